This design comes from an exercise in tuning for small area, a short achievable clock period and few clock cycles per item on the open sky130 flow, not from production work. Function was checked by simulation only, so behaviour that the tests miss may differ from the original. Runs are listed by start time; runs that overlapped did not see each other's results, and the first one shown may already differ from the original design. Some runs may be left out. An edit can pass the tests and still lose a function that they never use.

`flow/run.sh`:
```
#!/bin/bash
# synth_recipe.tcl (not shown) runs the flow's synth.tcl, then flattens the netlist and writes it again
# the make line also repeats each setting of config.mk as NAME=value (left out here)
make -C /OpenROAD-flow-scripts/flow DESIGN_CONFIG=/design/flow/config.mk WORK_HOME=/design/flow/orfs CLKGATE_MAP_FILE= SYNTH_SCRIPT=/design/flow/synth_recipe.tcl finish
```
`flow/config.mk`:
```
export PLATFORM = sky130hd
export DESIGN_NAME = meteor_flt
export DESIGN_NICKNAME = meteor_flt
export VERILOG_FILES = /design/flow/design.v
export SDC_FILE = /design/flow/constraint.sdc
export NUM_CORES = 4
export LEC_CHECK = 0
export CAP_MARGIN = 20
export CORE_MARGIN = 2
export CORE_UTILIZATION = 40
export SLEW_MARGIN = 20
```
`flow/constraint.sdc`:
```
create_clock -name core_clock -period 18.0 [get_ports {clk}]
set_input_delay 3.6000 -clock core_clock [delete_from_list [all_inputs] [get_ports {clk}]]
set_output_delay 3.6000 -clock core_clock [all_outputs]
set_load 0.01 [all_outputs]
```
`flow/design.v`:
```
module fp32_add (
    input  wire [31:0] a,
    input  wire [31:0] b,
    output reg  [31:0] y
);
    wire        sa = a[31];
    wire        sb = b[31];
    wire [7:0]  ea = a[30:23];
    wire [7:0]  eb = b[30:23];
    wire [22:0] fa = a[22:0];
    wire [22:0] fb = b[22:0];
    wire a_nan = (ea == 8'hff) && (fa != 0);
    wire b_nan = (eb == 8'hff) && (fb != 0);
    wire a_inf = (ea == 8'hff) && (fa == 0);
    wire b_inf = (eb == 8'hff) && (fb == 0);
    wire        swap = (a[30:0] < b[30:0]);
    wire        sL   = swap ? sb : sa;
    wire        sS   = swap ? sa : sb;
    wire [7:0]  eL_raw = swap ? eb : ea;
    wire [7:0]  eS_raw = swap ? ea : eb;
    wire [22:0] fL   = swap ? fb : fa;
    wire [22:0] fS   = swap ? fa : fb;
    wire [7:0]  eL = (eL_raw == 0) ? 8'd1 : eL_raw;
    wire [7:0]  eS = (eS_raw == 0) ? 8'd1 : eS_raw;
    wire [23:0] mL = {eL_raw != 0, fL};
    wire [23:0] mS = {eS_raw != 0, fS};
    wire [7:0]  d = eL - eS;
    wire        eff_sub = sL ^ sS;
    wire [26:0] mLx = {mL, 3'b000};
    wire [26:0] mSx = {mS, 3'b000};
    reg  [26:0] aligned;
    reg  [26:0] lost;
    always @* begin
        if (d >= 8'd27) begin
            aligned = 27'd0;
            lost    = mSx;
        end else begin
            aligned = mSx >> d;
            lost    = mSx & ((27'd1 << d) - 27'd1);
        end
        aligned[0] = aligned[0] | (lost != 0);
    end
    reg [27:0] sum;
    reg [26:0] s;
    reg [9:0]  e;         
    reg [4:0]  lz;
    reg [4:0]  sh;
    integer    i;
    always @* begin
        sum = 28'd0;
        s   = 27'd0;
        e   = {2'b00, eL};
        lz  = 5'd0;
        sh  = 5'd0;
        if (!eff_sub) begin
            sum = {1'b0, mLx} + {1'b0, aligned};
            if (sum[27]) begin
                s = {sum[27:2], sum[1] | sum[0]};
                e = {2'b00, eL} + 10'd1;
            end else begin
                s = sum[26:0];
            end
        end else begin
            s = mLx - aligned;
            lz = 5'd27;
            for (i = 0; i <= 26; i = i + 1)
                if (s[i]) lz = 5'd26 - i[4:0];
            if ({5'd0, lz} > ({2'b00, eL} - 10'd1))
                sh = eL[4:0] - 5'd1;
            else
                sh = lz;
            s = s << sh;
            e = {2'b00, eL} - {5'd0, sh};
        end
    end
    wire [23:0] mant  = s[26:3];
    wire        guard = s[2];
    wire        rest  = s[1] | s[0];
    wire        rup   = guard & (rest | mant[0]);
    wire [24:0] mr    = {1'b0, mant} + {24'd0, rup};
    wire [9:0]  e_r   = mr[24] ? e + 10'd1 : e;
    wire [23:0] m_r   = mr[24] ? mr[24:1] : mr[23:0];
    wire [7:0]  e_field = m_r[23] ? e_r[7:0] : 8'd0;
    always @* begin
        if (a_nan || b_nan || (a_inf && b_inf && (sa != sb)))
            y = 32'h7fc00000;
        else if (a_inf)
            y = a;
        else if (b_inf)
            y = b;
        else if (eff_sub && (s == 0))
            y = 32'h00000000;                
        else if (e_r >= 10'd255)
            y = {sL, 8'hff, 23'd0};          
        else
            y = {sL, e_field, m_r[22:0]};
    end
endmodule
module fp32_mul (
    input  wire [31:0] a,
    input  wire [31:0] b,
    output reg  [31:0] y
);
    wire        sy = a[31] ^ b[31];
    wire [7:0]  ea = a[30:23];
    wire [7:0]  eb = b[30:23];
    wire [22:0] fa = a[22:0];
    wire [22:0] fb = b[22:0];
    wire a_nan  = (ea == 8'hff) && (fa != 0);
    wire b_nan  = (eb == 8'hff) && (fb != 0);
    wire a_inf  = (ea == 8'hff) && (fa == 0);
    wire b_inf  = (eb == 8'hff) && (fb == 0);
    wire a_zero = (a[30:0] == 0);
    wire b_zero = (b[30:0] == 0);
    wire [23:0] ma = {ea != 0, fa};
    wire [23:0] mb = {eb != 0, fb};
    wire [9:0]  ea1 = (ea == 0) ? 10'd1 : {2'b00, ea};
    wire [9:0]  eb1 = (eb == 0) ? 10'd1 : {2'b00, eb};
    wire [47:0] p = ma * mb;
    reg  [5:0]  lz;
    integer     i;
    always @* begin
        lz = 6'd48;
        for (i = 0; i <= 47; i = i + 1)
            if (p[i]) lz = 6'd47 - i[5:0];
    end
    wire [47:0] pn = p << lz;
    wire signed [11:0] en = $signed({2'b00, ea1}) + $signed({2'b00, eb1})
                            - 12'sd126 - $signed({6'd0, lz});
    wire signed [11:0] under = 12'sd1 - en;
    reg  [6:0]  rsh;
    reg  [9:0]  e;
    always @* begin
        if (en < 12'sd1) begin
            rsh = (under > 12'sd50) ? 7'd50 : under[6:0];
            e   = 10'd1;
        end else begin
            rsh = 7'd0;
            e   = en[9:0];
        end
    end
    wire [95:0] ext     = {pn, 48'd0} >> rsh;
    wire [47:0] kept    = ext[95:48];
    wire        sticky0 = (ext[47:0] != 0);
    wire [23:0] mant  = kept[47:24];
    wire        guard = kept[23];
    wire        rest  = (kept[22:0] != 0) | sticky0;
    wire        rup   = guard & (rest | mant[0]);
    wire [24:0] mr    = {1'b0, mant} + {24'd0, rup};
    wire [9:0]  e_r   = mr[24] ? e + 10'd1 : e;
    wire [23:0] m_r   = mr[24] ? mr[24:1] : mr[23:0];
    wire [7:0]  e_field = m_r[23] ? e_r[7:0] : 8'd0;
    wire        ovf   = !en[11] && (e_r >= 10'd255);
    always @* begin
        if (a_nan || b_nan || (a_inf && b_zero) || (b_inf && a_zero))
            y = 32'h7fc00000;
        else if (a_inf || b_inf)
            y = {sy, 8'hff, 23'd0};
        else if (a_zero || b_zero)
            y = {sy, 31'd0};
        else if (ovf)
            y = {sy, 8'hff, 23'd0};
        else
            y = {sy, e_field, m_r[22:0]};
    end
endmodule
module meteor_flt (
    input  wire        clk,
    input  wire        rst,           
    input  wire        load,
    input  wire [31:0] load_coef,
    input  wire        in_valid,
    output wire        in_ready,
    input  wire [31:0] in_re,
    input  wire [31:0] in_im,
    output reg         out_valid,
    input  wire        out_ready,
    output reg  [31:0] out_re,
    output reg  [31:0] out_im
);
    localparam S_IDLE = 2'd0;
    localparam S_SUB  = 2'd1;
    localparam S_MUL  = 2'd2;
    localparam S_ADD  = 2'd3;
    reg [1:0]  state;
    reg [31:0] coef;
    reg [31:0] acc_re, acc_im;
    reg [31:0] x_re, x_im;        
    reg [31:0] t_re, t_im;        
    assign in_ready = (state == S_IDLE);
    wire [31:0] add_a_re = (state == S_SUB) ? x_re : acc_re;
    wire [31:0] add_b_re = (state == S_SUB) ? {~acc_re[31], acc_re[30:0]} : t_re;
    wire [31:0] add_a_im = (state == S_SUB) ? x_im : acc_im;
    wire [31:0] add_b_im = (state == S_SUB) ? {~acc_im[31], acc_im[30:0]} : t_im;
    wire [31:0] sum_re, sum_im, prod_re, prod_im;
    fp32_add u_add_re (.a(add_a_re), .b(add_b_re), .y(sum_re));
    fp32_add u_add_im (.a(add_a_im), .b(add_b_im), .y(sum_im));
    fp32_mul u_mul_re (.a(coef), .b(x_re), .y(prod_re));
    fp32_mul u_mul_im (.a(coef), .b(x_im), .y(prod_im));
    wire out_free = !out_valid || out_ready;
    always @(posedge clk) begin
        if (rst) begin
            state     <= S_IDLE;
            coef      <= 32'd0;
            acc_re    <= 32'd0;
            acc_im    <= 32'd0;
            out_valid <= 1'b0;
        end else begin
            if (out_valid && out_ready)
                out_valid <= 1'b0;
            case (state)
                S_IDLE: begin
                    if (load) begin
                        coef   <= load_coef;
                        acc_re <= 32'd0;
                        acc_im <= 32'd0;
                    end else if (in_valid) begin
                        x_re  <= in_re;
                        x_im  <= in_im;
                        state <= S_SUB;
                    end
                end
                S_SUB: begin
                    x_re  <= sum_re;
                    x_im  <= sum_im;
                    state <= S_MUL;
                end
                S_MUL: begin
                    t_re  <= prod_re;
                    t_im  <= prod_im;
                    state <= S_ADD;
                end
                S_ADD: begin
                    if (out_free) begin
                        acc_re    <= sum_re;
                        acc_im    <= sum_im;
                        out_re    <= sum_re;
                        out_im    <= sum_im;
                        out_valid <= 1'b1;
                        state     <= S_IDLE;
                    end
                end
            endcase
        end
    end
endmodule
```
==> results.ini, run 1 <==
[run_status]
result_of_the_run = complete, no violations

[min_path]
worst_hold_path_type = register to register
hold_path.startpoint = coef[23]

[grt]
grt_overflow_total = 0
grt_first_pass_wirelength_um = 661000
grt_max_degree = 79
overall_global_routing_usage_pct = 35.2
first_global_vias = 98700
initial_antenna_violation_count = 20

[finish]
final_layout_size_suffix_gt1_share_pct = 9.41
final_net_count = 14700
area_growth_syn_to_layout_pct = 9.84
final_cell_count_no_fill = 16200
num-fill-cells = 24800

[logic_synthesis]
synthDominantAreaCellType = sky130_fd_sc_hd__fa_1
synth.top_cells.by_count = 1741 x sky130_fd_sc_hd__nand2_1, 1257 x sky130_fd_sc_hd__inv_1, 974 x sky130_fd_sc_hd__fa_1
yosys_warnings = 3
post_synth.cell_area_avg_um2 = 7.47
synth.lib_cells_used.distinct = 133
syn_nets = 14700
synth-seq-area-share_pct = 7.99
synth_flop_cell = sky130_fd_sc_hd__edfxtp_1
post-synth-top-count-cell = sky130_fd_sc_hd__nand2_1
async_flop_share_pct = 0
post_synth_main_area_contributors = sky130_fd_sc_hd__fa_1 20%, sky130_fd_sc_hd__ha_1 7.6%, sky130_fd_sc_hd__nand2_1 6.7%
syn_inst = 13000
synthesis.area_mm2 = 0.0970
synth-edff-count = 192
post-synth-top-area-fraction_pct = 20.1
synth_seq_cells = 291

[worst_setup_path]
slowest_stage = sky130_fd_sc_hd__nor4_1
end_kind = register
critPathArrivalTime_ns = 17.88
worstPathRequired_ns = 18.52
worstReg2RegStart = state[1]
worstSetupStartpointType = register
setup.worst_path.start = state[1]
critPathMaxFanout = 40
critical_path.max_stage_delay_ns = 0.80
timing_worst_setup_path_type = register to register
worst_path_most_repeated_cell = sky130_fd_sc_hd__buf_4

[clock_network]
worst_setup_hold_path_clk_slew_ns = 0.06
clk_latency_ns = 0.66
root_buffer = sky130_fd_sc_hd__clkbuf_16
ctsLongestPathBuffers = 3
numCtsBuffers = 37
postCtsHoldBufs = 0
cts_sinks = 291
cts_htree_levels = 2
tritoncts = done

[die]
die_w_um = 496
die_height_um = 496
fp-row-count = 180
floorplan.initialDensity_pct = 40.3
io_pins = 167
die_area_mm2 = 0.246
placeableCoreArea_mm2 = 0.241

[sta]
worst_hold_slack_ns = 0.501
final_hold_viol_count = 0
setup_tns_ns = 0
finalClockSkew_ns = 0.0598
min_period_over_period_pct = 96.5
min_period_ns = 17.37
setup_violations = 0
maxSlewHeadroom_pct = 10.7
max_freq_mhz = 57.6
worst_slew_pin_slew_ns = 1.33
report.final.slew_viol_count = 0

[detailed_routing]
detailed_router_iteration_count_before_antenna_repair = 8
vias_per_cell = 6.39
route.final.wire_length_um = 447000
antenna_violating_nets_post_route = 0
initialDrtViolationCount = 13000
vias = 104000
drc = 0
routed_wire_length_per_instance_um = 27.5

[run]
max-cap-violations = 0

[place]
dpl.cell_count = 16100
gp_routability_congestion = 1.09
hpwlAfterDp_um = 362000
port_buffers = 166

==> metal layers <==
layer	track usage, %	share of wire [%]
met2	53.7	43
met4	18.3	6.7
met1	47.6	41
met3	6.05	9.9
met5	0	0.0092
==> area by class of cell <==
class                   count  area [um2]  share of cell area (%)
flip-flops and latches    291        7800                    7.32
inverters                1273        4780                    4.49
diodes                     12        30.0                  0.0282
well taps                3185        3990                    3.74
clock buffers              43        1000                   0.939
clock inverters            24         233                   0.218
repair buffers            874        7360                    6.91
multi-input cells       10500       81300                    76.4
==> sequential cells by signal (all words and copies together) (netlist names) <==
register	count
acc_re	32
coef	32
t_im	32
state	2
acc_im	32
t_re	32
out_re	32
x_im	32
out_im	32
out_valid	1
x_re	32
==> through the flow <==
stage	cell area (um2)	utilization (%)	setup WS [ns]
after floorplan	97000	-	0.00423
after global placement	104000	43.4	0.192
after detailed placement	104000	43.4	0.230
after CTS	106000	43.9	0.103
after global routing	106000	44.2	-0.0365
final	107000	44.2	0.632
==> worst paths after layout <==
| path | end | slack (ns) | cells past startpoint |
|---|---|---|---|
| setup / recovery | x_im[3] | 0.63 | 69 |
| hold / removal | coef[23] | 0.50 | 2 |
| setup reg to reg | x_im[3] | 0.63 | 69 |
| hold reg to reg | coef[23] | 0.50 | 2 |
==> placed cells by master (no fill, tap or decap), types with 69 or more instances in the layout <==
cell type,Yosys,routed
sky130_fd_sc_hd__nor4_1,129,125
sky130_fd_sc_hd__a211oi_1,246,242
sky130_fd_sc_hd__a21o_1,136,136
sky130_fd_sc_hd__nand3_1,354,351
sky130_fd_sc_hd__dfxtp_1,99,70
sky130_fd_sc_hd__nand2_1,1741,1738
sky130_fd_sc_hd__xor2_1,111,108
sky130_fd_sc_hd__nor2_1,964,947
sky130_fd_sc_hd__or3_1,87,87
sky130_fd_sc_hd__and3_1,90,90
sky130_fd_sc_hd__o21a_1,92,92
sky130_fd_sc_hd__nand4_1,139,139
sky130_fd_sc_hd__xnor2_1,236,229
sky130_fd_sc_hd__o21ai_0,577,574
sky130_fd_sc_hd__mux2i_1,277,274
sky130_fd_sc_hd__inv_1,1257,1257
sky130_fd_sc_hd__fa_1,974,973
sky130_fd_sc_hd__nor2b_1,73,69
sky130_fd_sc_hd__mux2_2,121,121
sky130_fd_sc_hd__nor3_1,336,331
sky130_fd_sc_hd__a31oi_1,129,129
sky130_fd_sc_hd__buf_4,25,675
sky130_fd_sc_hd__o211ai_1,201,201
sky130_fd_sc_hd__o22ai_1,118,118
sky130_fd_sc_hd__and2_1,517,517
sky130_fd_sc_hd__nand2b_1,89,89
sky130_fd_sc_hd__ha_1,590,587
sky130_fd_sc_hd__or2_2,73,73
sky130_fd_sc_hd__clkdlybuf4s50_1,0,165
sky130_fd_sc_hd__o31ai_1,97,93
sky130_fd_sc_hd__a21oi_1,757,749
sky130_fd_sc_hd__edfxtp_1,192,192
==> cell families (layout without fill, tap and decap cells) <==
| kind of cell | Yosys count | count (layout) | share of synthesized area (%) |
|---|---|---|---|
| other | 0 | 12 | 0 |
| DFF | 291 | 291 | 7.99 |
| buffers and inverters | 2154 | 2214 | 8.70 |
| xor gates and xnor gates | 348 | 348 | 3.15 |
| AOI/OAI and AO/OA | 3399 | 3399 | 24.0 |
| muxes | 416 | 416 | 4.66 |
| adders and majority gates | 1567 | 1567 | 27.8 |
| and+or+nand+nor | 4813 | 4813 | 23.7 |
==> critical path, delay by kind of cell (launching register included) <==
kind            cells  cell delay (ns)
buf+inv            13             2.72
compound gates     27             6.56
flops               1             0.34
fa+ha+maj           5             1.43
mux                 2             0.69
simple gates       22             5.40
==> what timing repair did <==
action	CTS	global route
setup buffers	0	38
resized for setup	0	72
setup endpoints to repair	0	254
Testbench counts, summed over its fixed seeds: cycles 16,392, items 4,096.
Power of run 1 is not shown: default switching activity piles up to over one toggle a cycle in this logic, so the estimate is an artifact.
==> run 2: changes to the inputs <==
==> flow/design.v (replaced) <==
module lzc32 (
    input  wire [31:0] x,
    output wire [5:0]  n
);
    wire [15:0] v1; wire [15:0] p1;           
    wire [7:0]  v2; wire [15:0] p2;           
    wire [3:0]  v3; wire [11:0] p3;           
    wire [1:0]  v4; wire [7:0]  p4;           
    genvar i;
    generate
        for (i = 0; i < 16; i = i + 1) begin : l1
            assign v1[i] = x[2*i+1] | x[2*i];
            assign p1[i] = ~x[2*i+1];
        end
        for (i = 0; i < 8; i = i + 1) begin : l2
            assign v2[i] = v1[2*i+1] | v1[2*i];
            assign p2[2*i+1:2*i] = v1[2*i+1] ? {1'b0, p1[2*i+1]} : {1'b1, p1[2*i]};
        end
        for (i = 0; i < 4; i = i + 1) begin : l3
            assign v3[i] = v2[2*i+1] | v2[2*i];
            assign p3[3*i+2:3*i] = v2[2*i+1] ? {1'b0, p2[4*i+3:4*i+2]} : {1'b1, p2[4*i+1:4*i]};
        end
        for (i = 0; i < 2; i = i + 1) begin : l4
            assign v4[i] = v3[2*i+1] | v3[2*i];
            assign p4[4*i+3:4*i] = v3[2*i+1] ? {1'b0, p3[6*i+5:6*i+3]} : {1'b1, p3[6*i+2:6*i]};
        end
    endgenerate
    wire [4:0] p5 = v4[1] ? {1'b0, p4[7:4]} : {1'b1, p4[3:0]};
    assign n = (v4[1] | v4[0]) ? {1'b0, p5} : 6'd32;
endmodule
module fp_add_core #(
    parameter FULLNORM = 0       
) (
    input  wire [31:0] a,
    input  wire [31:0] b,
    output wire        sgn,      
    output wire [10:0] e_r,      
    output wire [23:0] m_r,      
    output wire        zero,     
    output wire        zsgn,     
    output wire        is_nan,
    output wire        is_inf,   
    output wire        inf_sgn
);
    wire        sa = a[31];
    wire        sb = b[31];
    wire [7:0]  ea = a[30:23];
    wire [7:0]  eb = b[30:23];
    wire [22:0] fa = a[22:0];
    wire [22:0] fb = b[22:0];
    wire a_max = &ea;
    wire b_max = &eb;
    wire a_nan = a_max & (|fa);
    wire b_nan = b_max & (|fb);
    wire a_inf = a_max & ~(|fa);
    wire b_inf = b_max & ~(|fb);
    assign is_nan  = a_nan | b_nan | (a_inf & b_inf & (sa ^ sb));
    assign is_inf  = a_inf | b_inf;
    assign inf_sgn = a_inf ? sa : sb;
    wire        swap = (a[30:0] < b[30:0]);
    wire        sL   = swap ? sb : sa;
    wire        sS   = swap ? sa : sb;
    wire [7:0]  eLr  = swap ? eb : ea;
    wire [7:0]  eSr  = swap ? ea : eb;
    wire [22:0] fL   = swap ? fb : fa;
    wire [22:0] fS   = swap ? fa : fb;
    wire        hL = |eLr;
    wire        hS = |eSr;
    wire [7:0]  eL = {eLr[7:1], eLr[0] | ~hL};
    wire [7:0]  eS = {eSr[7:1], eSr[0] | ~hS};
    wire [7:0]  d  = eL - eS;
    wire        eff_sub = sL ^ sS;
    wire [4:0]  dd = (d > 8'd26) ? 5'd26 : d[4:0];
    wire [49:0] shx = {hS, fS, 26'd0} >> dd;
    wire [26:0] aligned = {shx[49:24], |shx[23:0]};
    wire [26:0] mLx = {hL, fL, 3'b000};
    wire [27:0] sum = {1'b0, mLx} + ({1'b0, aligned} ^ {28{eff_sub}}) + {27'd0, eff_sub};
    wire [26:0] s0  = sum[26:0];
    wire        cy  = sum[27] & ~eff_sub;
    wire [5:0]  lz;
    lzc32 u_lzc (.x({s0, 5'b11111}), .n(lz));
    wire [4:0]  lz5 = lz[4:0];
    wire [4:0]  sh;
    generate
        if (FULLNORM) begin : g_full
            assign sh = lz5;
        end else begin : g_clamp
            wire [7:0] lim = eL - 8'd1;
            assign sh = ({3'b000, lz5} > lim) ? lim[4:0] : lz5;
        end
    endgenerate
    wire [26:0] sl  = s0 << sh;
    wire [26:0] s   = cy ? {sum[27:2], sum[1] | sum[0]} : sl;
    wire [10:0] e   = cy ? {3'b000, eL} + 11'd1 : {3'b000, eL} - {6'd0, sh};
    wire [23:0] mant  = s[26:3];
    wire        guard = s[2];
    wire        rest  = s[1] | s[0];
    wire        rup   = guard & (rest | mant[0]);
    wire [24:0] mr    = {1'b0, mant} + {24'd0, rup};
    assign e_r  = mr[24] ? e + 11'd1 : e;
    assign m_r  = mr[24] ? mr[24:1] : mr[23:0];
    assign sgn  = sL;
    assign zero = ~(|sum);
    assign zsgn = sL & ~eff_sub;
endmodule
module fp_add (
    input  wire [31:0] a,
    input  wire [31:0] b,
    output reg  [31:0] y
);
    wire        sgn, zero, zsgn, is_nan, is_inf, inf_sgn;
    wire [10:0] e_r;
    wire [23:0] m_r;
    fp_add_core #(.FULLNORM(0)) u (
        .a(a), .b(b), .sgn(sgn), .e_r(e_r), .m_r(m_r), .zero(zero), .zsgn(zsgn),
        .is_nan(is_nan), .is_inf(is_inf), .inf_sgn(inf_sgn));
    wire [7:0] e_field = m_r[23] ? e_r[7:0] : 8'd0;
    always @* begin
        if (is_nan)
            y = 32'h7fc00000;
        else if (is_inf)
            y = {inf_sgn, 8'hff, 23'd0};
        else if (zero)
            y = {zsgn, 31'd0};
        else if (e_r >= 11'd255)
            y = {sgn, 8'hff, 23'd0};
        else
            y = {sgn, e_field, m_r[22:0]};
    end
endmodule
module fp_add_n (
    input  wire [31:0] a,
    input  wire [31:0] b,
    output wire        n_sgn,
    output wire [10:0] n_exp,
    output wire [23:0] n_sig,
    output wire        n_zero,
    output wire        n_inf,
    output wire        n_nan
);
    wire        sgn, zero, zsgn, is_nan, is_inf, inf_sgn;
    wire [10:0] e_r;
    wire [23:0] m_r;
    fp_add_core #(.FULLNORM(1)) u (
        .a(a), .b(b), .sgn(sgn), .e_r(e_r), .m_r(m_r), .zero(zero), .zsgn(zsgn),
        .is_nan(is_nan), .is_inf(is_inf), .inf_sgn(inf_sgn));
    wire ovf = ~e_r[10] & (e_r >= 11'd255);
    assign n_nan  = is_nan;
    assign n_inf  = ~is_nan & (is_inf | (~zero & ovf));
    assign n_zero = ~is_nan & ~is_inf & zero;
    assign n_sgn  = is_inf ? inf_sgn : zero ? zsgn : sgn;
    assign n_exp  = e_r;
    assign n_sig  = m_r;
endmodule
module mul24cs (
    input  wire [23:0] a,
    input  wire [23:0] b,
    output wire [47:0] s,
    output wire [47:0] c
);
    wire [27:0] ae = {3'b000, a, 1'b0};
    wire [12:0] neg, nneg, one, two;
    genvar i;
    generate for (i = 0; i < 13; i = i + 1) begin : g_booth
        wire [2:0] dg = ae[2*i+2:2*i];
        assign neg[i]  = dg[2] & ~(dg[1] & dg[0]);
        assign nneg[i] = ~neg[i];
        assign one[i]  = dg[1] ^ dg[0];
        assign two[i]  = (dg == 3'b011) | (dg == 3'b100);
    end endgenerate
    wire [24:0] pp0 = (({25{one[0]}} & {1'b0, b}) | ({25{two[0]}} & {b, 1'b0})) ^ {25{neg[0]}};
    wire [24:0] pp1 = (({25{one[1]}} & {1'b0, b}) | ({25{two[1]}} & {b, 1'b0})) ^ {25{neg[1]}};
    wire [24:0] pp2 = (({25{one[2]}} & {1'b0, b}) | ({25{two[2]}} & {b, 1'b0})) ^ {25{neg[2]}};
    wire [24:0] pp3 = (({25{one[3]}} & {1'b0, b}) | ({25{two[3]}} & {b, 1'b0})) ^ {25{neg[3]}};
    wire [24:0] pp4 = (({25{one[4]}} & {1'b0, b}) | ({25{two[4]}} & {b, 1'b0})) ^ {25{neg[4]}};
    wire [24:0] pp5 = (({25{one[5]}} & {1'b0, b}) | ({25{two[5]}} & {b, 1'b0})) ^ {25{neg[5]}};
    wire [24:0] pp6 = (({25{one[6]}} & {1'b0, b}) | ({25{two[6]}} & {b, 1'b0})) ^ {25{neg[6]}};
    wire [24:0] pp7 = (({25{one[7]}} & {1'b0, b}) | ({25{two[7]}} & {b, 1'b0})) ^ {25{neg[7]}};
    wire [24:0] pp8 = (({25{one[8]}} & {1'b0, b}) | ({25{two[8]}} & {b, 1'b0})) ^ {25{neg[8]}};
    wire [24:0] pp9 = (({25{one[9]}} & {1'b0, b}) | ({25{two[9]}} & {b, 1'b0})) ^ {25{neg[9]}};
    wire [24:0] pp10 = (({25{one[10]}} & {1'b0, b}) | ({25{two[10]}} & {b, 1'b0})) ^ {25{neg[10]}};
    wire [24:0] pp11 = (({25{one[11]}} & {1'b0, b}) | ({25{two[11]}} & {b, 1'b0})) ^ {25{neg[11]}};
    wire [24:0] pp12 = (({25{one[12]}} & {1'b0, b}) | ({25{two[12]}} & {b, 1'b0})) ^ {25{neg[12]}};
  wire hs0, hc0; assign {hc0, hs0} = pp0[24] + pp1[22];
  wire hs1, hc1; assign {hc1, hs1} = neg[0] + pp1[23];
  wire fs2, fc2; assign {fc2, fs2} = nneg[0] + pp1[24] + pp2[22];
  wire hs3, hc3; assign {hc3, hs3} = neg[1] + pp2[23];
  wire hs4, hc4; assign {hc4, hs4} = pp0[16] + pp1[14];
  wire hs5, hc5; assign {hc5, hs5} = pp0[17] + pp1[15];
  wire fs6, fc6; assign {fc6, fs6} = pp0[18] + pp1[16] + pp2[14];
  wire hs7, hc7; assign {hc7, hs7} = pp3[12] + pp4[10];
  wire fs8, fc8; assign {fc8, fs8} = pp0[19] + pp1[17] + pp2[15];
  wire hs9, hc9; assign {hc9, hs9} = pp3[13] + pp4[11];
  wire fs10, fc10; assign {fc10, fs10} = pp0[20] + pp1[18] + pp2[16];
  wire fs11, fc11; assign {fc11, fs11} = pp3[14] + pp4[12] + pp5[10];
  wire hs12, hc12; assign {hc12, hs12} = pp6[8] + pp7[6];
  wire fs13, fc13; assign {fc13, fs13} = pp0[21] + pp1[19] + pp2[17];
  wire fs14, fc14; assign {fc14, fs14} = pp3[15] + pp4[13] + pp5[11];
  wire hs15, hc15; assign {hc15, hs15} = pp6[9] + pp7[7];
  wire fs16, fc16; assign {fc16, fs16} = pp0[22] + pp1[20] + pp2[18];
  wire fs17, fc17; assign {fc17, fs17} = pp3[16] + pp4[14] + pp5[12];
  wire fs18, fc18; assign {fc18, fs18} = pp6[10] + pp7[8] + pp8[6];
  wire hs19, hc19; assign {hc19, hs19} = pp9[4] + pp10[2];
  wire fs20, fc20; assign {fc20, fs20} = pp0[23] + pp1[21] + pp2[19];
  wire fs21, fc21; assign {fc21, fs21} = pp3[17] + pp4[15] + pp5[13];
  wire fs22, fc22; assign {fc22, fs22} = pp6[11] + pp7[9] + pp8[7];
  wire hs23, hc23; assign {hc23, hs23} = pp9[5] + pp10[3];
  wire fs24, fc24; assign {fc24, fs24} = pp2[20] + pp3[18] + pp4[16];
  wire fs25, fc25; assign {fc25, fs25} = pp5[14] + pp6[12] + pp7[10];
  wire fs26, fc26; assign {fc26, fs26} = pp8[8] + pp9[6] + pp10[4];
  wire fs27, fc27; assign {fc27, fs27} = pp11[2] + pp12[0] + neg[12];
  wire fs28, fc28; assign {fc28, fs28} = pp2[21] + pp3[19] + pp4[17];
  wire fs29, fc29; assign {fc29, fs29} = pp5[15] + pp6[13] + pp7[11];
  wire fs30, fc30; assign {fc30, fs30} = pp8[9] + pp9[7] + pp10[5];
  wire fs31, fc31; assign {fc31, fs31} = pp11[3] + pp12[1] + hs1;
  wire fs32, fc32; assign {fc32, fs32} = pp3[20] + pp4[18] + pp5[16];
  wire fs33, fc33; assign {fc33, fs33} = pp6[14] + pp7[12] + pp8[10];
  wire fs34, fc34; assign {fc34, fs34} = pp9[8] + pp10[6] + pp11[4];
  wire fs35, fc35; assign {fc35, fs35} = pp12[2] + 1'b1 + fs2;
  wire fs36, fc36; assign {fc36, fs36} = pp3[21] + pp4[19] + pp5[17];
  wire fs37, fc37; assign {fc37, fs37} = pp6[15] + pp7[13] + pp8[11];
  wire fs38, fc38; assign {fc38, fs38} = pp9[9] + pp10[7] + pp11[5];
  wire fs39, fc39; assign {fc39, fs39} = pp12[3] + 1'b1 + hs3;
  wire fs40, fc40; assign {fc40, fs40} = nneg[1] + pp2[24] + pp3[22];
  wire fs41, fc41; assign {fc41, fs41} = pp4[20] + pp5[18] + pp6[16];
  wire fs42, fc42; assign {fc42, fs42} = pp7[14] + pp8[12] + pp9[10];
  wire fs43, fc43; assign {fc43, fs43} = pp10[8] + pp11[6] + pp12[4];
  wire fs44, fc44; assign {fc44, fs44} = neg[2] + pp3[23] + pp4[21];
  wire fs45, fc45; assign {fc45, fs45} = pp5[19] + pp6[17] + pp7[15];
  wire fs46, fc46; assign {fc46, fs46} = pp8[13] + pp9[11] + pp10[9];
  wire hs47, hc47; assign {hc47, hs47} = pp11[7] + pp12[5];
  wire fs48, fc48; assign {fc48, fs48} = nneg[2] + pp3[24] + pp4[22];
  wire fs49, fc49; assign {fc49, fs49} = pp5[20] + pp6[18] + pp7[16];
  wire fs50, fc50; assign {fc50, fs50} = pp8[14] + pp9[12] + pp10[10];
  wire fs51, fc51; assign {fc51, fs51} = neg[3] + pp4[23] + pp5[21];
  wire fs52, fc52; assign {fc52, fs52} = pp6[19] + pp7[17] + pp8[15];
  wire hs53, hc53; assign {hc53, hs53} = pp9[13] + pp10[11];
  wire fs54, fc54; assign {fc54, fs54} = nneg[3] + pp4[24] + pp5[22];
  wire fs55, fc55; assign {fc55, fs55} = pp6[20] + pp7[18] + pp8[16];
  wire fs56, fc56; assign {fc56, fs56} = neg[4] + pp5[23] + pp6[21];
  wire hs57, hc57; assign {hc57, hs57} = pp7[19] + pp8[17];
  wire fs58, fc58; assign {fc58, fs58} = nneg[4] + pp5[24] + pp6[22];
  wire hs59, hc59; assign {hc59, hs59} = neg[5] + pp6[23];
  wire hs60, hc60; assign {hc60, hs60} = pp0[10] + pp1[8];
  wire hs61, hc61; assign {hc61, hs61} = pp0[11] + pp1[9];
  wire fs62, fc62; assign {fc62, fs62} = pp0[12] + pp1[10] + pp2[8];
  wire hs63, hc63; assign {hc63, hs63} = pp3[6] + pp4[4];
  wire fs64, fc64; assign {fc64, fs64} = pp0[13] + pp1[11] + pp2[9];
  wire hs65, hc65; assign {hc65, hs65} = pp3[7] + pp4[5];
  wire fs66, fc66; assign {fc66, fs66} = pp0[14] + pp1[12] + pp2[10];
  wire fs67, fc67; assign {fc67, fs67} = pp3[8] + pp4[6] + pp5[4];
  wire hs68, hc68; assign {hc68, hs68} = pp6[2] + pp7[0];
  wire fs69, fc69; assign {fc69, fs69} = pp0[15] + pp1[13] + pp2[11];
  wire fs70, fc70; assign {fc70, fs70} = pp3[9] + pp4[7] + pp5[5];
  wire hs71, hc71; assign {hc71, hs71} = pp6[3] + pp7[1];
  wire fs72, fc72; assign {fc72, fs72} = pp2[12] + pp3[10] + pp4[8];
  wire fs73, fc73; assign {fc73, fs73} = pp5[6] + pp6[4] + pp7[2];
  wire fs74, fc74; assign {fc74, fs74} = pp8[0] + neg[8] + hs4;
  wire fs75, fc75; assign {fc75, fs75} = pp2[13] + pp3[11] + pp4[9];
  wire fs76, fc76; assign {fc76, fs76} = pp5[7] + pp6[5] + pp7[3];
  wire fs77, fc77; assign {fc77, fs77} = pp8[1] + hs5 + hc4;
  wire fs78, fc78; assign {fc78, fs78} = pp5[8] + pp6[6] + pp7[4];
  wire fs79, fc79; assign {fc79, fs79} = pp8[2] + pp9[0] + neg[9];
  wire fs80, fc80; assign {fc80, fs80} = fs6 + hs7 + hc5;
  wire fs81, fc81; assign {fc81, fs81} = pp5[9] + pp6[7] + pp7[5];
  wire fs82, fc82; assign {fc82, fs82} = pp8[3] + pp9[1] + fs8;
  wire fs83, fc83; assign {fc83, fs83} = hs9 + fc6 + hc7;
  wire fs84, fc84; assign {fc84, fs84} = pp8[4] + pp9[2] + pp10[0];
  wire fs85, fc85; assign {fc85, fs85} = neg[10] + fs10 + fs11;
  wire fs86, fc86; assign {fc86, fs86} = hs12 + fc8 + hc9;
  wire fs87, fc87; assign {fc87, fs87} = pp8[5] + pp9[3] + pp10[1];
  wire fs88, fc88; assign {fc88, fs88} = fs13 + fs14 + hs15;
  wire fs89, fc89; assign {fc89, fs89} = fc10 + fc11 + hc12;
  wire fs90, fc90; assign {fc90, fs90} = pp11[0] + neg[11] + fs16;
  wire fs91, fc91; assign {fc91, fs91} = fs17 + fs18 + hs19;
  wire fs92, fc92; assign {fc92, fs92} = fc13 + fc14 + hc15;
  wire fs93, fc93; assign {fc93, fs93} = pp11[1] + fs20 + fs21;
  wire fs94, fc94; assign {fc94, fs94} = fs22 + hs23 + fc16;
  wire fs95, fc95; assign {fc95, fs95} = fc17 + fc18 + hc19;
  wire fs96, fc96; assign {fc96, fs96} = hs0 + fs24 + fs25;
  wire fs97, fc97; assign {fc97, fs97} = fs26 + fs27 + fc20;
  wire fs98, fc98; assign {fc98, fs98} = fc21 + fc22 + hc23;
  wire fs99, fc99; assign {fc99, fs99} = hc0 + fs28 + fs29;
  wire fs100, fc100; assign {fc100, fs100} = fs30 + fs31 + fc24;
  wire fs101, fc101; assign {fc101, fs101} = fc25 + fc26 + fc27;
  wire fs102, fc102; assign {fc102, fs102} = hc1 + fs32 + fs33;
  wire fs103, fc103; assign {fc103, fs103} = fs34 + fs35 + fc28;
  wire fs104, fc104; assign {fc104, fs104} = fc29 + fc30 + fc31;
  wire fs105, fc105; assign {fc105, fs105} = fc2 + fs36 + fs37;
  wire fs106, fc106; assign {fc106, fs106} = fs38 + fs39 + fc32;
  wire fs107, fc107; assign {fc107, fs107} = fc33 + fc34 + fc35;
  wire fs108, fc108; assign {fc108, fs108} = hc3 + fs40 + fs41;
  wire fs109, fc109; assign {fc109, fs109} = fs42 + fs43 + fc36;
  wire fs110, fc110; assign {fc110, fs110} = fc37 + fc38 + fc39;
  wire fs111, fc111; assign {fc111, fs111} = 1'b1 + fs44 + fs45;
  wire fs112, fc112; assign {fc112, fs112} = fs46 + hs47 + fc40;
  wire fs113, fc113; assign {fc113, fs113} = fc41 + fc42 + fc43;
  wire fs114, fc114; assign {fc114, fs114} = pp11[8] + pp12[6] + fs48;
  wire fs115, fc115; assign {fc115, fs115} = fs49 + fs50 + fc44;
  wire fs116, fc116; assign {fc116, fs116} = fc45 + fc46 + hc47;
  wire fs117, fc117; assign {fc117, fs117} = pp11[9] + pp12[7] + 1'b1;
  wire fs118, fc118; assign {fc118, fs118} = fs51 + fs52 + hs53;
  wire fs119, fc119; assign {fc119, fs119} = fc48 + fc49 + fc50;
  wire fs120, fc120; assign {fc120, fs120} = pp9[14] + pp10[12] + pp11[10];
  wire fs121, fc121; assign {fc121, fs121} = pp12[8] + fs54 + fs55;
  wire fs122, fc122; assign {fc122, fs122} = fc51 + fc52 + hc53;
  wire fs123, fc123; assign {fc123, fs123} = pp9[15] + pp10[13] + pp11[11];
  wire fs124, fc124; assign {fc124, fs124} = pp12[9] + 1'b1 + fs56;
  wire fs125, fc125; assign {fc125, fs125} = hs57 + fc54 + fc55;
  wire fs126, fc126; assign {fc126, fs126} = pp7[20] + pp8[18] + pp9[16];
  wire fs127, fc127; assign {fc127, fs127} = pp10[14] + pp11[12] + pp12[10];
  wire fs128, fc128; assign {fc128, fs128} = fs58 + fc56 + hc57;
  wire fs129, fc129; assign {fc129, fs129} = pp7[21] + pp8[19] + pp9[17];
  wire fs130, fc130; assign {fc130, fs130} = pp10[15] + pp11[13] + pp12[11];
  wire fs131, fc131; assign {fc131, fs131} = 1'b1 + hs59 + fc58;
  wire fs132, fc132; assign {fc132, fs132} = nneg[5] + pp6[24] + pp7[22];
  wire fs133, fc133; assign {fc133, fs133} = pp8[20] + pp9[18] + pp10[16];
  wire fs134, fc134; assign {fc134, fs134} = pp11[14] + pp12[12] + hc59;
  wire fs135, fc135; assign {fc135, fs135} = neg[6] + pp7[23] + pp8[21];
  wire fs136, fc136; assign {fc136, fs136} = pp9[19] + pp10[17] + pp11[15];
  wire hs137, hc137; assign {hc137, hs137} = pp12[13] + 1'b1;
  wire fs138, fc138; assign {fc138, fs138} = nneg[6] + pp7[24] + pp8[22];
  wire fs139, fc139; assign {fc139, fs139} = pp9[20] + pp10[18] + pp11[16];
  wire fs140, fc140; assign {fc140, fs140} = neg[7] + pp8[23] + pp9[21];
  wire hs141, hc141; assign {hc141, hs141} = pp10[19] + pp11[17];
  wire fs142, fc142; assign {fc142, fs142} = nneg[7] + pp8[24] + pp9[22];
  wire hs143, hc143; assign {hc143, hs143} = neg[8] + pp9[23];
  wire hs144, hc144; assign {hc144, hs144} = pp0[6] + pp1[4];
  wire hs145, hc145; assign {hc145, hs145} = pp0[7] + pp1[5];
  wire fs146, fc146; assign {fc146, fs146} = pp0[8] + pp1[6] + pp2[4];
  wire hs147, hc147; assign {hc147, hs147} = pp3[2] + pp4[0];
  wire fs148, fc148; assign {fc148, fs148} = pp0[9] + pp1[7] + pp2[5];
  wire hs149, hc149; assign {hc149, hs149} = pp3[3] + pp4[1];
  wire fs150, fc150; assign {fc150, fs150} = pp2[6] + pp3[4] + pp4[2];
  wire fs151, fc151; assign {fc151, fs151} = pp5[0] + neg[5] + hs60;
  wire fs152, fc152; assign {fc152, fs152} = pp2[7] + pp3[5] + pp4[3];
  wire fs153, fc153; assign {fc153, fs153} = pp5[1] + hs61 + hc60;
  wire fs154, fc154; assign {fc154, fs154} = pp5[2] + pp6[0] + neg[6];
  wire fs155, fc155; assign {fc155, fs155} = fs62 + hs63 + hc61;
  wire fs156, fc156; assign {fc156, fs156} = pp5[3] + pp6[1] + fs64;
  wire fs157, fc157; assign {fc157, fs157} = hs65 + fc62 + hc63;
  wire fs158, fc158; assign {fc158, fs158} = neg[7] + fs66 + fs67;
  wire fs159, fc159; assign {fc159, fs159} = hs68 + fc64 + hc65;
  wire fs160, fc160; assign {fc160, fs160} = fs69 + fs70 + hs71;
  wire fs161, fc161; assign {fc161, fs161} = fc66 + fc67 + hc68;
  wire fs162, fc162; assign {fc162, fs162} = fs72 + fs73 + fs74;
  wire fs163, fc163; assign {fc163, fs163} = fc69 + fc70 + hc71;
  wire fs164, fc164; assign {fc164, fs164} = fs75 + fs76 + fs77;
  wire fs165, fc165; assign {fc165, fs165} = fc72 + fc73 + fc74;
  wire fs166, fc166; assign {fc166, fs166} = fs78 + fs79 + fs80;
  wire fs167, fc167; assign {fc167, fs167} = fc75 + fc76 + fc77;
  wire fs168, fc168; assign {fc168, fs168} = fs81 + fs82 + fs83;
  wire fs169, fc169; assign {fc169, fs169} = fc78 + fc79 + fc80;
  wire fs170, fc170; assign {fc170, fs170} = fs84 + fs85 + fs86;
  wire fs171, fc171; assign {fc171, fs171} = fc81 + fc82 + fc83;
  wire fs172, fc172; assign {fc172, fs172} = fs87 + fs88 + fs89;
  wire fs173, fc173; assign {fc173, fs173} = fc84 + fc85 + fc86;
  wire fs174, fc174; assign {fc174, fs174} = fs90 + fs91 + fs92;
  wire fs175, fc175; assign {fc175, fs175} = fc87 + fc88 + fc89;
  wire fs176, fc176; assign {fc176, fs176} = fs93 + fs94 + fs95;
  wire fs177, fc177; assign {fc177, fs177} = fc90 + fc91 + fc92;
  wire fs178, fc178; assign {fc178, fs178} = fs96 + fs97 + fs98;
  wire fs179, fc179; assign {fc179, fs179} = fc93 + fc94 + fc95;
  wire fs180, fc180; assign {fc180, fs180} = fs99 + fs100 + fs101;
  wire fs181, fc181; assign {fc181, fs181} = fc96 + fc97 + fc98;
  wire fs182, fc182; assign {fc182, fs182} = fs102 + fs103 + fs104;
  wire fs183, fc183; assign {fc183, fs183} = fc99 + fc100 + fc101;
  wire fs184, fc184; assign {fc184, fs184} = fs105 + fs106 + fs107;
  wire fs185, fc185; assign {fc185, fs185} = fc102 + fc103 + fc104;
  wire fs186, fc186; assign {fc186, fs186} = fs108 + fs109 + fs110;
  wire fs187, fc187; assign {fc187, fs187} = fc105 + fc106 + fc107;
  wire fs188, fc188; assign {fc188, fs188} = fs111 + fs112 + fs113;
  wire fs189, fc189; assign {fc189, fs189} = fc108 + fc109 + fc110;
  wire fs190, fc190; assign {fc190, fs190} = fs114 + fs115 + fs116;
  wire fs191, fc191; assign {fc191, fs191} = fc111 + fc112 + fc113;
  wire fs192, fc192; assign {fc192, fs192} = fs117 + fs118 + fs119;
  wire fs193, fc193; assign {fc193, fs193} = fc114 + fc115 + fc116;
  wire fs194, fc194; assign {fc194, fs194} = fs120 + fs121 + fs122;
  wire fs195, fc195; assign {fc195, fs195} = fc117 + fc118 + fc119;
  wire fs196, fc196; assign {fc196, fs196} = fs123 + fs124 + fs125;
  wire fs197, fc197; assign {fc197, fs197} = fc120 + fc121 + fc122;
  wire fs198, fc198; assign {fc198, fs198} = fs126 + fs127 + fs128;
  wire fs199, fc199; assign {fc199, fs199} = fc123 + fc124 + fc125;
  wire fs200, fc200; assign {fc200, fs200} = fs129 + fs130 + fs131;
  wire fs201, fc201; assign {fc201, fs201} = fc126 + fc127 + fc128;
  wire fs202, fc202; assign {fc202, fs202} = fs132 + fs133 + fs134;
  wire fs203, fc203; assign {fc203, fs203} = fc129 + fc130 + fc131;
  wire fs204, fc204; assign {fc204, fs204} = fs135 + fs136 + hs137;
  wire fs205, fc205; assign {fc205, fs205} = fc132 + fc133 + fc134;
  wire fs206, fc206; assign {fc206, fs206} = pp12[14] + fs138 + fs139;
  wire fs207, fc207; assign {fc207, fs207} = fc135 + fc136 + hc137;
  wire fs208, fc208; assign {fc208, fs208} = pp12[15] + 1'b1 + fs140;
  wire fs209, fc209; assign {fc209, fs209} = hs141 + fc138 + fc139;
  wire fs210, fc210; assign {fc210, fs210} = pp10[20] + pp11[18] + pp12[16];
  wire fs211, fc211; assign {fc211, fs211} = fs142 + fc140 + hc141;
  wire fs212, fc212; assign {fc212, fs212} = pp10[21] + pp11[19] + pp12[17];
  wire fs213, fc213; assign {fc213, fs213} = 1'b1 + hs143 + fc142;
  wire fs214, fc214; assign {fc214, fs214} = nneg[8] + pp9[24] + pp10[22];
  wire fs215, fc215; assign {fc215, fs215} = pp11[20] + pp12[18] + hc143;
  wire fs216, fc216; assign {fc216, fs216} = neg[9] + pp10[23] + pp11[21];
  wire hs217, hc217; assign {hc217, hs217} = pp12[19] + 1'b1;
  wire fs218, fc218; assign {fc218, fs218} = nneg[9] + pp10[24] + pp11[22];
  wire hs219, hc219; assign {hc219, hs219} = neg[10] + pp11[23];
  wire hs220, hc220; assign {hc220, hs220} = pp0[4] + pp1[2];
  wire hs221, hc221; assign {hc221, hs221} = pp0[5] + pp1[3];
  wire fs222, fc222; assign {fc222, fs222} = pp2[2] + pp3[0] + neg[3];
  wire fs223, fc223; assign {fc223, fs223} = pp2[3] + pp3[1] + hs145;
  wire fs224, fc224; assign {fc224, fs224} = neg[4] + fs146 + hs147;
  wire fs225, fc225; assign {fc225, fs225} = fs148 + hs149 + fc146;
  wire fs226, fc226; assign {fc226, fs226} = fs150 + fs151 + fc148;
  wire fs227, fc227; assign {fc227, fs227} = fs152 + fs153 + fc150;
  wire fs228, fc228; assign {fc228, fs228} = fs154 + fs155 + fc152;
  wire fs229, fc229; assign {fc229, fs229} = fs156 + fs157 + fc154;
  wire fs230, fc230; assign {fc230, fs230} = fs158 + fs159 + fc156;
  wire fs231, fc231; assign {fc231, fs231} = fs160 + fs161 + fc158;
  wire fs232, fc232; assign {fc232, fs232} = fs162 + fs163 + fc160;
  wire fs233, fc233; assign {fc233, fs233} = fs164 + fs165 + fc162;
  wire fs234, fc234; assign {fc234, fs234} = fs166 + fs167 + fc164;
  wire fs235, fc235; assign {fc235, fs235} = fs168 + fs169 + fc166;
  wire fs236, fc236; assign {fc236, fs236} = fs170 + fs171 + fc168;
  wire fs237, fc237; assign {fc237, fs237} = fs172 + fs173 + fc170;
  wire fs238, fc238; assign {fc238, fs238} = fs174 + fs175 + fc172;
  wire fs239, fc239; assign {fc239, fs239} = fs176 + fs177 + fc174;
  wire fs240, fc240; assign {fc240, fs240} = fs178 + fs179 + fc176;
  wire fs241, fc241; assign {fc241, fs241} = fs180 + fs181 + fc178;
  wire fs242, fc242; assign {fc242, fs242} = fs182 + fs183 + fc180;
  wire fs243, fc243; assign {fc243, fs243} = fs184 + fs185 + fc182;
  wire fs244, fc244; assign {fc244, fs244} = fs186 + fs187 + fc184;
  wire fs245, fc245; assign {fc245, fs245} = fs188 + fs189 + fc186;
  wire fs246, fc246; assign {fc246, fs246} = fs190 + fs191 + fc188;
  wire fs247, fc247; assign {fc247, fs247} = fs192 + fs193 + fc190;
  wire fs248, fc248; assign {fc248, fs248} = fs194 + fs195 + fc192;
  wire fs249, fc249; assign {fc249, fs249} = fs196 + fs197 + fc194;
  wire fs250, fc250; assign {fc250, fs250} = fs198 + fs199 + fc196;
  wire fs251, fc251; assign {fc251, fs251} = fs200 + fs201 + fc198;
  wire fs252, fc252; assign {fc252, fs252} = fs202 + fs203 + fc200;
  wire fs253, fc253; assign {fc253, fs253} = fs204 + fs205 + fc202;
  wire fs254, fc254; assign {fc254, fs254} = fs206 + fs207 + fc204;
  wire fs255, fc255; assign {fc255, fs255} = fs208 + fs209 + fc206;
  wire fs256, fc256; assign {fc256, fs256} = fs210 + fs211 + fc208;
  wire fs257, fc257; assign {fc257, fs257} = fs212 + fs213 + fc210;
  wire fs258, fc258; assign {fc258, fs258} = fs214 + fs215 + fc212;
  wire fs259, fc259; assign {fc259, fs259} = fs216 + hs217 + fc214;
  wire fs260, fc260; assign {fc260, fs260} = pp12[20] + fs218 + fc216;
  wire fs261, fc261; assign {fc261, fs261} = pp12[21] + 1'b1 + hs219;
  wire fs262, fc262; assign {fc262, fs262} = nneg[10] + pp11[24] + pp12[22];
  wire hs263, hc263; assign {hc263, hs263} = neg[11] + pp12[23];
  wire hs264, hc264; assign {hc264, hs264} = pp0[2] + pp1[0];
  wire hs265, hc265; assign {hc265, hs265} = pp0[3] + pp1[1];
  wire fs266, fc266; assign {fc266, fs266} = pp2[0] + neg[2] + hs220;
  wire fs267, fc267; assign {fc267, fs267} = pp2[1] + hs221 + hc220;
  wire fs268, fc268; assign {fc268, fs268} = hs144 + fs222 + hc221;
  wire fs269, fc269; assign {fc269, fs269} = hc144 + fs223 + fc222;
  wire fs270, fc270; assign {fc270, fs270} = hc145 + fs224 + fc223;
  wire fs271, fc271; assign {fc271, fs271} = hc147 + fs225 + fc224;
  wire fs272, fc272; assign {fc272, fs272} = hc149 + fs226 + fc225;
  wire fs273, fc273; assign {fc273, fs273} = fc151 + fs227 + fc226;
  wire fs274, fc274; assign {fc274, fs274} = fc153 + fs228 + fc227;
  wire fs275, fc275; assign {fc275, fs275} = fc155 + fs229 + fc228;
  wire fs276, fc276; assign {fc276, fs276} = fc157 + fs230 + fc229;
  wire fs277, fc277; assign {fc277, fs277} = fc159 + fs231 + fc230;
  wire fs278, fc278; assign {fc278, fs278} = fc161 + fs232 + fc231;
  wire fs279, fc279; assign {fc279, fs279} = fc163 + fs233 + fc232;
  wire fs280, fc280; assign {fc280, fs280} = fc165 + fs234 + fc233;
  wire fs281, fc281; assign {fc281, fs281} = fc167 + fs235 + fc234;
  wire fs282, fc282; assign {fc282, fs282} = fc169 + fs236 + fc235;
  wire fs283, fc283; assign {fc283, fs283} = fc171 + fs237 + fc236;
  wire fs284, fc284; assign {fc284, fs284} = fc173 + fs238 + fc237;
  wire fs285, fc285; assign {fc285, fs285} = fc175 + fs239 + fc238;
  wire fs286, fc286; assign {fc286, fs286} = fc177 + fs240 + fc239;
  wire fs287, fc287; assign {fc287, fs287} = fc179 + fs241 + fc240;
  wire fs288, fc288; assign {fc288, fs288} = fc181 + fs242 + fc241;
  wire fs289, fc289; assign {fc289, fs289} = fc183 + fs243 + fc242;
  wire fs290, fc290; assign {fc290, fs290} = fc185 + fs244 + fc243;
  wire fs291, fc291; assign {fc291, fs291} = fc187 + fs245 + fc244;
  wire fs292, fc292; assign {fc292, fs292} = fc189 + fs246 + fc245;
  wire fs293, fc293; assign {fc293, fs293} = fc191 + fs247 + fc246;
  wire fs294, fc294; assign {fc294, fs294} = fc193 + fs248 + fc247;
  wire fs295, fc295; assign {fc295, fs295} = fc195 + fs249 + fc248;
  wire fs296, fc296; assign {fc296, fs296} = fc197 + fs250 + fc249;
  wire fs297, fc297; assign {fc297, fs297} = fc199 + fs251 + fc250;
  wire fs298, fc298; assign {fc298, fs298} = fc201 + fs252 + fc251;
  wire fs299, fc299; assign {fc299, fs299} = fc203 + fs253 + fc252;
  wire fs300, fc300; assign {fc300, fs300} = fc205 + fs254 + fc253;
  wire fs301, fc301; assign {fc301, fs301} = fc207 + fs255 + fc254;
  wire fs302, fc302; assign {fc302, fs302} = fc209 + fs256 + fc255;
  wire fs303, fc303; assign {fc303, fs303} = fc211 + fs257 + fc256;
  wire fs304, fc304; assign {fc304, fs304} = fc213 + fs258 + fc257;
  wire fs305, fc305; assign {fc305, fs305} = fc215 + fs259 + fc258;
  wire fs306, fc306; assign {fc306, fs306} = hc217 + fs260 + fc259;
  wire fs307, fc307; assign {fc307, fs307} = fc218 + fs261 + fc260;
  wire fs308, fc308; assign {fc308, fs308} = hc219 + fs262 + fc261;
  wire fs309, fc309; assign {fc309, fs309} = 1'b1 + hs263 + fc262;
    assign s = {fs309, fs308, fs307, fs306, fs305, fs304, fs303, fs302, fs301, fs300, fs299, fs298, fs297, fs296, fs295, fs294, fs293, fs292, fs291, fs290, fs289, fs288, fs287, fs286, fs285, fs284, fs283, fs282, fs281, fs280, fs279, fs278, fs277, fs276, fs275, fs274, fs273, fs272, fs271, fs270, fs269, fs268, fs267, fs266, hs265, neg[1], pp0[1], pp0[0]};
    assign c = {fc308, fc307, fc306, fc305, fc304, fc303, fc302, fc301, fc300, fc299, fc298, fc297, fc296, fc295, fc294, fc293, fc292, fc291, fc290, fc289, fc288, fc287, fc286, fc285, fc284, fc283, fc282, fc281, fc280, fc279, fc278, fc277, fc276, fc275, fc274, fc273, fc272, fc271, fc270, fc269, fc268, fc267, fc266, hc265, hc264, hs264, 1'b0, neg[0]};
endmodule
module fp_mul_round (
    input  wire [47:0] ps,
    input  wire [47:0] pc,
    input  wire [10:0] e_pre,
    input  wire        sgn,
    input  wire        t_nan,
    input  wire        t_inf,
    input  wire        t_zero,
    output reg  [31:0] y
);
    wire [47:0] p  = ps + pc;
    wire        hi = p[47];
    wire [23:0] n  = hi ? p[47:24] : p[46:23];
    wire        g  = hi ? p[23] : p[22];
    wire        st = hi ? (|p[22:0]) : (|p[21:0]);
    wire [10:0] e  = e_pre + {10'd0, hi};
    wire        sub = e[10] | (e == 11'd0);
    wire [10:0] k0  = 11'd1 - e;
    wire [4:0]  k   = ~sub ? 5'd0 : (k0 > 11'd26) ? 5'd26 : k0[4:0];
    wire [51:0] v   = {n, g, st, 26'd0} >> k;
    wire [23:0] mant  = v[51:28];
    wire        guard = v[27];
    wire        rest  = |v[26:0];
    wire        rup   = guard & (rest | mant[0]);
    wire [24:0] mr    = {1'b0, mant} + {24'd0, rup};
    wire [10:0] e_eff = sub ? 11'd1 : e;
    wire [10:0] e_r   = mr[24] ? e_eff + 11'd1 : e_eff;
    wire [23:0] m_r   = mr[24] ? mr[24:1] : mr[23:0];
    wire [7:0]  e_field = m_r[23] ? e_r[7:0] : 8'd0;
    wire        ovf   = ~sub & (e_r >= 11'd255);
    always @* begin
        if (t_nan)
            y = 32'h7fc00000;
        else if (t_inf)
            y = {sgn, 8'hff, 23'd0};
        else if (t_zero)
            y = {sgn, 31'd0};
        else if (ovf)
            y = {sgn, 8'hff, 23'd0};
        else
            y = {sgn, e_field, m_r[22:0]};
    end
endmodule
module meteor_flt (
    input  wire        clk,
    input  wire        rst,           
    input  wire        load,
    input  wire [31:0] load_coef,
    input  wire        in_valid,
    output wire        in_ready,
    input  wire [31:0] in_re,
    input  wire [31:0] in_im,
    output reg         out_valid,
    input  wire        out_ready,
    output wire [31:0] out_re,
    output wire [31:0] out_im
);
    reg        sA, sB, sC;
    reg        ld;                    
    reg [31:0] x_re, x_im;
    reg [31:0] acc_re, acc_im;
    reg        c_sgn, c_zero, c_inf, c_nan;
    reg [10:0] c_exp;
    reg [22:0] c_frac;
    reg [47:0] p_s, p_c;
    reg [10:0] p_exp;
    reg        p_sgn, p_nan, p_inf, p_zero;
    wire adv = !(out_valid && !out_ready);
    assign in_ready = !sA && !ld && adv;
    wire take_smp = in_ready && in_valid && !load;
    wire take_ld  = in_ready && load;
    assign out_re = acc_re;
    assign out_im = acc_im;
    wire [31:0] s1_x = sB ? x_im : x_re;
    wire [31:0] s1_a = sB ? acc_im : acc_re;
    wire        d_sgn, d_zero, d_inf, d_nan;
    wire [10:0] d_exp;
    wire [23:0] d_sig;
    fp_add_n u_sub (
        .a(s1_x), .b({~s1_a[31], s1_a[30:0]}),
        .n_sgn(d_sgn), .n_exp(d_exp), .n_sig(d_sig),
        .n_zero(d_zero), .n_inf(d_inf), .n_nan(d_nan));
    wire [47:0] m_s, m_c;
    mul24cs u_mul (.a({1'b1, c_frac}), .b(d_sig), .s(m_s), .c(m_c));
    wire t_nan  = c_nan | d_nan | (c_zero & d_inf) | (c_inf & d_zero);
    wire t_inf  = c_inf | d_inf;
    wire t_zero = c_zero | d_zero;
    wire [10:0] t_exp = c_exp + d_exp - 11'd127;
    wire [31:0] s2_a = sC ? acc_im : acc_re;
    wire [31:0] t;
    fp_mul_round u_rnd (
        .ps(p_s), .pc(p_c), .e_pre(p_exp), .sgn(p_sgn),
        .t_nan(p_nan), .t_inf(p_inf), .t_zero(p_zero), .y(t));
    wire [31:0] sum;
    fp_add u_add (.a(s2_a), .b(t), .y(sum));
    wire [7:0]  lc_e = x_re[30:23];
    wire [22:0] lc_f = x_re[22:0];
    wire [5:0]  lc_lz;
    lzc32 u_clz (.x({lc_f, 9'h1ff}), .n(lc_lz));
    wire        lc_sub = (lc_e == 8'd0);
    wire [22:0] lc_fn  = lc_sub ? (lc_f << (lc_lz[4:0] + 5'd1)) : lc_f;
    wire [10:0] lc_en  = lc_sub ? (11'd0 - {6'd0, lc_lz[4:0]}) : {3'd0, lc_e};
    always @(posedge clk) begin
        if (rst) begin
            sA        <= 1'b0;
            sB        <= 1'b0;
            sC        <= 1'b0;
            ld        <= 1'b0;
            out_valid <= 1'b0;
            acc_re    <= 32'd0;
            acc_im    <= 32'd0;
            c_sgn     <= 1'b0;
            c_zero    <= 1'b1;
            c_inf     <= 1'b0;
            c_nan     <= 1'b0;
            c_exp     <= 11'd0;
            c_frac    <= 23'd0;
        end else begin
            if (take_smp) begin
                x_re <= in_re;
                x_im <= in_im;
            end else if (take_ld) begin
                x_re <= load_coef;
            end
            if (take_ld)
                ld <= 1'b1;
            if (adv) begin
                sA <= take_smp;
                sB <= sA;
                sC <= sB;
                out_valid <= sC;
                p_s    <= m_s;
                p_c    <= m_c;
                p_exp  <= t_exp;
                p_sgn  <= c_sgn ^ d_sgn;
                p_nan  <= t_nan;
                p_inf  <= t_inf;
                p_zero <= t_zero;
                if (sB)
                    acc_re <= sum;
                if (sC)
                    acc_im <= sum;
                if (ld && !sB && !sC) begin
                    ld     <= 1'b0;
                    acc_re <= 32'd0;
                    acc_im <= 32'd0;
                    c_sgn  <= x_re[31];
                    c_zero <= (x_re[30:0] == 31'd0);
                    c_inf  <= (lc_e == 8'hff) && (lc_f == 23'd0);
                    c_nan  <= (lc_e == 8'hff) && (lc_f != 23'd0);
                    c_exp  <= lc_en;
                    c_frac <= lc_fn;
                end
            end
        end
    end
endmodule
--- a/flow/config.mk
+++ b/flow/config.mk
@@ -8,4 +8,5 @@
 export CAP_MARGIN = 20
 export CORE_MARGIN = 2
 export CORE_UTILIZATION = 40
+export SETUP_SLACK_MARGIN = 5
 export SLEW_MARGIN = 20
==> run 2 against run 1 <==
Against the previous run: now fails the layout checks on setup timing; sequential share of layout area grew 2.1 points; highest routed layer unchanged; fmax down 19%; first-iteration DRC count fell by 47%; critical path type unchanged; synthesized cell count down 46%; non-clock buffer count rose by 1376; global-route usage is 1.3 points lower.
==> results.ini, run 2 <==
[finish]
largest_reg_flops = 48
final_cell_count_no_fill = 10700
area_growth_syn_to_layout_pct = 42.0
final_layout_size_suffix_gt1_share_pct = 34.2
regMostFlops = p_s
num-fill-cells = 12500
final_common_cell = sky130_fd_sc_hd__buf_4
finalCoreUtilization_pct = 57.1
largest_registers = p_s: 48 flops, p_c: 47 flops
final_net_count = 9511
most-common-layout-cells = 1967 x sky130_fd_sc_hd__buf_4, 560 x sky130_fd_sc_hd__nand2_1, 534 x sky130_fd_sc_hd__nor2_1

[min_path]
min_path_cells = 2
worst_hold_path_type = register to register
hold_path.startpoint = c_sgn
worstHoldEndpoint = c_sgn

[clock_network]
cts_sinks = 279
cts_htree_levels = 1
tritoncts = done
root_buffer = sky130_fd_sc_hd__clkbuf_16
numCtsBuffers = 30
ctsLongestPathBuffers = 3
clk_latency_ns = 0.67
worst_setup_hold_path_clk_slew_ns = 0.07

[place]
gp_routability_congestion = 1.03
port_buffers = 166
dpl.cell_count = 10500
detailedPlace.worstSlack_ns = -3.85
hpwlAfterDp_um = 203000

[worst_setup_path]
worstPathRequired_ns = 18.56
r2r.worst_path.cells = 116
worstSetupStartpointType = register
setup.worst_path.start = p_c[42]
critical_path.max_stage_delay_ns = 0.58
critPathMaxFanout = 11
slowest_stage = sky130_fd_sc_hd__or4_4
worst_path_most_repeated_cell = sky130_fd_sc_hd__ha_4
timing_worst_setup_path_type = register to register
reg2reg_to = acc_re[9]
worstReg2RegStart = p_c[42]
end_kind = register
critPathArrivalTime_ns = 22.02
r2r_setup_slack_ns = -3.45

[grt]
first_global_vias = 63200
grt_max_degree = 81
grt_overflow_total = 0
overall_global_routing_usage_pct = 33.9
grt_first_pass_wirelength_um = 376000
initial_antenna_violation_count = 5

[detailed_routing]
antenna_violating_nets_post_route = 0
drc = 0
initialDrtViolationCount = 6902
detailed_router_iteration_count_before_antenna_repair = 9
vias_per_cell = 6.11
vias = 65300
routed_wire_length_per_instance_um = 23.6
route.final.wire_length_um = 252000

[sta]
setup_slack_ns = -3.45
worst_slew_pin_slew_ns = 1.19
maxSlewHeadroom_pct = 20.7
finalClockSkew_ns = 0.0735
min_period_over_period_pct = 119
max_freq_mhz = 46.6
setup_violations = 64
min_period_ns = 21.45
report.final.slew_viol_count = 0
final_hold_viol_count = 0
unrepaired_setup_endpoints_after_global_routing = true
setup_tns_ns = -210.52

[logic_synthesis]
syn_nets = 7689
yosys_warnings = 3
synth.lib_cells_used.distinct = 166
synth-edff-count = 174
synthesis.area_mm2 = 0.0550
syn_inst = 7045
synthDominantAreaCellType = sky130_fd_sc_hd__edfxtp_1
post-synth-top-area-fraction_pct = 9.49
post_synth_main_area_contributors = sky130_fd_sc_hd__edfxtp_1 9.5%, sky130_fd_sc_hd__fa_1 9.5%, sky130_fd_sc_hd__ha_1 6.4%
synth-seq-area-share_pct = 13.3
synth.top_cells.by_count = 595 x sky130_fd_sc_hd__nand2_1, 584 x sky130_fd_sc_hd__nor2_1, 489 x sky130_fd_sc_hd__a21oi_1
synth_seq_cells = 279
async_flop_share_pct = 0
post_synth.cell_area_avg_um2 = 7.81
synth_flop_cell = sky130_fd_sc_hd__edfxtp_1
post-synth-top-count-cell = sky130_fd_sc_hd__nand2_1

[die]
placeableCoreArea_mm2 = 0.137
floorplan.initialDensity_pct = 40.2
fp-row-count = 136
io_pins = 167
die_height_um = 375
die_area_mm2 = 0.141
die_w_um = 375

[run_status]
result_of_the_run = failed layout checks
violatedChecks = setup timing

[run]
max-cap-violations = 0

run 2: per-layer routing:
metal	vias to the layer above	share of wire, %	track usage [%]
met3	718	8.7	5.11
met2	3302	46	55.2
li1	29700	-	-
met5	-	0.015	0
met1	31600	41	44.6
met4	6	4.9	14.0
run 2: timing repair:
item | CTS | global route
endpoints found under the setup margin | 170 | 172
gates resized for setup | 63 | 479
pin swaps | 13 | 224
cloned | 2 | 13
hold buffers | 0 | 0
setup buffers | 21 | 119
run 2: how the worst max path moves through the flow:
stage / endpoint / slack [ns] / depth (start not counted)
final: acc_re[9] / -3.45 / 116
after global routing: acc_re[3] / -4.44 / 120
after CTS: acc_re[22] / -3.10 / 119
after detailed placement: acc_im[18] / -3.85 / 109
after global placement: acc_im[18] / -3.52 / 107
after floorplan: acc_re[0] / -3.68 / 123
run 2: area by class of cell:
type                    instances  area [um2]  area share, %
diodes                          1        2.50        0.00320
clock buffers                  34         808           1.03
clock inverters                21         270          0.346
inverters                     463        1780           2.28
multi-input cells            5843       47500           60.7
flip-flops and latches        279        7330           9.38
well taps                    1794        2240           2.87
repair buffers               2250       18300           23.4
run 2: cell families (layout without fill, tap and decap cells):
group	Yosys count	in the layout	share of synthesized area (%)
compound gates	2145	2146	27.0
xor+xnor	523	523	8.41
fa+ha+maj	543	543	15.9
buf+inv	928	2768	7.39
flops	279	279	13.3
mux	408	408	7.92
other cells	0	1	0
simple gates	2219	2223	20.1
run 2: worst max-delay path: cells and delay by family, from the launching register on:
| kind | cells | cell delay (ns) |
|---|---|---|
| DFF | 1 | 0.38 |
| and+or+nand+nor | 38 | 6.73 |
| buffers and inverters | 18 | 2.43 |
| AOI/OAI and AO/OA | 45 | 8.50 |
| xor gates and xnor gates | 1 | 0.16 |
| muxes | 3 | 0.92 |
| adders and majority gates | 11 | 2.23 |
run 2: per-stage QoR:
step	hold WS, ns	cell area (um2)
final	0.475	78200
after global routing	0.490	78200
after CTS	0.477	74900
after detailed placement	0.447	73300
after global placement	0.444	73300
after floorplan	0.436	57100
Testbench counts for the RTL of run 2, summed over its fixed seeds: cycles 8,224, items 4,096.
Power of run 2 is left out for the same reason.
==> run 3: changes to the inputs <==
--- a/flow/design.v
+++ b/flow/design.v
@@ -36,6 +36,7 @@
     output wire        sgn,      
     output wire [10:0] e_r,      
     output wire [23:0] m_r,      
+    output wire        ovf,      
     output wire        zero,     
     output wire        zsgn,     
     output wire        is_nan,
@@ -57,38 +58,46 @@
     assign is_nan  = a_nan | b_nan | (a_inf & b_inf & (sa ^ sb));
     assign is_inf  = a_inf | b_inf;
     assign inf_sgn = a_inf ? sa : sb;
+    wire        ha  = |ea;
+    wire        hb  = |eb;
+    wire [7:0]  eae = {ea[7:1], ea[0] | ~ha};
+    wire [7:0]  ebe = {eb[7:1], eb[0] | ~hb};
+    wire [8:0]  dab = {1'b0, eae} - {1'b0, ebe};
+    wire [8:0]  dba = {1'b0, ebe} - {1'b0, eae};
+    wire        big_ab = (dab[7:0] > 8'd26);
+    wire        big_ba = (dba[7:0] > 8'd26);
     wire        swap = (a[30:0] < b[30:0]);
+    wire        eff_sub = sa ^ sb;
     wire        sL   = swap ? sb : sa;
-    wire        sS   = swap ? sa : sb;
-    wire [7:0]  eLr  = swap ? eb : ea;
-    wire [7:0]  eSr  = swap ? ea : eb;
-    wire [22:0] fL   = swap ? fb : fa;
-    wire [22:0] fS   = swap ? fa : fb;
-    wire        hL = |eLr;
-    wire        hS = |eSr;
-    wire [7:0]  eL = {eLr[7:1], eLr[0] | ~hL};
-    wire [7:0]  eS = {eSr[7:1], eSr[0] | ~hS};
-    wire [7:0]  d  = eL - eS;
-    wire        eff_sub = sL ^ sS;
-    wire [4:0]  dd = (d > 8'd26) ? 5'd26 : d[4:0];
-    wire [49:0] shx = {hS, fS, 26'd0} >> dd;
-    wire [26:0] aligned = {shx[49:24], |shx[23:0]};
-    wire [26:0] mLx = {hL, fL, 3'b000};
+    wire [7:0]  eL   = swap ? ebe : eae;
+    wire [23:0] mL   = swap ? {hb, fb} : {ha, fa};
+    wire [23:0] mS   = swap ? {ha, fa} : {hb, fb};
+    wire [4:0]  dd   = swap ? (big_ba ? 5'd26 : dba[4:0]) : (big_ab ? 5'd26 : dab[4:0]);
+    wire [49:0] shx = {mS, 26'd0} >> dd;
+    wire [23:0] lmask;
+    genvar j;
+    generate for (j = 0; j < 24; j = j + 1) begin : g_mask
+        assign lmask[j] = (dd > j + 2);
+    end endgenerate
+    wire        stk = |(mS & lmask);
+    wire [26:0] aligned = {shx[49:24], stk};
+    wire [26:0] mLx = {mL, 3'b000};
     wire [27:0] sum = {1'b0, mLx} + ({1'b0, aligned} ^ {28{eff_sub}}) + {27'd0, eff_sub};
     wire [26:0] s0  = sum[26:0];
     wire        cy  = sum[27] & ~eff_sub;
-    wire [5:0]  lz;
-    lzc32 u_lzc (.x({s0, 5'b11111}), .n(lz));
-    wire [4:0]  lz5 = lz[4:0];
-    wire [4:0]  sh;
+    wire [26:0] stop;
     generate
         if (FULLNORM) begin : g_full
-            assign sh = lz5;
+            assign stop = 27'd0;
         end else begin : g_clamp
-            wire [7:0] lim = eL - 8'd1;
-            assign sh = ({3'b000, lz5} > lim) ? lim[4:0] : lz5;
+            for (j = 0; j < 27; j = j + 1) begin : g_stop
+                assign stop[j] = (eL == 8'd27 - j);
+            end
         end
     endgenerate
+    wire [5:0]  lz;
+    lzc32 u_lzc (.x({s0 | stop, 5'b11111}), .n(lz));
+    wire [4:0]  sh  = lz[4:0];
     wire [26:0] sl  = s0 << sh;
     wire [26:0] s   = cy ? {sum[27:2], sum[1] | sum[0]} : sl;
     wire [10:0] e   = cy ? {3'b000, eL} + 11'd1 : {3'b000, eL} - {6'd0, sh};
@@ -96,9 +105,12 @@
     wire        guard = s[2];
     wire        rest  = s[1] | s[0];
     wire        rup   = guard & (rest | mant[0]);
-    wire [24:0] mr    = {1'b0, mant} + {24'd0, rup};
-    assign e_r  = mr[24] ? e + 11'd1 : e;
-    assign m_r  = mr[24] ? mr[24:1] : mr[23:0];
+    wire        rcy   = rup & (&mant);
+    wire [23:0] minc  = mant + {23'd0, rup};
+    assign m_r  = rcy ? 24'h800000 : minc;
+    assign e_r  = e + {10'd0, rcy};
+    wire        e254 = cy ? (eL == 8'd253) : ((eL == 8'd254) & (sh == 5'd0));
+    assign ovf  = (cy & (eL == 8'd254)) | (e254 & rcy);
     assign sgn  = sL;
     assign zero = ~(|sum);
     assign zsgn = sL & ~eff_sub;
@@ -108,11 +120,11 @@
     input  wire [31:0] b,
     output reg  [31:0] y
 );
-    wire        sgn, zero, zsgn, is_nan, is_inf, inf_sgn;
+    wire        sgn, ovf, zero, zsgn, is_nan, is_inf, inf_sgn;
     wire [10:0] e_r;
     wire [23:0] m_r;
     fp_add_core #(.FULLNORM(0)) u (
-        .a(a), .b(b), .sgn(sgn), .e_r(e_r), .m_r(m_r), .zero(zero), .zsgn(zsgn),
+        .a(a), .b(b), .sgn(sgn), .e_r(e_r), .m_r(m_r), .ovf(ovf), .zero(zero), .zsgn(zsgn),
         .is_nan(is_nan), .is_inf(is_inf), .inf_sgn(inf_sgn));
     wire [7:0] e_field = m_r[23] ? e_r[7:0] : 8'd0;
     always @* begin
@@ -122,7 +134,7 @@
             y = {inf_sgn, 8'hff, 23'd0};
         else if (zero)
             y = {zsgn, 31'd0};
-        else if (e_r >= 11'd255)
+        else if (ovf)
             y = {sgn, 8'hff, 23'd0};
         else
             y = {sgn, e_field, m_r[22:0]};
@@ -138,13 +150,12 @@
     output wire        n_inf,
     output wire        n_nan
 );
-    wire        sgn, zero, zsgn, is_nan, is_inf, inf_sgn;
+    wire        sgn, ovf, zero, zsgn, is_nan, is_inf, inf_sgn;
     wire [10:0] e_r;
     wire [23:0] m_r;
     fp_add_core #(.FULLNORM(1)) u (
-        .a(a), .b(b), .sgn(sgn), .e_r(e_r), .m_r(m_r), .zero(zero), .zsgn(zsgn),
+        .a(a), .b(b), .sgn(sgn), .e_r(e_r), .m_r(m_r), .ovf(ovf), .zero(zero), .zsgn(zsgn),
         .is_nan(is_nan), .is_inf(is_inf), .inf_sgn(inf_sgn));
-    wire ovf = ~e_r[10] & (e_r >= 11'd255);
     assign n_nan  = is_nan;
     assign n_inf  = ~is_nan & (is_inf | (~zero & ovf));
     assign n_zero = ~is_nan & ~is_inf & zero;
@@ -505,25 +516,25 @@
     output reg  [31:0] y
 );
     wire [47:0] p  = ps + pc;
+    wire        stlo = |((ps[21:0] ^ pc[21:0]) ^ {ps[20:0] | pc[20:0], 1'b0});
     wire        hi = p[47];
-    wire [23:0] n  = hi ? p[47:24] : p[46:23];
-    wire        g  = hi ? p[23] : p[22];
-    wire        st = hi ? (|p[22:0]) : (|p[21:0]);
-    wire [10:0] e  = e_pre + {10'd0, hi};
-    wire        sub = e[10] | (e == 11'd0);
-    wire [10:0] k0  = 11'd1 - e;
-    wire [4:0]  k   = ~sub ? 5'd0 : (k0 > 11'd26) ? 5'd26 : k0[4:0];
-    wire [51:0] v   = {n, g, st, 26'd0} >> k;
-    wire [23:0] mant  = v[51:28];
-    wire        guard = v[27];
-    wire        rest  = |v[26:0];
-    wire        rup   = guard & (rest | mant[0]);
-    wire [24:0] mr    = {1'b0, mant} + {24'd0, rup};
-    wire [10:0] e_eff = sub ? 11'd1 : e;
-    wire [10:0] e_r   = mr[24] ? e_eff + 11'd1 : e_eff;
-    wire [23:0] m_r   = mr[24] ? mr[24:1] : mr[23:0];
+    wire [23:0] mant  = hi ? p[47:24] : p[46:23];
+    wire        guard = hi ? p[23] : p[22];
+    wire        st    = hi ? (p[22] | stlo) : stlo;
+    wire        rup   = guard & (st | mant[0]);
+    wire        rcy   = rup & (&mant);
+    wire [23:0] minc  = mant + {23'd0, rup};
+    wire [23:0] m_r   = rcy ? 24'h800000 : minc;
+    wire [10:0] e0 = e_pre;
+    wire [10:0] e1 = e_pre + 11'd1;
+    wire [10:0] e2 = e_pre + 11'd2;
+    wire [1:0]  inc = {1'b0, hi} + {1'b0, rcy};
+    wire [10:0] e_r = inc[1] ? e2 : inc[0] ? e1 : e0;
+    wire        o0 = ~e0[10] & (e0 >= 11'd255);
+    wire        o1 = ~e0[10] & (e0 >= 11'd254);
+    wire        o2 = ~e0[10] & (e0 >= 11'd253);
+    wire        ovf = inc[1] ? o2 : inc[0] ? o1 : o0;
     wire [7:0]  e_field = m_r[23] ? e_r[7:0] : 8'd0;
-    wire        ovf   = ~sub & (e_r >= 11'd255);
     always @* begin
         if (t_nan)
             y = 32'h7fc00000;
@@ -537,6 +548,24 @@
             y = {sgn, e_field, m_r[22:0]};
     end
 endmodule
+module fp_mul_denorm (
+    input  wire [47:0] ps,
+    input  wire [47:0] pc,
+    input  wire [10:0] e_pre,
+    output wire [47:0] q
+);
+    wire [47:0] p  = ps + pc;
+    wire [26:0] w  = {p[47:22], |p[21:0]};
+    wire [10:0] k0 = 11'd1 - e_pre;
+    wire [4:0]  k  = (k0 > 11'd26) ? 5'd26 : k0[4:0];
+    wire [26:0] lost;
+    genvar j;
+    generate for (j = 0; j < 27; j = j + 1) begin : g_lost
+        assign lost[j] = w[j] & (k > j);
+    end endgenerate
+    wire [26:0] sh = w >> k;
+    assign q = {sh[26:1], sh[0] | (|lost), 21'd0};
+endmodule
 module meteor_flt (
     input  wire        clk,
     input  wire        rst,           
@@ -561,8 +590,11 @@
     reg [47:0] p_s, p_c;
     reg [10:0] p_exp;
     reg        p_sgn, p_nan, p_inf, p_zero;
+    reg        p_sub;                 
+    wire stall = (sB || sC) && p_sub;
     wire adv = !(out_valid && !out_ready);
-    assign in_ready = !sA && !ld && adv;
+    wire go  = adv && !stall;
+    assign in_ready = !sA && !ld && go;
     wire take_smp = in_ready && in_valid && !load;
     wire take_ld  = in_ready && load;
     assign out_re = acc_re;
@@ -582,11 +614,14 @@
     wire t_inf  = c_inf | d_inf;
     wire t_zero = c_zero | d_zero;
     wire [10:0] t_exp = c_exp + d_exp - 11'd127;
+    wire        t_sub = !t_nan && !t_inf && !t_zero && (t_exp[10] || t_exp == 11'd0);
     wire [31:0] s2_a = sC ? acc_im : acc_re;
     wire [31:0] t;
     fp_mul_round u_rnd (
         .ps(p_s), .pc(p_c), .e_pre(p_exp), .sgn(p_sgn),
         .t_nan(p_nan), .t_inf(p_inf), .t_zero(p_zero), .y(t));
+    wire [47:0] q;
+    fp_mul_denorm u_dn (.ps(p_s), .pc(p_c), .e_pre(p_exp), .q(q));
     wire [31:0] sum;
     fp_add u_add (.a(s2_a), .b(t), .y(sum));
     wire [7:0]  lc_e = x_re[30:23];
@@ -601,6 +636,7 @@
             sA        <= 1'b0;
             sB        <= 1'b0;
             sC        <= 1'b0;
+            p_sub     <= 1'b0;
             ld        <= 1'b0;
             out_valid <= 1'b0;
             acc_re    <= 32'd0;
@@ -620,7 +656,15 @@
             end
             if (take_ld)
                 ld <= 1'b1;
-            if (adv) begin
+            if (adv && stall) begin
+                if (out_ready)
+                    out_valid <= 1'b0;
+                p_s   <= q;
+                p_c   <= 48'd0;
+                p_exp <= 11'd1;
+                p_sub <= 1'b0;
+            end
+            if (go) begin
                 sA <= take_smp;
                 sB <= sA;
                 sC <= sB;
@@ -632,6 +676,7 @@
                 p_nan  <= t_nan;
                 p_inf  <= t_inf;
                 p_zero <= t_zero;
+                p_sub  <= t_sub;
                 if (sB)
                     acc_re <= sum;
                 if (sC)
--- a/flow/config.mk
+++ b/flow/config.mk
@@ -5,6 +5,7 @@
 export SDC_FILE = /design/flow/constraint.sdc
 export NUM_CORES = 4
 export LEC_CHECK = 0
+export ABC_AREA = 1
 export CAP_MARGIN = 20
 export CORE_MARGIN = 2
 export CORE_UTILIZATION = 40
==> run 3 against run 2 <==
Against the previous run: now clean on timing, DRC and antenna; die area shrank 3.8%; cell count grew 0.87%; cell area shrank 12%; count of clock-buffer cells in the layout grew 13; synthesized area shrank 3.8%; core utilization shrank 4.6 points; non-clock buffer count shrank 1400; first-iteration DRC count grew 5.8%; register-to-register slack gained 7.9 ns; via count shrank 4.6%; setup slack gained 7.9 ns; critical endpoint is now p_s[28]; largest cell class unchanged.
==> results.ini, run 3 <==
[run_status]
result_of_the_run = complete, no violations

[sta]
setup_tns_ns = 0
worst_slew_pin_slew_ns = 1.20
min_period_over_period_pct = 75.1
final_hold_viol_count = 0
report.final.slew_viol_count = 0
min_period_ns = 13.52
setup_violations = 0
unrepaired_setup_endpoints_after_global_routing = true
maxSlewHeadroom_pct = 18.9
worst_hold_slack_ns = 0.470
finalClockSkew_ns = 0.0624
max_freq_mhz = 74.0

[grt]
overall_global_routing_usage_pct = 35.2
grt_max_degree = 80
grt_first_pass_wirelength_um = 365000
grt_overflow_total = 0
initial_antenna_violation_count = 5
first_global_vias = 57700

[logic_synthesis]
post_synth_main_area_contributors = sky130_fd_sc_hd__nand2_1 16%, sky130_fd_sc_hd__fa_1 9.9%, sky130_fd_sc_hd__edfxtp_1 9.9%
yosys_warnings = 3
post-synth-top-count-cell = sky130_fd_sc_hd__nand2_1
synthDominantAreaCellType = sky130_fd_sc_hd__nand2_1
synth_seq_cells = 280
post_synth.cell_area_avg_um2 = 6.27
synth.lib_cells_used.distinct = 81
post-synth-top-area-fraction_pct = 16.5
async_flop_share_pct = 0
synth_flop_cell = sky130_fd_sc_hd__edfxtp_1
syn_nets = 9117
synth-edff-count = 174
synth.top_cells.by_count = 2321 x sky130_fd_sc_hd__nand2_1, 1165 x sky130_fd_sc_hd__inv_1, 633 x sky130_fd_sc_hd__nor2_1
syn_inst = 8434
synth-seq-area-share_pct = 13.9
synthesis.area_mm2 = 0.0529

[clock_network]
root_buffer = sky130_fd_sc_hd__clkbuf_16
tritoncts = done
cts_htree_levels = 2
ctsLongestPathBuffers = 3
numCtsBuffers = 37
clk_latency_ns = 0.64
cts_sinks = 280
worst_setup_hold_path_clk_slew_ns = 0.06

[finish]
largest_reg_flops = 48
num-fill-cells = 13200
regMostFlops = p_s
final_net_count = 9678
final_common_cell = sky130_fd_sc_hd__nand2_1
largest_registers = p_s: 48 flops, p_c: 47 flops
area.sequential_mm2 = 0.00735
antenna_cells = 0
final_layout_size_suffix_gt1_share_pct = 24.6
area_growth_syn_to_layout_pct = 30.4
finalCoreUtilization_pct = 52.5
most-common-layout-cells = 2002 x sky130_fd_sc_hd__nand2_1, 1030 x sky130_fd_sc_hd__inv_1, 553 x sky130_fd_sc_hd__buf_4
multi_input_comb_area_mm2 = 0.0455

[die]
fp-row-count = 133
floorplan.initialDensity_pct = 40.3
placeableCoreArea_mm2 = 0.131
io_pins = 167
die_w_um = 368
die_area_mm2 = 0.135
die_height_um = 368

[worst_setup_path]
critPathMaxFanout = 28
end_kind = register
worstSetupStartpointType = register
critPathArrivalTime_ns = 13.87
combined_buffer_and_inverter_count_along_the_critical_path = 22
slowest_stage = sky130_fd_sc_hd__fa_2
timing_worst_setup_path_type = register to register
crit_family = adder cells
worstPathRequired_ns = 18.35
critical_path.max_stage_delay_ns = 0.59
worst_path_most_repeated_cell = sky130_fd_sc_hd__nand2_1

[detailed_routing]
route.final.wire_length_um = 252000
routed_wire_length_per_instance_um = 23.4
vias = 62300
drc = 0
detailed_router_iteration_count_before_antenna_repair = 9
initialDrtViolationCount = 7299
vias_per_cell = 5.78
antenna_violating_nets_post_route = 0

[place]
port_buffers = 166
gp_routability_congestion = 1.03
hpwlAfterDp_um = 189000

[min_path]
worst_hold_path_type = register to register

[run]
max-cap-violations = 0

[run 3: cell count changes after synthesis, moves of 98 or more]
cell	previous run	this run
sky130_fd_sc_hd__mux2i_1	280	10
sky130_fd_sc_hd__o22ai_1	69	214
sky130_fd_sc_hd__a21oi_1	489	337
sky130_fd_sc_hd__o21ai_0	335	564
sky130_fd_sc_hd__xor2_1	211	388
sky130_fd_sc_hd__a22oi_1	280	8
sky130_fd_sc_hd__nand3_1	186	568
sky130_fd_sc_hd__inv_1	444	1165
sky130_fd_sc_hd__nand2_1	595	2321
sky130_fd_sc_hd__a211oi_1	115	17
sky130_fd_sc_hd__xnor2_1	306	38
[run 3: metrics by stage]
step | worst slack, ns | instances | cell area, um2
finish | 4.48 | 10800 | 69000
global route | 3.95 | 10800 | 69000
CTS | 4.68 | 10500 | 63500
detailed placement | 1.49 | 10200 | 56700
global placement | 1.46 | 10200 | 56700
floorplan | 5.35 | 8434 | 52900
[run 3: final timing paths]
kind,start,to,slack (ns),cells past startpoint
max reg2reg,sB,p_s[28],4.48,73
min reg2reg,c_exp[5],c_exp[5],0.47,2
max,sB,p_s[28],4.48,73
min,c_exp[5],c_exp[5],0.47,2
[run 3: logic make-up (layout without fill, tap and decap cells)]
| kind of cell | after synthesis | in the layout | synth area share (%) |
|---|---|---|---|
| AOI/OAI and AO/OA | 1484 | 1485 | 16.3 |
| and+or+nand+nor | 4004 | 4025 | 32.3 |
| xor gates and xnor gates | 427 | 427 | 7.08 |
| DFF | 280 | 280 | 13.9 |
| adders and majority gates | 582 | 582 | 17.5 |
| buffers and inverters | 1615 | 2182 | 12.1 |
| muxes | 42 | 42 | 0.870 |
[run 3: final cells by class]
type / instances / share of cell area [%]
clock buffers: 47 / 1.46
clock inverters: 20 / 0.294
inverters: 1262 / 7.05
multi-input cells: 6561 / 65.9
flip-flops and latches: 280 / 10.7
well taps: 1755 / 3.18
repair buffers: 850 / 11.4
repair inverters: 3 / 0.0308
[run 3: what timing repair did]
item / 4_1_cts / 5_1_grt
gates resized for setup: 790 / 1014
cloned: 32 / 8
setup buffers: 243 / 234
endpoints found under the setup margin: 169 / 140
pin swaps: 226 / 518
hold buffers: 0 / 0
[run 3: layer usage]
| metal | track usage [%] | part of all wire (%) | routed length [um] | vias up |
|---|---|---|---|---|
| li1 | - | - | - | 28700 |
| met1 | 46.7 | 41 | 102000 | 29200 |
| met4 | 17.4 | 6.4 | 16100 | 10 |
| met2 | 53.4 | 42 | 107000 | 3587 |
| met5 | 0 | 0.025 | 64 | - |
| met3 | 8.25 | 11 | 27000 | 851 |
[run 3: worst register-to-register path, delay by kind of cell, from the launching register on]
family,cells,cell delay (ns)
simple gates,28,3.51
xor+xnor,3,0.71
flops,1,0.41
compound gates,11,2.21
fa+ha+maj,9,3.72
buf+inv,22,2.73
Testbench counts for the RTL of run 3, summed over its fixed seeds: cycles 8,224, items 4,096.
Power of run 3 is left out for the same reason.
==> run 4: changes to the inputs <==
==> flow/design.v (replaced) <==
module lzc32 (
    input  wire [31:0] x,
    output wire [5:0]  n
);
    wire [15:0] v1; wire [15:0] p1;           
    wire [7:0]  v2; wire [15:0] p2;           
    wire [3:0]  v3; wire [11:0] p3;           
    wire [1:0]  v4; wire [7:0]  p4;           
    genvar i;
    generate
        for (i = 0; i < 16; i = i + 1) begin : l1
            assign v1[i] = x[2*i+1] | x[2*i];
            assign p1[i] = ~x[2*i+1];
        end
        for (i = 0; i < 8; i = i + 1) begin : l2
            assign v2[i] = v1[2*i+1] | v1[2*i];
            assign p2[2*i+1:2*i] = v1[2*i+1] ? {1'b0, p1[2*i+1]} : {1'b1, p1[2*i]};
        end
        for (i = 0; i < 4; i = i + 1) begin : l3
            assign v3[i] = v2[2*i+1] | v2[2*i];
            assign p3[3*i+2:3*i] = v2[2*i+1] ? {1'b0, p2[4*i+3:4*i+2]} : {1'b1, p2[4*i+1:4*i]};
        end
        for (i = 0; i < 2; i = i + 1) begin : l4
            assign v4[i] = v3[2*i+1] | v3[2*i];
            assign p4[4*i+3:4*i] = v3[2*i+1] ? {1'b0, p3[6*i+5:6*i+3]} : {1'b1, p3[6*i+2:6*i]};
        end
    endgenerate
    wire [4:0] p5 = v4[1] ? {1'b0, p4[7:4]} : {1'b1, p4[3:0]};
    assign n = (v4[1] | v4[0]) ? {1'b0, p5} : 6'd32;
endmodule
module fp_add_core #(
    parameter FULLNORM = 0       
) (
    input  wire [31:0] a,
    input  wire [31:0] b,
    output wire        sgn,      
    output wire [10:0] e_r,      
    output wire [23:0] m_r,      
    output wire [10:0] e_n,      
    output wire [23:0] m_n,      
    output wire        r_n,      
    output wire        ovf,      
    output wire        zero,     
    output wire        zsgn,     
    output wire        is_nan,
    output wire        is_inf,   
    output wire        inf_sgn
);
    wire        sa = a[31];
    wire        sb = b[31];
    wire [7:0]  ea = a[30:23];
    wire [7:0]  eb = b[30:23];
    wire [22:0] fa = a[22:0];
    wire [22:0] fb = b[22:0];
    wire a_max = &ea;
    wire b_max = &eb;
    wire a_nan = a_max & (|fa);
    wire b_nan = b_max & (|fb);
    wire a_inf = a_max & ~(|fa);
    wire b_inf = b_max & ~(|fb);
    assign is_nan  = a_nan | b_nan | (a_inf & b_inf & (sa ^ sb));
    assign is_inf  = a_inf | b_inf;
    assign inf_sgn = a_inf ? sa : sb;
    wire        ha  = |ea;
    wire        hb  = |eb;
    wire [7:0]  eae = {ea[7:1], ea[0] | ~ha};
    wire [7:0]  ebe = {eb[7:1], eb[0] | ~hb};
    wire [8:0]  dab = {1'b0, eae} - {1'b0, ebe};
    wire [8:0]  dba = {1'b0, ebe} - {1'b0, eae};
    wire        big_ab = (dab[7:0] > 8'd26);
    wire        big_ba = (dba[7:0] > 8'd26);
    wire        swap = (a[30:0] < b[30:0]);
    wire        eff_sub = sa ^ sb;
    wire        sL   = swap ? sb : sa;
    wire [7:0]  eL   = swap ? ebe : eae;
    wire [23:0] mL   = swap ? {hb, fb} : {ha, fa};
    wire [23:0] mS   = swap ? {ha, fa} : {hb, fb};
    wire [4:0]  dd   = swap ? (big_ba ? 5'd26 : dba[4:0]) : (big_ab ? 5'd26 : dab[4:0]);
    wire [49:0] shx = {mS, 26'd0} >> dd;
    wire [23:0] lmask;
    genvar j;
    generate for (j = 0; j < 24; j = j + 1) begin : g_mask
        assign lmask[j] = (dd > j + 2);
    end endgenerate
    wire        stk = |(mS & lmask);
    wire [26:0] aligned = {shx[49:24], stk};
    wire [26:0] mLx = {mL, 3'b000};
    wire [27:0] sum = {1'b0, mLx} + ({1'b0, aligned} ^ {28{eff_sub}}) + {27'd0, eff_sub};
    wire [26:0] s0  = sum[26:0];
    wire        cy  = sum[27] & ~eff_sub;
    wire [26:0] stop;
    generate
        if (FULLNORM) begin : g_full
            assign stop = 27'd0;
        end else begin : g_clamp
            for (j = 0; j < 27; j = j + 1) begin : g_stop
                assign stop[j] = (eL == 8'd27 - j);
            end
        end
    endgenerate
    wire [5:0]  lz;
    lzc32 u_lzc (.x({s0 | stop, 5'b11111}), .n(lz));
    wire [4:0]  sh  = lz[4:0];
    wire [26:0] sl  = s0 << sh;
    wire [26:0] s   = cy ? {sum[27:2], sum[1] | sum[0]} : sl;
    wire [10:0] e   = cy ? {3'b000, eL} + 11'd1 : {3'b000, eL} - {6'd0, sh};
    wire [23:0] mant  = s[26:3];
    wire        guard = s[2];
    wire        rest  = s[1] | s[0];
    wire        rup   = guard & (rest | mant[0]);
    wire        rcy   = rup & (&mant);
    wire [23:0] minc  = mant + {23'd0, rup};
    assign m_r  = rcy ? 24'h800000 : minc;
    assign e_n  = e;
    assign m_n  = mant;
    assign r_n  = rup;
    assign e_r  = e + {10'd0, rcy};
    wire        e254 = cy ? (eL == 8'd253) : ((eL == 8'd254) & (sh == 5'd0));
    assign ovf  = (cy & (eL == 8'd254)) | (e254 & rcy);
    assign sgn  = sL;
    assign zero = ~(|sum);
    assign zsgn = sL & ~eff_sub;
endmodule
module fp_add (
    input  wire [31:0] a,
    input  wire [31:0] b,
    output reg  [31:0] y
);
    wire        sgn, ovf, zero, zsgn, is_nan, is_inf, inf_sgn;
    wire [10:0] e_r;
    wire [23:0] m_r;
    fp_add_core #(.FULLNORM(0)) u (
        .a(a), .b(b), .sgn(sgn), .e_r(e_r), .m_r(m_r), .ovf(ovf), .zero(zero), .zsgn(zsgn),
        .is_nan(is_nan), .is_inf(is_inf), .inf_sgn(inf_sgn));
    wire [7:0] e_field = m_r[23] ? e_r[7:0] : 8'd0;
    always @* begin
        if (is_nan)
            y = 32'h7fc00000;
        else if (is_inf)
            y = {inf_sgn, 8'hff, 23'd0};
        else if (zero)
            y = {zsgn, 31'd0};
        else if (ovf)
            y = {sgn, 8'hff, 23'd0};
        else
            y = {sgn, e_field, m_r[22:0]};
    end
endmodule
module fp_add_n (
    input  wire [31:0] a,
    input  wire [31:0] b,
    output wire        n_sgn,
    output wire [10:0] n_exp,
    output wire [23:0] n_sig,
    output wire        n_rup,
    output wire        n_zero,
    output wire        n_inf,
    output wire        n_nan
);
    wire        sgn, ovf, zero, zsgn, is_nan, is_inf, inf_sgn;
    wire [10:0] e_r, e_n;
    wire [23:0] m_r, m_n;
    wire        r_n;
    fp_add_core #(.FULLNORM(1)) u (
        .a(a), .b(b), .sgn(sgn), .e_r(e_r), .m_r(m_r), .e_n(e_n), .m_n(m_n), .r_n(r_n),
        .ovf(ovf), .zero(zero), .zsgn(zsgn),
        .is_nan(is_nan), .is_inf(is_inf), .inf_sgn(inf_sgn));
    assign n_nan  = is_nan;
    assign n_inf  = ~is_nan & (is_inf | (~zero & ovf));
    assign n_zero = ~is_nan & ~is_inf & zero;
    assign n_sgn  = is_inf ? inf_sgn : zero ? zsgn : sgn;
    assign n_exp  = e_n;
    assign n_sig  = m_n;
    assign n_rup  = r_n;
endmodule
module mul24cs (
    input  wire [23:0] a,
    input  wire [23:0] b,
    input  wire        r,
    output wire [47:0] s,
    output wire [47:0] c
);
    wire [27:0] ae = {3'b000, a, 1'b0};
    wire [23:0] ra = a & {24{r}};
    wire [12:0] neg, nneg, one, two;
    genvar i;
    generate for (i = 0; i < 13; i = i + 1) begin : g_booth
        wire [2:0] dg = ae[2*i+2:2*i];
        assign neg[i]  = dg[2] & ~(dg[1] & dg[0]);
        assign nneg[i] = ~neg[i];
        assign one[i]  = dg[1] ^ dg[0];
        assign two[i]  = (dg == 3'b011) | (dg == 3'b100);
    end endgenerate
    wire [24:0] pp0 = (({25{one[0]}} & {1'b0, b}) | ({25{two[0]}} & {b, 1'b0})) ^ {25{neg[0]}};
    wire [24:0] pp1 = (({25{one[1]}} & {1'b0, b}) | ({25{two[1]}} & {b, 1'b0})) ^ {25{neg[1]}};
    wire [24:0] pp2 = (({25{one[2]}} & {1'b0, b}) | ({25{two[2]}} & {b, 1'b0})) ^ {25{neg[2]}};
    wire [24:0] pp3 = (({25{one[3]}} & {1'b0, b}) | ({25{two[3]}} & {b, 1'b0})) ^ {25{neg[3]}};
    wire [24:0] pp4 = (({25{one[4]}} & {1'b0, b}) | ({25{two[4]}} & {b, 1'b0})) ^ {25{neg[4]}};
    wire [24:0] pp5 = (({25{one[5]}} & {1'b0, b}) | ({25{two[5]}} & {b, 1'b0})) ^ {25{neg[5]}};
    wire [24:0] pp6 = (({25{one[6]}} & {1'b0, b}) | ({25{two[6]}} & {b, 1'b0})) ^ {25{neg[6]}};
    wire [24:0] pp7 = (({25{one[7]}} & {1'b0, b}) | ({25{two[7]}} & {b, 1'b0})) ^ {25{neg[7]}};
    wire [24:0] pp8 = (({25{one[8]}} & {1'b0, b}) | ({25{two[8]}} & {b, 1'b0})) ^ {25{neg[8]}};
    wire [24:0] pp9 = (({25{one[9]}} & {1'b0, b}) | ({25{two[9]}} & {b, 1'b0})) ^ {25{neg[9]}};
    wire [24:0] pp10 = (({25{one[10]}} & {1'b0, b}) | ({25{two[10]}} & {b, 1'b0})) ^ {25{neg[10]}};
    wire [24:0] pp11 = (({25{one[11]}} & {1'b0, b}) | ({25{two[11]}} & {b, 1'b0})) ^ {25{neg[11]}};
    wire [24:0] pp12 = (({25{one[12]}} & {1'b0, b}) | ({25{two[12]}} & {b, 1'b0})) ^ {25{neg[12]}};
  wire hs0, hc0; assign {hc0, hs0} = pp0[22] + pp1[20];
  wire hs1, hc1; assign {hc1, hs1} = pp0[23] + pp1[21];
  wire fs2, fc2; assign {fc2, fs2} = pp0[24] + pp1[22] + pp2[20];
  wire hs3, hc3; assign {hc3, hs3} = neg[0] + pp1[23];
  wire fs4, fc4; assign {fc4, fs4} = nneg[0] + pp1[24] + pp2[22];
  wire hs5, hc5; assign {hc5, hs5} = neg[1] + pp2[23];
  wire hs6, hc6; assign {hc6, hs6} = pp0[14] + pp1[12];
  wire hs7, hc7; assign {hc7, hs7} = pp0[15] + pp1[13];
  wire fs8, fc8; assign {fc8, fs8} = pp0[16] + pp1[14] + pp2[12];
  wire hs9, hc9; assign {hc9, hs9} = pp3[10] + pp4[8];
  wire fs10, fc10; assign {fc10, fs10} = pp0[17] + pp1[15] + pp2[13];
  wire hs11, hc11; assign {hc11, hs11} = pp3[11] + pp4[9];
  wire fs12, fc12; assign {fc12, fs12} = pp0[18] + pp1[16] + pp2[14];
  wire fs13, fc13; assign {fc13, fs13} = pp3[12] + pp4[10] + pp5[8];
  wire hs14, hc14; assign {hc14, hs14} = pp6[6] + pp7[4];
  wire fs15, fc15; assign {fc15, fs15} = pp0[19] + pp1[17] + pp2[15];
  wire fs16, fc16; assign {fc16, fs16} = pp3[13] + pp4[11] + pp5[9];
  wire hs17, hc17; assign {hc17, hs17} = pp6[7] + pp7[5];
  wire fs18, fc18; assign {fc18, fs18} = pp0[20] + pp1[18] + pp2[16];
  wire fs19, fc19; assign {fc19, fs19} = pp3[14] + pp4[12] + pp5[10];
  wire fs20, fc20; assign {fc20, fs20} = pp6[8] + pp7[6] + pp8[4];
  wire hs21, hc21; assign {hc21, hs21} = pp9[2] + pp10[0];
  wire fs22, fc22; assign {fc22, fs22} = pp0[21] + pp1[19] + pp2[17];
  wire fs23, fc23; assign {fc23, fs23} = pp3[15] + pp4[13] + pp5[11];
  wire fs24, fc24; assign {fc24, fs24} = pp6[9] + pp7[7] + pp8[5];
  wire hs25, hc25; assign {hc25, hs25} = pp9[3] + pp10[1];
  wire fs26, fc26; assign {fc26, fs26} = pp2[18] + pp3[16] + pp4[14];
  wire fs27, fc27; assign {fc27, fs27} = pp5[12] + pp6[10] + pp7[8];
  wire fs28, fc28; assign {fc28, fs28} = pp8[6] + pp9[4] + pp10[2];
  wire fs29, fc29; assign {fc29, fs29} = pp11[0] + neg[11] + ra[22];
  wire fs30, fc30; assign {fc30, fs30} = pp2[19] + pp3[17] + pp4[15];
  wire fs31, fc31; assign {fc31, fs31} = pp5[13] + pp6[11] + pp7[9];
  wire fs32, fc32; assign {fc32, fs32} = pp8[7] + pp9[5] + pp10[3];
  wire fs33, fc33; assign {fc33, fs33} = pp11[1] + ra[23] + hs1;
  wire fs34, fc34; assign {fc34, fs34} = pp3[18] + pp4[16] + pp5[14];
  wire fs35, fc35; assign {fc35, fs35} = pp6[12] + pp7[10] + pp8[8];
  wire fs36, fc36; assign {fc36, fs36} = pp9[6] + pp10[4] + pp11[2];
  wire fs37, fc37; assign {fc37, fs37} = pp12[0] + neg[12] + fs2;
  wire fs38, fc38; assign {fc38, fs38} = pp2[21] + pp3[19] + pp4[17];
  wire fs39, fc39; assign {fc39, fs39} = pp5[15] + pp6[13] + pp7[11];
  wire fs40, fc40; assign {fc40, fs40} = pp8[9] + pp9[7] + pp10[5];
  wire fs41, fc41; assign {fc41, fs41} = pp11[3] + pp12[1] + hs3;
  wire fs42, fc42; assign {fc42, fs42} = pp3[20] + pp4[18] + pp5[16];
  wire fs43, fc43; assign {fc43, fs43} = pp6[14] + pp7[12] + pp8[10];
  wire fs44, fc44; assign {fc44, fs44} = pp9[8] + pp10[6] + pp11[4];
  wire fs45, fc45; assign {fc45, fs45} = pp12[2] + 1'b1 + fs4;
  wire fs46, fc46; assign {fc46, fs46} = pp3[21] + pp4[19] + pp5[17];
  wire fs47, fc47; assign {fc47, fs47} = pp6[15] + pp7[13] + pp8[11];
  wire fs48, fc48; assign {fc48, fs48} = pp9[9] + pp10[7] + pp11[5];
  wire fs49, fc49; assign {fc49, fs49} = pp12[3] + 1'b1 + hs5;
  wire fs50, fc50; assign {fc50, fs50} = nneg[1] + pp2[24] + pp3[22];
  wire fs51, fc51; assign {fc51, fs51} = pp4[20] + pp5[18] + pp6[16];
  wire fs52, fc52; assign {fc52, fs52} = pp7[14] + pp8[12] + pp9[10];
  wire fs53, fc53; assign {fc53, fs53} = pp10[8] + pp11[6] + pp12[4];
  wire fs54, fc54; assign {fc54, fs54} = neg[2] + pp3[23] + pp4[21];
  wire fs55, fc55; assign {fc55, fs55} = pp5[19] + pp6[17] + pp7[15];
  wire fs56, fc56; assign {fc56, fs56} = pp8[13] + pp9[11] + pp10[9];
  wire hs57, hc57; assign {hc57, hs57} = pp11[7] + pp12[5];
  wire fs58, fc58; assign {fc58, fs58} = nneg[2] + pp3[24] + pp4[22];
  wire fs59, fc59; assign {fc59, fs59} = pp5[20] + pp6[18] + pp7[16];
  wire fs60, fc60; assign {fc60, fs60} = pp8[14] + pp9[12] + pp10[10];
  wire fs61, fc61; assign {fc61, fs61} = neg[3] + pp4[23] + pp5[21];
  wire fs62, fc62; assign {fc62, fs62} = pp6[19] + pp7[17] + pp8[15];
  wire hs63, hc63; assign {hc63, hs63} = pp9[13] + pp10[11];
  wire fs64, fc64; assign {fc64, fs64} = nneg[3] + pp4[24] + pp5[22];
  wire fs65, fc65; assign {fc65, fs65} = pp6[20] + pp7[18] + pp8[16];
  wire fs66, fc66; assign {fc66, fs66} = neg[4] + pp5[23] + pp6[21];
  wire hs67, hc67; assign {hc67, hs67} = pp7[19] + pp8[17];
  wire fs68, fc68; assign {fc68, fs68} = nneg[4] + pp5[24] + pp6[22];
  wire hs69, hc69; assign {hc69, hs69} = neg[5] + pp6[23];
  wire hs70, hc70; assign {hc70, hs70} = pp0[8] + pp1[6];
  wire hs71, hc71; assign {hc71, hs71} = pp0[9] + pp1[7];
  wire fs72, fc72; assign {fc72, fs72} = pp0[10] + pp1[8] + pp2[6];
  wire hs73, hc73; assign {hc73, hs73} = pp3[4] + pp4[2];
  wire fs74, fc74; assign {fc74, fs74} = pp0[11] + pp1[9] + pp2[7];
  wire hs75, hc75; assign {hc75, hs75} = pp3[5] + pp4[3];
  wire fs76, fc76; assign {fc76, fs76} = pp0[12] + pp1[10] + pp2[8];
  wire fs77, fc77; assign {fc77, fs77} = pp3[6] + pp4[4] + pp5[2];
  wire hs78, hc78; assign {hc78, hs78} = pp6[0] + neg[6];
  wire fs79, fc79; assign {fc79, fs79} = pp0[13] + pp1[11] + pp2[9];
  wire fs80, fc80; assign {fc80, fs80} = pp3[7] + pp4[5] + pp5[3];
  wire hs81, hc81; assign {hc81, hs81} = pp6[1] + ra[13];
  wire fs82, fc82; assign {fc82, fs82} = pp2[10] + pp3[8] + pp4[6];
  wire fs83, fc83; assign {fc83, fs83} = pp5[4] + pp6[2] + pp7[0];
  wire fs84, fc84; assign {fc84, fs84} = neg[7] + ra[14] + hs6;
  wire fs85, fc85; assign {fc85, fs85} = pp2[11] + pp3[9] + pp4[7];
  wire fs86, fc86; assign {fc86, fs86} = pp5[5] + pp6[3] + pp7[1];
  wire fs87, fc87; assign {fc87, fs87} = ra[15] + hs7 + hc6;
  wire fs88, fc88; assign {fc88, fs88} = pp5[6] + pp6[4] + pp7[2];
  wire fs89, fc89; assign {fc89, fs89} = pp8[0] + neg[8] + ra[16];
  wire fs90, fc90; assign {fc90, fs90} = fs8 + hs9 + hc7;
  wire fs91, fc91; assign {fc91, fs91} = pp5[7] + pp6[5] + pp7[3];
  wire fs92, fc92; assign {fc92, fs92} = pp8[1] + ra[17] + fs10;
  wire fs93, fc93; assign {fc93, fs93} = hs11 + fc8 + hc9;
  wire fs94, fc94; assign {fc94, fs94} = pp8[2] + pp9[0] + neg[9];
  wire fs95, fc95; assign {fc95, fs95} = ra[18] + fs12 + fs13;
  wire fs96, fc96; assign {fc96, fs96} = hs14 + fc10 + hc11;
  wire fs97, fc97; assign {fc97, fs97} = pp8[3] + pp9[1] + ra[19];
  wire fs98, fc98; assign {fc98, fs98} = fs15 + fs16 + hs17;
  wire fs99, fc99; assign {fc99, fs99} = fc12 + fc13 + hc14;
  wire fs100, fc100; assign {fc100, fs100} = neg[10] + ra[20] + fs18;
  wire fs101, fc101; assign {fc101, fs101} = fs19 + fs20 + hs21;
  wire fs102, fc102; assign {fc102, fs102} = fc15 + fc16 + hc17;
  wire fs103, fc103; assign {fc103, fs103} = ra[21] + fs22 + fs23;
  wire fs104, fc104; assign {fc104, fs104} = fs24 + hs25 + fc18;
  wire fs105, fc105; assign {fc105, fs105} = fc19 + fc20 + hc21;
  wire fs106, fc106; assign {fc106, fs106} = hs0 + fs26 + fs27;
  wire fs107, fc107; assign {fc107, fs107} = fs28 + fs29 + fc22;
  wire fs108, fc108; assign {fc108, fs108} = fc23 + fc24 + hc25;
  wire fs109, fc109; assign {fc109, fs109} = hc0 + fs30 + fs31;
  wire fs110, fc110; assign {fc110, fs110} = fs32 + fs33 + fc26;
  wire fs111, fc111; assign {fc111, fs111} = fc27 + fc28 + fc29;
  wire fs112, fc112; assign {fc112, fs112} = hc1 + fs34 + fs35;
  wire fs113, fc113; assign {fc113, fs113} = fs36 + fs37 + fc30;
  wire fs114, fc114; assign {fc114, fs114} = fc31 + fc32 + fc33;
  wire fs115, fc115; assign {fc115, fs115} = fc2 + fs38 + fs39;
  wire fs116, fc116; assign {fc116, fs116} = fs40 + fs41 + fc34;
  wire fs117, fc117; assign {fc117, fs117} = fc35 + fc36 + fc37;
  wire fs118, fc118; assign {fc118, fs118} = hc3 + fs42 + fs43;
  wire fs119, fc119; assign {fc119, fs119} = fs44 + fs45 + fc38;
  wire fs120, fc120; assign {fc120, fs120} = fc39 + fc40 + fc41;
  wire fs121, fc121; assign {fc121, fs121} = fc4 + fs46 + fs47;
  wire fs122, fc122; assign {fc122, fs122} = fs48 + fs49 + fc42;
  wire fs123, fc123; assign {fc123, fs123} = fc43 + fc44 + fc45;
  wire fs124, fc124; assign {fc124, fs124} = hc5 + fs50 + fs51;
  wire fs125, fc125; assign {fc125, fs125} = fs52 + fs53 + fc46;
  wire fs126, fc126; assign {fc126, fs126} = fc47 + fc48 + fc49;
  wire fs127, fc127; assign {fc127, fs127} = 1'b1 + fs54 + fs55;
  wire fs128, fc128; assign {fc128, fs128} = fs56 + hs57 + fc50;
  wire fs129, fc129; assign {fc129, fs129} = fc51 + fc52 + fc53;
  wire fs130, fc130; assign {fc130, fs130} = pp11[8] + pp12[6] + fs58;
  wire fs131, fc131; assign {fc131, fs131} = fs59 + fs60 + fc54;
  wire fs132, fc132; assign {fc132, fs132} = fc55 + fc56 + hc57;
  wire fs133, fc133; assign {fc133, fs133} = pp11[9] + pp12[7] + 1'b1;
  wire fs134, fc134; assign {fc134, fs134} = fs61 + fs62 + hs63;
  wire fs135, fc135; assign {fc135, fs135} = fc58 + fc59 + fc60;
  wire fs136, fc136; assign {fc136, fs136} = pp9[14] + pp10[12] + pp11[10];
  wire fs137, fc137; assign {fc137, fs137} = pp12[8] + fs64 + fs65;
  wire fs138, fc138; assign {fc138, fs138} = fc61 + fc62 + hc63;
  wire fs139, fc139; assign {fc139, fs139} = pp9[15] + pp10[13] + pp11[11];
  wire fs140, fc140; assign {fc140, fs140} = pp12[9] + 1'b1 + fs66;
  wire fs141, fc141; assign {fc141, fs141} = hs67 + fc64 + fc65;
  wire fs142, fc142; assign {fc142, fs142} = pp7[20] + pp8[18] + pp9[16];
  wire fs143, fc143; assign {fc143, fs143} = pp10[14] + pp11[12] + pp12[10];
  wire fs144, fc144; assign {fc144, fs144} = fs68 + fc66 + hc67;
  wire fs145, fc145; assign {fc145, fs145} = pp7[21] + pp8[19] + pp9[17];
  wire fs146, fc146; assign {fc146, fs146} = pp10[15] + pp11[13] + pp12[11];
  wire fs147, fc147; assign {fc147, fs147} = 1'b1 + hs69 + fc68;
  wire fs148, fc148; assign {fc148, fs148} = nneg[5] + pp6[24] + pp7[22];
  wire fs149, fc149; assign {fc149, fs149} = pp8[20] + pp9[18] + pp10[16];
  wire fs150, fc150; assign {fc150, fs150} = pp11[14] + pp12[12] + hc69;
  wire fs151, fc151; assign {fc151, fs151} = neg[6] + pp7[23] + pp8[21];
  wire fs152, fc152; assign {fc152, fs152} = pp9[19] + pp10[17] + pp11[15];
  wire hs153, hc153; assign {hc153, hs153} = pp12[13] + 1'b1;
  wire fs154, fc154; assign {fc154, fs154} = nneg[6] + pp7[24] + pp8[22];
  wire fs155, fc155; assign {fc155, fs155} = pp9[20] + pp10[18] + pp11[16];
  wire fs156, fc156; assign {fc156, fs156} = neg[7] + pp8[23] + pp9[21];
  wire hs157, hc157; assign {hc157, hs157} = pp10[19] + pp11[17];
  wire fs158, fc158; assign {fc158, fs158} = nneg[7] + pp8[24] + pp9[22];
  wire hs159, hc159; assign {hc159, hs159} = neg[8] + pp9[23];
  wire hs160, hc160; assign {hc160, hs160} = pp0[4] + pp1[2];
  wire hs161, hc161; assign {hc161, hs161} = pp0[5] + pp1[3];
  wire fs162, fc162; assign {fc162, fs162} = pp0[6] + pp1[4] + pp2[2];
  wire hs163, hc163; assign {hc163, hs163} = pp3[0] + neg[3];
  wire fs164, fc164; assign {fc164, fs164} = pp0[7] + pp1[5] + pp2[3];
  wire hs165, hc165; assign {hc165, hs165} = pp3[1] + ra[7];
  wire fs166, fc166; assign {fc166, fs166} = pp2[4] + pp3[2] + pp4[0];
  wire fs167, fc167; assign {fc167, fs167} = neg[4] + ra[8] + hs70;
  wire fs168, fc168; assign {fc168, fs168} = pp2[5] + pp3[3] + pp4[1];
  wire fs169, fc169; assign {fc169, fs169} = ra[9] + hs71 + hc70;
  wire fs170, fc170; assign {fc170, fs170} = pp5[0] + neg[5] + ra[10];
  wire fs171, fc171; assign {fc171, fs171} = fs72 + hs73 + hc71;
  wire fs172, fc172; assign {fc172, fs172} = pp5[1] + ra[11] + fs74;
  wire fs173, fc173; assign {fc173, fs173} = hs75 + fc72 + hc73;
  wire fs174, fc174; assign {fc174, fs174} = ra[12] + fs76 + fs77;
  wire fs175, fc175; assign {fc175, fs175} = hs78 + fc74 + hc75;
  wire fs176, fc176; assign {fc176, fs176} = fs79 + fs80 + hs81;
  wire fs177, fc177; assign {fc177, fs177} = fc76 + fc77 + hc78;
  wire fs178, fc178; assign {fc178, fs178} = fs82 + fs83 + fs84;
  wire fs179, fc179; assign {fc179, fs179} = fc79 + fc80 + hc81;
  wire fs180, fc180; assign {fc180, fs180} = fs85 + fs86 + fs87;
  wire fs181, fc181; assign {fc181, fs181} = fc82 + fc83 + fc84;
  wire fs182, fc182; assign {fc182, fs182} = fs88 + fs89 + fs90;
  wire fs183, fc183; assign {fc183, fs183} = fc85 + fc86 + fc87;
  wire fs184, fc184; assign {fc184, fs184} = fs91 + fs92 + fs93;
  wire fs185, fc185; assign {fc185, fs185} = fc88 + fc89 + fc90;
  wire fs186, fc186; assign {fc186, fs186} = fs94 + fs95 + fs96;
  wire fs187, fc187; assign {fc187, fs187} = fc91 + fc92 + fc93;
  wire fs188, fc188; assign {fc188, fs188} = fs97 + fs98 + fs99;
  wire fs189, fc189; assign {fc189, fs189} = fc94 + fc95 + fc96;
  wire fs190, fc190; assign {fc190, fs190} = fs100 + fs101 + fs102;
  wire fs191, fc191; assign {fc191, fs191} = fc97 + fc98 + fc99;
  wire fs192, fc192; assign {fc192, fs192} = fs103 + fs104 + fs105;
  wire fs193, fc193; assign {fc193, fs193} = fc100 + fc101 + fc102;
  wire fs194, fc194; assign {fc194, fs194} = fs106 + fs107 + fs108;
  wire fs195, fc195; assign {fc195, fs195} = fc103 + fc104 + fc105;
  wire fs196, fc196; assign {fc196, fs196} = fs109 + fs110 + fs111;
  wire fs197, fc197; assign {fc197, fs197} = fc106 + fc107 + fc108;
  wire fs198, fc198; assign {fc198, fs198} = fs112 + fs113 + fs114;
  wire fs199, fc199; assign {fc199, fs199} = fc109 + fc110 + fc111;
  wire fs200, fc200; assign {fc200, fs200} = fs115 + fs116 + fs117;
  wire fs201, fc201; assign {fc201, fs201} = fc112 + fc113 + fc114;
  wire fs202, fc202; assign {fc202, fs202} = fs118 + fs119 + fs120;
  wire fs203, fc203; assign {fc203, fs203} = fc115 + fc116 + fc117;
  wire fs204, fc204; assign {fc204, fs204} = fs121 + fs122 + fs123;
  wire fs205, fc205; assign {fc205, fs205} = fc118 + fc119 + fc120;
  wire fs206, fc206; assign {fc206, fs206} = fs124 + fs125 + fs126;
  wire fs207, fc207; assign {fc207, fs207} = fc121 + fc122 + fc123;
  wire fs208, fc208; assign {fc208, fs208} = fs127 + fs128 + fs129;
  wire fs209, fc209; assign {fc209, fs209} = fc124 + fc125 + fc126;
  wire fs210, fc210; assign {fc210, fs210} = fs130 + fs131 + fs132;
  wire fs211, fc211; assign {fc211, fs211} = fc127 + fc128 + fc129;
  wire fs212, fc212; assign {fc212, fs212} = fs133 + fs134 + fs135;
  wire fs213, fc213; assign {fc213, fs213} = fc130 + fc131 + fc132;
  wire fs214, fc214; assign {fc214, fs214} = fs136 + fs137 + fs138;
  wire fs215, fc215; assign {fc215, fs215} = fc133 + fc134 + fc135;
  wire fs216, fc216; assign {fc216, fs216} = fs139 + fs140 + fs141;
  wire fs217, fc217; assign {fc217, fs217} = fc136 + fc137 + fc138;
  wire fs218, fc218; assign {fc218, fs218} = fs142 + fs143 + fs144;
  wire fs219, fc219; assign {fc219, fs219} = fc139 + fc140 + fc141;
  wire fs220, fc220; assign {fc220, fs220} = fs145 + fs146 + fs147;
  wire fs221, fc221; assign {fc221, fs221} = fc142 + fc143 + fc144;
  wire fs222, fc222; assign {fc222, fs222} = fs148 + fs149 + fs150;
  wire fs223, fc223; assign {fc223, fs223} = fc145 + fc146 + fc147;
  wire fs224, fc224; assign {fc224, fs224} = fs151 + fs152 + hs153;
  wire fs225, fc225; assign {fc225, fs225} = fc148 + fc149 + fc150;
  wire fs226, fc226; assign {fc226, fs226} = pp12[14] + fs154 + fs155;
  wire fs227, fc227; assign {fc227, fs227} = fc151 + fc152 + hc153;
  wire fs228, fc228; assign {fc228, fs228} = pp12[15] + 1'b1 + fs156;
  wire fs229, fc229; assign {fc229, fs229} = hs157 + fc154 + fc155;
  wire fs230, fc230; assign {fc230, fs230} = pp10[20] + pp11[18] + pp12[16];
  wire fs231, fc231; assign {fc231, fs231} = fs158 + fc156 + hc157;
  wire fs232, fc232; assign {fc232, fs232} = pp10[21] + pp11[19] + pp12[17];
  wire fs233, fc233; assign {fc233, fs233} = 1'b1 + hs159 + fc158;
  wire fs234, fc234; assign {fc234, fs234} = nneg[8] + pp9[24] + pp10[22];
  wire fs235, fc235; assign {fc235, fs235} = pp11[20] + pp12[18] + hc159;
  wire fs236, fc236; assign {fc236, fs236} = neg[9] + pp10[23] + pp11[21];
  wire hs237, hc237; assign {hc237, hs237} = pp12[19] + 1'b1;
  wire fs238, fc238; assign {fc238, fs238} = nneg[9] + pp10[24] + pp11[22];
  wire hs239, hc239; assign {hc239, hs239} = neg[10] + pp11[23];
  wire hs240, hc240; assign {hc240, hs240} = pp0[2] + pp1[0];
  wire hs241, hc241; assign {hc241, hs241} = pp0[3] + pp1[1];
  wire fs242, fc242; assign {fc242, fs242} = pp2[0] + neg[2] + ra[4];
  wire fs243, fc243; assign {fc243, fs243} = pp2[1] + ra[5] + hs161;
  wire fs244, fc244; assign {fc244, fs244} = ra[6] + fs162 + hs163;
  wire fs245, fc245; assign {fc245, fs245} = fs164 + hs165 + fc162;
  wire fs246, fc246; assign {fc246, fs246} = fs166 + fs167 + fc164;
  wire fs247, fc247; assign {fc247, fs247} = fs168 + fs169 + fc166;
  wire fs248, fc248; assign {fc248, fs248} = fs170 + fs171 + fc168;
  wire fs249, fc249; assign {fc249, fs249} = fs172 + fs173 + fc170;
  wire fs250, fc250; assign {fc250, fs250} = fs174 + fs175 + fc172;
  wire fs251, fc251; assign {fc251, fs251} = fs176 + fs177 + fc174;
  wire fs252, fc252; assign {fc252, fs252} = fs178 + fs179 + fc176;
  wire fs253, fc253; assign {fc253, fs253} = fs180 + fs181 + fc178;
  wire fs254, fc254; assign {fc254, fs254} = fs182 + fs183 + fc180;
  wire fs255, fc255; assign {fc255, fs255} = fs184 + fs185 + fc182;
  wire fs256, fc256; assign {fc256, fs256} = fs186 + fs187 + fc184;
  wire fs257, fc257; assign {fc257, fs257} = fs188 + fs189 + fc186;
  wire fs258, fc258; assign {fc258, fs258} = fs190 + fs191 + fc188;
  wire fs259, fc259; assign {fc259, fs259} = fs192 + fs193 + fc190;
  wire fs260, fc260; assign {fc260, fs260} = fs194 + fs195 + fc192;
  wire fs261, fc261; assign {fc261, fs261} = fs196 + fs197 + fc194;
  wire fs262, fc262; assign {fc262, fs262} = fs198 + fs199 + fc196;
  wire fs263, fc263; assign {fc263, fs263} = fs200 + fs201 + fc198;
  wire fs264, fc264; assign {fc264, fs264} = fs202 + fs203 + fc200;
  wire fs265, fc265; assign {fc265, fs265} = fs204 + fs205 + fc202;
  wire fs266, fc266; assign {fc266, fs266} = fs206 + fs207 + fc204;
  wire fs267, fc267; assign {fc267, fs267} = fs208 + fs209 + fc206;
  wire fs268, fc268; assign {fc268, fs268} = fs210 + fs211 + fc208;
  wire fs269, fc269; assign {fc269, fs269} = fs212 + fs213 + fc210;
  wire fs270, fc270; assign {fc270, fs270} = fs214 + fs215 + fc212;
  wire fs271, fc271; assign {fc271, fs271} = fs216 + fs217 + fc214;
  wire fs272, fc272; assign {fc272, fs272} = fs218 + fs219 + fc216;
  wire fs273, fc273; assign {fc273, fs273} = fs220 + fs221 + fc218;
  wire fs274, fc274; assign {fc274, fs274} = fs222 + fs223 + fc220;
  wire fs275, fc275; assign {fc275, fs275} = fs224 + fs225 + fc222;
  wire fs276, fc276; assign {fc276, fs276} = fs226 + fs227 + fc224;
  wire fs277, fc277; assign {fc277, fs277} = fs228 + fs229 + fc226;
  wire fs278, fc278; assign {fc278, fs278} = fs230 + fs231 + fc228;
  wire fs279, fc279; assign {fc279, fs279} = fs232 + fs233 + fc230;
  wire fs280, fc280; assign {fc280, fs280} = fs234 + fs235 + fc232;
  wire fs281, fc281; assign {fc281, fs281} = fs236 + hs237 + fc234;
  wire fs282, fc282; assign {fc282, fs282} = pp12[20] + fs238 + fc236;
  wire fs283, fc283; assign {fc283, fs283} = pp12[21] + 1'b1 + hs239;
  wire fs284, fc284; assign {fc284, fs284} = nneg[10] + pp11[24] + pp12[22];
  wire hs285, hc285; assign {hc285, hs285} = neg[11] + pp12[23];
  wire hs286, hc286; assign {hc286, hs286} = pp0[0] + neg[0];
  wire hs287, hc287; assign {hc287, hs287} = pp0[1] + ra[1];
  wire fs288, fc288; assign {fc288, fs288} = neg[1] + ra[2] + hs240;
  wire fs289, fc289; assign {fc289, fs289} = ra[3] + hs241 + hc240;
  wire fs290, fc290; assign {fc290, fs290} = hs160 + fs242 + hc241;
  wire fs291, fc291; assign {fc291, fs291} = hc160 + fs243 + fc242;
  wire fs292, fc292; assign {fc292, fs292} = hc161 + fs244 + fc243;
  wire fs293, fc293; assign {fc293, fs293} = hc163 + fs245 + fc244;
  wire fs294, fc294; assign {fc294, fs294} = hc165 + fs246 + fc245;
  wire fs295, fc295; assign {fc295, fs295} = fc167 + fs247 + fc246;
  wire fs296, fc296; assign {fc296, fs296} = fc169 + fs248 + fc247;
  wire fs297, fc297; assign {fc297, fs297} = fc171 + fs249 + fc248;
  wire fs298, fc298; assign {fc298, fs298} = fc173 + fs250 + fc249;
  wire fs299, fc299; assign {fc299, fs299} = fc175 + fs251 + fc250;
  wire fs300, fc300; assign {fc300, fs300} = fc177 + fs252 + fc251;
  wire fs301, fc301; assign {fc301, fs301} = fc179 + fs253 + fc252;
  wire fs302, fc302; assign {fc302, fs302} = fc181 + fs254 + fc253;
  wire fs303, fc303; assign {fc303, fs303} = fc183 + fs255 + fc254;
  wire fs304, fc304; assign {fc304, fs304} = fc185 + fs256 + fc255;
  wire fs305, fc305; assign {fc305, fs305} = fc187 + fs257 + fc256;
  wire fs306, fc306; assign {fc306, fs306} = fc189 + fs258 + fc257;
  wire fs307, fc307; assign {fc307, fs307} = fc191 + fs259 + fc258;
  wire fs308, fc308; assign {fc308, fs308} = fc193 + fs260 + fc259;
  wire fs309, fc309; assign {fc309, fs309} = fc195 + fs261 + fc260;
  wire fs310, fc310; assign {fc310, fs310} = fc197 + fs262 + fc261;
  wire fs311, fc311; assign {fc311, fs311} = fc199 + fs263 + fc262;
  wire fs312, fc312; assign {fc312, fs312} = fc201 + fs264 + fc263;
  wire fs313, fc313; assign {fc313, fs313} = fc203 + fs265 + fc264;
  wire fs314, fc314; assign {fc314, fs314} = fc205 + fs266 + fc265;
  wire fs315, fc315; assign {fc315, fs315} = fc207 + fs267 + fc266;
  wire fs316, fc316; assign {fc316, fs316} = fc209 + fs268 + fc267;
  wire fs317, fc317; assign {fc317, fs317} = fc211 + fs269 + fc268;
  wire fs318, fc318; assign {fc318, fs318} = fc213 + fs270 + fc269;
  wire fs319, fc319; assign {fc319, fs319} = fc215 + fs271 + fc270;
  wire fs320, fc320; assign {fc320, fs320} = fc217 + fs272 + fc271;
  wire fs321, fc321; assign {fc321, fs321} = fc219 + fs273 + fc272;
  wire fs322, fc322; assign {fc322, fs322} = fc221 + fs274 + fc273;
  wire fs323, fc323; assign {fc323, fs323} = fc223 + fs275 + fc274;
  wire fs324, fc324; assign {fc324, fs324} = fc225 + fs276 + fc275;
  wire fs325, fc325; assign {fc325, fs325} = fc227 + fs277 + fc276;
  wire fs326, fc326; assign {fc326, fs326} = fc229 + fs278 + fc277;
  wire fs327, fc327; assign {fc327, fs327} = fc231 + fs279 + fc278;
  wire fs328, fc328; assign {fc328, fs328} = fc233 + fs280 + fc279;
  wire fs329, fc329; assign {fc329, fs329} = fc235 + fs281 + fc280;
  wire fs330, fc330; assign {fc330, fs330} = hc237 + fs282 + fc281;
  wire fs331, fc331; assign {fc331, fs331} = fc238 + fs283 + fc282;
  wire fs332, fc332; assign {fc332, fs332} = hc239 + fs284 + fc283;
  wire fs333, fc333; assign {fc333, fs333} = 1'b1 + hs285 + fc284;
    assign s = {fs333, fs332, fs331, fs330, fs329, fs328, fs327, fs326, fs325, fs324, fs323, fs322, fs321, fs320, fs319, fs318, fs317, fs316, fs315, fs314, fs313, fs312, fs311, fs310, fs309, fs308, fs307, fs306, fs305, fs304, fs303, fs302, fs301, fs300, fs299, fs298, fs297, fs296, fs295, fs294, fs293, fs292, fs291, fs290, fs289, fs288, hs287, ra[0]};
    assign c = {fc332, fc331, fc330, fc329, fc328, fc327, fc326, fc325, fc324, fc323, fc322, fc321, fc320, fc319, fc318, fc317, fc316, fc315, fc314, fc313, fc312, fc311, fc310, fc309, fc308, fc307, fc306, fc305, fc304, fc303, fc302, fc301, fc300, fc299, fc298, fc297, fc296, fc295, fc294, fc293, fc292, fc291, fc290, fc289, fc288, hc287, hc286, hs286};
endmodule
module fp_mul_round (
    input  wire [47:0] ps,
    input  wire [47:0] pc,
    input  wire [10:0] e_pre,
    input  wire        sgn,
    input  wire        t_nan,
    input  wire        t_inf,
    input  wire        t_zero,
    output reg  [31:0] y
);
    wire [47:0] p  = ps + pc;
    wire        stlo = |((ps[21:0] ^ pc[21:0]) ^ {ps[20:0] | pc[20:0], 1'b0});
    wire        hi = p[47];
    wire [23:0] mant  = hi ? p[47:24] : p[46:23];
    wire        guard = hi ? p[23] : p[22];
    wire        st    = hi ? (p[22] | stlo) : stlo;
    wire        rup   = guard & (st | mant[0]);
    wire        rcy   = rup & (&mant);
    wire [23:0] minc  = mant + {23'd0, rup};
    wire [23:0] m_r   = rcy ? 24'h800000 : minc;
    wire [10:0] e0 = e_pre;
    wire [10:0] e1 = e_pre + 11'd1;
    wire [10:0] e2 = e_pre + 11'd2;
    wire [1:0]  inc = {1'b0, hi} + {1'b0, rcy};
    wire [10:0] e_r = inc[1] ? e2 : inc[0] ? e1 : e0;
    wire        o0 = ~e0[10] & (e0 >= 11'd255);
    wire        o1 = ~e0[10] & (e0 >= 11'd254);
    wire        o2 = ~e0[10] & (e0 >= 11'd253);
    wire        ovf = inc[1] ? o2 : inc[0] ? o1 : o0;
    wire [7:0]  e_field = m_r[23] ? e_r[7:0] : 8'd0;
    always @* begin
        if (t_nan)
            y = 32'h7fc00000;
        else if (t_inf)
            y = {sgn, 8'hff, 23'd0};
        else if (t_zero)
            y = {sgn, 31'd0};
        else if (ovf)
            y = {sgn, 8'hff, 23'd0};
        else
            y = {sgn, e_field, m_r[22:0]};
    end
endmodule
module fp_mul_denorm (
    input  wire [47:0] ps,
    input  wire [47:0] pc,
    input  wire [10:0] e_pre,
    output wire [47:0] q,
    output wire [10:0] e_q
);
    wire [47:0] p    = ps + pc;
    wire        stlo = |((ps[21:0] ^ pc[21:0]) ^ {ps[20:0] | pc[20:0], 1'b0});
    wire [26:0] w    = {p[47:22], stlo};
    wire [10:0] k    = 11'd1 - e_pre;             
    wire        s16  = (k >= 11'd16);
    wire        s4   = ~s16 & (k >= 11'd4);
    wire [26:0] w1   = s16 ? {16'd0, w[26:17], w[16] | (|w[15:0])} :
                       s4  ? {4'd0, w[26:5], w[4] | (|w[3:0])} :
                             {1'd0, w[26:2], w[1] | w[0]};
    assign q   = {w1, 21'd0};
    assign e_q = e_pre + (s16 ? 11'd16 : s4 ? 11'd4 : 11'd1);
endmodule
module meteor_flt (
    input  wire        clk,
    input  wire        rst,           
    input  wire        load,
    input  wire [31:0] load_coef,
    input  wire        in_valid,
    output wire        in_ready,
    input  wire [31:0] in_re,
    input  wire [31:0] in_im,
    output reg         out_valid,
    input  wire        out_ready,
    output wire [31:0] out_re,
    output wire [31:0] out_im
);
    reg        sA, sB, sC;
    reg        ld;                    
    reg [31:0] x_im;                  
    reg [31:0] acc_re, acc_im;
    reg [31:0] s1_x, s1_a;
    reg        c_sgn, c_zero, c_inf, c_nan;
    reg [10:0] c_exp;
    reg [22:0] c_frac;
    reg [47:0] p_s, p_c;
    reg [10:0] p_exp;
    reg        p_sgn, p_nan, p_inf, p_zero;
    reg        p_sub;                 
    wire stall = (sB || sC) && p_sub;
    wire adv = !(out_valid && !out_ready);
    wire go  = adv && !stall;
    assign in_ready = !sA && !ld && go;
    wire take_smp = in_ready && in_valid && !load;
    wire take_ld  = in_ready && load;
    assign out_re = acc_re;
    assign out_im = acc_im;
    wire        d_sgn, d_zero, d_inf, d_nan;
    wire [10:0] d_exp;
    wire [23:0] d_sig;
    wire        d_rup;
    fp_add_n u_sub (
        .a(s1_x), .b({~s1_a[31], s1_a[30:0]}),
        .n_sgn(d_sgn), .n_exp(d_exp), .n_sig(d_sig), .n_rup(d_rup),
        .n_zero(d_zero), .n_inf(d_inf), .n_nan(d_nan));
    wire [47:0] m_s, m_c;
    mul24cs u_mul (.a({1'b1, c_frac}), .b(d_sig), .r(d_rup), .s(m_s), .c(m_c));
    wire t_nan  = c_nan | d_nan | (c_zero & d_inf) | (c_inf & d_zero);
    wire t_inf  = c_inf | d_inf;
    wire t_zero = c_zero | d_zero;
    wire [10:0] t_exp = c_exp + d_exp - 11'd127;
    wire        t_low = t_exp[10] || t_exp == 11'd0;
    wire        t_uf  = t_exp[10] && (t_exp < 11'h7e7);         
    wire        t_sub = !t_nan && !t_inf && !t_zero && t_low && !t_uf;
    wire [31:0] s2_a = sC ? acc_im : acc_re;
    wire [31:0] t;
    fp_mul_round u_rnd (
        .ps(p_s), .pc(p_c), .e_pre(p_exp), .sgn(p_sgn),
        .t_nan(p_nan), .t_inf(p_inf), .t_zero(p_zero), .y(t));
    wire [47:0] q;
    wire [10:0] e_q;
    fp_mul_denorm u_dn (.ps(p_s), .pc(p_c), .e_pre(p_exp), .q(q), .e_q(e_q));
    wire [31:0] sum;
    fp_add u_add (.a(s2_a), .b(t), .y(sum));
    wire [7:0]  lc_e = s1_x[30:23];
    wire [22:0] lc_f = s1_x[22:0];
    wire [5:0]  lc_lz;
    lzc32 u_clz (.x({lc_f, 9'h1ff}), .n(lc_lz));
    wire        lc_sub = (lc_e == 8'd0);
    wire [22:0] lc_fn  = lc_sub ? (lc_f << (lc_lz[4:0] + 5'd1)) : lc_f;
    wire [10:0] lc_en  = lc_sub ? (11'd0 - {6'd0, lc_lz[4:0]}) : {3'd0, lc_e};
    always @(posedge clk) begin
        if (rst) begin
            sA        <= 1'b0;
            sB        <= 1'b0;
            sC        <= 1'b0;
            p_sub     <= 1'b0;
            ld        <= 1'b0;
            out_valid <= 1'b0;
            acc_re    <= 32'd0;
            acc_im    <= 32'd0;
            c_sgn     <= 1'b0;
            c_zero    <= 1'b1;
            c_inf     <= 1'b0;
            c_nan     <= 1'b0;
            c_exp     <= 11'd0;
            c_frac    <= 23'd0;
        end else begin
            if (take_smp) begin
                s1_x <= in_re;
                x_im <= in_im;
            end else if (take_ld) begin
                s1_x <= load_coef;
            end else if (go && sA) begin
                s1_x <= x_im;
            end
            if (go)
                s1_a <= (take_smp ? sB : sC) ? sum : take_smp ? acc_re : acc_im;
            if (take_ld)
                ld <= 1'b1;
            if (adv && stall) begin
                if (out_ready)
                    out_valid <= 1'b0;
                p_s   <= q;
                p_c   <= 48'd0;
                p_exp <= e_q;
                p_sub <= (e_q != 11'd1);
            end
            if (go) begin
                sA <= take_smp;
                sB <= sA;
                sC <= sB;
                out_valid <= sC;
                p_s    <= m_s;
                p_c    <= m_c;
                p_exp  <= t_exp;
                p_sgn  <= c_sgn ^ d_sgn;
                p_nan  <= t_nan;
                p_inf  <= t_inf;
                p_zero <= t_zero | t_uf;
                p_sub  <= t_sub;
                if (sB)
                    acc_re <= sum;
                if (sC)
                    acc_im <= sum;
                if (ld && !sB && !sC) begin
                    ld     <= 1'b0;
                    acc_re <= 32'd0;
                    acc_im <= 32'd0;
                    c_sgn  <= s1_x[31];
                    c_zero <= (s1_x[30:0] == 31'd0);
                    c_inf  <= (lc_e == 8'hff) && (lc_f == 23'd0);
                    c_nan  <= (lc_e == 8'hff) && (lc_f != 23'd0);
                    c_exp  <= lc_en;
                    c_frac <= lc_fn;
                end
            end
        end
    end
endmodule
==> run 4 against run 3 <==
Against the previous run: still clean; sequential share of layout area up 2.5 points; global-route usage down 3.9 points; clock skew down 0.032 ns; critical path type unchanged; cell count down 7.6%; register-to-register slack better by 0.44 ns; flip-flop and latch count up 33; highest routed layer unchanged.
==> results.ini, run 4 <==
[run_status]
result_of_the_run = complete, no violations

[worst_setup_path]
r2r.worst_path.cells = 91
worstSetupStartpointType = register
critical_path.max_stage_delay_ns = 0.44
worstPathRequired_ns = 18.36
end_kind = register
reg2reg_to = s1_a[30]
worstReg2RegStart = p_s[43]
critPathArrivalTime_ns = 13.43
slowest_stage = sky130_fd_sc_hd__ha_2
worst_path_most_repeated_cell = sky130_fd_sc_hd__nand2_1
critPathMaxFanout = 9
timing_worst_setup_path_type = register to register
r2r_setup_slack_ns = 4.92
combined_buffer_and_inverter_count_along_the_critical_path = 16
crit_family = simple AND/OR/NAND/NOR gates

[place]
detailed_place.area_mm2 = 0.0552
port_buffers = 166
gp_routability_congestion = 1.00
hpwlAfterDp_um = 159000

[grt]
overall_global_routing_usage_pct = 31.3
grt-busiest-layer = met2
grt_max_degree = 109
grt_util_met2_pct = 50.2
met1_usage_pct = 41.0
first_global_vias = 54200
initial_antenna_violation_count = 1
grt_first_pass_wirelength_um = 324000
gr-usage-met3_pct = 6.74
grt_overflow_total = 0

[clock_network]
clk_latency_ns = 0.62
cts_sinks = 313
ctsLongestPathBuffers = 3
root_buffer = sky130_fd_sc_hd__clkbuf_16
tritoncts = done
cts_htree_levels = 2
numCtsBuffers = 38
worst_setup_hold_path_clk_slew_ns = 0.07

[min_path]
worstHoldEndpoint = c_exp[0]
min_path_cells = 2
hold_path.startpoint = c_exp[0]
worst_hold_path_type = register to register

[detailed_routing]
vias_per_cell = 5.81
routed_wire_length_per_instance_um = 21.9
drc = 0
initialDrtViolationCount = 6770
detailed_router_iteration_count_before_antenna_repair = 7
vias = 57800
antenna_violating_nets_post_route = 0
route.final.wire_length_um = 219000

[die]
fp-row-count = 132
placeableCoreArea_mm2 = 0.129
die_area_mm2 = 0.133
die_w_um = 365
floorplan.initialDensity_pct = 40.2
io_pins = 167
die_height_um = 365

[logic_synthesis]
synth-seq-area-share_pct = 16.0
post_synth.cell_area_avg_um2 = 6.58
post_synth_main_area_contributors = sky130_fd_sc_hd__nand2_1 13%, sky130_fd_sc_hd__edfxtp_1 12%, sky130_fd_sc_hd__fa_1 11%
post-synth-top-area-fraction_pct = 13.4
synthDominantAreaCellType = sky130_fd_sc_hd__nand2_1
post-synth-top-count-cell = sky130_fd_sc_hd__nand2_1
synth_seq_cells = 313
synthesis.area_mm2 = 0.0520
yosys_warnings = 3
synth_flop_cell = sky130_fd_sc_hd__edfxtp_1
syn_nets = 8608
synth.top_cells.by_count = 1852 x sky130_fd_sc_hd__nand2_1, 1152 x sky130_fd_sc_hd__inv_1, 634 x sky130_fd_sc_hd__nand3_1
syn_inst = 7899
async_flop_share_pct = 0
synth.lib_cells_used.distinct = 77
synth-edff-count = 207

[sta]
setup_tns_ns = 0
finalClockSkew_ns = 0.0306
maxSlewHeadroom_pct = 18.5
report.final.slew_viol_count = 0
setup_violations = 0
final_hold_viol_count = 0
min_period_ns = 13.08
min_period_over_period_pct = 72.7
max_freq_mhz = 76.5
worst_slew_pin_slew_ns = 1.22
unrepaired_setup_endpoints_after_global_routing = true

[finish]
final_layout_size_suffix_gt1_share_pct = 17.3
final_cell_area_mm2 = 0.0636
antenna_cells = 0
area_growth_syn_to_layout_pct = 22.3
final_net_count = 8899
final_common_cell = sky130_fd_sc_hd__nand2_1
largest_registers = p_c: 48 flops, p_s: 48 flops
most-common-layout-cells = 1638 x sky130_fd_sc_hd__nand2_1, 1097 x sky130_fd_sc_hd__inv_1, 569 x sky130_fd_sc_hd__nand3_1

[run]
max-cap-violations = 0

-- run 4: cell types whose count changed in the layout (fill, tap and decap cells not counted), sizes merged, moves of 67 or more --
cell / delta
nand2: -480
buf: -279
o21ai: -129
o22ai: +85
nand3: +67
nand4: -67
-- run 4: worst reg2reg max path: cells and delay by family (launching register included) --
kind	cells	cell delay [ns]
xor gates and xnor gates	5	0.85
AOI/OAI and AO/OA	11	1.94
adders and majority gates	6	1.55
DFF	1	0.42
buffers and inverters	16	2.10
and+or+nand+nor	53	5.96
-- run 4: layout make-up --
cell class | instances | area (um2)
Inverter | 1245 | 4810
Timing Repair inverter | 7 | 48.8
Fill cell | 13000 | 65800
Multi-Input combinational cell | 6008 | 41600
Clock inverter | 19 | 305
Tap cell | 1742 | 2180
Clock buffer | 49 | 1050
Timing Repair Buffer | 577 | 5250
Sequential cell | 313 | 8340
-- run 4: through the flow --
step / instances / hold slack (ns) / utilization (%) / setup WS [ns]
2_1_floorplan: 7899 / 0.445 / - / 5.78
3_3_place_gp: 9559 / 0.459 / 42.6 / 1.85
3_5_place_dp: 9559 / 0.462 / 42.6 / 1.60
4_1_cts: 9784 / 0.473 / 46.3 / 4.97
5_1_grt: 9960 / 0.511 / 49.2 / 4.20
6_report: 9960 / 0.476 / 49.2 / 4.92
-- run 4: how the worst max path moves through the flow --
stage	startpoint	endpoint	slack, ns	cells past startpoint
2_1_floorplan	p_s[41]	s1_a[30]	5.78	97
3_3_place_gp	p_c[41]	s1_a[30]	1.85	90
3_5_place_dp	p_c[41]	s1_a[30]	1.60	90
4_1_cts	p_c[9]	s1_a[30]	4.97	98
5_1_grt	p_s[6]	s1_a[30]	4.20	95
6_report	p_s[43]	s1_a[30]	4.92	91
-- run 4: per-layer routing --
| metal | vias up | part of all wire, % |
|---|---|---|
| met5 | - | 0.0050 |
| met4 | 2 | 5.0 |
| met3 | 668 | 10 |
| met2 | 3272 | 44 |
| met1 | 27400 | 40 |
| li1 | 26500 | - |
-- run 4: cell families (layout without fill, tap and decap cells) --
kind of cell	after synthesis	count (layout)	synth area share, %
muxes	33	33	0.635
AOI/OAI and AO/OA	1427	1428	16.0
buffers and inverters	1602	1897	12.0
DFF	313	313	16.0
xor gates and xnor gates	470	470	7.93
adders and majority gates	608	608	18.8
and+or+nand+nor	3446	3469	28.6
-- run 4: timing repair --
| action | 4_1_cts | 5_1_grt |
|---|---|---|
| setup buffers | 131 | 157 |
| gates cloned | 26 | 17 |
| resized for setup | 461 | 584 |
| pin swaps | 138 | 234 |
| endpoints found under the setup margin | 196 | 161 |
| hold buffers | 0 | 0 |
Testbench counts for the RTL of run 4, summed over its fixed seeds: cycles 8,224, items 4,096.
Power of run 4 is left out for the same reason.
==> run 5: changes to the inputs <==
--- a/flow/config.mk
+++ b/flow/config.mk
@@ -8,6 +8,7 @@
 export ABC_AREA = 1
 export CAP_MARGIN = 20
 export CORE_MARGIN = 2
-export CORE_UTILIZATION = 40
+export CORE_UTILIZATION = 50
+export PLACE_DENSITY = 0.7
 export SETUP_SLACK_MARGIN = 5
 export SLEW_MARGIN = 20
==> run 5 against run 4 <==
Against the previous run: core utilization grew 13 points; register-to-register slack got worse by 0.17 ns; setup slack worse by 0.17 ns; clock skew is 0.0012 ns lower; global-route usage up 6.2 points; cell area is 1.6% higher; fmax down 1.3%; first-iteration DRC count increased by 12%; count of clock-buffer cells in the layout decreased by 2.
==> results.ini, run 5 <==
[run_status]
result_of_the_run = complete, no violations

[detailed_routing]
top_layer = met5
vias = 59200
wl_met3_um = 25200
wl_met1_um = 81000
detailed_router_iteration_count_before_antenna_repair = 11
route.final.wire_length_um = 216000
routed_wire_length_per_instance_um = 22.3
wl_met2_um = 94100
initialDrtViolationCount = 7566
drc = 0
antenna_violating_nets_post_route = 0
vias_per_cell = 6.13

[worst_setup_path]
r2r.worst_path.cells = 97
worstPathRequired_ns = 18.31
timing_worst_setup_path_type = register to register
worstReg2RegStart = p_s[29]
end_kind = register
critical_path.max_stage_delay_ns = 0.43
r2r_setup_slack_ns = 4.75
reg2reg_to = s1_a[30]
worstSetupStartpointType = register
slowest_stage = sky130_fd_sc_hd__edfxtp_1
critPathArrivalTime_ns = 13.56
critPathMaxFanout = 8

[min_path]
worst_hold_path_type = register to register
hold_path.startpoint = c_exp[0]
worstHoldEndpoint = c_exp[0]
min_path_cells = 2

[logic_synthesis]
synth-edff-count = 207
syn_nets = 8608
yosys_warnings = 3
post-synth-top-count-cell = sky130_fd_sc_hd__nand2_1
synthesis.area_mm2 = 0.0520
post_synth_main_area_contributors = sky130_fd_sc_hd__nand2_1 13%, sky130_fd_sc_hd__edfxtp_1 12%, sky130_fd_sc_hd__fa_1 11%
post_synth.cell_area_avg_um2 = 6.58
synth.lib_cells_used.distinct = 77
async_flop_share_pct = 0
syn_inst = 7899
synthDominantAreaCellType = sky130_fd_sc_hd__nand2_1
synth-seq-area-share_pct = 16.0
synth_seq_cells = 313
post-synth-top-area-fraction_pct = 13.4
synth_flop_cell = sky130_fd_sc_hd__edfxtp_1
synth.top_cells.by_count = 1852 x sky130_fd_sc_hd__nand2_1, 1152 x sky130_fd_sc_hd__inv_1, 634 x sky130_fd_sc_hd__nand3_1

[place]
gp_routability_congestion = 1.05
dpl.cell_count = 9192
hpwlAfterDp_um = 153000
port_buffers = 166

[grt]
grt_max_degree = 108
first_global_vias = 54600
grt_overflow_total = 0
grt_first_pass_wirelength_um = 315000
overall_global_routing_usage_pct = 37.5
initial_antenna_violation_count = 0

[die]
placeableCoreArea_mm2 = 0.103
die_area_mm2 = 0.107
io_pins = 167
floorplan.initialDensity_pct = 50.3
die_height_um = 326
fp-row-count = 118
die_w_um = 326

[finish]
final_layout_size_suffix_gt1_share_pct = 20.6
multi_input_comb_area_mm2 = 0.0427
num-fill-cells = 9380
most-common-layout-cells = 1536 x sky130_fd_sc_hd__nand2_1, 1091 x sky130_fd_sc_hd__inv_1, 543 x sky130_fd_sc_hd__nand3_1
final_common_cell = sky130_fd_sc_hd__nand2_1
area_growth_syn_to_layout_pct = 24.2
area.sequential_mm2 = 0.00834
final_net_count = 8953
largest_registers = p_c: 48 flops, p_s: 48 flops
final_cell_count_no_fill = 9652
finalCoreUtilization_pct = 62.5
antenna_cells = 0

[sta]
report.final.slew_viol_count = 0
min_period_over_period_pct = 73.6
final_hold_viol_count = 0
min_period_ns = 13.25
worst_slew_pin_slew_ns = 1.30
maxSlewHeadroom_pct = 13.0
max_freq_mhz = 75.5
unrepaired_setup_endpoints_after_global_routing = true
setup_violations = 0
setup_tns_ns = 0
worst_hold_slack_ns = 0.470
finalClockSkew_ns = 0.0294

[clock_network]
postCtsHoldBufs = 0
ctsLongestPathBuffers = 3
cts_sinks = 313
root_buffer = sky130_fd_sc_hd__clkbuf_16
tritoncts = done
cts_htree_levels = 2
numCtsBuffers = 37
clk_latency_ns = 0.60
worst_setup_hold_path_clk_slew_ns = 0.06

[run]
max-cap-violations = 0

[run 5: cell counts after synthesis]
No cell type changed its count.
[run 5: layout make-up]
type / count / area share [%]
multi-input cells: 6013 / 66.1
repair buffers: 625 / 8.76
flip-flops and latches: 313 / 12.9
clock inverters: 20 / 0.345
clock buffers: 47 / 1.57
repair inverters: 9 / 0.0949
well taps: 1380 / 2.67
inverters: 1245 / 7.51
[run 5: through the flow]
step	setup WS, ns	instance area (um2)
6_report	4.75	64600
5_1_grt	4.08	64600
4_1_cts	4.99	59600
3_5_place_dp	1.14	54700
3_3_place_gp	1.42	54700
2_1_floorplan	5.78	52000
[run 5: cell families after synthesis]
family	Yosys count	share of synthesized area [%]
AO/OA/AOI/OAI	1427	16.0
XOR/XNOR	470	7.93
adder cells (fa/ha/maj)	608	18.8
buffers and inverters	1602	12.0
flip-flops	313	16.0
multiplexers	33	0.635
AND/OR/NAND/NOR	3446	28.6
[run 5: per-layer routing]
| metal | up-vias | track usage [%] |
|---|---|---|
| li1 | 26700 | - |
| met4 | 4 | 20.0 |
| met3 | 972 | 8.36 |
| met1 | 27400 | 48.3 |
| met2 | 4125 | 58.5 |
| met5 | - | 0 |
[run 5: critical path, delay by kind of cell (launching register included)]
family,cells,cell delay (ns)
simple gates,51,5.29
buf+inv,22,2.66
compound gates,13,1.97
fa+ha+maj,6,1.77
xor+xnor,5,0.87
flops,1,0.43
[run 5: worst max path at each step]
stage | from | endpoint | slack [ns] | cells after the start
2_1_floorplan | p_s[41] | s1_a[30] | 5.78 | 97
3_3_place_gp | p_s[38] | s1_a[30] | 1.42 | 88
3_5_place_dp | p_s[38] | s1_a[30] | 1.14 | 86
4_1_cts | p_c[24] | s1_a[30] | 4.99 | 95
5_1_grt | p_c[32] | s1_a[30] | 4.08 | 101
6_report | p_s[29] | s1_a[30] | 4.75 | 97
[run 5: repair_timing]
item | 4_1_cts | 5_1_grt
resized for setup | 514 | 834
pin swaps | 149 | 280
setup buffers | 145 | 198
cloned | 30 | 20
endpoints found under the setup margin | 184 | 161
Power of run 5 is left out for the same reason.
==> run 6: changes to the inputs <==
--- a/flow/config.mk
+++ b/flow/config.mk
@@ -8,7 +8,6 @@
 export ABC_AREA = 1
 export CAP_MARGIN = 20
 export CORE_MARGIN = 2
-export CORE_UTILIZATION = 50
-export PLACE_DENSITY = 0.7
-export SETUP_SLACK_MARGIN = 5
+export CORE_UTILIZATION = 40
+export SETUP_SLACK_MARGIN = 4
 export SLEW_MARGIN = 20
==> run 6 against run 5 <==
Against the previous run: fmax shrank 1.7%; clock skew rose by 0.0054 ns; register-to-register slack worse by 0.22 ns; setup slack worse by 0.22 ns; still clean on timing, DRC and antenna; die area up 25%; count of clock-buffer cells in the layout up 2; first-iteration DRC count is 15% lower; largest cell class unchanged.
==> results.ini, run 6 <==
[die]
die_area_mm2 = 0.133
io_pins = 167
placeableCoreArea_mm2 = 0.129
fp-row-count = 132
die_height_um = 365
floorplan.initialDensity_pct = 40.2
die_w_um = 365

[grt]
grt_overflow_total = 0
first_global_vias = 53000
grt_first_pass_wirelength_um = 318000
initial_antenna_violation_count = 2
overall_global_routing_usage_pct = 30.7
grt_max_degree = 109

[clock_network]
root_buffer = sky130_fd_sc_hd__clkbuf_16
ctsLongestPathBuffers = 3
postCtsHoldBufs = 0
worst_setup_hold_path_clk_slew_ns = 0.07
cts_sinks = 313
numCtsBuffers = 38
cts_htree_levels = 2
tritoncts = done
clk_latency_ns = 0.62

[sta]
min_period_ns = 13.47
setup_violations = 0
maxSlewHeadroom_pct = 21.7
worst_slew_pin_slew_ns = 1.17
final_hold_viol_count = 0
max_freq_mhz = 74.2
report.final.slew_viol_count = 0
unrepaired_setup_endpoints_after_global_routing = true
setup_slack_ns = 4.53
min_period_over_period_pct = 74.8
setup_tns_ns = 0
finalClockSkew_ns = 0.0348

[worst_setup_path]
critical_path.max_stage_delay_ns = 0.45
critPathMaxFanout = 8
reg2reg_to = s1_a[30]
worst_path_most_repeated_cell = sky130_fd_sc_hd__nand2_1
end_kind = register
worstSetupStartpointType = register
timing_worst_setup_path_type = register to register
combined_buffer_and_inverter_count_along_the_critical_path = 11
worstReg2RegStart = p_c[9]
crit_family = simple AND/OR/NAND/NOR gates
r2r.worst_path.cells = 96
r2r_setup_slack_ns = 4.53
worstPathRequired_ns = 18.36
slowest_stage = sky130_fd_sc_hd__edfxtp_1
critPathArrivalTime_ns = 13.83

[place]
gp_routability_congestion = 1.00
detailedPlace.worstSlack_ns = 1.60
hpwlAfterDp_um = 159000
port_buffers = 166
detailed_place.area_mm2 = 0.0552
dpl.cell_count = 9559

[logic_synthesis]
yosys_warnings = 3
post_synthesis_compound_gate_area_fraction_pct = 16.0
post-synth-top-area-fraction_pct = 13.4
synth_comb_area_leader = simple AND/OR/NAND/NOR gates
synth_flop_cell = sky130_fd_sc_hd__edfxtp_1
synth-seq-area-share_pct = 16.0
syn_nets = 8608
synth_seq_cells = 313
syn_inst = 7899
yosys.area_share.xor_xnor_pct = 7.93
synthesis.area_mm2 = 0.0520
post_synth.cell_area_avg_um2 = 6.58
portion_of_netlist_area_occupied_by_mux_cells_pct = 0.635
synth.lib_cells_used.distinct = 77
synthDominantAreaCellType = sky130_fd_sc_hd__nand2_1
post-synth-top-count-cell = sky130_fd_sc_hd__nand2_1
synth-simple-area-share_pct = 28.6
synth-edff-count = 207
synthAdderAreaFrac_pct = 18.8
async_flop_share_pct = 0
synth.top_cells.by_count = 1852 x sky130_fd_sc_hd__nand2_1, 1152 x sky130_fd_sc_hd__inv_1, 634 x sky130_fd_sc_hd__nand3_1
post_synth_main_area_contributors = sky130_fd_sc_hd__nand2_1 13%, sky130_fd_sc_hd__edfxtp_1 12%, sky130_fd_sc_hd__fa_1 11%

[finish]
area_growth_syn_to_layout_pct = 16.5
final_layout_size_suffix_gt1_share_pct = 12.2
final_cell_count_no_fill = 9808
most-common-layout-cells = 1722 x sky130_fd_sc_hd__nand2_1, 1133 x sky130_fd_sc_hd__inv_1, 596 x sky130_fd_sc_hd__nand3_1
largest_registers = p_c: 48 flops, p_s: 48 flops
final_common_cell = sky130_fd_sc_hd__nand2_1
final_net_count = 8746
final_cell_area_mm2 = 0.0606

[detailed_routing]
antenna_violating_nets_post_route = 0
routed_wire_length_per_instance_um = 21.8
initialDrtViolationCount = 6441
drc = 0
vias_per_cell = 5.75
route.final.wire_length_um = 213000
vias = 56400
detailed_router_iteration_count_before_antenna_repair = 9

[run_status]
result_of_the_run = complete, no violations

[min_path]
worstHoldEndpoint = c_exp[0]
min_path_cells = 2
worst_hold_path_type = register to register
hold_path.startpoint = c_exp[0]

[run]
max-cap-violations = 0

run 6: cell counts after synthesis:
No cell type changed its count.
run 6: worst min-delay path, stage by stage, from the launching register on:
cell	delay (ns)
sky130_fd_sc_hd__dfxtp_1	0.32
sky130_fd_sc_hd__nand2_1	0.06
sky130_fd_sc_hd__a21oi_1	0.05
run 6: through the flow:
| stage | hold slack (ns) | util (%) |
|---|---|---|
| floorplan | 0.445 | - |
| global placement | 0.459 | 42.6 |
| detailed placement | 0.462 | 42.6 |
| CTS | 0.473 | 44.5 |
| global route | 0.511 | 46.8 |
| finish | 0.473 | 46.9 |
run 6: per-layer routing:
layer / wire length (um) / vias to the layer above / GRT usage, %
met5: 11 / - / 0
met4: 9740 / 2 / 11.4
met3: 21700 / 593 / 6.42
met2: 94800 / 3099 / 49.3
met1: 87100 / 26500 / 40.5
li1: - / 26200 / -
run 6: timing repair:
| item | 4_1_cts | 5_1_grt |
|---|---|---|
| pin swaps | 27 | 126 |
| setup buffers | 39 | 112 |
| resized for setup | 133 | 449 |
| gates cloned | 16 | 11 |
| endpoints found under the setup margin | 174 | 158 |
run 6: final cells by class:
class / instances / area [um2]
Antenna cell: 1 / 2.50
Fill cell: 13300 / 68700
Tap cell: 1742 / 2180
Inverter: 1245 / 4760
Sequential cell: 313 / 8340
Clock inverter: 19 / 305
Timing Repair Buffer: 431 / 3890
Multi-Input combinational cell: 6003 / 40000
Timing Repair inverter: 5 / 33.8
Clock buffer: 49 / 1050
run 6: logic make-up after synthesis:
| logic type | after synthesis |
|---|---|
| flops | 313 |
| buf+inv | 1602 |
| simple gates | 3446 |
| mux | 33 |
| xor+xnor | 470 |
| compound gates | 1427 |
| fa+ha+maj | 608 |
run 6: how the worst max path moves through the flow:
stage	depth (start not counted)	to	slack, ns	start
finish	96	s1_a[30]	4.53	p_c[9]
global route	97	s1_a[30]	3.75	p_c[9]
CTS	94	s1_a[30]	4.00	p_s[42]
detailed placement	90	s1_a[30]	1.60	p_c[41]
global placement	90	s1_a[30]	1.85	p_c[41]
floorplan	97	s1_a[30]	5.78	p_s[41]
Power of run 6 is left out for the same reason.
==> run 7: changes to the inputs <==
--- a/flow/config.mk
+++ b/flow/config.mk
@@ -6,8 +6,8 @@
 export NUM_CORES = 4
 export LEC_CHECK = 0
 export ABC_AREA = 1
-export CAP_MARGIN = 20
+export CAP_MARGIN = 10
 export CORE_MARGIN = 2
 export CORE_UTILIZATION = 40
-export SETUP_SLACK_MARGIN = 4
-export SLEW_MARGIN = 20
+export SETUP_SLACK_MARGIN = 5
+export SLEW_MARGIN = 10
==> run 7 against run 6 <==
Against the previous run: critical endpoint unchanged; clock skew down 0.0021 ns; core utilization increased by 2.3 points; cell count up 1.5%; synthesized cell count unchanged; die area did not move; largest cell class unchanged; via count up 2.2%; sequential share of layout area decreased by 0.63 points; highest routed layer is now met4; critical path depth shrank 4; flip-flop and latch count unchanged.
==> results.ini, run 7 <==
[die]
die_area_mm2 = 0.133
placeableCoreArea_mm2 = 0.129
die_w_um = 365
die_height_um = 365
fp-row-count = 132
floorplan.initialDensity_pct = 40.2
io_pins = 167

[worst_setup_path]
worst_path_most_repeated_cell = sky130_fd_sc_hd__nand2_1
critical_path.max_stage_delay_ns = 0.44
end_kind = register
setup.worst_path.start = p_c[34]
worstPathRequired_ns = 18.36
r2r.worst_path.cells = 92
worstSetupStartpointType = register
critPathArrivalTime_ns = 13.41
setup.worst_path.end = s1_a[30]
reg2reg_to = s1_a[30]
r2r_setup_slack_ns = 4.95
worstReg2RegStart = p_c[34]
slowest_stage = sky130_fd_sc_hd__ha_2
critPathMaxFanout = 9
timing_worst_setup_path_type = register to register

[detailed_routing]
routed_wire_length_per_instance_um = 21.9
detailed_router_iteration_count_before_antenna_repair = 9
vias_per_cell = 5.79
initialDrtViolationCount = 6896
vias = 57700
route.final.wire_length_um = 218000
drc = 0
antenna_violating_nets_post_route = 0

[finish]
multi_input_comb_area_mm2 = 0.0416
final_net_count = 8899
antenna_cells = 0
most-common-layout-cells = 1639 x sky130_fd_sc_hd__nand2_1, 1097 x sky130_fd_sc_hd__inv_1, 569 x sky130_fd_sc_hd__nand3_1
largest_registers = p_c: 48 flops, p_s: 48 flops
num-fill-cells = 13000
final_layout_size_suffix_gt1_share_pct = 17.3
area_growth_syn_to_layout_pct = 22.2
final_common_cell = sky130_fd_sc_hd__nand2_1
area.sequential_mm2 = 0.00834

[logic_synthesis]
synthesis.area_mm2 = 0.0520
synth_seq_cells = 313
async_flop_share_pct = 0
post-synth-top-area-fraction_pct = 13.4
syn_nets = 8608
syn_inst = 7899
yosys_warnings = 3
post_synth_main_area_contributors = sky130_fd_sc_hd__nand2_1 13%, sky130_fd_sc_hd__edfxtp_1 12%, sky130_fd_sc_hd__fa_1 11%
synth-simple-area-share_pct = 28.6
synth.lib_cells_used.distinct = 77
post_synth.cell_area_avg_um2 = 6.58
post_synthesis_compound_gate_area_fraction_pct = 16.0
synthAdderAreaFrac_pct = 18.8
synth.top_cells.by_count = 1852 x sky130_fd_sc_hd__nand2_1, 1152 x sky130_fd_sc_hd__inv_1, 634 x sky130_fd_sc_hd__nand3_1
portion_of_netlist_area_occupied_by_mux_cells_pct = 0.635
synth-edff-count = 207
synth_comb_area_leader = simple AND/OR/NAND/NOR gates
yosys.area_share.xor_xnor_pct = 7.93
synth_flop_cell = sky130_fd_sc_hd__edfxtp_1
synthDominantAreaCellType = sky130_fd_sc_hd__nand2_1
post-synth-top-count-cell = sky130_fd_sc_hd__nand2_1
synth-seq-area-share_pct = 16.0

[sta]
min_period_over_period_pct = 72.5
maxSlewHeadroom_pct = 18.2
finalClockSkew_ns = 0.0328
setup_tns_ns = 0
setup_violations = 0
worst_hold_slack_ns = 0.471
report.final.slew_viol_count = 0
unrepaired_setup_endpoints_after_global_routing = true
max_freq_mhz = 76.6
final_hold_viol_count = 0
worst_slew_pin_slew_ns = 1.23
min_period_ns = 13.05

[min_path]
worst_hold_path_type = register to register

[grt]
initial_antenna_violation_count = 1
grt_max_degree = 109
first_global_vias = 54200
grt_overflow_total = 0
overall_global_routing_usage_pct = 31.3
grt_first_pass_wirelength_um = 324000

[clock_network]
ctsLongestPathBuffers = 3
cts_sinks = 313
root_buffer = sky130_fd_sc_hd__clkbuf_16
worst_setup_hold_path_clk_slew_ns = 0.07
numCtsBuffers = 38
cts_htree_levels = 2
tritoncts = done
clk_latency_ns = 0.62

[place]
port_buffers = 166
hpwlAfterDp_um = 159000
gp_routability_congestion = 1.00

[run_status]
result_of_the_run = complete, no violations

[run]
max-cap-violations = 0

## run 7: metal layers
layer / wire length [um] / vias up / track usage (%)
li1: - / 26500 / -
met1: 88000 / 27200 / 41.0
met2: 97000 / 3248 / 50.2
met3: 22300 / 674 / 6.74
met4: 11100 / 0 / 12.4
met5: 0 / - / 0
## run 7: cells by family (layout without fill, tap and decap cells)
group / Yosys count / after routing
xor gates and xnor gates: 470 / 470
buffers and inverters: 1602 / 1897
muxes: 33 / 33
DFF: 313 / 313
adders and majority gates: 608 / 608
and+or+nand+nor: 3446 / 3469
AOI/OAI and AO/OA: 1427 / 1428
## run 7: timing repair
item	CTS	global route
pin swaps	138	234
endpoints found under the setup margin	196	161
setup buffers	131	158
resized for setup	461	582
hold buffers	0	0
cloned	26	17
## run 7: area by class of cell
cell class / instances / area share [%]
timing repair buffer: 577 / 8.20
timing repair inverter: 7 / 0.0768
clock inverter: 19 / 0.481
multi-input combinational: 6008 / 65.5
tap: 1742 / 3.43
inverter: 1245 / 7.57
clock buffer: 49 / 1.66
sequential: 313 / 13.1
## run 7: through the flow
step	std cells	utilization [%]	area (um2)	setup slack, ns
2_1_floorplan	7899	-	52000	5.78
3_3_place_gp	9559	42.6	55200	1.85
3_5_place_dp	9559	42.6	55200	1.60
4_1_cts	9784	46.3	59900	4.97
5_1_grt	9960	49.1	63500	4.20
6_report	9960	49.1	63500	4.95
## run 7: how the worst min path moves through the flow
stage / startpoint / end / slack, ns / cells after the start
after floorplan: c_exp[0] / c_exp[0] / 0.45 / 2
after CTS: c_exp[0] / c_exp[0] / 0.47 / 2
after global routing: sA / sA / 0.51 / 2
after detailed placement: c_exp[0] / c_exp[0] / 0.46 / 2
after global placement: c_exp[0] / c_exp[0] / 0.46 / 2
final: c_exp[0] / c_exp[0] / 0.47 / 2
## run 7: worst max-delay path: cells and delay by family (launching register included)
| family | cells | cell delay (ns) |
|---|---|---|
| AO/OA/AOI/OAI | 11 | 1.93 |
| AND/OR/NAND/NOR | 55 | 6.05 |
| XOR/XNOR | 5 | 0.84 |
| flip-flops | 1 | 0.42 |
| buffers and inverters | 15 | 1.94 |
| adder cells (fa/ha/maj) | 6 | 1.57 |
Power of run 7 is left out for the same reason.
==> run 8: changes to the inputs <==
--- a/flow/config.mk
+++ b/flow/config.mk
@@ -6,8 +6,8 @@
 export NUM_CORES = 4
 export LEC_CHECK = 0
 export ABC_AREA = 1
-export CAP_MARGIN = 10
+export CAP_MARGIN = 20
 export CORE_MARGIN = 2
 export CORE_UTILIZATION = 40
-export SETUP_SLACK_MARGIN = 5
-export SLEW_MARGIN = 10
+export SETUP_SLACK_MARGIN = 3
+export SLEW_MARGIN = 20
==> run 8 against run 7 <==
Against the previous run: still clean on timing, DRC and antenna; hold slack better by 0.0020 ns; flip-flop and latch count is the same; die area stayed put; clock skew decreased by 0.0016 ns; critical path depth fell by 29; cell area down 8.3%; core utilization shrank 4.1 points; fmax down 10%; non-clock buffer count shrank 243; count of clock-buffer cells in the layout stayed put; first-iteration DRC count down 7.7%; synthesized cell count stayed put; critical endpoint is now p_s[26]; highest routed layer is now met5.
==> results.ini, run 8 <==
[sta]
worst_slew_pin_slew_ns = 1.24
min_period_ns = 14.49
setup_slack_ns = 3.51
maxSlewHeadroom_pct = 16.5
final_hold_viol_count = 0
setup_tns_ns = 0
finalClockSkew_ns = 0.0312
unrepaired_setup_endpoints_after_global_routing = true
max_freq_mhz = 69.0
setup_violations = 0
report.final.slew_viol_count = 0
min_period_over_period_pct = 80.5

[place]
detailedPlace.worstSlack_ns = 1.60
detailed_place.area_mm2 = 0.0552
gp_routability_congestion = 1.00
hpwlAfterDp_um = 159000
dpl.cell_count = 9559
port_buffers = 166

[clock_network]
root_buffer = sky130_fd_sc_hd__clkbuf_16
ctsLongestPathBuffers = 3
numCtsBuffers = 38
worst_setup_hold_path_clk_slew_ns = 0.07
tritoncts = done
cts_htree_levels = 2
cts_sinks = 313
clk_latency_ns = 0.62
postCtsHoldBufs = 0

[logic_synthesis]
post-synth-top-area-fraction_pct = 13.4
synth_flop_cell = sky130_fd_sc_hd__edfxtp_1
async_flop_share_pct = 0
synth-seq-area-share_pct = 16.0
synth.top_cells.by_count = 1852 x sky130_fd_sc_hd__nand2_1, 1152 x sky130_fd_sc_hd__inv_1, 634 x sky130_fd_sc_hd__nand3_1
synth_seq_cells = 313
syn_nets = 8608
syn_inst = 7899
synthesis.area_mm2 = 0.0520
synth-edff-count = 207
post_synth.cell_area_avg_um2 = 6.58
synthDominantAreaCellType = sky130_fd_sc_hd__nand2_1
yosys_warnings = 3
post_synth_main_area_contributors = sky130_fd_sc_hd__nand2_1 13%, sky130_fd_sc_hd__edfxtp_1 12%, sky130_fd_sc_hd__fa_1 11%
synth.lib_cells_used.distinct = 77
post-synth-top-count-cell = sky130_fd_sc_hd__nand2_1

[worst_setup_path]
r2r_setup_slack_ns = 3.51
timing_worst_setup_path_type = register to register
worstSetupStartpointType = register
r2r.worst_path.cells = 63
worstPathRequired_ns = 18.32
worst_path_most_repeated_cell = sky130_fd_sc_hd__nand2_1
crit_family = simple AND/OR/NAND/NOR gates
slowest_stage = sky130_fd_sc_hd__xnor2_1
worstReg2RegStart = s1_a[24]
critical_path.max_stage_delay_ns = 0.73
critPathArrivalTime_ns = 14.82
end_kind = register
reg2reg_to = p_s[26]
combined_buffer_and_inverter_count_along_the_critical_path = 13
setup.worst_path.start = s1_a[24]
critical_path_cell_count = 63
critPathMaxFanout = 25

[die]
placeableCoreArea_mm2 = 0.129
die_height_um = 365
die_w_um = 365
fp-row-count = 132
io_pins = 167
floorplan.initialDensity_pct = 40.2
die_area_mm2 = 0.133

[detailed_routing]
detailed_router_iteration_count_before_antenna_repair = 10
antenna_violating_nets_post_route = 0
vias_per_cell = 5.75
vias = 55800
initialDrtViolationCount = 6368
drc = 0
route.final.wire_length_um = 210000
routed_wire_length_per_instance_um = 21.7

[grt]
grt_overflow_total = 0
grt_max_degree = 109
grt_first_pass_wirelength_um = 315000
initial_antenna_violation_count = 2
overall_global_routing_usage_pct = 30.4
first_global_vias = 52500

[min_path]
hold_path.startpoint = c_exp[0]
worst_hold_path_type = register to register
worstHoldEndpoint = c_exp[0]
min_path_cells = 2

[finish]
final_layout_size_suffix_gt1_share_pct = 7.92
final_common_cell = sky130_fd_sc_hd__nand2_1
largest_registers = p_c: 48 flops, p_s: 48 flops
most-common-layout-cells = 1817 x sky130_fd_sc_hd__nand2_1, 1146 x sky130_fd_sc_hd__inv_1, 628 x sky130_fd_sc_hd__nand3_1
final_cell_count_no_fill = 9707
final_net_count = 8645
final_cell_area_mm2 = 0.0582
area_growth_syn_to_layout_pct = 12.0

[run]
max-cap-violations = 0

[run_status]
result_of_the_run = complete, no violations

## run 8: cell counts after synthesis
Identical to the previous run, type by type.
## run 8: how the worst max path moves through the flow
stage                     endpoint  slack (ns)
after floorplan           s1_a[30]        5.78
after global placement    s1_a[30]        1.85
after detailed placement  s1_a[30]        1.60
after CTS                 s1_a[30]        2.98
after global routing      s1_a[30]        2.83
final                      p_s[26]        3.51
## run 8: worst register-to-register path, delay by kind of cell (launching register included)
kind,cells,cell delay [ns]
simple gates,27,4.26
xor+xnor,3,1.09
flops,1,0.47
buf+inv,13,2.31
compound gates,10,2.27
fa+ha+maj,10,3.83
## run 8: metal layers
layer	GRT usage, %	vias to the layer above	wire length (um)
li1	-	26000	-
met1	40.2	26100	86300
met2	48.7	3123	93000
met3	6.44	543	21600
met4	11.4	2	9430
met5	0	-	11
## run 8: cell type report
| class | instances | area, um2 |
|---|---|---|
| diodes | 1 | 2.50 |
| clock buffers | 49 | 1050 |
| clock inverters | 19 | 305 |
| fillers | 13500 | 71100 |
| inverters | 1245 | 4730 |
| multi-input cells | 6001 | 38600 |
| flip-flops and latches | 313 | 8340 |
| well taps | 1742 | 2180 |
| repair buffers | 334 | 3020 |
| repair inverters | 3 | 17.5 |
## run 8: what timing repair did
item,CTS,global route
resized for setup,36,199
pin swaps,7,37
setup buffers,5,51
gates cloned,5,16
endpoints found under the setup margin,137,155
## run 8: cell families after synthesis
logic type / Yosys count / share of synthesized area, %
flip-flops: 313 / 16.0
AO/OA/AOI/OAI: 1427 / 16.0
XOR/XNOR: 470 / 7.93
AND/OR/NAND/NOR: 3446 / 28.6
multiplexers: 33 / 0.635
buffers and inverters: 1602 / 12.0
adder cells (fa/ha/maj): 608 / 18.8
## run 8: per-stage QoR
stage	utilization (%)	hold slack, ns
global placement	42.6	0.459
floorplan	-	0.445
finish	45.0	0.473
detailed placement	42.6	0.462
CTS	43.9	0.473
global route	45.0	0.511
Power of run 8 is left out for the same reason.
==> run 9: changes to the inputs <==
--- a/flow/config.mk
+++ b/flow/config.mk
@@ -9,5 +9,6 @@
 export CAP_MARGIN = 20
 export CORE_MARGIN = 2
 export CORE_UTILIZATION = 40
-export SETUP_SLACK_MARGIN = 3
+export GPL_TIMING_DRIVEN = 0
+export SETUP_SLACK_MARGIN = 4
 export SLEW_MARGIN = 20
==> run 9 against run 8 <==
Against the previous run: still clean; cell area increased by 4.9%; cell count grew 3.3%; clock skew decreased by 0.0023 ns.
==> results.ini, run 9 <==
[run_status]
result_of_the_run = complete, no violations

[finish]
multi_input_comb_area_mm2 = 0.0397
final_cell_count_no_fill = 10000
area_growth_syn_to_layout_pct = 17.5
final_net_count = 8959
largest_registers = p_c: 48 flops, p_s: 48 flops
most-common-layout-cells = 1734 x sky130_fd_sc_hd__nand2_1, 1129 x sky130_fd_sc_hd__inv_1, 616 x sky130_fd_sc_hd__nand3_1
final_cell_area_mm2 = 0.0611
final_common_cell = sky130_fd_sc_hd__nand2_1
area.sequential_mm2 = 0.00834
final_layout_size_suffix_gt1_share_pct = 12.3
num-fill-cells = 13700

[place]
hpwlAfterDp_um = 196000
gp_routability_congestion = 1.06
detailedPlace.worstSlack_ns = 1.63
dpl.cell_count = 9814
detailed_place.area_mm2 = 0.0561
port_buffers = 164

[sta]
maxSlewHeadroom_pct = 15.9
min_period_over_period_pct = 75.5
setup_slack_ns = 4.41
worst_slew_pin_slew_ns = 1.25
report.final.slew_viol_count = 0
min_period_ns = 13.59
finalClockSkew_ns = 0.0289
setup_violations = 0
max_freq_mhz = 73.6
unrepaired_setup_endpoints_after_global_routing = true
final_hold_viol_count = 0
setup_tns_ns = 0

[clock_network]
numCtsBuffers = 39
clk_latency_ns = 0.59
ctsLongestPathBuffers = 3
cts_htree_levels = 2
postCtsHoldBufs = 0
tritoncts = done
cts_sinks = 313
root_buffer = sky130_fd_sc_hd__clkbuf_16
worst_setup_hold_path_clk_slew_ns = 0.07

[logic_synthesis]
synth_seq_cells = 313
async_flop_share_pct = 0
synth.lib_cells_used.distinct = 77
synth.top_cells.by_count = 1852 x sky130_fd_sc_hd__nand2_1, 1152 x sky130_fd_sc_hd__inv_1, 634 x sky130_fd_sc_hd__nand3_1
portion_of_netlist_area_occupied_by_mux_cells_pct = 0.635
yosys.area_share.xor_xnor_pct = 7.93
synthDominantAreaCellType = sky130_fd_sc_hd__nand2_1
yosys_warnings = 3
syn_nets = 8608
post_synthesis_compound_gate_area_fraction_pct = 16.0
synth-seq-area-share_pct = 16.0
synthAdderAreaFrac_pct = 18.8
synthesis.area_mm2 = 0.0520
post-synth-top-count-cell = sky130_fd_sc_hd__nand2_1
syn_inst = 7899
post_synth_main_area_contributors = sky130_fd_sc_hd__nand2_1 13%, sky130_fd_sc_hd__edfxtp_1 12%, sky130_fd_sc_hd__fa_1 11%
synth-simple-area-share_pct = 28.6
post_synth.cell_area_avg_um2 = 6.58
synth_comb_area_leader = simple AND/OR/NAND/NOR gates
synth-edff-count = 207
post-synth-top-area-fraction_pct = 13.4
synth_flop_cell = sky130_fd_sc_hd__edfxtp_1

[min_path]
hold_path.startpoint = c_sgn
min_path_cells = 2
worst_hold_path_type = register to register
worstHoldEndpoint = c_sgn

[detailed_routing]
routed_wire_length_per_instance_um = 24.0
vias_per_cell = 5.70
detailed_router_iteration_count_before_antenna_repair = 6
route.final.wire_length_um = 240000
antenna_violating_nets_post_route = 0
vias = 57100
initialDrtViolationCount = 6092
drc = 0

[worst_setup_path]
worstPathRequired_ns = 18.33
combined_buffer_and_inverter_count_along_the_critical_path = 14
critical_path.max_stage_delay_ns = 0.61
slowest_stage = sky130_fd_sc_hd__fa_1
reg2reg_to = p_s[24]
r2r_setup_slack_ns = 4.41
end_kind = register
r2r.worst_path.cells = 62
critPathMaxFanout = 10
critPathArrivalTime_ns = 13.92
timing_worst_setup_path_type = register to register
crit_family = simple AND/OR/NAND/NOR gates
worstSetupStartpointType = register
worst_path_most_repeated_cell = sky130_fd_sc_hd__nand2_1
worstReg2RegStart = s1_x[27]

[grt]
grt_first_pass_wirelength_um = 349000
grt_max_degree = 30
initial_antenna_violation_count = 5
overall_global_routing_usage_pct = 35.0
first_global_vias = 54200
grt_overflow_total = 0

[die]
die_area_mm2 = 0.133
die_w_um = 365
floorplan.initialDensity_pct = 40.2
fp-row-count = 132
die_height_um = 365
placeableCoreArea_mm2 = 0.129
io_pins = 167

[run]
max-cap-violations = 0

[run 9: cell counts after synthesis]
No cell type changed its count.
[run 9: kinds of logic (layout without fill, tap and decap cells)]
logic type / after synthesis / count (layout)
xor gates and xnor gates: 470 / 470
AOI/OAI and AO/OA: 1427 / 1427
adders and majority gates: 608 / 608
DFF: 313 / 313
other: 0 / 3
buffers and inverters: 1602 / 1982
muxes: 33 / 33
and+or+nand+nor: 3446 / 3447
[run 9: timing repair]
| item | 4_1_cts | 5_1_grt |
|---|---|---|
| setup buffers | 34 | 98 |
| setup endpoints to repair | 180 | 154 |
| pin swaps | 39 | 139 |
| gates cloned | 0 | 5 |
| resized for setup | 308 | 470 |
[run 9: layout make-up]
| class | instances | share of cell area (%) |
|---|---|---|
| antenna | 3 | 0.0123 |
| buffer | 357 | 3.08 |
| clock buffer | 46 | 1.78 |
| clock inverter | 25 | 0.418 |
| inverter | 1245 | 7.76 |
| multi-input combinational | 5985 | 65.0 |
| sequential | 313 | 13.7 |
| tap | 1742 | 3.57 |
| timing repair buffer | 309 | 4.77 |
[run 9: how the worst max path moves through the flow]
stage	from	slack [ns]	cells after the start	to
final	s1_x[27]	4.41	62	p_s[24]
after global routing	p_s[15]	3.71	98	s1_a[30]
after CTS	p_c[43]	4.00	103	s1_a[30]
after detailed placement	s1_x[24]	1.63	59	p_s[24]
after global placement	p_s[17]	1.47	88	s1_a[30]
after floorplan	p_s[41]	5.78	97	s1_a[30]
[run 9: layer usage]
metal	wire length (um)	vias to the layer above	global-route usage, %
met4	14300	2	17.7
met5	13	-	0
li1	-	26600	-
met1	99900	27100	45.6
met2	107000	2821	55.9
met3	19700	647	5.71
[run 9: worst min-delay path, delay by kind of cell (launching register included)]
| family | cells | cell delay [ns] |
|---|---|---|
| AO/OA/AOI/OAI | 1 | 0.06 |
| flip-flops | 1 | 0.30 |
| buffers and inverters | 1 | 0.07 |
[run 9: stage by stage]
| step | hold slack [ns] | util (%) |
|---|---|---|
| after floorplan | 0.445 | - |
| after global placement | 0.465 | 43.2 |
| after detailed placement | 0.466 | 43.3 |
| after CTS | 0.477 | 45.5 |
| after global routing | 0.509 | 47.2 |
| final | 0.479 | 47.2 |
Power of run 9 is left out for the same reason.
==> run 10: changes to the inputs <==
--- a/flow/design.v
+++ b/flow/design.v
@@ -619,9 +619,8 @@
 );
     reg        sA, sB, sC;
     reg        ld;                    
-    reg [31:0] x_im;                  
+    reg [31:0] x_re, x_im;
     reg [31:0] acc_re, acc_im;
-    reg [31:0] s1_x, s1_a;
     reg        c_sgn, c_zero, c_inf, c_nan;
     reg [10:0] c_exp;
     reg [22:0] c_frac;
@@ -637,6 +636,8 @@
     wire take_ld  = in_ready && load;
     assign out_re = acc_re;
     assign out_im = acc_im;
+    wire [31:0] s1_x = sB ? x_im : x_re;
+    wire [31:0] s1_a = sB ? acc_im : acc_re;
     wire        d_sgn, d_zero, d_inf, d_nan;
     wire [10:0] d_exp;
     wire [23:0] d_sig;
@@ -664,8 +665,8 @@
     fp_mul_denorm u_dn (.ps(p_s), .pc(p_c), .e_pre(p_exp), .q(q), .e_q(e_q));
     wire [31:0] sum;
     fp_add u_add (.a(s2_a), .b(t), .y(sum));
-    wire [7:0]  lc_e = s1_x[30:23];
-    wire [22:0] lc_f = s1_x[22:0];
+    wire [7:0]  lc_e = x_re[30:23];
+    wire [22:0] lc_f = x_re[22:0];
     wire [5:0]  lc_lz;
     lzc32 u_clz (.x({lc_f, 9'h1ff}), .n(lc_lz));
     wire        lc_sub = (lc_e == 8'd0);
@@ -689,15 +690,11 @@
             c_frac    <= 23'd0;
         end else begin
             if (take_smp) begin
-                s1_x <= in_re;
+                x_re <= in_re;
                 x_im <= in_im;
             end else if (take_ld) begin
-                s1_x <= load_coef;
-            end else if (go && sA) begin
-                s1_x <= x_im;
+                x_re <= load_coef;
             end
-            if (go)
-                s1_a <= (take_smp ? sB : sC) ? sum : take_smp ? acc_re : acc_im;
             if (take_ld)
                 ld <= 1'b1;
             if (adv && stall) begin
@@ -729,8 +726,8 @@
                     ld     <= 1'b0;
                     acc_re <= 32'd0;
                     acc_im <= 32'd0;
-                    c_sgn  <= s1_x[31];
-                    c_zero <= (s1_x[30:0] == 31'd0);
+                    c_sgn  <= x_re[31];
+                    c_zero <= (x_re[30:0] == 31'd0);
                     c_inf  <= (lc_e == 8'hff) && (lc_f == 23'd0);
                     c_nan  <= (lc_e == 8'hff) && (lc_f != 23'd0);
                     c_exp  <= lc_en;
--- a/flow/config.mk
+++ b/flow/config.mk
@@ -9,6 +9,5 @@
 export CAP_MARGIN = 20
 export CORE_MARGIN = 2
 export CORE_UTILIZATION = 40
-export GPL_TIMING_DRIVEN = 0
 export SETUP_SLACK_MARGIN = 4
 export SLEW_MARGIN = 20
==> run 10 against run 9 <==
Against the previous run: routed wire length down 7.8%; cell count fell by 1.9%; flip-flop and latch count decreased by 32; global-route usage shrank 3.1 points; critical path depth rose by 3; setup slack gained 0.088 ns; clock skew grew 0.0083 ns; fmax grew 0.65%; cell area decreased by 0.93%; first-iteration DRC count rose by 13%; synthesized cell count fell by 0.28%; non-clock buffer count decreased by 195; largest cell class unchanged.
==> results.ini, run 10 <==
[die]
placeableCoreArea_mm2 = 0.129
io_pins = 167
die_height_um = 365
fp-row-count = 132
floorplan.initialDensity_pct = 40.3
die_w_um = 365
die_area_mm2 = 0.133

[logic_synthesis]
synth-edff-count = 175
synth-simple-area-share_pct = 30.2
yosys_warnings = 3
post_synthesis_compound_gate_area_fraction_pct = 16.1
post-synth-top-count-cell = sky130_fd_sc_hd__nand2_1
syn_nets = 8584
synthesis.area_mm2 = 0.0522
synthDominantAreaCellType = sky130_fd_sc_hd__nand2_1
synth_comb_area_leader = simple AND/OR/NAND/NOR gates
synth.top_cells.by_count = 1783 x sky130_fd_sc_hd__nand2_1, 1162 x sky130_fd_sc_hd__inv_1, 590 x sky130_fd_sc_hd__nor2_1
synthAdderAreaFrac_pct = 18.7
synth-seq-area-share_pct = 14.1
post-synth-top-area-fraction_pct = 12.8
async_flop_share_pct = 0
synth_seq_cells = 281
portion_of_netlist_area_occupied_by_mux_cells_pct = 0.767
post_synth_main_area_contributors = sky130_fd_sc_hd__nand2_1 13%, sky130_fd_sc_hd__fa_1 11%, sky130_fd_sc_hd__edfxtp_1 10%
synth.lib_cells_used.distinct = 89
synth_flop_cell = sky130_fd_sc_hd__edfxtp_1
syn_inst = 7877
post_synth.cell_area_avg_um2 = 6.63
yosys.area_share.xor_xnor_pct = 7.80

[clock_network]
ctsLongestPathBuffers = 3
numCtsBuffers = 36
root_buffer = sky130_fd_sc_hd__clkbuf_16
tritoncts = done
postCtsHoldBufs = 0
worst_setup_hold_path_clk_slew_ns = 0.08
cts_sinks = 281
clk_latency_ns = 0.60
cts_htree_levels = 2

[detailed_routing]
routed_wire_length_per_instance_um = 22.5
route.final.wire_length_um = 222000
vias_per_cell = 5.74
detailed_router_iteration_count_before_antenna_repair = 6
drc = 0
initialDrtViolationCount = 6879
vias = 56400
antenna_violating_nets_post_route = 0

[grt]
initial_antenna_violation_count = 3
grt_overflow_total = 0
grt_max_degree = 88
first_global_vias = 52900
grt_first_pass_wirelength_um = 326000
overall_global_routing_usage_pct = 31.9

[finish]
antenna_cells = 0
largest_registers = p_c: 48 flops, p_s: 48 flops
area_growth_syn_to_layout_pct = 15.9
most-common-layout-cells = 1697 x sky130_fd_sc_hd__nand2_1, 1139 x sky130_fd_sc_hd__inv_1, 520 x sky130_fd_sc_hd__nor2_1
final_layout_size_suffix_gt1_share_pct = 14.6
final_net_count = 8771
final_common_cell = sky130_fd_sc_hd__nand2_1

[run_status]
result_of_the_run = complete, no violations

[sta]
min_period_ns = 13.50
unrepaired_setup_endpoints_after_global_routing = false
worst_slew_pin_slew_ns = 1.15
final_hold_viol_count = 0
setup_slack_ns = 4.50
setup_tns_ns = 0
maxSlewHeadroom_pct = 23.5
finalClockSkew_ns = 0.0372
max_freq_mhz = 74.1
setup_violations = 0
min_period_over_period_pct = 75.0
report.final.slew_viol_count = 0
worst_hold_slack_ns = 0.472

[worst_setup_path]
r2r.worst_path.cells = 65
worstSetupStartpointType = register
critPathArrivalTime_ns = 13.78
worstPathRequired_ns = 18.29
critical_path.max_stage_delay_ns = 0.61
timing_worst_setup_path_type = register to register
critPathMaxFanout = 45
end_kind = register
slowest_stage = sky130_fd_sc_hd__or4_1
worst_path_most_repeated_cell = sky130_fd_sc_hd__nand2_1

[place]
detailedPlace.worstSlack_ns = 1.35
hpwlAfterDp_um = 170000
port_buffers = 166
gp_routability_congestion = 1.02

[min_path]
worst_hold_path_type = register to register
min_path_cells = 2

[run]
max-cap-violations = 0

run 10: layer usage:
metal	global-route usage, %	vias up	wire (um)
met2	49.4	3101	96400
met3	6.35	575	22800
met1	43.4	26500	92300
li1	-	26200	-
met5	0.363	-	80
met4	12.4	6	10100
run 10: metrics by stage:
| step | instance area (um2) | utilization, % | instances |
|---|---|---|---|
| CTS | 57700 | 44.6 | 9700 |
| finish | 60500 | 46.7 | 9833 |
| detailed placement | 55400 | 42.8 | 9578 |
| global route | 60500 | 46.7 | 9833 |
| global placement | 55400 | 42.8 | 9578 |
| floorplan | 52200 | - | 7877 |
run 10: kinds of logic (layout without fill, tap and decap cells):
group / Yosys count / count (layout)
AND/OR/NAND/NOR: 3454 / 3475
buffers and inverters: 1583 / 1770
AO/OA/AOI/OAI: 1452 / 1458
adder cells (fa/ha/maj): 606 / 606
XOR/XNOR: 465 / 465
flip-flops: 281 / 281
multiplexers: 36 / 36
run 10: final timing paths:
| path | start | slack, ns | endpoint |
|---|---|---|---|
| worst max-delay path | sB | 4.50 | p_s[34] |
| worst min-delay path | c_exp[0] | 0.47 | c_exp[0] |
| worst max register to register | sB | 4.50 | p_s[34] |
| worst min register to register | c_exp[0] | 0.47 | c_exp[0] |
run 10: timing repair:
item,4_1_cts,5_1_grt
setup endpoints to repair,139,138
setup buffers,39,121
cloned,18,11
pin swaps,24,105
resized for setup,159,418
run 10: cell type report:
cell class | count | area [um2]
repair inverters | 2 | 15.0
repair buffers | 471 | 4140
inverters | 1232 | 4750
well taps | 1742 | 2180
clock inverters | 21 | 246
clock buffers | 44 | 983
multi-input cells | 6040 | 40800
fillers | 13500 | 69000
flip-flops and latches | 281 | 7380
run 10: worst max-delay path: cells and delay by family (launching register included):
kind                     cells  cell delay [ns]
XOR/XNOR                     3             0.62
flip-flops                   1             0.41
adder cells (fa/ha/maj)      9             3.59
AND/OR/NAND/NOR             29             4.43
AO/OA/AOI/OAI               10             1.89
buffers and inverters       14             2.22
Testbench counts for the RTL of run 10, summed over its fixed seeds: cycles 8,224, items 4,096.
Power of run 10 is left out for the same reason.
==> run 11: changes to the inputs <==
--- a/flow/design.v
+++ b/flow/design.v
@@ -619,8 +619,9 @@
 );
     reg        sA, sB, sC;
     reg        ld;                    
-    reg [31:0] x_re, x_im;
+    reg [31:0] x_im;                  
     reg [31:0] acc_re, acc_im;
+    reg [31:0] s1_x, s1_a;
     reg        c_sgn, c_zero, c_inf, c_nan;
     reg [10:0] c_exp;
     reg [22:0] c_frac;
@@ -636,8 +637,6 @@
     wire take_ld  = in_ready && load;
     assign out_re = acc_re;
     assign out_im = acc_im;
-    wire [31:0] s1_x = sB ? x_im : x_re;
-    wire [31:0] s1_a = sB ? acc_im : acc_re;
     wire        d_sgn, d_zero, d_inf, d_nan;
     wire [10:0] d_exp;
     wire [23:0] d_sig;
@@ -665,8 +664,8 @@
     fp_mul_denorm u_dn (.ps(p_s), .pc(p_c), .e_pre(p_exp), .q(q), .e_q(e_q));
     wire [31:0] sum;
     fp_add u_add (.a(s2_a), .b(t), .y(sum));
-    wire [7:0]  lc_e = x_re[30:23];
-    wire [22:0] lc_f = x_re[22:0];
+    wire [7:0]  lc_e = s1_x[30:23];
+    wire [22:0] lc_f = s1_x[22:0];
     wire [5:0]  lc_lz;
     lzc32 u_clz (.x({lc_f, 9'h1ff}), .n(lc_lz));
     wire        lc_sub = (lc_e == 8'd0);
@@ -690,11 +689,15 @@
             c_frac    <= 23'd0;
         end else begin
             if (take_smp) begin
-                x_re <= in_re;
+                s1_x <= in_re;
                 x_im <= in_im;
             end else if (take_ld) begin
-                x_re <= load_coef;
+                s1_x <= load_coef;
+            end else if (go && sA) begin
+                s1_x <= x_im;
             end
+            if (go)
+                s1_a <= (take_smp ? sB : sC) ? sum : take_smp ? acc_re : acc_im;
             if (take_ld)
                 ld <= 1'b1;
             if (adv && stall) begin
@@ -726,8 +729,8 @@
                     ld     <= 1'b0;
                     acc_re <= 32'd0;
                     acc_im <= 32'd0;
-                    c_sgn  <= x_re[31];
-                    c_zero <= (x_re[30:0] == 31'd0);
+                    c_sgn  <= s1_x[31];
+                    c_zero <= (s1_x[30:0] == 31'd0);
                     c_inf  <= (lc_e == 8'hff) && (lc_f == 23'd0);
                     c_nan  <= (lc_e == 8'hff) && (lc_f != 23'd0);
                     c_exp  <= lc_en;
--- a/flow/config.mk
+++ b/flow/config.mk
@@ -11,3 +11,4 @@
 export CORE_UTILIZATION = 40
 export SETUP_SLACK_MARGIN = 4
 export SLEW_MARGIN = 20
+export TNS_END_PERCENT = 50
==> run 11 against run 10 <==
Against the previous run: still clean; register-to-register slack better by 0.03 ns; first-iteration DRC count is 6.4% lower; cell count is 0.25% lower; critical endpoint is now s1_a[30].
==> results.ini, run 11 <==
[run_status]
result_of_the_run = complete, no violations

[worst_setup_path]
end_kind = register
critPathMaxFanout = 8
r2r.worst_path.cells = 96
setup.worst_path.start = p_c[9]
reg2reg_to = s1_a[30]
worstPathRequired_ns = 18.36
slowest_stage = sky130_fd_sc_hd__edfxtp_1
critPathArrivalTime_ns = 13.83
r2r_setup_slack_ns = 4.53
worstSetupStartpointType = register
timing_worst_setup_path_type = register to register
worstReg2RegStart = p_c[9]
critical_path.max_stage_delay_ns = 0.45
worst_path_most_repeated_cell = sky130_fd_sc_hd__nand2_1

[grt]
first_global_vias = 53000
gr-usage-met3_pct = 6.42
grt_first_pass_wirelength_um = 318000
grt_overflow_total = 0
grt_util_met2_pct = 49.3
overall_global_routing_usage_pct = 30.7
met1_usage_pct = 40.5
grt_max_degree = 109
initial_antenna_violation_count = 2
grt-busiest-layer = met2

[clock_network]
cts_sinks = 313
clk_latency_ns = 0.62
tritoncts = done
ctsLongestPathBuffers = 3
root_buffer = sky130_fd_sc_hd__clkbuf_16
numCtsBuffers = 38
worst_setup_hold_path_clk_slew_ns = 0.07
cts_htree_levels = 2

[detailed_routing]
drc = 0
route.final.wire_length_um = 213000
antenna_violating_nets_post_route = 0
routed_wire_length_per_instance_um = 21.8
vias_per_cell = 5.75
detailed_router_iteration_count_before_antenna_repair = 9
initialDrtViolationCount = 6441
vias = 56400

[logic_synthesis]
syn_inst = 7899
post_synthesis_compound_gate_area_fraction_pct = 16.0
synthAdderAreaFrac_pct = 18.8
synthesis.area_mm2 = 0.0520
synth_flop_cell = sky130_fd_sc_hd__edfxtp_1
synth.top_cells.by_count = 1852 x sky130_fd_sc_hd__nand2_1, 1152 x sky130_fd_sc_hd__inv_1, 634 x sky130_fd_sc_hd__nand3_1
post_synth.cell_area_avg_um2 = 6.58
synth_comb_area_leader = simple AND/OR/NAND/NOR gates
synth-simple-area-share_pct = 28.6
yosys.area_share.xor_xnor_pct = 7.93
post-synth-top-area-fraction_pct = 13.4
async_flop_share_pct = 0
syn_nets = 8608
synth_seq_cells = 313
synthDominantAreaCellType = sky130_fd_sc_hd__nand2_1
post_synth_main_area_contributors = sky130_fd_sc_hd__nand2_1 13%, sky130_fd_sc_hd__edfxtp_1 12%, sky130_fd_sc_hd__fa_1 11%
yosys_warnings = 3
portion_of_netlist_area_occupied_by_mux_cells_pct = 0.635
synth.lib_cells_used.distinct = 77
synth-seq-area-share_pct = 16.0
post-synth-top-count-cell = sky130_fd_sc_hd__nand2_1
synth-edff-count = 207

[sta]
unrepaired_setup_endpoints_after_global_routing = true
final_hold_viol_count = 0
setup_violations = 0
setup_tns_ns = 0
maxSlewHeadroom_pct = 21.7
finalClockSkew_ns = 0.0348
min_period_over_period_pct = 74.8
min_period_ns = 13.47
worst_slew_pin_slew_ns = 1.17
worst_hold_slack_ns = 0.473
setup_slack_ns = 4.53
report.final.slew_viol_count = 0
max_freq_mhz = 74.2

[finish]
largest_registers = p_c: 48 flops, p_s: 48 flops
area_growth_syn_to_layout_pct = 16.5
final_common_cell = sky130_fd_sc_hd__nand2_1
most-common-layout-cells = 1722 x sky130_fd_sc_hd__nand2_1, 1133 x sky130_fd_sc_hd__inv_1, 596 x sky130_fd_sc_hd__nand3_1
final_cell_area_mm2 = 0.0606
final_net_count = 8746
num-fill-cells = 13300
final_layout_size_suffix_gt1_share_pct = 12.2

[place]
hpwlAfterDp_um = 159000
detailedPlace.worstSlack_ns = 1.60
gp_routability_congestion = 1.00
port_buffers = 166
detailed_place.area_mm2 = 0.0552

[die]
die_height_um = 365
io_pins = 167
die_area_mm2 = 0.133
floorplan.initialDensity_pct = 40.2
placeableCoreArea_mm2 = 0.129
fp-row-count = 132
die_w_um = 365

[min_path]
worst_hold_path_type = register to register
min_path_cells = 2
hold_path.startpoint = c_exp[0]
worstHoldEndpoint = c_exp[0]

[run]
max-cap-violations = 0

## run 11: cell count changes after synthesis, moves of 20 or more
| cell | delta |
|---|---|
| sky130_fd_sc_hd__inv_2 | +21 |
| sky130_fd_sc_hd__buf_2 | +20 |
| sky130_fd_sc_hd__mux2_2 | -32 |
| sky130_fd_sc_hd__edfxtp_1 | +32 |
| sky130_fd_sc_hd__nand3_1 | +138 |
| sky130_fd_sc_hd__nand2_1 | +69 |
| sky130_fd_sc_hd__o21ai_0 | -76 |
| sky130_fd_sc_hd__nand3_2 | -40 |
| sky130_fd_sc_hd__o211ai_1 | +35 |
| sky130_fd_sc_hd__nand4_1 | -33 |
| sky130_fd_sc_hd__nand2_2 | -69 |
| sky130_fd_sc_hd__mux2i_1 | +29 |
| sky130_fd_sc_hd__nand2_4 | -49 |
## run 11: cell families (layout without fill, tap and decap cells)
| logic type | count (synthesis) | count (layout) |
|---|---|---|
| flip-flops | 313 | 313 |
| multiplexers | 33 | 33 |
| XOR/XNOR | 470 | 470 |
| buffers and inverters | 1602 | 1749 |
| AND/OR/NAND/NOR | 3446 | 3464 |
| other | 0 | 1 |
| adder cells (fa/ha/maj) | 608 | 608 |
| AO/OA/AOI/OAI | 1427 | 1428 |
## run 11: worst max path at each step
stage / depth (start not counted) / slack [ns] / endpoint
floorplan: 97 / 5.78 / s1_a[30]
global placement: 90 / 1.85 / s1_a[30]
finish: 96 / 4.53 / s1_a[30]
detailed placement: 90 / 1.60 / s1_a[30]
global route: 97 / 3.75 / s1_a[30]
CTS: 94 / 4.00 / s1_a[30]
## run 11: final cells by class
class                           instances  area (um2)  share of cell area (%)
Multi-Input combinational cell       6003       40000                    66.1
Sequential cell                       313        8340                    13.8
Inverter                             1245        4760                    7.86
Timing Repair Buffer                  431        3890                    6.42
Tap cell                             1742        2180                    3.60
Clock buffer                           49        1050                    1.74
Clock inverter                         19         305                   0.504
Timing Repair inverter                  5        33.8                  0.0558
Antenna cell                            1        2.50                 0.00413
## run 11: repair_timing
item,CTS,global route
pin swaps,27,126
endpoints found under the setup margin,174,158
hold buffers,0,0
setup buffers,39,112
gates cloned,16,11
gates resized for setup,133,449
## run 11: routing by layer
| metal | vias to the layer above | wire length [um] |
|---|---|---|
| li1 | 26200 | - |
| met1 | 26500 | 87100 |
| met2 | 3099 | 94800 |
| met3 | 593 | 21700 |
| met4 | 2 | 9740 |
| met5 | - | 11 |
## run 11: stage by stage
stage | util [%] | cells
floorplan | - | 7899
global placement | 42.6 | 9559
detailed placement | 42.6 | 9559
CTS | 44.5 | 9682
global route | 46.8 | 9807
finish | 46.9 | 9808
## run 11: critical path, delay by kind of cell (launching register included)
family                   cells  cell delay [ns]
AO/OA/AOI/OAI               11             1.90
XOR/XNOR                     5             0.89
adder cells (fa/ha/maj)      6             1.44
buffers and inverters       11             1.35
flip-flops                   1             0.45
AND/OR/NAND/NOR             63             7.16
Testbench counts for the RTL of run 11, summed over its fixed seeds: cycles 8,224, items 4,096.
Power of run 11 is left out for the same reason.

==> port drivers added, routing unchanged <==
How much do the figures lean on ideal ports? The routed layouts below were timed once more, with nothing changed but the port constraints. Step 1, drivers: a clkbuf_16 drives clk and a buf_2 each remaining input, both assumed. Step 2 times the ports against the registers' clock, not the clock port: input delays grow and output delays shrink by t, the midpoint of the rising clock arrivals with the driver on. Slacks: ideal / step 1 / step 2; pairs: ideal / step 1.
| run | shift t [ns] | slack for setup (ns) | clock arrival spread, ns | worst slew at a driven data input, ns |
|---|---|---|---|---|
| run 1 | 0.709 | 0.632 / 0.632 / 0.632 | 0.061 / 0.061 | 0.15 |
| run 2 | 0.706 | -3.455 / -3.455 / -3.455 | 0.073 / 0.073 | 0.07 |
| run 3 | 0.685 | 4.481 / 4.481 / 4.481 | 0.062 / 0.062 | 0.08 |
| run 4 | 0.675 | 4.920 / 4.920 / 4.920 | 0.030 / 0.031 | 0.07 |
| run 5 | 0.654 | 4.753 / 4.753 / 4.753 | 0.030 / 0.030 | 0.06 |
| run 6 | 0.675 | 4.528 / 4.528 / 4.528 | 0.034 / 0.035 | 0.07 |
| run 7 | 0.678 | 4.950 / 4.950 / 4.950 | 0.032 / 0.032 | 0.07 |
| run 8 | 0.676 | 3.506 / 3.506 / 3.506 | 0.032 / 0.031 | 0.06 |
| run 9 | 0.655 | 4.414 / 4.414 / 4.414 | 0.030 / 0.029 | 0.07 |
| run 10 | 0.653 | 4.502 / 4.502 / 4.502 | 0.038 / 0.037 | 0.06 |
| run 11 | 0.675 | 4.528 / 4.528 / 4.528 | 0.034 / 0.035 | 0.07 |
